Source: an optimization exercise on an open RTL-to-GDS flow (aim: small area, a short achievable clock period and few clock cycles). Production flows keep margins and buffers that such runs may drop. In this exercise RTL edits were held to simulation tests only and were not proved equivalent to the original. The runs stand in the order in which they began. Some may have run side by side, so a run need not build on the results above it, and the first need not be the original design. Not every run is shown, and edits may drop behaviour that the tests do not exercise.

==> design.v <==
module eac3lc_crc_step (
    input  wire [15:0] crc_in,
    input  wire [7:0]  data,
    output reg  [15:0] crc_out
);
    integer i;
    reg [15:0] c;
    always @* begin
        c = crc_in ^ {data, 8'h00};
        for (i = 0; i < 8; i = i + 1) begin
            if (c[15])
                c = {c[14:0], 1'b0} ^ 16'h8005;
            else
                c = {c[14:0], 1'b0};
        end
        crc_out = c;
    end
endmodule
module eac3lc (
    input  wire        clk,
    input  wire        rst,
    input  wire        host_req,
    input  wire        host_we,
    input  wire        host_buf,
    input  wire [7:0]  host_addr,
    input  wire [31:0] host_wdata,
    output reg  [31:0] host_rdata,
    output wire        busy
);
    localparam BUF_CAP = 64;
    localparam [31:0] ID_VALUE = 32'h4C433136;
    localparam [3:0] R_ID = 4'h0, R_CMD = 4'h1, R_STATUS = 4'h2, R_LEN = 4'h3,
                     R_ARG_A = 4'h4, R_ARG_B = 4'h5, R_ARG_C = 4'h6, R_RESULT = 4'h7,
                     R_FCOUNT = 4'h8, R_TRIM = 4'h9, R_CURSOR = 4'hA, R_CAP = 4'hB;
    localparam [31:0] C_GET_BIT = 32'h01, C_SET_BIT = 32'h02, C_SET_BYTE = 32'h03,
                      C_CRC_TABLE = 32'h10, C_CRC_BYTE = 32'h11, C_CRC_COMPUTE = 32'h12,
                      C_SYNC_FIND = 32'h20, C_LEN_DECODE = 32'h21, C_FRAME_PATCH = 32'h22,
                      C_RUN = 32'h23;
    localparam [3:0] O_OK = 4'h0, O_NO_SYNC = 4'h1, O_TRUNCATED = 4'h2, O_RESYNC_EXH = 4'h3,
                     O_NOT_FOUND = 4'h4, O_ILLEGAL = 4'h5;
    localparam [3:0] S_IDLE = 4'd0, S_EXEC = 4'd1, S_SBAB2 = 4'd2, S_SCAN = 4'd3,
                     S_LOOP = 4'd4, S_LEN = 4'd5, S_MUT7 = 4'd6, S_MUT8 = 4'd7,
                     S_MUT9 = 4'd8, S_CRC = 4'd9, S_CKW1 = 4'd10, S_CKW2 = 4'd11;
    localparam [1:0] M_FIND = 2'd0, M_SEEK = 2'd1, M_RESYNC = 2'd2;
    reg [7:0]  mem [0:BUF_CAP-1];
    reg [6:0]  len_q;
    reg [31:0] arg_a, arg_b, arg_c;
    reg [31:0] result;
    reg [6:0]  frame_count;
    reg [6:0]  trim;
    reg [6:0]  cursor;
    reg        st_busy, st_done;
    reg [3:0]  st_outcome;
    reg [7:0]  st_last_op;
    reg        st_overrun, st_conflict;
    reg [3:0]  state;
    reg [31:0] cw, a_l, b_l, c_l;
    reg [6:0]  lc;
    reg [1:0]  scan_mode;
    reg [6:0]  ptr;        
    reg [6:0]  lim;        
    reg [6:0]  crc_end;    
    reg [6:0]  fs;         
    reg [6:0]  ffl;        
    reg [6:0]  cur;        
    reg [15:0] crc;
    assign busy = st_busy;
    wire        h_reg_wr = host_req &  host_we & ~host_buf;
    wire        h_buf_wr = host_req &  host_we &  host_buf;
    wire [3:0]  h_reg    = host_addr[5:2];
    wire        cmd_wr   = h_reg_wr && h_reg == R_CMD;
    wire        accept   = cmd_wr && !st_busy;
    reg  [6:0] ra;
    wire [6:0] ra1 = ra + 7'd1;
    wire [7:0] r0  = mem[ra[5:0]];
    wire [7:0] r1  = mem[ra1[5:0]];
    wire [28:0] bit_n   = a_l[31:3];              
    wire [2:0]  bit_s   = a_l[2:0];               
    wire [7:0]  bit_m   = 8'h80 >> bit_s;
    wire        n_in    = bit_n < {22'd0, lc};
    wire        n1_in   = ({1'b0, bit_n} + 30'd1) < {23'd0, lc};
    wire        a2_in   = ({1'b0, a_l} + 33'd2) < {26'd0, lc};
    wire        a3_in   = ({1'b0, a_l} + 33'd3) < {26'd0, lc};
    wire [10:0] a_fsz   = {(a2_in ? r0[2:0] : 3'd0), (a3_in ? r1 : 8'd0)};
    wire [12:0] a_fl    = {1'b0, a_fsz, 1'b0} + 13'd2;
    wire        a_trunc = ({1'b0, a_l} + {20'd0, a_fl}) > {26'd0, lc};
    wire [31:0] cc_end  = (b_l < {25'd0, lc}) ? b_l : {25'd0, lc};
    wire        cc_some = a_l < cc_end;
    wire [32:0] sf_ab   = {1'b0, a_l} + {1'b0, b_l};
    wire [6:0]  sf_lim  = (b_l == 32'd0 || sf_ab >= {26'd0, lc}) ? lc : sf_ab[6:0];
    wire        sf_none = ({1'b0, a_l} + 33'd1) >= {26'd0, sf_lim};
    wire        is_marker = (r0 == 8'h0B) && (r1 == 8'h77);
    wire [10:0] run_fsz   = {r0[2:0], r1};
    wire [12:0] run_fl    = {1'b0, run_fsz, 1'b0} + 13'd2;
    wire        run_trunc = ({6'd0, cur} + run_fl) > {6'd0, lc};
    wire [6:0]  fend = fs + ffl;
    reg  [15:0] cs_in;
    reg  [7:0]  cs_data;
    wire [15:0] cs_out;
    eac3lc_crc_step u_crc (.crc_in(cs_in), .data(cs_data), .crc_out(cs_out));
    always @* begin
        cs_in   = crc;
        cs_data = r0;
        if (state == S_EXEC) begin
            cs_in   = (cw == C_CRC_BYTE) ? c_l[15:0] : 16'd0;
            cs_data = b_l[7:0];
        end
    end
    always @* begin
        ra = ptr;
        case (state)
            S_EXEC:  ra = (cw == C_LEN_DECODE || cw == C_FRAME_PATCH) ? (a_l[6:0] + 7'd2)
                                                                     : bit_n[6:0];
            S_SBAB2: ra = bit_n[6:0];
            S_LOOP:  ra = cur;
            S_LEN:   ra = cur + 7'd2;
            S_MUT7:  ra = fs + 7'd7;
            S_MUT8:  ra = fs + 7'd8;
            S_MUT9:  ra = fs + 7'd9;
            default: ra = ptr;
        endcase
    end
    reg        e_we;
    reg [6:0]  e_wa;
    reg [7:0]  e_wd;
    always @* begin
        e_we = 1'b0;
        e_wa = ra;
        e_wd = 8'h00;
        case (state)
            S_EXEC: begin
                if (cw == C_SET_BIT && n_in) begin
                    e_we = 1'b1;
                    e_wd = b_l[0] ? (r0 | bit_m) : (r0 & ~bit_m);
                end else if (cw == C_SET_BYTE) begin
                    if (bit_s == 3'd0) begin
                        e_we = n_in;
                        e_wd = b_l[7:0];
                    end else begin
                        e_we = n1_in;
                        e_wd = (r0 & ~(8'hFF >> bit_s)) | (b_l[7:0] >> bit_s);
                    end
                end
            end
            S_SBAB2: begin
                e_we = 1'b1;
                e_wa = ra1;
                e_wd = (r1 & (8'hFF >> bit_s)) | (b_l[7:0] << (4'd8 - {1'b0, bit_s}));
            end
            S_MUT7: begin
                e_we = ra < lc;
                e_wd = (ra1 < lc) ? ((r0 & 8'hF8) | 8'h05) : (r0 | 8'h04);
            end
            S_MUT8: begin
                e_we = ra < lc;
                e_wd = (ra1 < lc) ? 8'hA0 : ((r0 & 8'h03) | 8'hA0);
            end
            S_MUT9: begin
                e_we = ra < lc;
                e_wd = r0 & 8'h03;
            end
            S_CKW1: begin
                e_we = 1'b1;
                e_wa = fend - 7'd2;
                e_wd = crc[15:8];
            end
            S_CKW2: begin
                e_we = 1'b1;
                e_wa = fend - 7'd1;
                e_wd = crc[7:0];
            end
            default: ;
        endcase
    end
    wire h_buf_ok = !st_busy && host_addr < BUF_CAP;
    always @(posedge clk) begin
        if (e_we)
            mem[e_wa[5:0]] <= e_wd;
        else if (h_buf_wr && h_buf_ok)
            mem[host_addr[5:0]] <= host_wdata[7:0];
    end
    wire [31:0] status_word = {14'd0, st_conflict, st_overrun, st_last_op, st_outcome,
                               2'b00, st_done, st_busy};
    always @(posedge clk) begin
        if (rst) begin
            host_rdata <= 32'd0;
        end else if (host_req && !host_we) begin
            if (host_buf) begin
                host_rdata <= h_buf_ok ? {24'd0, mem[host_addr[5:0]]} : 32'd0;
            end else begin
                case (h_reg)
                    R_ID:     host_rdata <= ID_VALUE;
                    R_STATUS: host_rdata <= status_word;
                    R_LEN:    host_rdata <= {25'd0, len_q};
                    R_ARG_A:  host_rdata <= arg_a;
                    R_ARG_B:  host_rdata <= arg_b;
                    R_ARG_C:  host_rdata <= arg_c;
                    R_RESULT: host_rdata <= result;
                    R_FCOUNT: host_rdata <= {25'd0, frame_count};
                    R_TRIM:   host_rdata <= {25'd0, trim};
                    R_CURSOR: host_rdata <= {25'd0, cursor};
                    R_CAP:    host_rdata <= BUF_CAP;
                    default:  host_rdata <= 32'd0;
                endcase
            end
        end
    end
    always @(posedge clk) begin
        if (rst) begin
            len_q <= 7'd0;
            arg_a <= 32'd0;
            arg_b <= 32'd0;
            arg_c <= 32'd0;
        end else if (h_reg_wr) begin
            case (h_reg)
                R_LEN:   len_q <= (host_wdata > BUF_CAP) ? BUF_CAP[6:0] : host_wdata[6:0];
                R_ARG_A: arg_a <= host_wdata;
                R_ARG_B: arg_b <= host_wdata;
                R_ARG_C: arg_c <= host_wdata;
                default: ;
            endcase
        end
    end
    always @(posedge clk) begin
        if (rst) begin
            st_overrun  <= 1'b0;
            st_conflict <= 1'b0;
        end else begin
            if (h_reg_wr && h_reg == R_STATUS) begin
                if (host_wdata[16]) st_overrun  <= 1'b0;
                if (host_wdata[17]) st_conflict <= 1'b0;
            end
            if (cmd_wr && st_busy)
                st_overrun <= 1'b1;
            if (host_req && host_buf && st_busy)
                st_conflict <= 1'b1;
        end
    end
    reg        fin;
    reg [3:0]  fin_code;
    always @(posedge clk) begin
        fin      = 1'b0;
        fin_code = O_OK;
        if (rst) begin
            state       <= S_IDLE;
            st_busy     <= 1'b0;
            st_done     <= 1'b0;
            st_outcome  <= 4'd0;
            st_last_op  <= 8'd0;
            result      <= 32'd0;
            frame_count <= 7'd0;
            trim        <= 7'd0;
            cursor      <= 7'd0;
            cw          <= 32'd0;
            a_l         <= 32'd0;
            b_l         <= 32'd0;
            c_l         <= 32'd0;
            lc          <= 7'd0;
            scan_mode   <= M_FIND;
            ptr         <= 7'd0;
            lim         <= 7'd0;
            crc_end     <= 7'd0;
            fs          <= 7'd0;
            ffl         <= 7'd0;
            cur         <= 7'd0;
            crc         <= 16'd0;
        end else if (accept) begin
            cw         <= host_wdata;
            a_l        <= arg_a;
            b_l        <= arg_b;
            c_l        <= arg_c;
            lc         <= len_q;
            st_busy    <= 1'b1;
            st_done    <= 1'b0;
            st_outcome <= 4'd0;
            st_last_op <= host_wdata[7:0];
            if (host_wdata == C_RUN) begin
                frame_count <= 7'd0;
                trim        <= 7'd0;
                cursor      <= 7'd0;
            end
            state <= S_EXEC;
        end else begin
            case (state)
                S_EXEC: begin
                    case (cw)
                        C_GET_BIT: begin
                            result <= {31'd0, n_in & |(r0 & bit_m)};
                            begin fin = 1'b1; fin_code = O_OK; end
                        end
                        C_SET_BIT: begin fin = 1'b1; fin_code = O_OK; end
                        C_SET_BYTE: begin
                            if (bit_s != 3'd0 && n1_in)
                                state <= S_SBAB2;
                            else
                                begin fin = 1'b1; fin_code = O_OK; end
                        end
                        C_CRC_TABLE, C_CRC_BYTE: begin
                            result <= {16'd0, cs_out};
                            begin fin = 1'b1; fin_code = O_OK; end
                        end
                        C_CRC_COMPUTE: begin
                            if (cc_some) begin
                                ptr     <= a_l[6:0];
                                crc_end <= cc_end[6:0];
                                crc     <= c_l[15:0];
                                state   <= S_CRC;
                            end else begin
                                result <= {16'd0, c_l[15:0]};
                                begin fin = 1'b1; fin_code = O_OK; end
                            end
                        end
                        C_SYNC_FIND: begin
                            if (sf_none) begin
                                result <= 32'hFFFF_FFFF;
                                begin fin = 1'b1; fin_code = O_NOT_FOUND; end
                            end else begin
                                ptr       <= a_l[6:0];
                                lim       <= sf_lim;
                                scan_mode <= M_FIND;
                                state     <= S_SCAN;
                            end
                        end
                        C_LEN_DECODE: begin
                            result <= {19'd0, a_fl};
                            begin fin = 1'b1; fin_code = O_OK; end
                        end
                        C_FRAME_PATCH: begin
                            if (a_trunc) begin
                                result <= {19'd0, a_fl};
                                begin fin = 1'b1; fin_code = O_TRUNCATED; end
                            end else begin
                                fs    <= a_l[6:0];
                                ffl   <= a_fl[6:0];
                                state <= S_MUT7;
                            end
                        end
                        C_RUN: begin
                            if (lc < 7'd2) begin
                                result <= 32'd0;
                                begin fin = 1'b1; fin_code = O_NO_SYNC; end
                            end else begin
                                ptr       <= 7'd0;
                                lim       <= lc;
                                scan_mode <= M_SEEK;
                                state     <= S_SCAN;
                            end
                        end
                        default: begin fin = 1'b1; fin_code = O_ILLEGAL; end
                    endcase
                end
                S_SBAB2: begin fin = 1'b1; fin_code = O_OK; end
                S_SCAN: begin
                    if (is_marker) begin
                        case (scan_mode)
                            M_FIND: begin
                                result <= {25'd0, ptr};
                                begin fin = 1'b1; fin_code = O_OK; end
                            end
                            M_SEEK: begin
                                trim  <= ptr;
                                cur   <= ptr;
                                state <= S_LOOP;
                            end
                            default: begin
                                cursor <= ptr - trim;
                                cur    <= ptr;
                                state  <= S_LOOP;
                            end
                        endcase
                    end else if (ptr + 7'd2 >= lim) begin
                        case (scan_mode)
                            M_FIND: begin
                                result <= 32'hFFFF_FFFF;
                                begin fin = 1'b1; fin_code = O_NOT_FOUND; end
                            end
                            M_SEEK: begin
                                result <= 32'd0;
                                begin fin = 1'b1; fin_code = O_NO_SYNC; end
                            end
                            default: begin
                                result <= {25'd0, frame_count};
                                begin fin = 1'b1; fin_code = O_RESYNC_EXH; end
                            end
                        endcase
                    end else begin
                        ptr <= ptr + 7'd1;
                    end
                end
                S_LOOP: begin
                    if (lc - cur < 7'd5) begin
                        result <= {25'd0, frame_count};
                        begin fin = 1'b1; fin_code = O_OK; end
                    end else if (!is_marker) begin
                        ptr       <= cur + 7'd1;
                        lim       <= lc;
                        scan_mode <= M_RESYNC;
                        state     <= S_SCAN;
                    end else begin
                        state <= S_LEN;
                    end
                end
                S_LEN: begin
                    if (run_trunc) begin
                        result <= {25'd0, frame_count};
                        begin fin = 1'b1; fin_code = O_TRUNCATED; end
                    end else begin
                        fs    <= cur;
                        ffl   <= run_fl[6:0];
                        state <= S_MUT7;
                    end
                end
                S_MUT7: state <= S_MUT8;
                S_MUT8: state <= S_MUT9;
                S_MUT9: begin
                    crc <= 16'd0;
                    if (ffl > 7'd4) begin
                        ptr     <= fs + 7'd2;
                        crc_end <= fend - 7'd2;
                        state   <= S_CRC;
                    end else begin
                        state <= S_CKW1;
                    end
                end
                S_CRC: begin
                    crc <= cs_out;
                    ptr <= ptr + 7'd1;
                    if (ptr + 7'd1 == crc_end) begin
                        if (cw == C_CRC_COMPUTE) begin
                            result <= {16'd0, cs_out};
                            begin fin = 1'b1; fin_code = O_OK; end
                        end else begin
                            state <= S_CKW1;
                        end
                    end
                end
                S_CKW1: state <= S_CKW2;
                S_CKW2: begin
                    if (cw == C_FRAME_PATCH) begin
                        result <= {crc, 9'd0, ffl};
                        begin fin = 1'b1; fin_code = O_OK; end
                    end else begin
                        frame_count <= frame_count + 7'd1;
                        cursor      <= cursor + ffl;
                        cur         <= cur + ffl;
                        state       <= S_LOOP;
                    end
                end
                default: state <= S_IDLE;
            endcase
            if (fin) begin
                st_outcome <= fin_code;
                st_busy    <= 1'b0;
                st_done    <= 1'b1;
                state      <= S_IDLE;
            end
        end
    end
endmodule
==> run.sh <==
#!/bin/bash
# synth_recipe.tcl (not shown) runs the flow's synth.tcl, then flattens the netlist and writes it again
# the make line also repeats each setting of config.mk as NAME=value (left out here)
make -C /OpenROAD-flow-scripts/flow DESIGN_CONFIG=/design/flow/config.mk WORK_HOME=/design/flow/orfs CLKGATE_MAP_FILE= SYNTH_SCRIPT=/design/flow/synth_recipe.tcl finish
==> config.mk <==
export PLATFORM = sky130hd
export DESIGN_NAME = eac3lc
export DESIGN_NICKNAME = eac3lc
export VERILOG_FILES = /design/flow/design.v
export SDC_FILE = /design/flow/constraint.sdc
export NUM_CORES = 4
export LEC_CHECK = 0
export CAP_MARGIN = 20
export CORE_MARGIN = 2
export CORE_UTILIZATION = 30
export PLACE_DENSITY = 0.4
export SLEW_MARGIN = 20
==> constraint.sdc <==
create_clock -name core_clock -period 12.0 [get_ports {clk}]
set_input_delay 2.4000 -clock core_clock [delete_from_list [all_inputs] [get_ports {clk}]]
set_output_delay 2.4000 -clock core_clock [all_outputs]
set_load 0.01 [all_outputs]
==> results of run 1 <==
## cell type report
type	count	area (um2)	area share, %
well taps	2624	3280	4.88
inverters	134	518	0.770
diodes	9	22.5	0.0335
clock inverters	56	698	1.04
flip-flops and latches	889	22900	34.1
repair buffers	355	2950	4.39
clock buffers	140	2950	4.39
multi-input cells	4588	33900	50.4
## flip-flops by register name, indices dropped and copies added, names as in the netlist, 16 cells and up
| name | flops |
|---|---|
| a_l | 32 |
| arg_a | 32 |
| arg_b | 32 |
| arg_c | 32 |
| b_l | 32 |
| c_l | 16 |
| crc | 16 |
| cw | 25 |
| host_rdata | 32 |
| mem | 512 |
| result | 32 |
## cell usage in the layout, fill, tap and decap left out, drive strengths merged, types with 141 or more instances in the layout
cell type	n
mux2i	174
dfxtp	377
o21ai	209
clkbuf	141
nor2	441
mux4	310
buf	282
a21oi	482
ha	223
nand3	211
nand2	920
edfxtp	512
## worst max-delay path, delay by kind of cell (launching register included)
family	cells	cell delay, ns
buffers and inverters	8	2.42
and+or+nand+nor	14	4.27
adders and majority gates	1	0.27
DFF	1	0.32
AOI/OAI and AO/OA	11	2.39
xor gates and xnor gates	2	1.32
## worst paths after layout
check        startpoint          to  slack [ns]  depth (start not counted)
min reg2reg      cw[22]      cw[22]        0.46                          2
min              cw[22]      cw[22]        0.46                          2
max            state[0]  result[25]        0.80                         36
max reg2reg    state[0]  result[25]        0.80                         36
## layer usage
layer | up-vias | share of wire (%) | track usage (%)
met5 | - | 0.040 | 0
met4 | 18 | 6.9 | 17.8
met3 | 658 | 6.6 | 4.78
met2 | 2609 | 47 | 49.6
met1 | 27086 | 40 | 38.2
li1 | 22968 | - | -
## Yosys cell counts, types with 63 or more instances
master,n,share of area (%)
a211oi_1,119,1.5
a21oi_1,482,4.1
a22oi_1,85,1.1
a31oi_1,66,0.70
and3_1,98,1.0
clkbuf_1,326,2.1
dfxtp_1,377,13
edfxtp_1,512,26
ha_1,223,4.7
inv_1,125,0.80
mux2i_1,174,3.0
mux4_2,310,12
nand2_1,917,5.8
nand3_1,211,1.8
nand4_1,77,0.82
nor2_1,441,2.8
nor3_1,105,0.89
nor4_1,63,0.67
o21ai_0,205,1.7
xnor2_1,111,1.7
xor2_1,79,1.2
## through the flow
stage	hold WS [ns]	worst slack [ns]	instance area, um2	cells	util (%)
final	0.456	0.796	67300	8795	34.5
after global routing	0.478	0.227	67300	8791	34.5
after CTS	0.458	1.08	67200	8786	34.5
after detailed placement	0.451	1.13	63600	8590	32.6
after global placement	0.444	1.07	63600	8590	32.6
after floorplan	0.432	0.487	59000	6070	-
## cells by family (layout without fill, tap and decap cells)
kind of cell,after synthesis,count (layout)
mux,539,539
simple gates,2158,2158
flops,889,889
xor+xnor,194,194
buf+inv,593,685
compound gates,1440,1440
other cells,1,34
fa+ha+maj,232,232
==> flow_summary.toml, run 1 <==
[status]
outcome = "finished clean"

[die]
pin_count = 78
rows = 162
die_h_um = 447
initial_core_util_pct = 30.2
die_w_um = 447
die_area_um2 = 200000
core-area_um2 = 195000

[clock_tree]
cts_buffers = 106
clk_latency_ns = 0.81
cts-resized-gates = 0
cts-root-buf = "clkbuf_16"
clkSinkCount = 889
cts_tree = "done"
ctsHoldBuffers = 0
clkSlewWorstSetupHoldPaths_ns = 0.06
clock_path_buffers = 3
cts_setup_buffers = 0
ctsHtreeMaxLevel = 3

[yosys]
synth_flop_cell = "edfxtp_1"
yosys-mux-area-fraction_pct = 15.9
synthesis.area_um2 = 58900
synth_comb_area_leader = "simple AND/OR/NAND/NOR gates"
synth-async-reset-ratio_pct = 0
ys_ff_latch = 889
synth_xor_area_share_pct = 2.96
synth.distinct_cells = 102
synth_simple_gate_area_share_pct = 16.9
synth_cells = 6046
synth-warning-count = 2
synth_edf_count = 512
synth_compound_area_share_pct = 16.0
ys_seq_area_share_pct = 38.9
synthAdderAreaFrac_pct = 5.05
postSynthAreaPerCell_um2 = 9.74

[global_route]
grt_util_all_layers_pct = 30.5
antenna_found_initial = 17
grt_max_degree = 129
grt_pass1_wl_um = 428000
overflow = 0
first_global_vias = 50729

[worst_setup_path]
required_ns = 12.61
cp_slowest_cell = "xnor2_2"
crit_top_cell = "buf_4"
max_stage_delay_ns = 0.85
worstSetupEndpointType = "flop"
crit_type = "flop to flop"
path_max_fanout = 48
arrival_ns = 11.81
start_kind = "flop"

[placement]
place.gp.congestion = 1.00
place_hpwl_um = 230000
io_buffers = 77

[finish]
n_fill_cell = 19905
fin_nets = 6351
drive_gt1_share_pct = 15.2
area_growth_pct = 14.3

[timing]
rsz0062_at_grt = "false"
final_min_period_over_clock_period_pct = 93.4
min_period_ns = 11.20
setup_violations = 0
final-hold-violation-count = 0
setup_tns_ns = 0
max_freq_mhz = 89.3
final_max_slew_viol_count = 0
worst_slew_pin_slew_ns = 1.17
finClkSkew_ns = 0.0528
max_slew_margin_pct = 21.2

[routing]
drt_first_pass_iters = 6
drt_iter0_drc = 5911
drc = 0
antenna_left = 0
postRouteWirelength_um = 311000
wl_per_cell_um = 35.4
viasPerCell = 6.06
vias = 53339

[hold_path]
hold_path.class = "flop to flop"

[job]
drv_cap = 0
Testbench counts, summed over its fixed seeds: cycles 33,036.
Power of run 1 is not shown: the default activity estimate is doubtful for this run.
==> run 2: changes to the inputs <==
==> design.v (replaced) <==
module eac3lc_crc_step (
    input  wire [15:0] crc_in,
    input  wire [7:0]  data,
    output reg  [15:0] crc_out
);
    integer i;
    reg [15:0] c;
    always @* begin
        c = crc_in ^ {data, 8'h00};
        for (i = 0; i < 8; i = i + 1) begin
            if (c[15])
                c = {c[14:0], 1'b0} ^ 16'h8005;
            else
                c = {c[14:0], 1'b0};
        end
        crc_out = c;
    end
endmodule
module eac3lc (
    input  wire        clk,
    input  wire        rst,
    input  wire        host_req,
    input  wire        host_we,
    input  wire        host_buf,
    input  wire [7:0]  host_addr,
    input  wire [31:0] host_wdata,
    output reg  [31:0] host_rdata,
    output wire        busy
);
    localparam [31:0] ID_VALUE = 32'h4C433136;
    localparam [3:0] R_ID = 4'h0, R_CMD = 4'h1, R_STATUS = 4'h2, R_LEN = 4'h3,
                     R_ARG_A = 4'h4, R_ARG_B = 4'h5, R_ARG_C = 4'h6, R_RESULT = 4'h7,
                     R_FCOUNT = 4'h8, R_TRIM = 4'h9, R_CURSOR = 4'hA, R_CAP = 4'hB;
    localparam [3:0] O_OK = 4'h0, O_NO_SYNC = 4'h1, O_TRUNCATED = 4'h2, O_RESYNC_EXH = 4'h3,
                     O_NOT_FOUND = 4'h4, O_ILLEGAL = 4'h5;
    localparam [3:0] S_BIT   = 4'd0,    
                     S_SBAB2 = 4'd1,    
                     S_CRC1  = 4'd2,    
                     S_CRCC  = 4'd3,    
                     S_SCAN  = 4'd4,    
                     S_L2    = 4'd5,    
                     S_L3    = 4'd6,    
                     S_FCRC  = 4'd7,    
                     S_FINW  = 4'd8,    
                     S_MUT7  = 4'd9,    
                     S_MUT8  = 4'd10,
                     S_MUT9  = 4'd11,
                     S_SCRC  = 4'd12,   
                     S_CKW1  = 4'd13,   
                     S_CKW2  = 4'd14,
                     S_ILL   = 4'd15;
    localparam [1:0] M_FIND = 2'd0, M_SEEK = 2'd1, M_RUN = 2'd2;
    reg [7:0]  mem [0:63];
    reg [6:0]  len_q;
    reg [31:0] arg_a, arg_b, arg_c;
    reg [31:0] result;
    reg [6:0]  frame_count;
    reg [6:0]  trim;
    reg [6:0]  cursor;       
    reg        st_busy, st_done;
    reg [3:0]  st_outcome;
    reg [7:0]  st_last_op;
    reg        st_overrun, st_conflict;
    reg [3:0]  state;
    reg [1:0]  mode;         
    reg        is_fp;        
    reg        is_run;
    reg [1:0]  bop;          
    reg [6:0]  lc;
    reg [6:0]  ptr;          
    reg [6:0]  lim;          
    reg        abig;         
    reg        in0, in1;     
    reg [2:0]  bsh;          
    reg [7:0]  bval;         
    reg [15:0] crc;
    reg        prevok;       
    reg        prev0b;
    reg [2:0]  lenhi;
    reg [6:0]  ffl;          
    reg [3:0]  off;          
    reg [1:0]  ckp;          
    reg [6:0]  cka;          
    assign busy = st_busy;
    wire        h_reg_wr = host_req &  host_we & ~host_buf;
    wire        h_buf_wr = host_req &  host_we &  host_buf;
    wire [3:0]  h_reg    = host_addr[5:2];
    wire        cmd_wr   = h_reg_wr && h_reg == R_CMD;
    wire        accept   = cmd_wr && !st_busy;
    wire        h_buf_ok = !st_busy && host_addr[7:6] == 2'b00;
    wire [7:0]  cwl      = host_wdata[7:0];
    wire        cw_hi0   = host_wdata[31:8] == 24'd0;
    wire [5:0]  ra = st_busy ? ptr[5:0] : host_addr[5:0];
    wire [7:0]  rd = mem[ra];
    wire        a_hi7   = |arg_a[31:7];
    wire        a_hi10  = |arg_a[31:10];
    wire        b_hi7   = |arg_b[31:7];
    wire        b_zero  = arg_b == 32'd0;
    wire [7:0]  a_p2    = {1'b0, arg_a[6:0]} + 8'd2;
    wire [7:0]  a_p3    = {1'b0, arg_a[6:0]} + 8'd3;
    wire [7:0]  n_p1    = {1'b0, arg_a[9:3]} + 8'd1;
    wire [6:0]  cc_end  = (b_hi7 || arg_b[6:0] > len_q) ? len_q : arg_b[6:0];
    wire [7:0]  ab_sum  = {1'b0, arg_a[6:0]} + {1'b0, arg_b[6:0]};
    wire [6:0]  sf_lim  = (b_zero || a_hi7 || b_hi7 || ab_sum >= {1'b0, len_q}) ? len_q
                                                                                : ab_sum[6:0];
    reg  [15:0] cs_in;
    reg  [7:0]  cs_data;
    wire [15:0] cs_out;
    eac3lc_crc_step u_crc (.crc_in(cs_in), .data(cs_data), .crc_out(cs_out));
    reg  [7:0]  fmut;
    reg         fmut_we;
    always @* begin
        fmut    = rd;
        fmut_we = 1'b0;
        case (off)
            4'd7: begin fmut = (rd & 8'hF8) | 8'h05; fmut_we = 1'b1; end
            4'd8: begin fmut = 8'hA0;                fmut_we = 1'b1; end
            4'd9: begin fmut = rd & 8'h03;           fmut_we = 1'b1; end
            default: ;
        endcase
    end
    always @* begin
        cs_in   = crc;
        cs_data = rd;
        case (state)
            S_CRC1: cs_data = 8'h00;         
            S_L2:   cs_in   = 16'h0000;
            S_FCRC: cs_data = fmut;
            default: ;
        endcase
    end
    wire        rd_0b     = rd == 8'h0B;
    wire        found     = prevok && prev0b && rd == 8'h77;    
    wire [6:0]  ptr_m1    = ptr - 7'd1;
    wire [6:0]  ptr_p1    = ptr + 7'd1;
    wire        scan_end  = abig || ({1'b0, ptr} + 8'd1 >= {1'b0, lim});
    wire        p_near    = {1'b0, lc} < {1'b0, ptr} + 8'd4;
    wire [7:0]  lo_byte   = in1 ? rd : 8'h00;
    wire [12:0] fl        = {1'b0, lenhi, lo_byte, 1'b0} + 13'd2;
    wire [6:0]  fstart    = is_run ? cursor : (ptr - 7'd3);
    wire        f_trunc   = abig || ({6'd0, fstart} + fl > {6'd0, lc});
    wire        f_short   = lenhi == 3'd0 && lo_byte < 8'd5;      
    wire [6:0]  fend      = fstart + fl[6:0];                     
    wire        p_in0     = ptr < lc;
    wire        p_in1     = ptr_p1 < lc;
    reg        e_we;
    reg [5:0]  e_wa;
    reg [7:0]  e_wd;
    wire [7:0] bit_m = 8'h80 >> bsh;
    always @* begin
        e_we = 1'b0;
        e_wa = ptr[5:0];
        e_wd = 8'h00;
        if (ckp != 2'd0) begin
            e_we = 1'b1;
            e_wa = cka[5:0];
            e_wd = ckp[1] ? crc[15:8] : crc[7:0];
        end
        case (state)
            S_BIT: begin
                if (bop == 2'd2) begin
                    e_we = in0;
                    e_wd = bval[0] ? (rd | bit_m) : (rd & ~bit_m);
                end else if (bop == 2'd3) begin
                    if (bsh == 3'd0) begin
                        e_we = in0;
                        e_wd = bval;
                    end else begin
                        e_we = in1;
                        e_wd = (rd & ~(8'hFF >> bsh)) | (bval >> bsh);
                    end
                end
            end
            S_SBAB2: begin
                e_we = 1'b1;
                e_wd = (rd & (8'hFF >> bsh)) | (bval << (4'd8 - {1'b0, bsh}));
            end
            S_FCRC: begin
                e_we = fmut_we;
                e_wd = fmut;
            end
            S_MUT7: begin
                e_we = p_in0;
                e_wd = p_in1 ? ((rd & 8'hF8) | 8'h05) : (rd | 8'h04);
            end
            S_MUT8: begin
                e_we = p_in0;
                e_wd = p_in1 ? 8'hA0 : ((rd & 8'h03) | 8'hA0);
            end
            S_MUT9: begin
                e_we = p_in0;
                e_wd = rd & 8'h03;
            end
            S_CKW1: begin
                e_we = 1'b1;
                e_wd = crc[15:8];
            end
            S_CKW2: begin
                e_we = 1'b1;
                e_wd = crc[7:0];
            end
            default: ;
        endcase
    end
    wire       b_we = st_busy ? e_we : (h_buf_wr && h_buf_ok);
    wire [5:0] b_wa = st_busy ? e_wa : host_addr[5:0];
    wire [7:0] b_wd = st_busy ? e_wd : host_wdata[7:0];
    always @(posedge clk) begin
        if (b_we)
            mem[b_wa] <= b_wd;
    end
    wire [31:0] status_word = {14'd0, st_conflict, st_overrun, st_last_op, st_outcome,
                               2'b00, st_done, st_busy};
    reg  [31:0] reg_rdata;
    always @* begin
        case (h_reg)
            R_ID:     reg_rdata = ID_VALUE;
            R_STATUS: reg_rdata = status_word;
            R_LEN:    reg_rdata = {25'd0, len_q};
            R_ARG_A:  reg_rdata = arg_a;
            R_ARG_B:  reg_rdata = arg_b;
            R_ARG_C:  reg_rdata = arg_c;
            R_RESULT: reg_rdata = result;
            R_FCOUNT: reg_rdata = {25'd0, frame_count};
            R_TRIM:   reg_rdata = {25'd0, trim};
            R_CURSOR: reg_rdata = {25'd0, cursor};
            R_CAP:    reg_rdata = 32'd64;
            default:  reg_rdata = 32'd0;
        endcase
    end
    always @(posedge clk) begin
        if (host_buf)
            host_rdata <= {24'd0, h_buf_ok ? rd : 8'h00};
        else
            host_rdata <= reg_rdata;
    end
    always @(posedge clk) begin
        if (rst) begin
            len_q <= 7'd0;
            arg_a <= 32'd0;
            arg_b <= 32'd0;
            arg_c <= 32'd0;
        end else if (h_reg_wr) begin
            case (h_reg)
                R_LEN:   len_q <= (host_wdata[31:7] != 25'd0 || host_wdata[6]) ?
                                  7'd64 : host_wdata[6:0];
                R_ARG_A: arg_a <= host_wdata;
                R_ARG_B: arg_b <= host_wdata;
                R_ARG_C: arg_c <= host_wdata;
                default: ;
            endcase
        end
    end
    always @(posedge clk) begin
        if (rst) begin
            st_overrun  <= 1'b0;
            st_conflict <= 1'b0;
        end else begin
            if (h_reg_wr && h_reg == R_STATUS) begin
                if (host_wdata[16]) st_overrun  <= 1'b0;
                if (host_wdata[17]) st_conflict <= 1'b0;
            end
            if (cmd_wr && st_busy)
                st_overrun <= 1'b1;
            if (host_req && host_buf && st_busy)
                st_conflict <= 1'b1;
        end
    end
    reg        fin;
    reg [3:0]  fin_code;
    reg        fin_res;         
    reg [31:0] fin_val;
    reg        run_fin;         
    always @(posedge clk) begin
        fin      = 1'b0;
        fin_code = O_OK;
        fin_res  = 1'b0;
        fin_val  = 32'd0;
        run_fin  = 1'b0;
        if (rst) begin
            st_busy     <= 1'b0;
            st_done     <= 1'b0;
            st_outcome  <= 4'd0;
            st_last_op  <= 8'd0;
            result      <= 32'd0;
            frame_count <= 7'd0;
            trim        <= 7'd0;
            cursor      <= 7'd0;
            ckp         <= 2'd0;
        end else if (accept) begin
            st_busy    <= 1'b1;
            st_done    <= 1'b0;
            st_outcome <= 4'd0;
            st_last_op <= cwl;
            lc         <= len_q;
            bval       <= arg_b[7:0];
            bsh        <= arg_a[2:0];
            crc        <= arg_c[15:0] ^ {arg_b[7:0], 8'h00};
            prevok     <= 1'b0;
            is_fp      <= 1'b0;
            is_run     <= 1'b0;
            bop        <= cwl[1:0];
            abig       <= a_hi7;
            ptr        <= arg_a[6:0];
            lim        <= len_q;
            mode       <= M_FIND;
            in0        <= !a_hi10 && arg_a[9:3] < len_q;
            in1        <= !a_hi10 && n_p1 < {1'b0, len_q};
            ckp        <= 2'd0;
            state      <= S_ILL;
            if (cw_hi0) begin
                case (cwl)
                    8'h01, 8'h02, 8'h03: begin
                        ptr   <= arg_a[9:3];
                        state <= S_BIT;
                    end
                    8'h10: begin
                        crc   <= {arg_b[7:0], 8'h00};
                        state <= S_CRC1;
                    end
                    8'h11: state <= S_CRC1;
                    8'h12: begin
                        crc   <= arg_c[15:0];
                        lim   <= cc_end;
                        state <= S_CRCC;
                    end
                    8'h20: begin
                        lim   <= sf_lim;
                        state <= S_SCAN;
                    end
                    8'h21, 8'h22: begin
                        ptr   <= a_p2[6:0];
                        in0   <= !a_hi7 && a_p2 < {1'b0, len_q};
                        in1   <= !a_hi7 && a_p3 < {1'b0, len_q};
                        is_fp <= cwl[1];
                        state <= S_L2;
                    end
                    8'h23: begin
                        frame_count <= 7'd0;
                        trim        <= 7'd0;
                        cursor      <= 7'd0;
                        ptr         <= 7'd0;
                        abig        <= 1'b0;
                        is_run      <= 1'b1;
                        mode        <= M_SEEK;
                        state       <= S_SCAN;
                    end
                    default: ;
                endcase
            end
        end else if (st_busy) begin
            if (ckp != 2'd0) begin
                ckp <= {1'b0, ckp[1]};
                cka <= cka + 7'd1;
            end
            case (state)
                S_BIT: begin
                    if (bop == 2'd1) begin
                        fin = 1'b1; fin_res = 1'b1;
                        fin_val = {31'd0, in0 & |(rd & bit_m)};
                    end else if (bop == 2'd3 && bsh != 3'd0 && in1) begin
                        ptr   <= ptr_p1;
                        state <= S_SBAB2;
                    end else begin
                        fin = 1'b1;
                    end
                end
                S_SBAB2: fin = 1'b1;
                S_CRC1: begin
                    fin = 1'b1; fin_res = 1'b1; fin_val = {16'd0, cs_out};
                end
                S_CRCC: begin
                    if (abig || ptr >= lim) begin
                        fin = 1'b1; fin_res = 1'b1; fin_val = {16'd0, crc};
                    end else begin
                        crc <= cs_out;
                        ptr <= ptr_p1;
                        if (ptr_p1 >= lim) begin
                            fin = 1'b1; fin_res = 1'b1; fin_val = {16'd0, cs_out};
                        end
                    end
                end
                S_SCAN: begin
                    if (found) begin
                        case (mode)
                            M_FIND: begin
                                fin = 1'b1; fin_res = 1'b1; fin_val = {25'd0, ptr_m1};
                            end
                            default: begin
                                if (mode == M_SEEK) trim <= ptr_m1;
                                cursor <= ptr_m1;
                                mode   <= M_RUN;
                                ptr    <= ptr_p1;
                                in0    <= 1'b1;
                                in1    <= 1'b1;
                                state  <= S_L2;
                                if (p_near) begin
                                    fin = 1'b1; fin_res = 1'b1;
                                    fin_val = {25'd0, frame_count};
                                    run_fin = 1'b1;
                                    cursor <= ptr_m1 - (mode == M_SEEK ? ptr_m1 : trim);
                                end
                            end
                        endcase
                    end else if (scan_end) begin
                        fin = 1'b1; fin_res = 1'b1;
                        case (mode)
                            M_FIND: begin fin_code = O_NOT_FOUND; fin_val = 32'hFFFF_FFFF; end
                            M_SEEK: begin fin_code = O_NO_SYNC; fin_val = 32'd0; end
                            default: begin
                                fin_code = O_RESYNC_EXH; fin_val = {25'd0, frame_count};
                                run_fin = 1'b1;
                            end
                        endcase
                    end else begin
                        prevok <= 1'b1;
                        prev0b <= rd_0b;
                        ptr    <= ptr_p1;
                    end
                end
                S_L2: begin
                    lenhi <= in0 ? rd[2:0] : 3'd0;
                    crc   <= cs_out;
                    ptr   <= ptr_p1;
                    state <= S_L3;
                end
                S_L3: begin
                    crc   <= cs_out;
                    ffl   <= fl[6:0];
                    off   <= 4'd4;
                    if (!is_run && !is_fp) begin
                        fin = 1'b1; fin_res = 1'b1; fin_val = {19'd0, fl};
                    end else if (f_trunc) begin
                        fin = 1'b1; fin_res = 1'b1; fin_code = O_TRUNCATED;
                        fin_val = is_run ? {25'd0, frame_count} : {19'd0, fl};
                        run_fin = is_run;
                    end else if (is_run && !f_short) begin
                        lim   <= fend - 7'd2;
                        ptr   <= ptr_p1;
                        state <= S_FCRC;
                    end else begin
                        ptr   <= ptr + 7'd4;      
                        state <= S_MUT7;
                    end
                end
                S_FCRC: begin
                    crc <= cs_out;
                    ptr <= ptr_p1;
                    if (off != 4'hF) off <= off + 4'd1;
                    if (ptr_p1 >= lim) begin
                        ckp         <= 2'd2;
                        cka         <= ptr_p1;
                        cursor      <= ptr + 7'd3;
                        frame_count <= frame_count + 7'd1;
                        prevok      <= 1'b0;
                        lim         <= lc;
                        ptr         <= ptr + 7'd3;
                        if ({1'b0, lc} < {1'b0, ptr} + 8'd8)
                            state <= S_FINW;
                        else
                            state <= S_SCAN;
                    end
                end
                S_FINW: begin
                    if (ckp == 2'd1) begin
                        fin = 1'b1; fin_res = 1'b1; fin_val = {25'd0, frame_count};
                        run_fin = 1'b1;
                    end
                end
                S_MUT7: begin ptr <= ptr_p1; state <= S_MUT8; end
                S_MUT8: begin ptr <= ptr_p1; state <= S_MUT9; end
                S_MUT9: begin
                    crc <= 16'd0;
                    ptr <= ptr - 7'd7;                     
                    lim <= ptr - 7'd11 + ffl;              
                    if (ffl > 7'd4)
                        state <= S_SCRC;
                    else begin
                        ptr   <= ptr - 7'd11 + ffl;        
                        state <= S_CKW1;
                    end
                end
                S_SCRC: begin
                    crc <= cs_out;
                    ptr <= ptr_p1;
                    if (ptr_p1 >= lim) state <= S_CKW1;
                end
                S_CKW1: begin ptr <= ptr_p1; state <= S_CKW2; end
                S_CKW2: begin
                    ptr <= ptr_p1;                         
                    if (is_fp) begin
                        fin = 1'b1; fin_res = 1'b1; fin_val = {crc, 9'd0, ffl};
                    end else begin
                        frame_count <= frame_count + 7'd1;
                        cursor      <= ptr_p1;
                        prevok      <= 1'b0;
                        lim         <= lc;
                        if ({1'b0, lc} < {1'b0, ptr} + 8'd6) begin
                            fin = 1'b1; fin_res = 1'b1;
                            fin_val = {25'd0, frame_count + 7'd1};
                            cursor <= ptr_p1 - trim;
                        end else
                            state <= S_SCAN;
                    end
                end
                default: begin
                    fin = 1'b1; fin_code = O_ILLEGAL;
                end
            endcase
            if (run_fin) begin
                if (!(state == S_SCAN && found))
                    cursor <= cursor - trim;
            end
            if (fin) begin
                st_outcome <= fin_code;
                st_busy    <= 1'b0;
                st_done    <= 1'b1;
                if (fin_res) result <= fin_val;
            end
        end
    end
endmodule
==> run 2 against run 1 <==
  * Die area down 22%
  * Hold slack worse by 0.0038 ns
  * Core utilization down 0.052 points
  * Largest cell class unchanged
  * Routed wire length down 35%
  * First-iteration DRC count down 39%
  * Highest routed layer unchanged
  * Synthesized cell count down 20%
  * Cell count down 21%
  * Worst setup slack better by 0.83 ns
  * Critical endpoint is now lim[1]
  * Still clean on timing, DRC and antenna
  * Count of clock-buffer cells in the layout down 16
  * Via count down 27%
==> flow_summary.toml, run 2 <==
[status]
outcome = "finished clean"

[global_route]
grt_util_all_layers_pct = 25.1
antenna_found_initial = 6
overflow = 0
grt_max_degree = 102
grt_pass1_wl_um = 286000
first_global_vias = 36659

[timing]
max_slew_margin_pct = 16.1
finClkSkew_ns = 0.0833
setup_violations = 0
min_period_ns = 10.37
rsz0062_at_grt = "false"
hold_slack_ns = 0.453
final_min_period_over_clock_period_pct = 86.4
final_max_slew_viol_count = 0
worst_slew_pin_slew_ns = 1.26
final-hold-violation-count = 0
setup_tns_ns = 0
max_freq_mhz = 96.4

[clock_tree]
cts-resized-gates = 0
clkSlewWorstSetupHoldPaths_ns = 0.06
cts-root-buf = "clkbuf_16"
cts_setup_buffers = 0
cts_tree = "done"
cts_buffers = 99
ctsHtreeMaxLevel = 3
clkSinkCount = 799
clock_path_buffers = 3
ctsHoldBuffers = 0
clk_latency_ns = 0.77

[yosys]
synth_cells = 4818
synth_edf_count = 594
ys_seq_area_share_pct = 47.7
synth-warning-count = 2
synth-async-reset-ratio_pct = 0
yosysMostFrequentCell = "edfxtp_1"
synth_flop_cell = "edfxtp_1"
netlist_top_cells_count = "edfxtp_1, nor2b_1, nand2_1"
synth.distinct_cells = 92
synth_area_leader_cell = "edfxtp_1"
ys_ff_latch = 799
postSynthAreaPerCell_um2 = 9.56
synthesis.area_um2 = 46000
synth_top_area_share_pct = 38.7
synthTopCellsByArea = "edfxtp_1, dfxtp_1, nor2b_1, a21oi_1, ha_1"

[finish]
drive_gt1_share_pct = 8.41
area_growth_pct = 13.8
layout_commonest_cell = "edfxtp_1"
n_fill_cell = 15562
final_cell_mix = "edfxtp_1, nor2b_1, nand2_1"
fin_nets = 5042
largest_reg_flops = 512

[die]
die_h_um = 396
rows = 143
die_w_um = 396
die_area_um2 = 157000
core-area_um2 = 152000
pin_count = 78
initial_core_util_pct = 30.3

[placement]
place_hpwl_um = 141000
io_buffers = 77
place.gp.congestion = 0.995

[routing]
drc = 0
drt_first_pass_iters = 8
antenna_left = 0
vias = 38866
drt_iter0_drc = 3607
viasPerCell = 5.61
wl_per_cell_um = 29.2
postRouteWirelength_um = 202000

[worst_setup_path]
arrival_ns = 10.78
max_stage_delay_ns = 0.78
path_max_fanout = 7
crit_type = "input port to flop"
worstSetupEndpointType = "flop"
required_ns = 12.40
start_kind = "input port"
cp_slowest_cell = "o21ai_1"

[hold_path]
hold_path.class = "flop to flop"

[job]
drv_cap = 0
run 2: metrics by stage:
| step | instances | setup WS (ns) | instance area (um2) | utilization (%) |
|---|---|---|---|---|
| after global routing | 6927 | 1.43 | 52400 | 34.4 |
| after global placement | 6744 | 1.26 | 49100 | 32.3 |
| after floorplan | 4818 | 4.14 | 46000 | - |
| after detailed placement | 6746 | 1.19 | 49100 | 32.3 |
| final | 6931 | 1.63 | 52400 | 34.4 |
| after CTS | 6925 | 1.90 | 52300 | 34.4 |
run 2: worst paths after layout:
check / start / to / slack (ns) / cells after the start
setup / recovery: host_addr[4] / lim[1] / 1.63 / 32
hold / removal: arg_c[18] / arg_c[18] / 0.45 / 2
setup reg to reg: ptr[0] / lim[1] / 2.90 / 32
hold reg to reg: arg_c[18] / arg_c[18] / 0.45 / 2
run 2: layer usage:
| metal | vias up | wire (um) | track usage [%] |
|---|---|---|---|
| li1 | 17765 | - | - |
| met1 | 19424 | 89700 | 34.2 |
| met2 | 1343 | 92800 | 40.3 |
| met3 | 330 | 11000 | 3.53 |
| met4 | 4 | 8580 | 9.59 |
| met5 | - | 23 | 0 |
run 2: cell families after synthesis:
| group | share of synthesized area [%] |
|---|---|
| muxes | 1.99 |
| adders and majority gates | 4.95 |
| AOI/OAI and AO/OA | 20.9 |
| and+or+nand+nor | 17.8 |
| DFF | 47.7 |
| xor gates and xnor gates | 2.38 |
| buffers and inverters | 4.32 |
run 2: final cells by class:
class	count	area (um2)	share of cell area, %
Tap cell	2030	2540	4.85
Clock inverter	55	583	1.11
Inverter	146	548	1.05
Timing Repair Buffer	222	1920	3.67
Clock buffer	124	2610	4.99
Antenna cell	4	10.0	0.0191
Multi-Input combinational cell	3551	22200	42.4
Sequential cell	799	21900	41.9
run 2: critical path, delay by kind of cell:
family                   cells  cell delay (ns)
buffers and inverters        6             1.57
XOR/XNOR                     1             0.16
AO/OA/AOI/OAI               12             3.39
adder cells (fa/ha/maj)      2             0.72
AND/OR/NAND/NOR             11             2.52
Testbench counts for the RTL of run 2, summed over its fixed seeds: cycles 31,654.
Power of run 2 is not shown: the default activity estimate is doubtful for this run.
==> run 3: changes to the inputs <==
==> design.v (replaced) <==
module eac3lc_crc_step (
    input  wire [15:0] crc_in,
    input  wire [7:0]  data,
    output reg  [15:0] crc_out
);
    integer i;
    reg [15:0] c;
    always @* begin
        c = crc_in ^ {data, 8'h00};
        for (i = 0; i < 8; i = i + 1) begin
            if (c[15])
                c = {c[14:0], 1'b0} ^ 16'h8005;
            else
                c = {c[14:0], 1'b0};
        end
        crc_out = c;
    end
endmodule
module eac3lc (
    input  wire        clk,
    input  wire        rst,
    input  wire        host_req,
    input  wire        host_we,
    input  wire        host_buf,
    input  wire [7:0]  host_addr,
    input  wire [31:0] host_wdata,
    output reg  [31:0] host_rdata,
    output wire        busy
);
    localparam [31:0] ID_VALUE = 32'h4C433136;
    localparam [3:0] R_ID = 4'h0, R_CMD = 4'h1, R_STATUS = 4'h2, R_LEN = 4'h3,
                     R_ARG_A = 4'h4, R_ARG_B = 4'h5, R_ARG_C = 4'h6, R_RESULT = 4'h7,
                     R_FCOUNT = 4'h8, R_TRIM = 4'h9, R_CURSOR = 4'hA, R_CAP = 4'hB;
    localparam [3:0] O_OK = 4'h0, O_NO_SYNC = 4'h1, O_TRUNCATED = 4'h2, O_RESYNC_EXH = 4'h3,
                     O_NOT_FOUND = 4'h4, O_ILLEGAL = 4'h5;
    localparam [3:0] S_BT0  = 4'd0,     
                     S_BT1  = 4'd1,     
                     S_BT2  = 4'd2,     
                     S_CR1  = 4'd3,     
                     S_CRC  = 4'd4,     
                     S_SCAN = 4'd5,     
                     S_PA   = 4'd6,     
                     S_PB   = 4'd7,
                     S_PC   = 4'd8,
                     S_FR1  = 4'd9,     
                     S_FR2  = 4'd10,    
                     S_STRM = 4'd11,    
                     S_FINW = 4'd12,    
                     S_ILL  = 4'd13;
    localparam [1:0] M_FIND = 2'd0, M_SEEK = 2'd1, M_RUN = 2'd2;
    reg [7:0]  mem [0:63];
    reg [6:0]  len_q;
    reg [31:0] arg_a, arg_b, arg_c;
    reg [31:0] result;
    reg [6:0]  frame_count;
    reg [6:0]  trim;
    reg [6:0]  cursor;
    reg        st_busy, st_done;
    reg [3:0]  st_outcome;
    reg [7:0]  st_last_op;
    reg        st_overrun, st_conflict;
    reg [3:0]  state;
    reg [1:0]  mode;         
    reg        is_run, is_fp;
    reg [1:0]  bop;          
    reg [6:0]  lc;
    reg [6:0]  ptr;          
    reg [6:0]  lim;          
    reg        abig;         
    reg [6:0]  qa;           
    reg [7:0]  rq;           
    reg        v;            
    reg        qin;          
    reg        prevok;       
    reg        prev0b;       
    reg [2:0]  bsh;          
    reg [7:0]  bval;         
    reg [15:0] crc;
    reg [6:0]  sa;           
    reg [2:0]  lenhi;
    reg [5:0]  flo;          
    reg        fshort;       
    reg [3:0]  off;          
    reg [6:0]  cka;          
    reg [1:0]  ckp;          
    assign busy = st_busy;
    wire        h_reg_wr = host_req &  host_we & ~host_buf;
    wire        h_buf_wr = host_req &  host_we &  host_buf;
    wire [3:0]  h_reg    = host_addr[5:2];
    wire        cmd_wr   = h_reg_wr && h_reg == R_CMD;
    wire        accept   = cmd_wr && !st_busy;
    wire        h_buf_ok = !st_busy && host_addr[7:6] == 2'b00;
    wire [7:0]  cwl      = host_wdata[7:0];
    wire        cw_hi0   = host_wdata[31:8] == 24'd0;
    wire [5:0]  ra = st_busy ? ptr[5:0] : host_addr[5:0];
    wire [7:0]  rd = mem[ra];
    wire        a_hi6   = |arg_a[31:6];
    wire        a_hi9   = |arg_a[31:9];
    wire        b_hi7   = |arg_b[31:7];
    wire        b_zero  = arg_b == 32'd0;
    wire [6:0]  cc_end  = (b_hi7 || arg_b[6:0] > len_q) ? len_q : arg_b[6:0];
    wire [7:0]  ab_sum  = {2'b00, arg_a[5:0]} + {1'b0, arg_b[6:0]};
    wire [6:0]  sf_lim  = (b_zero || b_hi7 || ab_sum >= {1'b0, len_q}) ? len_q : ab_sum[6:0];
    wire        p_lt    = !abig && ptr < lim;     
    wire [6:0]  ptr_p1  = ptr + 7'd1;
    wire        rq_0b   = rq == 8'h0B;
    wire        found   = v && prevok && prev0b && rq == 8'h77;    
    wire [6:0]  qa_m1   = qa - 7'd1;
    wire        near    = {1'b0, sa} + 8'd5 > {1'b0, lc};          
    wire [7:0]  lo      = qin ? rq : 8'h00;
    wire [12:0] fl      = {1'b0, lenhi, lo, 1'b0} + 13'd2;
    wire [7:0]  em2     = {1'b0, sa} + {1'b0, lo[5:0], 1'b0};     
    wire        f_trunc = abig || lenhi != 3'd0 || lo[7:6] != 2'b00 ||
                          ({1'b0, em2} + 9'd2 > {2'b00, lc});
    wire [12:0] ffl     = {6'd0, flo, 1'b0} + 13'd2;
    reg  [7:0]  mval;
    reg         mwe;
    always @* begin
        mval = rq;
        mwe  = 1'b0;
        case (off)
            4'd7: begin mval = p_lt ? ((rq & 8'hF8) | 8'h05) : (rq | 8'h04);  mwe = qin; end
            4'd8: begin mval = p_lt ? 8'hA0 : ((rq & 8'h03) | 8'hA0);         mwe = qin; end
            4'd9: begin mval = rq & 8'h03;                                    mwe = qin; end
            default: ;
        endcase
    end
    wire        s_crc_en = !fshort || ({1'b0, off} < {flo[3:0], 1'b0});
    wire        s_last   = fshort ? (off == 4'd9) : !p_lt;
    reg  [15:0] cs_in;
    reg  [7:0]  cs_data;
    wire [15:0] cs_out;
    eac3lc_crc_step u_crc (.crc_in(cs_in), .data(cs_data), .crc_out(cs_out));
    always @* begin
        cs_in   = crc;
        cs_data = rq;
        case (state)
            S_CR1:  cs_data = 8'h00;         
            S_FR1:  cs_in   = 16'h0000;
            S_STRM: cs_data = mval;
            default: ;
        endcase
    end
    wire [7:0]  bit_m = 8'h80 >> bsh;
    reg        e_we;
    reg [7:0]  e_wd;
    always @* begin
        e_we = 1'b0;
        e_wd = 8'h00;
        if (ckp != 2'd0) begin
            e_we = 1'b1;
            e_wd = ckp[1] ? crc[15:8] : crc[7:0];
        end
        case (state)
            S_BT1: begin
                if (bop == 2'd2) begin
                    e_we = qin;
                    e_wd = bval[0] ? (rq | bit_m) : (rq & ~bit_m);
                end else if (bop == 2'd3) begin
                    if (bsh == 3'd0) begin
                        e_we = qin;
                        e_wd = bval;
                    end else begin
                        e_we = p_lt;
                        e_wd = (rq & ~(8'hFF >> bsh)) | (bval >> bsh);
                    end
                end
            end
            S_BT2: begin
                e_we = 1'b1;
                e_wd = (rq & (8'hFF >> bsh)) | (bval << (4'd8 - {1'b0, bsh}));
            end
            S_STRM: begin
                e_we = mwe;
                e_wd = mval;
            end
            default: ;
        endcase
    end
    wire [5:0] e_wa = (ckp != 2'd0) ? cka[5:0] : qa[5:0];
    wire       b_we = st_busy ? e_we : (h_buf_wr && h_buf_ok);
    wire [5:0] b_wa = st_busy ? e_wa : host_addr[5:0];
    wire [7:0] b_wd = st_busy ? e_wd : host_wdata[7:0];
    always @(posedge clk) begin
        if (b_we)
            mem[b_wa] <= b_wd;
    end
    wire [31:0] status_word = {14'd0, st_conflict, st_overrun, st_last_op, st_outcome,
                               2'b00, st_done, st_busy};
    reg  [31:0] reg_rdata;
    always @* begin
        case (h_reg)
            R_ID:     reg_rdata = ID_VALUE;
            R_STATUS: reg_rdata = status_word;
            R_LEN:    reg_rdata = {25'd0, len_q};
            R_ARG_A:  reg_rdata = arg_a;
            R_ARG_B:  reg_rdata = arg_b;
            R_ARG_C:  reg_rdata = arg_c;
            R_RESULT: reg_rdata = result;
            R_FCOUNT: reg_rdata = {25'd0, frame_count};
            R_TRIM:   reg_rdata = {25'd0, trim};
            R_CURSOR: reg_rdata = {25'd0, cursor};
            R_CAP:    reg_rdata = 32'd64;
            default:  reg_rdata = 32'd0;
        endcase
    end
    always @(posedge clk) begin
        if (host_buf)
            host_rdata <= {24'd0, h_buf_ok ? rd : 8'h00};
        else
            host_rdata <= reg_rdata;
        rq <= rd;
        qa <= ptr;
        qin <= p_lt;
    end
    always @(posedge clk) begin
        if (rst) begin
            len_q <= 7'd0;
            arg_a <= 32'd0;
            arg_b <= 32'd0;
            arg_c <= 32'd0;
        end else if (h_reg_wr) begin
            case (h_reg)
                R_LEN:   len_q <= (host_wdata[31:7] != 25'd0 || host_wdata[6]) ?
                                  7'd64 : host_wdata[6:0];
                R_ARG_A: arg_a <= host_wdata;
                R_ARG_B: arg_b <= host_wdata;
                R_ARG_C: arg_c <= host_wdata;
                default: ;
            endcase
        end
    end
    always @(posedge clk) begin
        if (rst) begin
            st_overrun  <= 1'b0;
            st_conflict <= 1'b0;
        end else begin
            if (h_reg_wr && h_reg == R_STATUS) begin
                if (host_wdata[16]) st_overrun  <= 1'b0;
                if (host_wdata[17]) st_conflict <= 1'b0;
            end
            if (cmd_wr && st_busy)
                st_overrun <= 1'b1;
            if (host_req && host_buf && st_busy)
                st_conflict <= 1'b1;
        end
    end
    reg        fin;
    reg [3:0]  fin_code;
    reg        fin_res;         
    reg [31:0] fin_val;
    reg        issue;           
    always @(posedge clk) begin
        fin      = 1'b0;
        fin_code = O_OK;
        fin_res  = 1'b0;
        fin_val  = 32'd0;
        issue    = 1'b0;
        if (rst) begin
            st_busy     <= 1'b0;
            st_done     <= 1'b0;
            st_outcome  <= 4'd0;
            st_last_op  <= 8'd0;
            result      <= 32'd0;
            frame_count <= 7'd0;
            trim        <= 7'd0;
            cursor      <= 7'd0;
            ckp         <= 2'd0;
        end else if (accept) begin
            st_busy    <= 1'b1;
            st_done    <= 1'b0;
            st_outcome <= 4'd0;
            st_last_op <= cwl;
            lc         <= len_q;
            lim        <= len_q;
            bval       <= arg_b[7:0];
            bsh        <= arg_a[2:0];
            bop        <= cwl[1:0];
            crc        <= arg_c[15:0] ^ {arg_b[7:0], 8'h00};
            ptr        <= {1'b0, arg_a[5:0]};
            sa         <= {1'b0, arg_a[5:0]};
            abig       <= a_hi6;
            v          <= 1'b0;
            prevok     <= 1'b0;
            is_run     <= 1'b0;
            is_fp      <= cwl[1];
            mode       <= M_FIND;
            ckp        <= 2'd0;
            state      <= S_ILL;
            if (cw_hi0) begin
                case (cwl)
                    8'h01, 8'h02, 8'h03: begin
                        ptr   <= {1'b0, arg_a[8:3]};
                        abig  <= a_hi9;
                        state <= S_BT0;
                    end
                    8'h10: begin
                        crc   <= {arg_b[7:0], 8'h00};
                        state <= S_CR1;
                    end
                    8'h11: state <= S_CR1;
                    8'h12: begin
                        crc   <= arg_c[15:0];
                        lim   <= cc_end;
                        state <= S_CRC;
                    end
                    8'h20: begin
                        lim   <= sf_lim;
                        state <= S_SCAN;
                    end
                    8'h21, 8'h22: state <= S_PA;
                    8'h23: begin
                        frame_count <= 7'd0;
                        trim        <= 7'd0;
                        cursor      <= 7'd0;
                        ptr         <= 7'd0;
                        sa          <= 7'd0;
                        abig        <= 1'b0;
                        is_run      <= 1'b1;
                        mode        <= M_SEEK;
                        state       <= S_SCAN;
                    end
                    default: ;
                endcase
            end
        end else if (st_busy) begin
            if (ckp != 2'd0) begin
                ckp <= {1'b0, ckp[1]};
                cka <= cka + 7'd1;
            end
            case (state)
                S_BT0: begin
                    issue = 1'b1;
                    state <= S_BT1;
                end
                S_BT1: begin
                    if (bop == 2'd1) begin
                        fin = 1'b1; fin_res = 1'b1;
                        fin_val = {31'd0, qin & |(rq & bit_m)};
                    end else if (bop == 2'd3 && bsh != 3'd0 && p_lt) begin
                        issue = 1'b1;
                        state <= S_BT2;
                    end else begin
                        fin = 1'b1;
                    end
                end
                S_BT2: fin = 1'b1;
                S_CR1: begin
                    fin = 1'b1; fin_res = 1'b1; fin_val = {16'd0, cs_out};
                end
                S_CRC: begin
                    issue = p_lt;
                    if (v) crc <= cs_out;
                    if (!p_lt) begin
                        fin = 1'b1; fin_res = 1'b1;
                        fin_val = {16'd0, v ? cs_out : crc};
                    end
                end
                S_SCAN: begin
                    issue = p_lt;
                    if (v) begin
                        prevok <= 1'b1;
                        prev0b <= rq_0b;
                    end
                    if (mode == M_RUN && near) begin
                        issue = 1'b0;
                        state <= S_FINW;
                    end else if (found) begin
                        if (mode == M_FIND) begin
                            fin = 1'b1; fin_res = 1'b1; fin_val = {25'd0, qa_m1};
                        end else begin
                            if (mode == M_SEEK) trim <= qa_m1;
                            sa    <= qa_m1;
                            mode  <= M_RUN;
                            issue = 1'b1;
                            state <= S_FR1;
                        end
                    end else if (!p_lt) begin
                        fin = 1'b1; fin_res = 1'b1;
                        case (mode)
                            M_FIND: begin fin_code = O_NOT_FOUND; fin_val = 32'hFFFF_FFFF; end
                            M_SEEK: begin fin_code = O_NO_SYNC; fin_val = 32'd0; end
                            default: begin
                                fin_code = O_RESYNC_EXH; fin_val = {25'd0, frame_count};
                            end
                        endcase
                    end
                end
                S_PA: begin issue = 1'b1; state <= S_PB; end
                S_PB: begin issue = 1'b1; state <= S_PC; end
                S_PC: begin issue = 1'b1; state <= S_FR1; end
                S_FR1: begin
                    issue = 1'b1;
                    lenhi <= qin ? rq[2:0] : 3'd0;
                    crc   <= cs_out;
                    state <= S_FR2;
                    if (is_run && near) begin
                        fin = 1'b1; fin_res = 1'b1; fin_val = {25'd0, frame_count};
                    end
                end
                S_FR2: begin
                    issue  = 1'b1;
                    crc    <= (lenhi == 3'd0 && lo < 8'd2) ? 16'h0000 : cs_out;
                    cka    <= em2[6:0];
                    flo    <= lo[5:0];
                    fshort <= lenhi == 3'd0 && lo < 8'd5;
                    off    <= 4'd4;
                    state  <= S_STRM;
                    if (!is_run && !is_fp) begin
                        fin = 1'b1; fin_res = 1'b1; fin_val = {19'd0, fl};
                    end else if (f_trunc) begin
                        fin = 1'b1; fin_res = 1'b1; fin_code = O_TRUNCATED;
                        fin_val = is_run ? {25'd0, frame_count} : {19'd0, fl};
                    end else if (!(lenhi == 3'd0 && lo < 8'd5)) begin
                        lim <= em2[6:0];
                    end
                end
                S_STRM: begin
                    issue = fshort || p_lt;
                    if (s_crc_en) crc <= cs_out;
                    if (off != 4'hF) off <= off + 4'd1;
                    if (s_last) begin
                        issue  = 1'b0;
                        ckp    <= 2'd2;
                        ptr    <= cka + 7'd2;
                        sa     <= cka + 7'd2;
                        lim    <= lc;
                        prevok <= 1'b0;
                        if (is_run) begin
                            frame_count <= frame_count + 7'd1;
                            state       <= S_SCAN;
                        end else begin
                            state <= S_FINW;
                        end
                    end
                end
                S_FINW: begin
                    if (ckp != 2'd2) begin
                        fin = 1'b1; fin_res = 1'b1;
                        fin_val = is_run ? {25'd0, frame_count} : {crc, 3'd0, ffl};
                    end
                end
                default: begin
                    fin = 1'b1; fin_code = O_ILLEGAL;
                end
            endcase
            v <= issue;
            if (issue) ptr <= ptr_p1;
            if (fin) begin
                st_outcome <= fin_code;
                st_busy    <= 1'b0;
                st_done    <= 1'b1;
                if (fin_res) result <= fin_val;
                if (is_run) cursor <= sa - trim;
            end
        end
    end
endmodule
--- a/config.mk
+++ b/config.mk
@@ -8,5 +8,6 @@
 export CAP_MARGIN = 20
 export CORE_MARGIN = 2
-export CORE_UTILIZATION = 30
-export PLACE_DENSITY = 0.4
+export CORE_UTILIZATION = 40
+export PLACE_DENSITY = 0.5
+export SETUP_SLACK_MARGIN = 5
 export SLEW_MARGIN = 20
==> run 3 against run 2 <==
  * Global-route usage rose by 0.82 points
  * Routed wire length fell by 35%
  * Sequential share of layout area rose by 9.0 points
  * Area after synthesis fell by 15%
  * Via count fell by 27%
  * Cell count fell by 33%
  * Maximum frequency rose by 55%
  * First-iteration DRC count fell by 17%
  * Largest cell class is now flip-flops and latches
  * Worst setup slack improved by 3.7 ns
==> flow_summary.toml, run 3 <==
[yosys]
synth-warning-count = 2
yosysMostFrequentCell = "edfxtp_1"
synth_flop_cell = "edfxtp_1"
postSynthAreaPerCell_um2 = 11.8
synthesis.area_um2 = 39000
synth-async-reset-ratio_pct = 0
synth.distinct_cells = 91
synth_top_area_share_pct = 46.2
netlist_top_cells_count = "edfxtp_1, nand2_1, nor2_1"
ys_seq_area_share_pct = 57.6
ys_ff_latch = 822
synthTopCellsByArea = "edfxtp_1, dfxtp_1, mux4_2, nand2_1, a21oi_1"
synth_cells = 3318
synth_area_leader_cell = "edfxtp_1"
synth_edf_count = 601

[die]
core-area_um2 = 96700
die_h_um = 316
initial_core_util_pct = 40.4
die_area_um2 = 100000
rows = 114
pin_count = 78
die_w_um = 316

[worst_setup_path]
worstSetupEndpointType = "flop"
start_kind = "flop"
cp_num_cells = 20
critical-path-top-delay-family = "compound AO/OA/AOI/OAI gates"
crit_chain = "and2_1 > ha_1 > ha_1 > a21oi_1 > o221ai_1 > xor2_2 > nor3_2 > and3_1 > xnor2_1 > ha_1 > o21a_1 > o22ai_1 > a31oi_1 > nor3b_1 > mux2i_1 > buf_4 > and2_1 > o31a_2 > o2111ai_1 > o221a_1"
required_ns = 12.58
crit_type = "flop to flop"
arrival_ns = 7.25
crit_buf_inv = 1
max_stage_delay_ns = 0.92
r2r_cells = 20
crit_top_cell = "ha_1"
path_max_fanout = 45
cp_slowest_cell = "o31a_2"

[routing]
antenna_left = 0
routedLengthMet1_um = 59000
drt_iter0_drc = 2977
vias = 28291
drt_first_pass_iters = 7
routed.top_layer = "met5"
viasPerCell = 6.05
drc = 0
postRouteWirelength_um = 130000
wl_met2_um = 58300
wl_per_cell_um = 27.9
met3WireLength_um = 9740

[global_route]
grt_max_degree = 112
antenna_found_initial = 7
first_global_vias = 27608
grt_pass1_wl_um = 190000
grt_util_all_layers_pct = 25.9
overflow = 0

[clock_tree]
cts_tree = "done"
ctsHoldBuffers = 0
clk_latency_ns = 0.70
cts-resized-gates = 0
cts_buffers = 93
clock_path_buffers = 3
ctsHtreeMaxLevel = 3
clkSinkCount = 822
clkSlewWorstSetupHoldPaths_ns = 0.06
cts_setup_buffers = 0
cts-root-buf = "clkbuf_16"

[finish]
layout_commonest_cell = "edfxtp_1"
final_cell_mix = "edfxtp_1, nand2_1, nor2_1"
stdcell_count = 4677
largest_reg_flops = 512
regArea_um2 = 22500
drive_gt1_share_pct = 12.2
multi_input_area_um2 = 15500
antenna_cells = 0
area_growth_pct = 13.1
fin_nets = 3454
n_fill_cell = 8805

[timing]
max_freq_mhz = 150
final_max_slew_viol_count = 0
rsz0062_at_grt = "false"
min_period_ns = 6.67
max_slew_margin_pct = 19.3
worst_slew_pin_slew_ns = 1.21
final_min_period_over_clock_period_pct = 55.6
setup_tns_ns = 0
final-hold-violation-count = 0
finClkSkew_ns = 0.0470
setup_violations = 0

[job]
drv_cap = 0

[placement]
io_buffers = 77
place.gp.congestion = 0.923
dp.cells = 4511
place_hpwl_um = 88400

[hold_path]
hold_path.class = "flop to flop"
whs_path_depth = 2

[status]
outcome = "finished clean"
[run 3: kinds of logic after synthesis]
family / count (synthesis) / share of synthesized area, %
AO/OA/AOI/OAI: 801 / 13.6
multiplexers: 191 / 9.15
XOR/XNOR: 86 / 2.01
flip-flops: 822 / 57.6
AND/OR/NAND/NOR: 1037 / 12.0
adder cells (fa/ha/maj): 79 / 2.57
buffers and inverters: 302 / 3.13
[run 3: metal layers]
| metal | GRT usage (%) | up-vias |
|---|---|---|
| met5 | 0 | - |
| met4 | 7.29 | 10 |
| met3 | 4.02 | 192 |
| met2 | 39.3 | 1161 |
| met1 | 38.6 | 14383 |
| li1 | - | 12545 |
[run 3: final cells by class]
type	count	share of cell area [%]
clock inverter	41	0.875
sequential	822	50.9
inverter	72	0.612
tap	1276	3.61
multi-input combinational	2194	35.1
clock buffer	125	5.91
timing repair buffer	147	2.98
[run 3: final timing paths]
path	end	slack [ns]	startpoint
min reg2reg	arg_c[20]	0.46	arg_c[20]
max reg2reg	result[4]	5.33	qin
max	result[4]	5.33	qin
min	arg_c[20]	0.46	arg_c[20]
[run 3: per-stage QoR]
| stage | worst slack [ns] | hold WS [ns] | instance area, um2 | utilization (%) |
|---|---|---|---|---|
| finish | 5.33 | 0.455 | 44200 | 45.7 |
| CTS | 5.45 | 0.456 | 44200 | 45.7 |
| floorplan | 6.48 | 0.397 | 39000 | - |
| global route | 5.17 | 0.475 | 44200 | 45.7 |
| global placement | 5.27 | 0.441 | 41200 | 42.6 |
| detailed placement | 5.24 | 0.448 | 41200 | 42.6 |
[run 3: worst min-delay path: stages (launching register included)]
cell     delay, ns
dfxtp_1       0.31
nand2_1       0.05
a21oi_1       0.05
Testbench counts for the RTL of run 3, summed over its fixed seeds: cycles 32,240.
Power of run 3 is not shown: the default activity estimate is doubtful for this run.
==> run 4: changes to the inputs <==
--- a/design.v
+++ b/design.v
@@ -84,5 +84,8 @@
     reg [6:0]  cka;          
     reg [1:0]  ckp;          
-    assign busy = st_busy;
+    reg        tneg;         
+    reg [5:0]  tdh;          
+    reg        busy_o;       
+    assign busy = busy_o;
     wire        h_reg_wr = host_req &  host_we & ~host_buf;
     wire        h_buf_wr = host_req &  host_we &  host_buf;
@@ -111,6 +114,6 @@
     wire [12:0] fl      = {1'b0, lenhi, lo, 1'b0} + 13'd2;
     wire [7:0]  em2     = {1'b0, sa} + {1'b0, lo[5:0], 1'b0};     
-    wire        f_trunc = abig || lenhi != 3'd0 || lo[7:6] != 2'b00 ||
-                          ({1'b0, em2} + 9'd2 > {2'b00, lc});
+    wire [7:0]  tdiff   = {1'b0, lc} - {1'b0, sa} - 8'd2;
+    wire        f_trunc = abig || tneg || lenhi != 3'd0 || lo > {2'b00, tdh};
     wire [12:0] ffl     = {6'd0, flo, 1'b0} + 13'd2;
     reg  [7:0]  mval;
@@ -259,4 +262,5 @@
         if (rst) begin
             st_busy     <= 1'b0;
+            busy_o      <= 1'b0;
             st_done     <= 1'b0;
             st_outcome  <= 4'd0;
@@ -269,4 +273,5 @@
         end else if (accept) begin
             st_busy    <= 1'b1;
+            busy_o     <= 1'b1;
             st_done    <= 1'b0;
             st_outcome <= 4'd0;
@@ -380,7 +385,7 @@
                         case (mode)
                             M_FIND: begin fin_code = O_NOT_FOUND; fin_val = 32'hFFFF_FFFF; end
-                            M_SEEK: begin fin_code = O_NO_SYNC; fin_val = 32'd0; end
+                            M_SEEK: fin_code = O_NO_SYNC;
                             default: begin
-                                fin_code = O_RESYNC_EXH; fin_val = {25'd0, frame_count};
+                                fin_code = O_RESYNC_EXH;
                             end
                         endcase
@@ -393,8 +398,10 @@
                     issue = 1'b1;
                     lenhi <= qin ? rq[2:0] : 3'd0;
+                    tneg  <= tdiff[7];
+                    tdh   <= tdiff[6:1];
                     crc   <= cs_out;
                     state <= S_FR2;
                     if (is_run && near) begin
-                        fin = 1'b1; fin_res = 1'b1; fin_val = {25'd0, frame_count};
+                        fin = 1'b1;
                     end
                 end
@@ -411,5 +418,5 @@
                     end else if (f_trunc) begin
                         fin = 1'b1; fin_res = 1'b1; fin_code = O_TRUNCATED;
-                        fin_val = is_run ? {25'd0, frame_count} : {19'd0, fl};
+                        fin_val = {19'd0, fl};
                     end else if (!(lenhi == 3'd0 && lo < 8'd5)) begin
                         lim <= em2[6:0];
@@ -438,5 +445,5 @@
                     if (ckp != 2'd2) begin
                         fin = 1'b1; fin_res = 1'b1;
-                        fin_val = is_run ? {25'd0, frame_count} : {crc, 3'd0, ffl};
+                        fin_val = {crc, 3'd0, ffl};
                     end
                 end
@@ -450,6 +457,8 @@
                 st_outcome <= fin_code;
                 st_busy    <= 1'b0;
+                busy_o     <= 1'b0;
                 st_done    <= 1'b1;
-                if (fin_res) result <= fin_val;
+                if (is_run) result <= {25'd0, frame_count};
+                else if (fin_res) result <= fin_val;
                 if (is_run) cursor <= sa - trim;
             end
==> run 4 against run 3 <==
  * Global-route usage grew 0.57 points
  * Non-clock buffer count down 2
  * Area after synthesis grew 0.43%
  * Critical path depth decreased by 8
  * Routed wire length up 2.5%
  * Largest cell class unchanged
  * Highest routed layer unchanged
==> flow_summary.toml, run 4 <==
[status]
outcome = "finished clean"

[clock_tree]
clkSinkCount = 830
cts-resized-gates = 0
ctsHtreeMaxLevel = 3
clk_latency_ns = 0.70
clkSlewWorstSetupHoldPaths_ns = 0.06
clock_path_buffers = 3
cts_buffers = 92
ctsHoldBuffers = 0
cts_tree = "done"
cts_setup_buffers = 0
cts-root-buf = "clkbuf_16"

[placement]
io_buffers = 77
place.gp.congestion = 0.921
place_hpwl_um = 90900

[timing]
final_min_period_over_clock_period_pct = 48.7
setup_violations = 0
setup_tns_ns = 0
max_slew_margin_pct = 15.5
min_period_ns = 5.85
rsz0062_at_grt = "false"
max_freq_mhz = 171
finClkSkew_ns = 0.0582
final_max_slew_viol_count = 0
worst_slew_pin_slew_ns = 1.26
final-hold-violation-count = 0

[die]
die_h_um = 317
die_w_um = 317
core-area_um2 = 97000
pin_count = 78
die_area_um2 = 101000
initial_core_util_pct = 40.4
rows = 114

[yosys]
synth_cells = 3301
ys_ff_latch = 830
yosysMostFrequentCell = "edfxtp_1"
postSynthAreaPerCell_um2 = 11.9
synth_area_leader_cell = "edfxtp_1"
synth.distinct_cells = 98
synth-async-reset-ratio_pct = 0
synthTopCellsByArea = "edfxtp_1, dfxtp_1, mux4_2, nand2_1, a21oi_1"
synth-warning-count = 2
ys_seq_area_share_pct = 57.9
synthesis.area_um2 = 39200
synth_edf_count = 608
netlist_top_cells_count = "edfxtp_1, nand2_1, a21oi_1"
synth_top_area_share_pct = 46.6
synth_flop_cell = "edfxtp_1"

[worst_setup_path]
path_max_fanout = 33
crit_type = "input port to flop"
arrival_ns = 6.37
start_kind = "input port"
max_stage_delay_ns = 0.65
crit_top_cell = "buf_4"
worstSetupEndpointType = "flop"
required_ns = 12.52
critical-path-top-delay-family = "simple AND/OR/NAND/NOR gates"
crit_buf_inv = 4
cp_slowest_cell = "nor4_2"
crit_chain = "clkdlybuf4s50_1 > inv_1 > ha_1 > buf_4 > and3_1 > and2_2 > buf_4 > nand2_1 > nor4_2 > a22o_1 > a21oi_1 > a21bo_2"

[global_route]
grt_max_degree = 129
antenna_found_initial = 5
overflow = 0
grt_util_all_layers_pct = 26.5
grt_pass1_wl_um = 194000
first_global_vias = 27677

[finish]
layout_commonest_cell = "edfxtp_1"
area_growth_pct = 12.9
largest_reg_flops = 512
drive_gt1_share_pct = 12.4
fin_nets = 3466
final_cell_mix = "edfxtp_1, nand2_1, a21oi_1"
antenna_cells = 0

[routing]
viasPerCell = 6.04
drt_iter0_drc = 3578
wl_per_cell_um = 28.5
antenna_left = 0
vias = 28308
drc = 0
postRouteWirelength_um = 134000
drt_first_pass_iters = 6

[hold_path]
hold_path.class = "flop to flop"

[job]
drv_cap = 0
-- run 4: cell count changes after synthesis, moves of 16 or more --
| cell | before | now |
|---|---|---|
| clkbuf_1 | 187 | 158 |
| nand2_1 | 446 | 499 |
| inv_1 | 71 | 89 |
| buf_4 | 1 | 17 |
| a31oi_1 | 49 | 31 |
| nor2_1 | 270 | 244 |
| a211oi_1 | 78 | 59 |
-- run 4: cell families after synthesis --
kind of cell / share of synthesized area [%]
xor+xnor: 2.18
compound gates: 12.8
fa+ha+maj: 3.01
mux: 9.20
simple gates: 11.8
buf+inv: 3.14
flops: 57.9
-- run 4: worst paths after layout --
check / cells past startpoint / start / end / slack (ns)
worst min register to register: 2 / st_last_op[5] / st_last_op[5] / 0.45
worst max register to register: 10 / bsh[1] / mem[6][0] / 6.98
worst min-delay path: 2 / st_last_op[5] / st_last_op[5] / 0.45
worst max-delay path: 12 / host_addr[5] / lim[2] / 6.15
-- run 4: stage by stage --
| step | hold slack [ns] | utilization (%) | instances | instance area (um2) | setup WS (ns) |
|---|---|---|---|---|---|
| 5_1_grt | 0.467 | 45.7 | 4684 | 44300 | 5.95 |
| 3_3_place_gp | 0.442 | 42.6 | 4509 | 41300 | 5.31 |
| 4_1_cts | 0.454 | 45.6 | 4683 | 44300 | 6.02 |
| 2_1_floorplan | 0.397 | - | 3301 | 39200 | 6.82 |
| 3_5_place_dp | 0.446 | 42.6 | 4510 | 41400 | 5.31 |
| 6_report | 0.455 | 45.7 | 4684 | 44300 | 6.15 |
-- run 4: tightest hold or removal path, delay by kind of cell, from the launching register on --
family | cells | cell delay, ns
AND/OR/NAND/NOR | 1 | 0.05
AO/OA/AOI/OAI | 1 | 0.05
flip-flops | 1 | 0.31
-- run 4: per-layer routing --
| layer | up-vias | part of all wire [%] | global-route usage (%) |
|---|---|---|---|
| met3 | 159 | 8.8 | 5.07 |
| li1 | 12460 | - | - |
| met5 | - | 0.016 | 0 |
| met1 | 14384 | 46 | 40.2 |
| met4 | 4 | 2.1 | 6.59 |
| met2 | 1301 | 43 | 39.0 |
-- run 4: layout make-up --
type / count / area, um2
clock buffers: 117 / 2430
clock inverters: 56 / 477
fillers: 8882 / 52700
inverters: 91 / 342
multi-input cells: 2169 / 15400
flip-flops and latches: 830 / 22700
well taps: 1276 / 1600
repair buffers: 145 / 1310
Testbench counts for the RTL of run 4, summed over its fixed seeds: cycles 32,240.
Power of run 4 is not shown: the default activity estimate is doubtful for this run.
==> run 5: changes to the inputs <==
==> design.v (replaced) <==
module eac3lc_crc_step (
    input  wire [15:0] crc_in,
    input  wire [7:0]  data,
    output reg  [15:0] crc_out
);
    integer i;
    reg [15:0] c;
    always @* begin
        c = crc_in ^ {data, 8'h00};
        for (i = 0; i < 8; i = i + 1) begin
            if (c[15])
                c = {c[14:0], 1'b0} ^ 16'h8005;
            else
                c = {c[14:0], 1'b0};
        end
        crc_out = c;
    end
endmodule
module eac3lc (
    input  wire        clk,
    input  wire        rst,
    input  wire        host_req,
    input  wire        host_we,
    input  wire        host_buf,
    input  wire [7:0]  host_addr,
    input  wire [31:0] host_wdata,
    output reg  [31:0] host_rdata,
    output wire        busy
);
    localparam [31:0] ID_VALUE = 32'h4C433136;
    localparam [3:0] R_ID = 4'h0, R_CMD = 4'h1, R_STATUS = 4'h2, R_LEN = 4'h3,
                     R_ARG_A = 4'h4, R_ARG_B = 4'h5, R_ARG_C = 4'h6, R_RESULT = 4'h7,
                     R_FCOUNT = 4'h8, R_TRIM = 4'h9, R_CURSOR = 4'hA, R_CAP = 4'hB;
    localparam [3:0] O_OK = 4'h0, O_NO_SYNC = 4'h1, O_TRUNCATED = 4'h2, O_RESYNC_EXH = 4'h3,
                     O_NOT_FOUND = 4'h4, O_ILLEGAL = 4'h5;
    localparam [3:0] S_BT0  = 4'd0,     
                     S_BT1  = 4'd1,     
                     S_BT2  = 4'd2,     
                     S_CR1  = 4'd3,     
                     S_CRC  = 4'd4,     
                     S_SCAN = 4'd5,     
                     S_FJ   = 4'd6,     
                     S_STRM = 4'd7,     
                     S_FINW = 4'd8,     
                     S_ILL  = 4'd9;
    localparam [1:0] M_FIND = 2'd0, M_SEEK = 2'd1, M_RUN = 2'd2;
    reg [511:0] mem;         
    reg [6:0]  len_q;
    reg [31:0] arg_a, arg_b, arg_c;
    reg [31:0] result;
    reg [6:0]  frame_count;
    reg [6:0]  trim;
    reg [6:0]  cursor;
    reg        st_busy, st_done;
    reg        busy_o;       
    reg [3:0]  st_outcome;
    reg [7:0]  st_last_op;
    reg        st_overrun, st_conflict;
    reg [63:0] rowq;         
    reg [31:0] regq;         
    reg [7:0]  hsel;         
    reg [3:0]  state;
    reg [1:0]  mode;         
    reg        is_run, is_fp;
    reg [1:0]  bop;          
    reg [6:0]  lc;
    reg [6:0]  ptr;          
    reg [6:0]  lim;          
    reg        abig;         
    reg [6:0]  qa;           
    reg        v;            
    reg [7:0]  vmask;        
    reg        vl0, vl1;     
    reg        carry0b;      
    reg        qin;          
    reg [2:0]  bsh;          
    reg [7:0]  bval;         
    reg [15:0] crc;
    reg [6:0]  sa;           
    reg [6:0]  off;          
    reg [2:0]  lenhi;
    reg        flk;          
    reg [5:0]  flo;          
    reg [6:0]  cend;         
    reg [6:0]  oend;         
    reg        r2, r3, r7, r8, r9;    
    reg        tneg;         
    reg [5:0]  tdh;          
    reg [6:0]  cka;          
    reg [1:0]  ckp;          
    assign busy = busy_o;
    wire        h_reg_wr = host_req &  host_we & ~host_buf;
    wire        h_buf_wr = host_req &  host_we &  host_buf;
    wire [3:0]  h_reg    = host_addr[5:2];
    wire        cmd_wr   = h_reg_wr && h_reg == R_CMD;
    wire        accept   = cmd_wr && !st_busy;
    wire        h_buf_ok = !st_busy && host_addr[7:6] == 2'b00;
    wire [7:0]  cwl      = host_wdata[7:0];
    wire        cw_hi0   = host_wdata[31:8] == 24'd0;
    wire [2:0]  ra  = st_busy ? ptr[5:3] : host_addr[5:3];
    wire [63:0] row = mem[64*ra +: 64];
    wire        a_hi6   = |arg_a[31:6];
    wire        a_hi9   = |arg_a[31:9];
    wire        b_hi7   = |arg_b[31:7];
    wire        b_zero  = arg_b == 32'd0;
    wire [6:0]  cc_end  = (b_hi7 || arg_b[6:0] > len_q) ? len_q : arg_b[6:0];
    wire [7:0]  ab_sum  = {2'b00, arg_a[5:0]} + {1'b0, arg_b[6:0]};
    wire [6:0]  sf_lim  = (b_zero || b_hi7 || ab_sum >= {1'b0, len_q}) ? len_q : ab_sum[6:0];
    wire        p_lt    = !abig && ptr < lim;                
    wire [6:0]  ptr_p1  = ptr + 7'd1;
    wire [6:0]  ptr_np  = {ptr[6:1] + 6'd1, 1'b0};           
    wire [6:0]  ptr_nr  = {ptr[6:3] + 4'd1, 3'b000};         
    wire        near    = {1'b0, sa} + 8'd5 > {1'b0, lc};    
    wire [15:0] pair    = rowq[16*qa[2:1] +: 16];
    wire [7:0]  pb0     = pair[7:0];
    wire [7:0]  pb1     = pair[15:8];
    wire [7:0]  qbyte   = qa[0] ? pb1 : pb0;
    reg  [7:0]  imask;
    integer j;
    wire        i_rlt = ptr[6:3] <  lim[6:3];
    wire        i_req = ptr[6:3] == lim[6:3];
    always @* begin
        for (j = 0; j < 8; j = j + 1)
            imask[j] = (j[2:0] >= ptr[2:0]) && (i_rlt || (i_req && j[2:0] < lim[2:0]));
    end
    reg  [7:0]  is0b, is77;
    reg  [7:0]  cand;
    always @* begin
        for (j = 0; j < 8; j = j + 1) begin
            is0b[j] = rowq[8*j +: 8] == 8'h0B;
            is77[j] = rowq[8*j +: 8] == 8'h77;
        end
        cand[0] = carry0b && vmask[0] && is77[0];
        for (j = 0; j < 7; j = j + 1)
            cand[j+1] = vmask[j] && vmask[j+1] && is0b[j] && is77[j+1];
    end
    reg  [2:0]  cidx;
    always @* begin
        cidx = 3'd0;
        for (j = 7; j >= 0; j = j - 1)
            if (cand[j]) cidx = j[2:0];
    end
    wire        found   = v && cand != 8'd0;
    wire [6:0]  fpos    = {qa[6:3], 3'b000} + {4'd0, cidx} - 7'd1;    
    wire [6:0]  fpos2   = {qa[6:3], 3'b000} + {4'd0, cidx} + 7'd1;    
    wire [6:0]  o0      = off;
    wire [6:0]  o1      = off + 7'd1;
    wire        lo_in0  = o0 == 7'd3;                 
    wire [7:0]  lo      = lo_in0 ? (r3 ? pb0 : 8'h00) : (r3 ? pb1 : 8'h00);
    wire [2:0]  hi      = (o0 == 7'd2) ? (r2 ? pb0[2:0] : 3'd0) : lenhi;
    wire        lo_now  = !flk && (o0 == 7'd3 || o1 == 7'd3);
    wire        x_le1   = hi == 3'd0 && lo < 8'd2;         
    wire        x_ge3   = hi != 3'd0 || lo >= 8'd3;        
    wire [12:0] fl      = {1'b0, hi, lo, 1'b0} + 13'd2;
    wire [12:0] ffl     = {6'd0, flo, 1'b0} + 13'd2;
    wire        f_trunc = abig || tneg || hi != 3'd0 || lo > {2'b00, tdh};
    wire [6:0]  em2     = sa + {lo[5:0], 1'b0};           
    wire [6:0]  fl_m3   = x_le1 ? 7'd0 : ({lo[5:0], 1'b0} - 7'd1);    
    function [8:0] mutate;   
        input [6:0] o;
        input [7:0] b;
        begin
            mutate = {1'b0, b};
            if (o == 7'd7)
                mutate = {r7, r8 ? ((b & 8'hF8) | 8'h05) : (b | 8'h04)};
            else if (o == 7'd8)
                mutate = {r8, r9 ? 8'hA0 : ((b & 8'h03) | 8'hA0)};
            else if (o == 7'd9)
                mutate = {r9, b & 8'h03};
        end
    endfunction
    wire [8:0]  m0      = mutate(o0, pb0);
    wire [8:0]  m1      = mutate(o1, pb1);
    wire        fc0     = o0 >= 7'd2 && (flk ? o0 <= cend : 1'b1);
    wire        fc1     = o1 >= 7'd2 && (flk ? o1 <= cend : (o1 != 7'd4 || x_ge3));
    wire        s_end   = flk && o1 >= oend;
    reg  [15:0] cu_in;
    reg  [7:0]  cu_b0, cu_b1;
    reg         cu_e0, cu_e1;
    wire [15:0] cu_s0, cu_s1;
    wire [15:0] cu_c1 = cu_e0 ? cu_s0 : cu_in;
    wire [15:0] cu_out = cu_e1 ? cu_s1 : cu_c1;
    eac3lc_crc_step u_crc0 (.crc_in(cu_in), .data(cu_b0), .crc_out(cu_s0));
    eac3lc_crc_step u_crc1 (.crc_in(cu_c1), .data(cu_b1), .crc_out(cu_s1));
    always @* begin
        cu_in = crc;
        cu_b0 = pb0;
        cu_b1 = pb1;
        cu_e0 = vl0;
        cu_e1 = vl1;
        case (state)
            S_CR1: begin
                cu_b0 = 8'h00;            
                cu_e0 = 1'b1;
                cu_e1 = 1'b0;
            end
            S_STRM: begin
                cu_b0 = m0[7:0];
                cu_b1 = m1[7:0];
                cu_e0 = fc0;
                cu_e1 = fc1;
            end
            default: ;
        endcase
    end
    wire [7:0]  bit_m = 8'h80 >> bsh;
    reg        e_we0, e_we1;
    reg [4:0]  e_wp;
    reg [7:0]  e_wd0, e_wd1;
    reg [7:0]  e_bd;            
    reg        e_bwe;           
    always @* begin
        e_bwe = 1'b0;
        e_bd  = 8'h00;
        case (state)
            S_BT1: begin
                if (bop == 2'd2) begin
                    e_bwe = qin;
                    e_bd  = bval[0] ? (qbyte | bit_m) : (qbyte & ~bit_m);
                end else if (bop == 2'd3) begin
                    if (bsh == 3'd0) begin
                        e_bwe = qin;
                        e_bd  = bval;
                    end else begin
                        e_bwe = p_lt;
                        e_bd  = (qbyte & ~(8'hFF >> bsh)) | (bval >> bsh);
                    end
                end
            end
            S_BT2: begin
                e_bwe = 1'b1;
                e_bd  = (qbyte & (8'hFF >> bsh)) | (bval << (4'd8 - {1'b0, bsh}));
            end
            default: ;
        endcase
        if (ckp != 2'd0) begin
            e_wp  = cka[5:1];
            e_we0 = !cka[0];
            e_we1 = cka[0];
            e_wd0 = ckp[1] ? crc[15:8] : crc[7:0];
            e_wd1 = e_wd0;
        end else if (state == S_STRM) begin
            e_wp  = qa[5:1];
            e_we0 = m0[8];
            e_we1 = m1[8];
            e_wd0 = m0[7:0];
            e_wd1 = m1[7:0];
        end else begin
            e_wp  = qa[5:1];
            e_we0 = e_bwe && !qa[0];
            e_we1 = e_bwe && qa[0];
            e_wd0 = e_bd;
            e_wd1 = e_bd;
        end
    end
    wire       b_we0 = st_busy ? e_we0 : (h_buf_wr && h_buf_ok && !host_addr[0]);
    wire       b_we1 = st_busy ? e_we1 : (h_buf_wr && h_buf_ok &&  host_addr[0]);
    wire [4:0] b_wp  = st_busy ? e_wp  : host_addr[5:1];
    wire [7:0] b_wd0 = st_busy ? e_wd0 : host_wdata[7:0];
    wire [7:0] b_wd1 = st_busy ? e_wd1 : host_wdata[7:0];
    integer i;
    always @(posedge clk) begin
        for (i = 0; i < 32; i = i + 1) begin
            if (b_wp == i[4:0] && b_we0) mem[16*i +: 8]     <= b_wd0;
            if (b_wp == i[4:0] && b_we1) mem[16*i + 8 +: 8] <= b_wd1;
        end
    end
    wire [31:0] status_word = {14'd0, st_conflict, st_overrun, st_last_op, st_outcome,
                               2'b00, st_done, st_busy};
    reg  [31:0] reg_rdata;
    always @* begin
        case (h_reg)
            R_ID:     reg_rdata = ID_VALUE;
            R_STATUS: reg_rdata = status_word;
            R_LEN:    reg_rdata = {25'd0, len_q};
            R_ARG_A:  reg_rdata = arg_a;
            R_ARG_B:  reg_rdata = arg_b;
            R_ARG_C:  reg_rdata = arg_c;
            R_RESULT: reg_rdata = result;
            R_FCOUNT: reg_rdata = {25'd0, frame_count};
            R_TRIM:   reg_rdata = {25'd0, trim};
            R_CURSOR: reg_rdata = {25'd0, cursor};
            R_CAP:    reg_rdata = 32'd64;
            default:  reg_rdata = 32'd0;
        endcase
    end
    always @(posedge clk) begin
        rowq <= row;
        regq <= host_buf ? 32'd0 : reg_rdata;
        for (i = 0; i < 8; i = i + 1)
            hsel[i] <= host_buf && h_buf_ok && host_addr[2:0] == i[2:0];
        qa   <= ptr;
        qin  <= p_lt;
    end
    reg [7:0] hbyte;
    always @* begin
        hbyte = 8'h00;
        for (i = 0; i < 8; i = i + 1)
            hbyte = hbyte | (rowq[8*i +: 8] & {8{hsel[i]}});
        host_rdata = {regq[31:8], regq[7:0] | hbyte};
    end
    always @(posedge clk) begin
        if (rst) begin
            len_q <= 7'd0;
            arg_a <= 32'd0;
            arg_b <= 32'd0;
            arg_c <= 32'd0;
        end else if (h_reg_wr) begin
            case (h_reg)
                R_LEN:   len_q <= (host_wdata[31:7] != 25'd0 || host_wdata[6]) ?
                                  7'd64 : host_wdata[6:0];
                R_ARG_A: arg_a <= host_wdata;
                R_ARG_B: arg_b <= host_wdata;
                R_ARG_C: arg_c <= host_wdata;
                default: ;
            endcase
        end
    end
    always @(posedge clk) begin
        if (rst) begin
            st_overrun  <= 1'b0;
            st_conflict <= 1'b0;
        end else begin
            if (h_reg_wr && h_reg == R_STATUS) begin
                if (host_wdata[16]) st_overrun  <= 1'b0;
                if (host_wdata[17]) st_conflict <= 1'b0;
            end
            if (cmd_wr && st_busy)
                st_overrun <= 1'b1;
            if (host_req && host_buf && st_busy)
                st_conflict <= 1'b1;
        end
    end
    reg        fin;
    reg [3:0]  fin_code;
    reg        fin_res;         
    reg [31:0] fin_val;
    reg [7:0]  dlt;             
    always @(posedge clk) begin
        fin      = 1'b0;
        fin_code = O_OK;
        fin_res  = 1'b0;
        fin_val  = 32'd0;
        dlt      = {1'b0, lc} - {1'b0, sa};
        if (rst) begin
            st_busy     <= 1'b0;
            busy_o      <= 1'b0;
            st_done     <= 1'b0;
            st_outcome  <= 4'd0;
            st_last_op  <= 8'd0;
            result      <= 32'd0;
            frame_count <= 7'd0;
            trim        <= 7'd0;
            cursor      <= 7'd0;
            ckp         <= 2'd0;
        end else if (accept) begin
            st_busy    <= 1'b1;
            busy_o     <= 1'b1;
            st_done    <= 1'b0;
            st_outcome <= 4'd0;
            st_last_op <= cwl;
            lc         <= len_q;
            lim        <= len_q;
            bval       <= arg_b[7:0];
            bsh        <= arg_a[2:0];
            bop        <= cwl[1:0];
            crc        <= arg_c[15:0] ^ {arg_b[7:0], 8'h00};
            ptr        <= {1'b0, arg_a[5:0]};
            sa         <= {1'b0, arg_a[5:0]};
            abig       <= a_hi6;
            v          <= 1'b0;
            carry0b    <= 1'b0;
            is_run     <= 1'b0;
            is_fp      <= cwl[1];
            mode       <= M_FIND;
            ckp        <= 2'd0;
            state      <= S_ILL;
            if (cw_hi0) begin
                case (cwl)
                    8'h01, 8'h02, 8'h03: begin
                        ptr   <= {1'b0, arg_a[8:3]};
                        abig  <= a_hi9;
                        state <= S_BT0;
                    end
                    8'h10: begin
                        crc   <= {arg_b[7:0], 8'h00};
                        state <= S_CR1;
                    end
                    8'h11: state <= S_CR1;
                    8'h12: begin
                        crc   <= arg_c[15:0];
                        lim   <= cc_end;
                        state <= S_CRC;
                    end
                    8'h20: begin
                        lim   <= sf_lim;
                        state <= S_SCAN;
                    end
                    8'h21, 8'h22: begin
                        ptr   <= {1'b0, arg_a[5:0]} + 7'd2;
                        state <= S_FJ;
                    end
                    8'h23: begin
                        frame_count <= 7'd0;
                        trim        <= 7'd0;
                        cursor      <= 7'd0;
                        ptr         <= 7'd0;
                        sa          <= 7'd0;
                        abig        <= 1'b0;
                        is_run      <= 1'b1;
                        mode        <= M_SEEK;
                        state       <= S_SCAN;
                    end
                    default: ;
                endcase
            end
        end else if (st_busy) begin
            if (ckp != 2'd0) begin
                ckp <= {1'b0, ckp[1]};
                cka <= cka + 7'd1;
            end
            v <= 1'b0;
            case (state)
                S_BT0: begin
                    v     <= 1'b1;
                    ptr   <= ptr_p1;
                    state <= S_BT1;
                end
                S_BT1: begin
                    if (bop == 2'd1) begin
                        fin = 1'b1; fin_res = 1'b1;
                        fin_val = {31'd0, qin & |(qbyte & bit_m)};
                    end else if (bop == 2'd3 && bsh != 3'd0 && p_lt) begin
                        v     <= 1'b1;
                        ptr   <= ptr_p1;
                        state <= S_BT2;
                    end else begin
                        fin = 1'b1;
                    end
                end
                S_BT2: fin = 1'b1;
                S_CR1: begin
                    fin = 1'b1; fin_res = 1'b1; fin_val = {16'd0, cu_out};
                end
                S_CRC: begin
                    if (v) crc <= cu_out;
                    if (p_lt) begin
                        v   <= 1'b1;
                        vl0 <= !ptr[0];
                        vl1 <= {ptr[6:1], 1'b1} < lim;
                        ptr <= ptr_np;
                    end else begin
                        fin = 1'b1; fin_res = 1'b1;
                        fin_val = {16'd0, v ? cu_out : crc};
                    end
                end
                S_SCAN: begin
                    if (p_lt) begin
                        v     <= 1'b1;
                        vmask <= imask;
                        ptr   <= ptr_nr;
                    end
                    if (v) carry0b <= vmask[7] && is0b[7];
                    if (mode == M_RUN && near) begin
                        v     <= 1'b0;
                        state <= S_FINW;
                    end else if (found) begin
                        if (mode == M_FIND) begin
                            fin = 1'b1; fin_res = 1'b1; fin_val = {25'd0, fpos};
                        end else begin
                            if (mode == M_SEEK) trim <= fpos;
                            sa    <= fpos;
                            ptr   <= fpos2;
                            mode  <= M_RUN;
                            v     <= 1'b0;
                            state <= S_FJ;
                        end
                    end else if (!p_lt) begin
                        fin = 1'b1;
                        case (mode)
                            M_FIND: begin
                                fin_res = 1'b1; fin_code = O_NOT_FOUND; fin_val = 32'hFFFF_FFFF;
                            end
                            M_SEEK:  fin_code = O_NO_SYNC;
                            default: fin_code = O_RESYNC_EXH;
                        endcase
                    end
                end
                S_FJ: begin
                    v     <= 1'b1;
                    ptr   <= ptr_np;
                    off   <= ptr[0] ? 7'd1 : 7'd2;
                    flk   <= 1'b0;
                    crc   <= 16'h0000;
                    r2    <= !abig && !dlt[7] && dlt[6:0] > 7'd2;
                    r3    <= !abig && !dlt[7] && dlt[6:0] > 7'd3;
                    r7    <= !dlt[7] && dlt[6:0] > 7'd7;
                    r8    <= !dlt[7] && dlt[6:0] > 7'd8;
                    r9    <= !dlt[7] && dlt[6:0] > 7'd9;
                    tneg  <= dlt[7] || dlt[6:0] < 7'd2;
                    tdh   <= dlt[6:1] - 6'd1;
                    state <= S_STRM;
                    if (is_run && near) fin = 1'b1;
                end
                S_STRM: begin
                    v   <= 1'b1;
                    ptr <= ptr_np;
                    off <= off + 7'd2;
                    crc <= cu_out;
                    if (o0 == 7'd2) lenhi <= r2 ? pb0[2:0] : 3'd0;
                    if (o1 == 7'd2) lenhi <= r2 ? pb1[2:0] : 3'd0;
                    if (lo_now) begin
                        flk  <= 1'b1;
                        flo  <= lo[5:0];
                        cka  <= em2;
                        cend <= fl_m3;
                        oend <= (hi == 3'd0 && lo < 8'd6) ? 7'd9 : fl_m3;
                        if (x_le1) crc <= 16'h0000;
                        if (!is_run && !is_fp) begin
                            fin = 1'b1; fin_res = 1'b1; fin_val = {19'd0, fl};
                        end else if (f_trunc) begin
                            fin = 1'b1; fin_code = O_TRUNCATED;
                            fin_res = 1'b1; fin_val = {19'd0, fl};
                        end
                    end
                    if (s_end) begin
                        v      <= 1'b0;
                        ckp    <= 2'd2;
                        ptr    <= cka + 7'd2;
                        sa     <= cka + 7'd2;
                        carry0b <= 1'b0;
                        if (is_run) begin
                            frame_count <= frame_count + 7'd1;
                            state       <= S_SCAN;
                        end else begin
                            state <= S_FINW;
                        end
                    end
                end
                S_FINW: begin
                    if (ckp != 2'd2) begin
                        fin = 1'b1; fin_res = 1'b1;
                        fin_val = {crc, 3'd0, ffl};
                    end
                end
                default: begin
                    fin = 1'b1; fin_code = O_ILLEGAL;
                end
            endcase
            if (fin) begin
                st_outcome <= fin_code;
                st_busy    <= 1'b0;
                busy_o     <= 1'b0;
                st_done    <= 1'b1;
                if (is_run) begin
                    result <= {25'd0, frame_count};
                    cursor <= sa - trim;
                end else if (fin_res) begin
                    result <= fin_val;
                end
            end
        end
    end
endmodule
==> run 5 against run 4 <==
  * Still clean
  * Maximum frequency decreased by 7.6%
  * First-iteration DRC count decreased by 6.2%
  * Via count increased by 14%
  * Sequential cell count increased by 95
  * Cell area increased by 15%
  * Worst setup slack got worse by 0.48 ns
  * Cell count increased by 16%
  * Routed wire length increased by 15%
  * Critical path type unchanged
  * Critical endpoint is now lc[0]
==> flow_summary.toml, run 5 <==
[status]
outcome = "finished clean"

[placement]
io_buffers = 77
place.gp.congestion = 0.946
placed_cell_area_um2 = 47300
place_hpwl_um = 108000
pre_cts_slack_ns = 5.02

[yosys]
synth_top_area_share_pct = 42.6
ys_ff_latch = 925
ys_seq_area_share_pct = 55.4
synth-async-reset-ratio_pct = 0
synth_cells = 3859
synthesis.area_um2 = 45000
synth_flop_cell = "edfxtp_1"
netlist_top_cells_count = "edfxtp_1, nand2_1, a21oi_1"
synthTopCellsByArea = "edfxtp_1, dfxtp_1, mux4_2, a21oi_1, nand2_1"
yosysMostFrequentCell = "edfxtp_1"
synth.distinct_cells = 100
synth-warning-count = 2
postSynthAreaPerCell_um2 = 11.7
synth_area_leader_cell = "edfxtp_1"
synth_edf_count = 639

[clock_tree]
ctsHtreeMaxLevel = 3
ctsHoldBuffers = 0
clkSinkCount = 925
clkSlewWorstSetupHoldPaths_ns = 0.06
cts_setup_buffers = 0
clk_latency_ns = 0.70
cts_tree = "done"
clock_path_buffers = 3
cts_buffers = 100
cts-root-buf = "clkbuf_16"
cts-resized-gates = 0

[finish]
fin_nets = 4032
postLayoutCellArea_um2 = 50700
area_growth_pct = 12.7
layout_commonest_cell = "edfxtp_1"
largest_reg_flops = 512
reg_top3 = "mem: 512 flops, rowq: 64 flops"
drive_gt1_share_pct = 13.3
final_cell_mix = "edfxtp_1, nand2_1, a21oi_1"

[worst_setup_path]
crit_type = "input port to flop"
path_max_fanout = 51
arrival_ns = 6.71
crit_buf_inv = 6
cp_slowest_cell = "nor2_2"
cp_num_cells = 10
crit_chain = "clkdlybuf4s50_1 > buf_4 > nor2b_1 > and3_1 > nor2b_4 > buf_4 > clkinv_1 > buf_4 > nor2_2 > buf_4"
required_ns = 12.39
r2r_cells = 22
crit_top_cell = "buf_4"
critical-path-top-delay-family = "buffers and inverters"
worstSetupEndpointType = "flop"
max_stage_delay_ns = 0.66
start_kind = "input port"

[timing]
setup_tns_ns = 0
worst_slew_pin_slew_ns = 1.14
timing.final.ws_setup_ns = 5.68
final-hold-violation-count = 0
min_period_ns = 6.32
max_freq_mhz = 158
finClkSkew_ns = 0.0399
final_max_slew_viol_count = 0
rsz0062_at_grt = "false"
setup_violations = 0
final_min_period_over_clock_period_pct = 52.7
max_slew_margin_pct = 23.8

[die]
die_area_um2 = 115000
initial_core_util_pct = 40.2
pin_count = 78
core-area_um2 = 112000
die_w_um = 339
die_h_um = 339
rows = 123

[routing]
drt_iter0_drc = 3356
postRouteWirelength_um = 154000
drc = 0
viasPerCell = 5.92
drt_first_pass_iters = 6
antenna_left = 0
vias = 32241
wl_per_cell_um = 28.3

[global_route]
first_global_vias = 31038
overflow = 0
grt_util_all_layers_pct = 26.2
antenna_found_initial = 4
grt_pass1_wl_um = 222000
grt_max_degree = 129

[job]
drv_cap = 0

[hold_path]
whs_path_depth = 2
hold_path.class = "flop to flop"
run 5: changes by cell type after synthesis, sizes merged, moves of 33 or more:
cell,before,now
nand3,51,87
ha,88,121
nor2,244,319
o21ai,115,150
mux2i,43,77
dfxtp,222,286
a211oi,61,20
mux2,14,78
nand2,500,440
a21oi,269,335
run 5: path summary, 6_finish.rpt:
check,to,slack (ns),from
setup / recovery,lc[0],5.68,host_addr[2]
hold / removal,st_done,0.45,st_done
setup reg to reg,result[6],6.01,off[1]
hold reg to reg,st_done,0.45,st_done
run 5: routing by layer:
metal	share of wire [%]	vias to the layer above	global-route usage, %
li1	-	14431	-
met1	43	16212	36.2
met2	46	1317	41.9
met3	6.5	277	3.52
met4	4.0	4	10.4
met5	0.016	-	0
run 5: stage by stage:
step                hold WS [ns]  util [%]  cells
finish                     0.452      45.3   5450
global route               0.471      45.3   5449
CTS                        0.452      45.3   5449
detailed placement         0.440      42.2   5260
global placement           0.439      42.2   5260
floorplan                  0.375         -   3859
run 5: cells by family after synthesis:
kind of cell    Yosys count  share of synthesized area [%]
flops                   925                           55.4
compound gates          867                           12.3
fa+ha+maj               125                           3.54
buf+inv                 370                           3.38
simple gates           1138                           11.7
mux                     300                           10.9
xor+xnor                133                           2.84
other cells               1                        0.00833
run 5: cell type report:
cell class                      count  area (um2)
Fill cell                       10423       61300
Clock buffer                      141        2860
Sequential cell                   925       24900
Inverter                          118         443
Tap cell                         1500        1880
Clock inverter                     48         522
Timing Repair Buffer              153        1360
Multi-Input combinational cell   2564       18700
Antenna cell                        1        2.50
run 5: worst min-delay path: stages, from the launching register on:
cell and delay, ns:
dfxtp_1 0.31, inv_1 0.05, a21oi_1 0.05
Testbench counts for the RTL of run 5, summed over its fixed seeds: cycles 26,361.
Power of run 5 is not shown: the default activity estimate is doubtful for this run.
==> run 6: changes to the inputs <==
--- a/design.v
+++ b/design.v
@@ -145,9 +145,8 @@
     wire [6:0]  fpos2   = {qa[6:3], 3'b000} + {4'd0, cidx} + 7'd1;    
     wire [6:0]  o0      = off;
-    wire [6:0]  o1      = off + 7'd1;
-    wire        lo_in0  = o0 == 7'd3;                 
+    wire        lo_in0  = off[0];                     
     wire [7:0]  lo      = lo_in0 ? (r3 ? pb0 : 8'h00) : (r3 ? pb1 : 8'h00);
-    wire [2:0]  hi      = (o0 == 7'd2) ? (r2 ? pb0[2:0] : 3'd0) : lenhi;
-    wire        lo_now  = !flk && (o0 == 7'd3 || o1 == 7'd3);
+    wire [2:0]  hi      = !off[0] ? (r2 ? pb0[2:0] : 3'd0) : lenhi;
+    wire        lo_now  = !flk && (o0 == 7'd3 || o0 == 7'd2);
     wire        x_le1   = hi == 3'd0 && lo < 8'd2;         
     wire        x_ge3   = hi != 3'd0 || lo >= 8'd3;        
@@ -158,21 +157,26 @@
     wire [6:0]  fl_m3   = x_le1 ? 7'd0 : ({lo[5:0], 1'b0} - 7'd1);    
     function [8:0] mutate;   
-        input [6:0] o;
+        input       at7, at8, at9;
         input [7:0] b;
         begin
             mutate = {1'b0, b};
-            if (o == 7'd7)
+            if (at7)
                 mutate = {r7, r8 ? ((b & 8'hF8) | 8'h05) : (b | 8'h04)};
-            else if (o == 7'd8)
+            else if (at8)
                 mutate = {r8, r9 ? 8'hA0 : ((b & 8'h03) | 8'hA0)};
-            else if (o == 7'd9)
+            else if (at9)
                 mutate = {r9, b & 8'h03};
         end
     endfunction
-    wire [8:0]  m0      = mutate(o0, pb0);
-    wire [8:0]  m1      = mutate(o1, pb1);
-    wire        fc0     = o0 >= 7'd2 && (flk ? o0 <= cend : 1'b1);
-    wire        fc1     = o1 >= 7'd2 && (flk ? o1 <= cend : (o1 != 7'd4 || x_ge3));
-    wire        s_end   = flk && o1 >= oend;
+    wire        o_is6   = o0 == 7'd6;
+    wire        o_is7   = o0 == 7'd7;
+    wire        o_is8   = o0 == 7'd8;
+    wire        o_is9   = o0 == 7'd9;
+    wire [8:0]  m0      = mutate(o_is7, o_is8, o_is9, pb0);
+    wire [8:0]  m1      = mutate(o_is6, o_is7, o_is8, pb1);
+    wire        o_lt_c  = o0 < cend;
+    wire        fc0     = o0 >= 7'd2 && (flk ? (o_lt_c || o0 == cend) : 1'b1);
+    wire        fc1     = o0 >= 7'd1 && (flk ? o_lt_c : (o0 != 7'd3 || x_ge3));
+    wire        s_end   = flk && o0 >= oend;      
     reg  [15:0] cu_in;
     reg  [7:0]  cu_b0, cu_b1;
@@ -217,12 +221,12 @@
                 if (bop == 2'd2) begin
                     e_bwe = qin;
-                    e_bd  = bval[0] ? (qbyte | bit_m) : (qbyte & ~bit_m);
+                    e_bd  = crc[0] ? (qbyte | bval) : (qbyte & ~bval);
                 end else if (bop == 2'd3) begin
                     if (bsh == 3'd0) begin
                         e_bwe = qin;
-                        e_bd  = bval;
+                        e_bd  = crc[15:8];
                     end else begin
                         e_bwe = p_lt;
-                        e_bd  = (qbyte & ~(8'hFF >> bsh)) | (bval >> bsh);
+                        e_bd  = (qbyte & ~bval) | crc[15:8];
                     end
                 end
@@ -230,5 +234,5 @@
             S_BT2: begin
                 e_bwe = 1'b1;
-                e_bd  = (qbyte & (8'hFF >> bsh)) | (bval << (4'd8 - {1'b0, bsh}));
+                e_bd  = (qbyte & bval) | crc[7:0];
             end
             default: ;
@@ -354,66 +358,47 @@
             cursor      <= 7'd0;
             ckp         <= 2'd0;
-        end else if (accept) begin
-            st_busy    <= 1'b1;
-            busy_o     <= 1'b1;
-            st_done    <= 1'b0;
-            st_outcome <= 4'd0;
-            st_last_op <= cwl;
+        end else if (!st_busy) begin
+            if (accept) begin
+                st_busy    <= 1'b1;
+                busy_o     <= 1'b1;
+                st_done    <= 1'b0;
+                st_outcome <= 4'd0;
+                st_last_op <= cwl;
+                if (cw_hi0 && cwl == 8'h23) begin
+                    frame_count <= 7'd0;
+                    trim        <= 7'd0;
+                    cursor      <= 7'd0;
+                end
+            end
             lc         <= len_q;
-            lim        <= len_q;
+            lim        <= cwl[4] ? cc_end : (cwl[5] && !cwl[0]) ? sf_lim : len_q;
             bval       <= arg_b[7:0];
             bsh        <= arg_a[2:0];
             bop        <= cwl[1:0];
-            crc        <= arg_c[15:0] ^ {arg_b[7:0], 8'h00};
-            ptr        <= {1'b0, arg_a[5:0]};
-            sa         <= {1'b0, arg_a[5:0]};
-            abig       <= a_hi6;
+            crc        <= (cwl[4] && cwl[1]) ? arg_c[15:0] :
+                          (cwl[4] && !cwl[0]) ? {arg_b[7:0], 8'h00} :
+                          (arg_c[15:0] ^ {arg_b[7:0], 8'h00});
+            ptr        <= (cwl[5:4] == 2'b00) ? {1'b0, arg_a[8:3]} :
+                          (cwl[5] && cwl[1:0] == 2'b11) ? 7'd0 :
+                          (cwl[5] && cwl[1:0] != 2'b00) ? ({1'b0, arg_a[5:0]} + 7'd2) :
+                          {1'b0, arg_a[5:0]};
+            sa         <= (cwl[5] && cwl[1:0] == 2'b11) ? 7'd0 : {1'b0, arg_a[5:0]};
+            abig       <= (cwl[5:4] == 2'b00) ? a_hi9 : (cwl[5] && cwl[1:0] == 2'b11) ? 1'b0 : a_hi6;
+            mode       <= (cwl[5] && cwl[1:0] == 2'b11) ? M_SEEK : M_FIND;
             v          <= 1'b0;
             carry0b    <= 1'b0;
-            is_run     <= 1'b0;
+            is_run     <= cw_hi0 && cwl == 8'h23;
             is_fp      <= cwl[1];
-            mode       <= M_FIND;
             ckp        <= 2'd0;
-            state      <= S_ILL;
-            if (cw_hi0) begin
-                case (cwl)
-                    8'h01, 8'h02, 8'h03: begin
-                        ptr   <= {1'b0, arg_a[8:3]};
-                        abig  <= a_hi9;
-                        state <= S_BT0;
-                    end
-                    8'h10: begin
-                        crc   <= {arg_b[7:0], 8'h00};
-                        state <= S_CR1;
-                    end
-                    8'h11: state <= S_CR1;
-                    8'h12: begin
-                        crc   <= arg_c[15:0];
-                        lim   <= cc_end;
-                        state <= S_CRC;
-                    end
-                    8'h20: begin
-                        lim   <= sf_lim;
-                        state <= S_SCAN;
-                    end
-                    8'h21, 8'h22: begin
-                        ptr   <= {1'b0, arg_a[5:0]} + 7'd2;
-                        state <= S_FJ;
-                    end
-                    8'h23: begin
-                        frame_count <= 7'd0;
-                        trim        <= 7'd0;
-                        cursor      <= 7'd0;
-                        ptr         <= 7'd0;
-                        sa          <= 7'd0;
-                        abig        <= 1'b0;
-                        is_run      <= 1'b1;
-                        mode        <= M_SEEK;
-                        state       <= S_SCAN;
-                    end
-                    default: ;
-                endcase
-            end
-        end else if (st_busy) begin
+            case (cwl)
+                8'h01, 8'h02, 8'h03: state <= S_BT0;
+                8'h10, 8'h11:        state <= S_CR1;
+                8'h12:               state <= S_CRC;
+                8'h20, 8'h23:        state <= S_SCAN;
+                8'h21, 8'h22:        state <= S_FJ;
+                default:             state <= S_ILL;
+            endcase
+            if (!cw_hi0) state <= S_ILL;
+        end else begin
             if (ckp != 2'd0) begin
                 ckp <= {1'b0, ckp[1]};
@@ -423,4 +408,7 @@
             case (state)
                 S_BT0: begin
+                    bval  <= (bop == 2'd3) ? (8'hFF >> bsh) : bit_m;
+                    crc   <= {bval >> bsh, bval << (4'd8 - {1'b0, bsh})};
+                    if (bop != 2'd3) crc[0] <= bval[0];
                     v     <= 1'b1;
                     ptr   <= ptr_p1;
@@ -430,5 +418,5 @@
                     if (bop == 2'd1) begin
                         fin = 1'b1; fin_res = 1'b1;
-                        fin_val = {31'd0, qin & |(qbyte & bit_m)};
+                        fin_val = {31'd0, qin & |(qbyte & bval)};
                     end else if (bop == 2'd3 && bsh != 3'd0 && p_lt) begin
                         v     <= 1'b1;
@@ -508,6 +496,5 @@
                     off <= off + 7'd2;
                     crc <= cu_out;
-                    if (o0 == 7'd2) lenhi <= r2 ? pb0[2:0] : 3'd0;
-                    if (o1 == 7'd2) lenhi <= r2 ? pb1[2:0] : 3'd0;
+                    if (o0 == 7'd1) lenhi <= r2 ? pb1[2:0] : 3'd0;
                     if (lo_now) begin
                         flk  <= 1'b1;
@@ -515,5 +502,5 @@
                         cka  <= em2;
                         cend <= fl_m3;
-                        oend <= (hi == 3'd0 && lo < 8'd6) ? 7'd9 : fl_m3;
+                        oend <= (hi == 3'd0 && lo < 8'd6) ? 7'd8 : (fl_m3 - 7'd1);
                         if (x_le1) crc <= 16'h0000;
                         if (!is_run && !is_fp) begin
==> run 6 against run 5 <==
  * Count of clock-buffer cells in the layout decreased by 1
  * Critical path depth increased by 3
  * Global-route usage increased by 0.10 points
  * Worst setup slack improved by 0.62 ns
  * Routed wire length about the same
  * Cell count decreased by 0.59%
  * Sequential share of layout area increased by 0.27 points
  * Die area decreased by 0.66%
==> flow_summary.toml, run 6 <==
[status]
outcome = "finished clean"

[job]
drv_cap = 0

[clock_tree]
cts_setup_buffers = 0
cts-resized-gates = 0
cts_buffers = 101
ctsHtreeMaxLevel = 3
clk_latency_ns = 0.71
clkSinkCount = 925
cts_tree = "done"
cts-root-buf = "clkbuf_16"
clock_path_buffers = 3
clkSlewWorstSetupHoldPaths_ns = 0.06
ctsHoldBuffers = 0

[die]
die_area_um2 = 114000
rows = 122
die_w_um = 338
core-area_um2 = 111000
die_h_um = 338
pin_count = 78
initial_core_util_pct = 40.3

[routing]
drt_iter0_drc = 3547
antenna_left = 0
wl_per_cell_um = 28.4
vias = 32017
drc = 0
viasPerCell = 5.91
postRouteWirelength_um = 154000
drt_first_pass_iters = 9

[yosys]
synth-async-reset-ratio_pct = 0
synth_edf_count = 639
synth.distinct_cells = 92
synthesis.area_um2 = 44700
synth_xor_area_share_pct = 2.98
synth_area_leader_cell = "edfxtp_1"
netlist_top_cells_count = "edfxtp_1, nand2_1, a21oi_1"
synth_simple_gate_area_share_pct = 11.6
synth_cells = 3856
synthAdderAreaFrac_pct = 3.09
yosysMostFrequentCell = "edfxtp_1"
ys_seq_area_share_pct = 55.7
postSynthAreaPerCell_um2 = 11.6
synth_comb_area_leader = "compound AO/OA/AOI/OAI gates"
yosys-mux-area-fraction_pct = 10.7
synth_top_area_share_pct = 42.9
ys_ff_latch = 925
synth_flop_cell = "edfxtp_1"
synth-warning-count = 2
synth_compound_area_share_pct = 12.4
synthTopCellsByArea = "edfxtp_1, dfxtp_1, mux4_2, nand2_1, a21oi_1"

[worst_setup_path]
r2r-start = "state[1]"
path_max_fanout = 19
start_kind = "flop"
crit_type = "flop to flop"
rr_endpoint = "crc[0]"
r2r_cells = 13
crit_chain = "nand4b_1 > buf_4 > a31oi_1 > o21ai_0 > xnor2_1 > xnor2_2 > xnor3_1 > o21a_1 > xnor2_4 > xnor3_1 > o21a_1 > nand2_1 > nand3_1"
crit_path_end = "crc[0]"
cp_slowest_cell = "edfxtp_1"
max_stage_delay_ns = 0.80
required_ns = 12.44
crit_start = "state[1]"
r2r_setup_slack_ns = 6.29
worstSetupEndpointType = "flop"
arrival_ns = 6.15

[timing]
setup_tns_ns = 0
final-hold-violation-count = 0
final_min_period_over_clock_period_pct = 47.6
setup_violations = 0
final_max_slew_viol_count = 0
max_slew_margin_pct = 26.5
max_freq_mhz = 175
worst_slew_pin_slew_ns = 1.10
min_period_ns = 5.71
finClkSkew_ns = 0.0448
rsz0062_at_grt = "false"

[global_route]
first_global_vias = 30873
overflow = 0
grt_max_degree = 129
antenna_found_initial = 12
grt_util_all_layers_pct = 26.3
grt_pass1_wl_um = 222000

[finish]
area_growth_pct = 12.8
largest_reg_flops = 512
drive_gt1_share_pct = 13.2
n_fill_cell = 10297
fin_nets = 3995
reg_top3 = "mem: 512 flops, rowq: 64 flops"
finish.utilization_pct = 45.5
final_cell_mix = "edfxtp_1, nand2_1, a21oi_1"
layout_commonest_cell = "edfxtp_1"

[placement]
place.gp.congestion = 0.947
io_buffers = 77
place_hpwl_um = 109000

[hold_path]
hold_path.class = "flop to flop"
==> run 6: cell types whose count changed after synthesis, moves of 12 or more <==
cell / before / now
o211ai_1: 9 / 21
clkbuf_1: 181 / 202
nor2_1: 319 / 298
ha_1: 121 / 104
nand2_1: 440 / 478
mux2i_1: 77 / 57
==> run 6: worst min-delay path by stage <==
stage          slack [ns]      start  cells after the start   endpoint
5_1_grt              0.47  arg_c[23]                      2  arg_c[23]
4_1_cts              0.45  arg_c[23]                      2  arg_c[23]
3_3_place_gp         0.44  arg_c[27]                      2  arg_c[27]
3_5_place_dp         0.45  arg_c[23]                      2  arg_c[23]
6_report             0.45  arg_c[23]                      2  arg_c[23]
2_1_floorplan        0.37     ptr[5]                      0      qa[5]
==> run 6: logic make-up after synthesis <==
kind of cell | count (synthesis)
AOI/OAI and AO/OA | 879
xor gates and xnor gates | 137
adders and majority gates | 108
buffers and inverters | 389
DFF | 925
muxes | 286
other | 1
and+or+nand+nor | 1131
==> run 6: critical path, delay by kind of cell, from the launching register on <==
| family | cells | cell delay [ns] |
|---|---|---|
| flops | 1 | 0.80 |
| buf+inv | 1 | 0.49 |
| compound gates | 4 | 1.49 |
| xor+xnor | 5 | 1.74 |
| simple gates | 3 | 0.93 |
==> run 6: per-layer routing <==
metal / share of wire (%) / GRT usage (%)
met1: 43 / 36.2
met2: 46 / 41.7
met3: 6.6 / 3.90
met4: 4.4 / 10.8
met5: 0.024 / 0
==> run 6: final cells by class <==
type                       count  area [um2]  area share [%]
antenna                        2        5.00         0.00992
clock buffer                 140        2910            5.76
clock inverter                49         598            1.19
inverter                     119         447           0.885
multi-input combinational   2542       18400            36.4
sequential                   925       24900            49.4
tap                         1488        1860            3.69
timing repair buffer         153        1360            2.70
==> run 6: per-stage QoR <==
stage / setup slack, ns / hold slack [ns] / std cells / cell area, um2
finish: 6.29 / 0.454 / 5418 / 50500
global route: 5.95 / 0.466 / 5416 / 50400
CTS: 6.36 / 0.454 / 5416 / 50400
detailed placement: 5.88 / 0.446 / 5227 / 46900
global placement: 5.81 / 0.441 / 5227 / 46900
floorplan: 7.34 / 0.375 / 3856 / 44700
Testbench counts for the RTL of run 6, summed over its fixed seeds: cycles 26,361.
Power of run 6 is not shown: the default activity estimate is doubtful for this run.
==> run 7: changes to the inputs <==
==> flow/run.sh (new file) <==
#!/bin/bash
# The standard layout, with the timing repair aiming 7 ns below the clock
# period instead of the standard flow's margin. Each step's full output stays
# in the ORFS logs under orfs/logs; make's own output goes to make.log.
set -euo pipefail
bash standard.sh SETUP_SLACK_MARGIN=7 finish > make.log 2>&1
==> standard.sh (new file) <==
#!/bin/bash
# synth_recipe.tcl (not shown) runs the flow's synth.tcl, then flattens the netlist and writes it again
# the make line also repeats each setting of config.mk as NAME=value (left out here)
make -C /OpenROAD-flow-scripts/flow DESIGN_CONFIG=/design/flow/config.mk WORK_HOME=/design/flow/orfs CLKGATE_MAP_FILE= SYNTH_SCRIPT=/design/flow/synth_recipe.tcl "${@:-finish}"
--- a/config.mk
+++ b/config.mk
@@ -10,4 +10,3 @@
 export CORE_UTILIZATION = 40
 export PLACE_DENSITY = 0.5
-export SETUP_SLACK_MARGIN = 5
 export SLEW_MARGIN = 20
removed: run.sh
==> run 7 against run 6 <==
  * Global-route usage about the same
  * Via count rose by 0.25%
  * Die area is the same
  * Area after synthesis did not move
  * First-iteration DRC count shrank 0.48%
==> flow_summary.toml, run 7 <==
[status]
outcome = "finished clean"

[worst_setup_path]
crit_start = "host_buf"
cp_num_cells = 8
arrival_ns = 5.38
max_stage_delay_ns = 0.60
cp_slowest_cell = "or2_2"
required_ns = 12.33
r2r_cells = 15
critical-path-top-delay-family = "simple AND/OR/NAND/NOR gates"
crit_buf_inv = 2
r2r_setup_slack_ns = 7.08
rr_endpoint = "mem[232]"
r2r-start = "ptr[1]"
worstSetupEndpointType = "flop"
crit_path_end = "mem[87]"
crit_chain = "clkdlybuf4s50_1 > nor4b_1 > buf_4 > nand3_1 > nor2_1 > a31oi_1 > or2_2 > nor2_2"
path_max_fanout = 16
start_kind = "input port"
crit_type = "input port to flop"

[yosys]
synthesis.area_um2 = 44700
synth-async-reset-ratio_pct = 0
ys_ff_latch = 925
synthTopCellsByArea = "edfxtp_1, dfxtp_1, mux4_2, nand2_1, a21oi_1"
synth_edf_count = 639
synth_top_area_share_pct = 42.9
synth_cells = 3856
ys_seq_area_share_pct = 55.7
synth-warning-count = 2
synth_area_leader_cell = "edfxtp_1"
postSynthAreaPerCell_um2 = 11.6
yosysMostFrequentCell = "edfxtp_1"
synth_flop_cell = "edfxtp_1"
netlist_top_cells_count = "edfxtp_1, nand2_1, a21oi_1"
synth.distinct_cells = 92

[die]
pin_count = 78
rows = 122
die_w_um = 338
initial_core_util_pct = 40.3
die_h_um = 338
die_area_um2 = 114000
core-area_um2 = 111000

[routing]
viasPerCell = 5.91
wl_per_cell_um = 28.4
drc = 0
drt_first_pass_iters = 8
vias = 32097
drt_iter0_drc = 3530
antenna_left = 0
postRouteWirelength_um = 155000

[finish]
reg_top3 = "mem: 512 flops, rowq: 64 flops"
drive_gt1_share_pct = 15.6
layout_commonest_cell = "edfxtp_1"
fin_nets = 4009
final_cell_mix = "edfxtp_1, nand2_1, a21oi_1"
area_growth_pct = 14.1
largest_reg_flops = 512

[global_route]
grt_pass1_wl_um = 222000
overflow = 0
first_global_vias = 30930
grt_max_degree = 129
antenna_found_initial = 10
grt_util_all_layers_pct = 26.3

[clock_tree]
clkSinkCount = 925
ctsHtreeMaxLevel = 3
cts_tree = "done"
cts_buffers = 101
clock_path_buffers = 3
clk_latency_ns = 0.71
ctsHoldBuffers = 0
clkSlewWorstSetupHoldPaths_ns = 0.06
cts-root-buf = "clkbuf_16"

[placement]
place.gp.congestion = 0.947
io_buffers = 77
place_hpwl_um = 109000

[timing]
setup_violations = 0
max_slew_margin_pct = 24.8
final_min_period_over_clock_period_pct = 42.1
min_period_ns = 5.05
final_max_slew_viol_count = 0
final-hold-violation-count = 0
max_freq_mhz = 198
setup_tns_ns = 0
finClkSkew_ns = 0.0466
worst_slew_pin_slew_ns = 1.12
rsz0062_at_grt = "true"

[job]
drv_cap = 0

[hold_path]
whs_path_depth = 2
hold_path.class = "flop to flop"
==> run 7: cell counts after synthesis <==
No cell type changed its count.
==> run 7: layout make-up <==
cell class,instances,area [um2]
tap,1488,1860
timing repair buffer,166,1510
clock inverter,49,598
clock buffer,140,2910
fill,10260,59800
multi-input combinational,2543,18800
sequential,925,24900
antenna,4,10.0
inverter,119,453
==> run 7: cells by family (layout without fill, tap and decap cells) <==
| kind of cell | Yosys count | after routing | synth area share, % |
|---|---|---|---|
| fa+ha+maj | 108 | 108 | 3.09 |
| mux | 286 | 286 | 10.7 |
| flops | 925 | 925 | 55.7 |
| buf+inv | 389 | 474 | 3.52 |
| xor+xnor | 137 | 137 | 2.98 |
| other cells | 1 | 5 | 0.00839 |
| simple gates | 1131 | 1131 | 11.6 |
| compound gates | 879 | 880 | 12.4 |
==> run 7: routing by layer <==
layer / GRT usage (%) / share of wire [%] / vias to the layer above
met5: 0 / 0.015 / -
met4: 10.6 / 4.3 / 4
met3: 3.89 / 6.3 / 285
met2: 41.8 / 46 / 1256
met1: 36.3 / 43 / 16154
li1: - / - / 14398
==> run 7: worst min-delay path, stage by stage (launching register included) <==
cell	delay (ns)
dfxtp_1	0.30
nand2_1	0.05
a21oi_1	0.05
==> run 7: per-stage QoR <==
step           hold WS, ns  utilization [%]  setup slack, ns  cell area [um2]  cells
5_1_grt              0.466             46.0             6.78            51000   5430
3_3_place_gp         0.441             42.3             5.81            46900   5227
2_1_floorplan        0.375                -             7.34            44700   3856
6_report             0.453             46.0             6.95            51000   5434
3_5_place_dp         0.446             42.4             5.88            46900   5227
4_1_cts              0.454             45.7             6.85            50700   5417
==> run 7: repair_timing <==
item / in CTS / in global routing
setup buffers: 1 / 12
pin swaps: 1 / 2
cloned: 0 / 1
gates resized for setup: 68 / 63
endpoints found under the setup margin: 556 / 433
==> run 7: worst min-delay path by stage <==
stage                endpoint  slack (ns)  startpoint
floorplan               qa[5]        0.37      ptr[5]
global placement    arg_c[27]        0.44   arg_c[27]
detailed placement  arg_c[23]        0.45   arg_c[23]
CTS                 arg_c[23]        0.45   arg_c[23]
global route        arg_c[23]        0.47   arg_c[23]
finish              arg_c[23]        0.45   arg_c[23]
Power of run 7 is not shown: the default activity estimate is doubtful for this run.
==> run 8: changes to the inputs <==
--- a/design.v
+++ b/design.v
@@ -64,5 +64,4 @@
     reg        is_run, is_fp;
     reg [1:0]  bop;          
-    reg [6:0]  lc;
     reg [6:0]  ptr;          
     reg [6:0]  lim;          
@@ -111,5 +110,5 @@
     wire [6:0]  ptr_np  = {ptr[6:1] + 6'd1, 1'b0};           
     wire [6:0]  ptr_nr  = {ptr[6:3] + 4'd1, 3'b000};         
-    wire        near    = {1'b0, sa} + 8'd5 > {1'b0, lc};    
+    wire        near    = {1'b0, sa} + 8'd5 > {1'b0, lim};    
     wire [15:0] pair    = rowq[16*qa[2:1] +: 16];
     wire [7:0]  pb0     = pair[7:0];
@@ -124,4 +123,9 @@
             imask[j] = (j[2:0] >= ptr[2:0]) && (i_rlt || (i_req && j[2:0] < lim[2:0]));
     end
+    reg  [7:0]  i0mask;
+    always @* begin
+        for (j = 0; j < 8; j = j + 1)
+            i0mask[j] = {4'd0, j[2:0]} < len_q;
+    end
     reg  [7:0]  is0b, is77;
     reg  [7:0]  cand;
@@ -294,5 +298,5 @@
         for (i = 0; i < 8; i = i + 1)
             hsel[i] <= host_buf && h_buf_ok && host_addr[2:0] == i[2:0];
-        qa   <= ptr;
+        qa   <= st_busy ? ptr : {1'b0, host_addr[5:3], 3'b000};
         qin  <= p_lt;
     end
@@ -346,5 +350,5 @@
         fin_res  = 1'b0;
         fin_val  = 32'd0;
-        dlt      = {1'b0, lc} - {1'b0, sa};
+        dlt      = {1'b0, lim} - {1'b0, sa};
         if (rst) begin
             st_busy     <= 1'b0;
@@ -371,6 +375,5 @@
                 end
             end
-            lc         <= len_q;
-            lim        <= cwl[4] ? cc_end : (cwl[5] && !cwl[0]) ? sf_lim : len_q;
+            lim        <= cwl[4] ? cc_end : (cwl[5] && cwl[1:0] == 2'b00) ? sf_lim : len_q;
             bval       <= arg_b[7:0];
             bsh        <= arg_a[2:0];
@@ -380,5 +383,5 @@
                           (arg_c[15:0] ^ {arg_b[7:0], 8'h00});
             ptr        <= (cwl[5:4] == 2'b00) ? {1'b0, arg_a[8:3]} :
-                          (cwl[5] && cwl[1:0] == 2'b11) ? 7'd0 :
+                          (cwl[5] && cwl[1:0] == 2'b11) ? 7'd8 :
                           (cwl[5] && cwl[1:0] != 2'b00) ? ({1'b0, arg_a[5:0]} + 7'd2) :
                           {1'b0, arg_a[5:0]};
@@ -386,5 +389,8 @@
             abig       <= (cwl[5:4] == 2'b00) ? a_hi9 : (cwl[5] && cwl[1:0] == 2'b11) ? 1'b0 : a_hi6;
             mode       <= (cwl[5] && cwl[1:0] == 2'b11) ? M_SEEK : M_FIND;
-            v          <= 1'b0;
+            v          <= cwl[5] && cwl[1:0] == 2'b11;
+            vmask      <= i0mask;
+            vl0        <= 1'b0;
+            vl1        <= 1'b0;
             carry0b    <= 1'b0;
             is_run     <= cw_hi0 && cwl == 8'h23;
@@ -433,4 +439,6 @@
                 S_CRC: begin
                     if (v) crc <= cu_out;
+                    vl0 <= 1'b0;
+                    vl1 <= 1'b0;
                     if (p_lt) begin
                         v   <= 1'b1;
@@ -440,5 +448,5 @@
                     end else begin
                         fin = 1'b1; fin_res = 1'b1;
-                        fin_val = {16'd0, v ? cu_out : crc};
+                        fin_val = {16'd0, cu_out};
                     end
                 end
==> flow/run.sh (replaced) <==
#!/bin/bash
# The standard layout, with the timing repair aiming 8 ns below the clock
# period, free to resize cells across footprints, and buf_4 port buffers.
# Each step's full output stays in the ORFS logs under orfs/logs; make's own
# output goes to make.log.
set -euo pipefail
bash standard.sh SETUP_SLACK_MARGIN=8 MATCH_CELL_FOOTPRINT=0 \
  "BUFFER_PORTS_ARGS=-buffer_cell sky130_fd_sc_hd__buf_4" finish > make.log 2>&1
==> run 8 against run 7 <==
  * Cell count up 17%
  * Still clean
  * Highest routed layer unchanged
  * Critical endpoint is now host_rdata[4]
  * Critical path depth down 3
  * Non-clock buffer count up 163
  * Routed wire length up 11%
  * Count of clock-buffer cells in the layout up 6
  * Worst setup slack better by 0.46 ns
  * Area after synthesis up 1.2%
  * Critical path type is now flop to output pin
==> flow_summary.toml, run 8 <==
[clock_tree]
cts_buffers = 102
ctsHoldBuffers = 0
cts_tree = "done"
ctsHtreeMaxLevel = 3
cts-root-buf = "clkbuf_16"
clkSlewWorstSetupHoldPaths_ns = 0.06
clock_path_buffers = 3
clkSinkCount = 918
clk_latency_ns = 0.71

[job]
drv_cap = 0

[routing]
drt_iter0_drc = 3725
drt_first_pass_iters = 8
viasPerCell = 5.84
postRouteWirelength_um = 172000
antenna_left = 0
wl_per_cell_um = 27.0
vias = 37257
drc = 0

[yosys]
postSynthAreaPerCell_um2 = 9.63
synth-async-reset-ratio_pct = 0
synth_cells = 4699
ys_ff_latch = 918
synth_area_leader_cell = "edfxtp_1"
synthTopCellsByArea = "edfxtp_1, dfxtp_1, nand2_1, nand3_1, a21oi_1"
synth-warning-count = 2
synthesis.area_um2 = 45200
netlist_top_cells_count = "nand2_1, edfxtp_1, nand3_1"
synth_flop_cell = "edfxtp_1"
ys_seq_area_share_pct = 54.6
synth.distinct_cells = 96
yosysMostFrequentCell = "nand2_1"
synth_top_area_share_pct = 42.0
synth_edf_count = 632

[die]
die_w_um = 340
pin_count = 78
die_h_um = 340
initial_core_util_pct = 40.3
die_area_um2 = 116000
rows = 123
core-area_um2 = 112000

[global_route]
gr-usage-met1_pct = 39.6
first_global_vias = 34892
overflow = 0
use_met2_pct = 45.8
grt_max_degree = 98
antenna_found_initial = 5
busiest_layer = "met2"
grt_pass1_wl_um = 248000
grt_util_all_layers_pct = 28.9
grt_use_met3_pct = 4.08

[placement]
place_hpwl_um = 113000
io_buffers = 77
pre_cts_slack_ns = 6.07
place.gp.congestion = 0.953

[finish]
final_cell_mix = "nand2_1, edfxtp_1, nand3_1"
layout_commonest_cell = "nand2_1"
fin_nets = 4949
n_fill_cell = 10533
area_growth_pct = 20.5
finish.utilization_pct = 48.5
drive_gt1_share_pct = 17.8
largest_reg_flops = 512
reg_top3 = "mem: 512 flops, rowq: 64 flops"

[worst_setup_path]
crit_buf_inv = 3
crit_top_cell = "buf_6"
required_ns = 9.60
arrival_ns = 2.19
critical-path-top-delay-family = "buffers and inverters"
crit_type = "flop to output pin"
max_stage_delay_ns = 0.43
cp_slowest_cell = "a222oi_1"
worstSetupEndpointType = "output pin"
start_kind = "flop"
crit_chain = "buf_4 > buf_6 > a222oi_1 > nand3_2 > buf_6"
path_max_fanout = 4

[status]
outcome = "finished clean"

[timing]
rsz0062_at_grt = "true"
max_slew_margin_pct = 16.9
timing.final.ws_setup_ns = 7.41
final-hold-violation-count = 0
finClkSkew_ns = 0.0298
setup_violations = 0
worst_slew_pin_slew_ns = 1.23
hold_slack_ns = 0.459
final_min_period_over_clock_period_pct = 38.3
max_freq_mhz = 218
min_period_ns = 4.59
final_max_slew_viol_count = 0
setup_tns_ns = 0

[hold_path]
hold_path.class = "flop to flop"
-- run 8: final cells by class --
type                    instances  area (um2)  area share, %
clock inverters                43         477          0.875
repair buffers                329        3360           6.16
repair inverters                1        8.76         0.0161
diodes                          1        2.50        0.00459
multi-input cells            3329       20600           37.9
clock buffers                 146        2880           5.29
inverters                     115         473          0.868
flip-flops and latches        918       24800           45.4
well taps                    1500        1880           3.44
-- run 8: what timing repair did --
action | in CTS | in global routing
setup buffers | 95 | 78
gates resized for setup | 243 | 110
hold endpoints to repair | 0 | 0
cloned | 12 | 2
pin swaps | 79 | 80
setup endpoints to repair | 758 | 542
-- run 8: cell families (layout without fill, tap and decap cells) --
kind of cell	count (synthesis)	in the layout	share of synthesized area, %
xor+xnor	136	137	2.82
other cells	1	2	0.00829
mux	81	81	2.35
fa+ha+maj	108	108	3.05
buf+inv	455	634	4.05
flops	918	918	54.6
simple gates	2091	2091	20.4
compound gates	909	911	12.7
-- run 8: tightest hold or removal path: cells and delay by family (launching register included) --
kind | cells | cell delay (ns)
AO/OA/AOI/OAI | 1 | 0.05
AND/OR/NAND/NOR | 1 | 0.05
flip-flops | 1 | 0.31
-- run 8: per-layer routing --
metal / routed length (um) / part of all wire (%) / vias to the layer above
li1: - / - / 17001
met1: 73600 / 43 / 18355
met2: 78900 / 46 / 1518
met3: 11200 / 6.5 / 381
met4: 8350 / 4.9 / 2
met5: 13 / 0.0076 / -
-- run 8: worst paths after layout --
| kind | start | end | slack (ns) | cells past startpoint |
|---|---|---|---|---|
| max | hsel[2] | host_rdata[4] | 7.41 | 5 |
| min | arg_c[25] | arg_c[25] | 0.46 | 2 |
| max reg2reg | qa[1] | result[2] | 7.66 | 22 |
| min reg2reg | arg_c[25] | arg_c[25] | 0.46 | 2 |
-- run 8: per-stage QoR --
| stage | instance area (um2) | cells |
|---|---|---|
| 6_report | 54500 | 6382 |
| 5_1_grt | 54500 | 6381 |
| 3_5_place_dp | 47600 | 6005 |
| 2_1_floorplan | 46000 | 4699 |
| 3_3_place_gp | 47600 | 6005 |
| 4_1_cts | 53000 | 6301 |
Testbench counts for the RTL of run 8, summed over its fixed seeds: cycles 26,169.
Power of run 8 is not shown: the default activity estimate is doubtful for this run.
==> run 9: changes to the inputs <==
--- a/config.mk
+++ b/config.mk
@@ -8,5 +8,7 @@
 export CAP_MARGIN = 20
 export CORE_MARGIN = 2
-export CORE_UTILIZATION = 40
-export PLACE_DENSITY = 0.5
+export CORE_UTILIZATION = 55
+export CTS_BUF_LIST = sky130_fd_sc_hd__clkbuf_8
+export CTS_CLUSTER_SIZE = 24
+export PLACE_DENSITY = 0.65
 export SLEW_MARGIN = 20
==> run 9 against run 8 <==
  * Still clean
  * Worst setup slack got worse by 0.36 ns
  * Via count increased by 2.0%
  * Routed wire length shrank 7.9%
  * Count of clock-buffer cells in the layout rose by 31
  * Area after synthesis unchanged
  * Non-clock buffer count decreased by 48
  * Critical path type unchanged
==> flow_summary.toml, run 9 <==
[status]
outcome = "finished clean"

[clock_tree]
cts_tree = "done"
clock_path_buffers = 3
cts-root-buf = "clkbuf_8"
clkSlewWorstSetupHoldPaths_ns = 0.07
cts_buffers = 153
ctsHtreeMaxLevel = 4
clkSinkCount = 918
ctsHoldBuffers = 0
clk_latency_ns = 0.85

[global_route]
grt_max_degree = 130
grt_pass1_wl_um = 232000
first_global_vias = 35301
antenna_found_initial = 5
grt_util_all_layers_pct = 36.6
overflow = 0

[yosys]
postSynthAreaPerCell_um2 = 9.63
netlist_top_cells_count = "nand2_1, edfxtp_1, nand3_1"
ys_ff_latch = 918
synthTopCellsByArea = "edfxtp_1, dfxtp_1, nand2_1, nand3_1, a21oi_1"
synth_edf_count = 632
synth-warning-count = 2
synth_top_area_share_pct = 42.0
ys_seq_area_share_pct = 54.6
synthesis.area_um2 = 45200
synth-async-reset-ratio_pct = 0
synth_cells = 4699
synth_area_leader_cell = "edfxtp_1"
synth.distinct_cells = 96
synth_flop_cell = "edfxtp_1"
yosysMostFrequentCell = "nand2_1"

[worst_setup_path]
arrival_ns = 2.55
start_kind = "flop"
r2r_setup_slack_ns = 7.72
crit_type = "flop to output pin"
critical-path-top-delay-family = "compound AO/OA/AOI/OAI gates"
worstSetupEndpointType = "output pin"
required_ns = 9.60
cp_slowest_cell = "a222oi_1"
path_max_fanout = 5
crit_buf_inv = 1
max_stage_delay_ns = 0.78
crit_chain = "a222oi_1 > nand3_2 > buf_6"

[die]
pin_count = 78
initial_core_util_pct = 55.4
rows = 105
die_w_um = 291
die_area_um2 = 84600
core-area_um2 = 81700
die_h_um = 291

[timing]
rsz0062_at_grt = "true"
setup_violations = 0
final_max_slew_viol_count = 0
max_slew_margin_pct = 11.8
final-hold-violation-count = 0
max_freq_mhz = 202
worst_slew_pin_slew_ns = 1.32
min_period_ns = 4.95
finClkSkew_ns = 0.0323
setup_tns_ns = 0
final_min_period_over_clock_period_pct = 41.2

[finish]
layout_commonest_cell = "nand2_1"
n_fill_cell = 6732
regArea_um2 = 24700
area_growth_pct = 16.8
reg_top3 = "mem: 512 flops, rowq: 64 flops"
finish.utilization_pct = 64.6
drive_gt1_share_pct = 17.3
final_cell_mix = "nand2_1, edfxtp_1, nand3_1"
multi_input_area_um2 = 20600
fin_nets = 4953
largest_reg_flops = 512

[routing]
drt_first_pass_iters = 9
postRouteWirelength_um = 158000
drc = 0
vias = 37996
viasPerCell = 6.33
wl_per_cell_um = 26.4
antenna_left = 0
drt_iter0_drc = 4838

[placement]
place_hpwl_um = 104000
place.gp.congestion = 1.06
io_buffers = 77

[hold_path]
hold_path.class = "flop to flop"

[job]
drv_cap = 0
==> run 9: tightest hold or removal path, cell delays in order (launching register included) <==
cell,delay (ns)
dfxtp_1,0.31
nand2_1,0.05
a21oi_1,0.05
==> run 9: final timing paths <==
check | startpoint | end | cells past startpoint
setup reg to reg | qa[1] | result[1] | 18
setup / recovery | hsel[2] | host_rdata[7] | 3
hold reg to reg | arg_c[20] | arg_c[20] | 2
hold / removal | arg_c[20] | arg_c[20] | 2
==> run 9: timing repair <==
action	4_1_cts	5_1_grt
setup endpoints to repair	729	589
gates resized for setup	186	124
pin swaps	43	54
setup buffers	76	57
gates cloned	6	8
==> run 9: final cells by class <==
| cell class | instances | area share, % |
|---|---|---|
| Antenna cell | 4 | 0.0190 |
| Clock buffer | 177 | 4.61 |
| Clock inverter | 104 | 1.09 |
| Inverter | 115 | 0.886 |
| Multi-Input combinational cell | 3329 | 38.9 |
| Sequential cell | 918 | 46.8 |
| Tap cell | 1070 | 2.54 |
| Timing Repair Buffer | 281 | 5.07 |
| Timing Repair inverter | 2 | 0.0190 |
==> run 9: logic make-up after synthesis <==
kind of cell | after synthesis | share of synthesized area, %
other | 1 | 0.00829
adder cells (fa/ha/maj) | 108 | 3.05
buffers and inverters | 455 | 4.05
AND/OR/NAND/NOR | 2091 | 20.4
AO/OA/AOI/OAI | 909 | 12.7
XOR/XNOR | 136 | 2.82
multiplexers | 81 | 2.35
flip-flops | 918 | 54.6
==> run 9: layer usage <==
metal	vias to the layer above	part of all wire, %	global-route usage (%)
met4	6	6.5	20.7
met3	563	9.5	7.59
met5	-	0.016	0
met1	18250	39	48.7
li1	17042	-	-
met2	2135	45	56.1
==> run 9: stage by stage <==
| step | worst slack, ns | hold WS (ns) | std cells | area [um2] |
|---|---|---|---|---|
| CTS | 7.30 | 0.455 | 5931 | 51600 |
| global placement | 6.11 | 0.442 | 5568 | 47000 |
| floorplan | 7.74 | 0.432 | 4699 | 46000 |
| global route | 7.09 | 0.484 | 5997 | 52800 |
| detailed placement | 5.95 | 0.447 | 5568 | 47000 |
| finish | 7.05 | 0.456 | 6000 | 52800 |
Power of run 9 is not shown: the default activity estimate is doubtful for this run.
==> run 10: changes to the inputs <==
==> flow/run.sh (replaced) <==
#!/bin/bash
# The standard layout, with the timing repair aiming 8 ns below the clock
# period, free to resize cells across footprints, and buf_2 port buffers.
# Each step's full output stays in the ORFS logs under orfs/logs; make's own
# output goes to make.log.
set -euo pipefail
bash standard.sh SETUP_SLACK_MARGIN=8 MATCH_CELL_FOOTPRINT=0 \
  "BUFFER_PORTS_ARGS=-buffer_cell sky130_fd_sc_hd__buf_2" finish > make.log 2>&1
--- a/config.mk
+++ b/config.mk
@@ -9,6 +9,6 @@
 export CORE_MARGIN = 2
 export CORE_UTILIZATION = 55
-export CTS_BUF_LIST = sky130_fd_sc_hd__clkbuf_8
-export CTS_CLUSTER_SIZE = 24
+export CTS_BUF_LIST = sky130_fd_sc_hd__clkbuf_4 sky130_fd_sc_hd__clkbuf_8
+export CTS_CLUSTER_SIZE = 30
 export PLACE_DENSITY = 0.65
 export SLEW_MARGIN = 20
==> run 10 against run 9 <==
  * Critical path depth did not move
  * First-iteration DRC count rose by 3.8%
  * Die area did not move
  * Global-route usage rose by 0.32 points
  * Routed wire length rose by 0.16%
  * Area after synthesis did not move
  * Maximum frequency rose by 2.6%
  * Synthesized cell count did not move
  * Clock skew rose by 0.012 ns
  * Non-clock buffer count fell by 6
  * Largest cell class unchanged
==> flow_summary.toml, run 10 <==
[finish]
fin_nets = 4950
reg_top3 = "mem: 512 flops, rowq: 64 flops"
final_cell_mix = "nand2_1, edfxtp_1, nand3_1"
area_growth_pct = 16.7
layout_commonest_cell = "nand2_1"
drive_gt1_share_pct = 18.6
multi_input_area_um2 = 20600
regArea_um2 = 24700
largest_reg_flops = 512
n_fill_cell = 6771

[placement]
pre_cts_slack_ns = 6.36
io_buffers = 77
place_hpwl_um = 106000
place.gp.congestion = 1.07

[clock_tree]
clock_path_buffers = 3
ctsHtreeMaxLevel = 4
cts-root-buf = "clkbuf_8"
clkSlewWorstSetupHoldPaths_ns = 0.07
clkSinkCount = 918
cts_buffers = 157
cts_tree = "done"
clk_latency_ns = 0.87

[die]
die_h_um = 291
die_area_um2 = 84600
core-area_um2 = 81700
pin_count = 78
die_w_um = 291
rows = 105
initial_core_util_pct = 55.4

[routing]
antenna_left = 0
drt_iter0_drc = 5021
postRouteWirelength_um = 159000
drc = 0
drt_first_pass_iters = 9
vias = 37925
viasPerCell = 6.32
wl_per_cell_um = 26.5

[yosys]
postSynthAreaPerCell_um2 = 9.63
ys_seq_area_share_pct = 54.6
netlist_top_cells_count = "nand2_1, edfxtp_1, nand3_1"
synth.distinct_cells = 96
synthesis.area_um2 = 45200
synthTopCellsByArea = "edfxtp_1, dfxtp_1, nand2_1, nand3_1, a21oi_1"
synth_flop_cell = "edfxtp_1"
synth_top_area_share_pct = 42.0
synth_edf_count = 632
ys_ff_latch = 918
synth_area_leader_cell = "edfxtp_1"
synth-async-reset-ratio_pct = 0
synth-warning-count = 2
synth_cells = 4699
yosysMostFrequentCell = "nand2_1"

[global_route]
first_global_vias = 35352
grt_pass1_wl_um = 232000
grt_util_all_layers_pct = 37.0
antenna_found_initial = 7
overflow = 0
grt_max_degree = 182

[worst_setup_path]
r2r_cells = 23
max_stage_delay_ns = 0.61
start_kind = "flop"
path_max_fanout = 5
cp_num_cells = 3
critical-path-top-delay-family = "compound AO/OA/AOI/OAI gates"
required_ns = 9.60
crit_buf_inv = 1
arrival_ns = 2.43
cp_slowest_cell = "a222oi_1"
worstSetupEndpointType = "output pin"
crit_chain = "a222oi_1 > nand3_1 > buf_2"
crit_type = "flop to output pin"

[status]
outcome = "finished clean"

[hold_path]
whs_path_depth = 2
hold_path.class = "flop to flop"

[timing]
final_max_slew_viol_count = 0
max_slew_margin_pct = 12.4
rsz0062_at_grt = "true"
setup_tns_ns = 0
worst_slew_pin_slew_ns = 1.31
max_freq_mhz = 207
finClkSkew_ns = 0.0439
setup_violations = 0
min_period_ns = 4.83
timing.final.ws_setup_ns = 7.17
final_min_period_over_clock_period_pct = 40.2
final-hold-violation-count = 0

[job]
drv_cap = 0
-- run 10: cell counts after synthesis --
Identical to the previous run, type by type.
-- run 10: area by class of cell --
class	instances	share of cell area, %
Antenna cell	1	0.00474
Clock buffer	228	5.40
Clock inverter	62	0.837
Inverter	115	0.939
Multi-Input combinational cell	3330	39.0
Sequential cell	918	46.9
Tap cell	1070	2.54
Timing Repair Buffer	275	4.41
-- run 10: tightest hold or removal path, stage by stage (launching register included) --
cell and delay, ns:
dfxtp_1 0.31, nand2_1 0.05, a21oi_1 0.05
-- run 10: path summary, 6_finish.rpt --
| kind | to | slack [ns] | startpoint |
|---|---|---|---|
| worst min register to register | st_last_op[5] | 0.46 | st_last_op[5] |
| worst min-delay path | st_last_op[5] | 0.46 | st_last_op[5] |
| worst max register to register | result[10] | 7.70 | qa[1] |
| worst max-delay path | host_rdata[7] | 7.17 | hsel[2] |
-- run 10: through the flow --
stage / hold slack [ns] / util, % / cells / instance area [um2]
floorplan: 0.432 / - / 4699 / 46000
detailed placement: 0.447 / 57.3 / 5570 / 46900
CTS: 0.454 / 63.5 / 5955 / 51900
global placement: 0.444 / 57.3 / 5569 / 46800
finish: 0.457 / 64.6 / 5999 / 52800
global route: 0.477 / 64.6 / 5999 / 52800
-- run 10: kinds of logic after synthesis --
logic type | after synthesis | synth area share, %
xor gates and xnor gates | 136 | 2.82
buffers and inverters | 455 | 4.05
AOI/OAI and AO/OA | 909 | 12.7
DFF | 918 | 54.6
muxes | 81 | 2.35
and+or+nand+nor | 2091 | 20.4
other | 1 | 0.00829
adders and majority gates | 108 | 3.05
-- run 10: routing by layer --
layer | up-vias | GRT usage, % | part of all wire [%]
met4 | 4 | 21.0 | 6.3
met5 | - | 0 | 0.017
li1 | 17031 | - | -
met2 | 2115 | 57.2 | 45
met3 | 526 | 7.03 | 9.2
met1 | 18249 | 49.0 | 39
-- run 10: what timing repair did --
action / CTS / global route
setup buffers: 87 / 39
gates cloned: 8 / 4
setup endpoints to repair: 722 / 548
gates resized for setup: 197 / 115
pin swaps: 47 / 85
hold buffers: 0 / 0
Power of run 10 is not shown: the default activity estimate is doubtful for this run.
==> run 11: changes to the inputs <==
==> flow/run.sh (replaced) <==
#!/bin/bash
# The standard layout, with the timing repair aiming 8 ns below the clock
# period and free to resize cells across footprints. Each step's full output
# stays in the ORFS logs under orfs/logs; make's own output goes to make.log.
set -euo pipefail
bash standard.sh SETUP_SLACK_MARGIN=8 MATCH_CELL_FOOTPRINT=0 finish > make.log 2>&1
==> config.mk (replaced) <==
export PLATFORM = sky130hd
export DESIGN_NAME = eac3lc
export DESIGN_NICKNAME = eac3lc
export VERILOG_FILES = /design/flow/design.v
export SDC_FILE = /design/flow/constraint.sdc
export NUM_CORES = 4
export LEC_CHECK = 0
export ABC_AREA = 1
export CAP_MARGIN = 20
export CORE_MARGIN = 2
export CORE_UTILIZATION = 40
export PLACE_DENSITY = 0.5
export SLEW_MARGIN = 20
==> run 11 against run 10 <==
  * Critical endpoint is now result[2]
  * Hold slack gained 0.0095 ns
  * Core utilization is 14 points lower
  * Non-clock buffer count increased by 127
  * Global-route usage decreased by 5.2 points
  * Still clean
  * Critical path type is now flop to flop
==> flow_summary.toml, run 11 <==
[placement]
place.gp.congestion = 1.03
place_hpwl_um = 124000
io_buffers = 77

[yosys]
synth-warning-count = 2
synthTopCellsByArea = "edfxtp_1, dfxtp_1, o21ai_0, nor2_1, nand2_1"
yosysMostFrequentCell = "nor2_1"
netlist_top_cells_count = "nor2_1, o21ai_0, nand2_1"
synth_edf_count = 632
ys_ff_latch = 918
synth_area_leader_cell = "edfxtp_1"
synth-async-reset-ratio_pct = 0
synth.distinct_cells = 70
ys_seq_area_share_pct = 54.9
synth_cells = 5013
synth_flop_cell = "edfxtp_1"
synthesis.area_um2 = 45000
postSynthAreaPerCell_um2 = 8.98
synth_top_area_share_pct = 42.2

[worst_setup_path]
r2r-start = "qa[1]"
worstSetupEndpointType = "flop"
r2r_setup_slack_ns = 7.67
r2r_cells = 19
rr_endpoint = "result[2]"
start_kind = "flop"
arrival_ns = 4.89
path_max_fanout = 24
required_ns = 12.56
crit_type = "flop to flop"

[clock_tree]
clkSlewWorstSetupHoldPaths_ns = 0.06
ctsHtreeMaxLevel = 3
clk_latency_ns = 0.71
cts_buffers = 102
clock_path_buffers = 3
clkSinkCount = 918
cts_tree = "done"
cts-root-buf = "clkbuf_16"

[timing]
min_period_ns = 4.33
finClkSkew_ns = 0.0398
final_max_slew_viol_count = 0
max_freq_mhz = 231
worst_slew_pin_slew_ns = 1.23
setup_violations = 0
final_min_period_over_clock_period_pct = 36.1
setup_tns_ns = 0
max_slew_margin_pct = 16.9
rsz0062_at_grt = "true"
final-hold-violation-count = 0

[routing]
drt_iter0_drc = 4142
wl_per_cell_um = 27.3
antenna_left = 0
drt_first_pass_iters = 9
vias = 39359
drc = 0
viasPerCell = 5.73
postRouteWirelength_um = 187000

[hold_path]
worstHoldStart = "st_last_op[0]"
hold-path-endpoint = "st_last_op[0]"
whs_path_depth = 2
hold_path.class = "flop to flop"

[global_route]
grt_max_degree = 81
grt_pass1_wl_um = 268000
overflow = 0
first_global_vias = 37980
antenna_found_initial = 9
grt_util_all_layers_pct = 31.8

[finish]
n_fill_cell = 10583
drive_gt1_share_pct = 19.3
fin_nets = 5425
area_growth_pct = 25.5
finish.utilization_pct = 50.4
largest_reg_flops = 512
final_cell_mix = "edfxtp_1, nor2_1, o21ai_0"
reg_top3 = "mem: 512 flops, rowq: 64 flops"
layout_commonest_cell = "edfxtp_1"

[die]
pin_count = 78
die_w_um = 339
initial_core_util_pct = 40.2
die_h_um = 339
die_area_um2 = 115000
rows = 123
core-area_um2 = 112000

[status]
outcome = "finished clean"

[job]
drv_cap = 0
[run 11: cell count changes after synthesis, sizes merged, moves of 76 or more]
cell,before,now
xnor2,89,13
o22ai,23,110
nand3,409,203
nor2,306,711
inv,109,496
o21ai,205,652
nand2,1083,653
[run 11: per-stage QoR]
step	setup WS (ns)	hold WS, ns	instance area [um2]	instances
floorplan	7.55	0.429	45100	5013
global route	7.56	0.488	56500	6858
detailed placement	4.66	0.451	47200	6382
CTS	7.55	0.464	55000	6780
global placement	4.87	0.454	47200	6382
finish	7.67	0.466	56500	6864
[run 11: worst max-delay path: stages, from the launching register on]
cell	delay (ns)
dfxtp_4	0.37
buf_4	0.14
clkbuf_16	0.19
o21ai_2	0.39
a21oi_1	0.19
nor3_4	0.27
ha_1	0.28
nand3_1	0.11
nor2_1	0.06
o32ai_2	0.20
nand2_1	0.14
nor3_4	0.17
buf_12	0.15
o21ai_4	0.06
nand2_4	0.10
inv_4	0.06
a221oi_1	0.71
o21ai_0	0.38
nand2_4	0.15
a21oi_2	0.05
[run 11: layer usage]
layer | track usage [%] | up-vias | part of all wire, %
li1 | - | 18071 | -
met5 | 0 | - | 0.029
met2 | 51.3 | 1669 | 46
met1 | 40.6 | 19101 | 40
met3 | 5.15 | 510 | 7.3
met4 | 17.9 | 8 | 6.8
[run 11: how the worst max path moves through the flow]
stage,from,endpoint,cells after the start
after global routing,qa[1],result[9],31
after CTS,qa[1],result[13],30
final,qa[1],result[2],19
after floorplan,host_wdata[20],frame_count[5],11
after detailed placement,host_addr[4],arg_a[25],9
after global placement,host_addr[4],arg_a[29],9
[run 11: cell type report]
cell class	instances	area, um2	area share, %
timing repair buffer	402	4650	8.22
clock inverter	44	517	0.915
inverter	505	2070	3.66
clock buffer	146	2890	5.11
sequential	918	24800	43.9
timing repair inverter	12	85.1	0.151
multi-input combinational	3331	19600	34.7
antenna	6	15.0	0.0266
tap	1500	1880	3.32
[run 11: kinds of logic (layout without fill, tap and decap cells)]
family | count (synthesis) | in the layout | synth area share (%)
adder cells (fa/ha/maj) | 108 | 108 | 3.07
flip-flops | 918 | 918 | 54.9
buffers and inverters | 768 | 1109 | 6.72
multiplexers | 1 | 1 | 0.0222
XOR/XNOR | 64 | 64 | 1.25
AO/OA/AOI/OAI | 1412 | 1413 | 17.9
AND/OR/NAND/NOR | 1741 | 1744 | 16.1
other | 1 | 7 | 0.00833
[run 11: repair_timing]
action                     4_1_cts  5_1_grt
setup endpoints to repair     1190      658
gates resized for setup        628      227
cloned                          45        1
setup buffers                  163       76
hold buffers                     0        0
pin swaps                      105       88
Power of run 11 is not shown: the default activity estimate is doubtful for this run.
==> run 12: changes to the inputs <==
--- a/config.mk
+++ b/config.mk
@@ -6,5 +6,4 @@
 export NUM_CORES = 4
 export LEC_CHECK = 0
-export ABC_AREA = 1
 export CAP_MARGIN = 20
 export CORE_MARGIN = 2
==> run 12 against run 11 <==
  * Still clean
  * Core utilization fell by 1.4 points
  * Sequential share of layout area rose by 1.0 points
  * Hold slack got worse by 0.010 ns
  * Sequential cell count did not move
  * Via count fell by 4.9%
  * Synthesized cell count fell by 6.3%
  * First-iteration DRC count fell by 2.7%
  * Worst setup slack got worse by 0.20 ns
  * Routed wire length fell by 8.9%
  * Highest routed layer unchanged
==> flow_summary.toml, run 12 <==
[status]
outcome = "finished clean"

[finish]
largest_reg_flops = 512
area_growth_pct = 21.8
stdcell_count = 6394
reg_top3 = "mem: 512 flops, rowq: 64 flops"
layout_commonest_cell = "nand2_1"
drive_gt1_share_pct = 16.7
finish.utilization_pct = 49.0
n_fill_cell = 10500
final_cell_mix = "nand2_1, edfxtp_1, nand3_1"
fin_nets = 4956

[yosys]
synth.distinct_cells = 96
synth-async-reset-ratio_pct = 0
yosysMostFrequentCell = "nand2_1"
synthTopCellsByArea = "edfxtp_1, dfxtp_1, nand2_1, nand3_1, a21oi_1"
synth_area_leader_cell = "edfxtp_1"
synth-warning-count = 2
synth_top_area_share_pct = 42.0
ys_ff_latch = 918
netlist_top_cells_count = "nand2_1, edfxtp_1, nand3_1"
synth_cells = 4699
ys_seq_area_share_pct = 54.6
synth_edf_count = 632
synth_flop_cell = "edfxtp_1"
postSynthAreaPerCell_um2 = 9.63
synthesis.area_um2 = 45200

[timing]
max_freq_mhz = 221
rsz0062_at_grt = "true"
final_min_period_over_clock_period_pct = 37.8
worst_slew_pin_slew_ns = 1.13
setup_tns_ns = 0
finClkSkew_ns = 0.0493
min_period_ns = 4.53
hold_slack_ns = 0.456
final-hold-violation-count = 0
final_max_slew_viol_count = 0
setup_violations = 0
max_slew_margin_pct = 24.3

[die]
pin_count = 78
die_w_um = 340
core-area_um2 = 112000
rows = 123
initial_core_util_pct = 40.3
die_area_um2 = 116000
die_h_um = 340

[placement]
place_hpwl_um = 112000
place.gp.congestion = 0.956
io_buffers = 77
dp.cells = 6010

[clock_tree]
clkSlewWorstSetupHoldPaths_ns = 0.06
ctsHtreeMaxLevel = 3
cts_tree = "done"
clkSinkCount = 918
cts_buffers = 102
ctsHoldBuffers = 0
clock_path_buffers = 3
cts-root-buf = "clkbuf_16"
clk_latency_ns = 0.72

[routing]
wl_per_cell_um = 26.7
viasPerCell = 5.85
drt_iter0_drc = 4032
antenna_left = 0
postRouteWirelength_um = 171000
drt_first_pass_iters = 6
vias = 37418
drc = 0

[worst_setup_path]
path_max_fanout = 4
arrival_ns = 2.13
worstSetupEndpointType = "output pin"
required_ns = 9.60
crit_type = "flop to output pin"
start_kind = "flop"

[hold_path]
hold_path.class = "flop to flop"

[global_route]
antenna_found_initial = 8
grt_max_degree = 129
first_global_vias = 35268
grt_util_all_layers_pct = 28.7
overflow = 0
grt_pass1_wl_um = 248000

[job]
drv_cap = 0
run 12: cell type report:
class	count	area, um2	area share, %
multi-input cells	3329	20800	37.8
inverters	115	483	0.877
well taps	1500	1880	3.41
repair buffers	337	3770	6.85
diodes	4	10.0	0.0182
clock buffers	148	2890	5.24
clock inverters	43	487	0.884
flip-flops and latches	918	24700	44.9
run 12: worst paths after layout:
| kind | slack [ns] | start | end | cells after the start |
|---|---|---|---|---|
| max | 7.47 | hsel[2] | host_rdata[1] | 3 |
| min | 0.46 | arg_c[28] | arg_c[28] | 2 |
| max reg2reg | 7.67 | qa[1] | result[1] | 18 |
| min reg2reg | 0.46 | arg_c[28] | arg_c[28] | 2 |
run 12: critical path, stage by stage (launching register included):
cell	delay, ns
dfxtp_4	0.38
a222oi_1	0.57
nand3_2	0.26
buf_2	0.22
run 12: stage by stage:
stage	area [um2]	setup slack, ns
2_1_floorplan	46000	7.74
3_3_place_gp	47800	6.09
3_5_place_dp	47800	6.04
4_1_cts	54100	7.43
5_1_grt	55100	7.41
6_report	55100	7.47
run 12: cells by family after synthesis:
logic type      synth area share [%]
other cells                  0.00829
buf+inv                         4.05
xor+xnor                        2.82
mux                             2.35
compound gates                  12.7
flops                           54.6
fa+ha+maj                       3.05
simple gates                    20.4
run 12: timing repair:
action                                  4_1_cts  5_1_grt
cloned                                       14        1
pin swaps                                    86       50
setup buffers                               126       46
gates resized for setup                     345      119
endpoints found under the setup margin      868      632
endpoints found under the hold margin         0        0
run 12: routing by layer:
| metal | track usage [%] | part of all wire, % |
|---|---|---|
| met5 | 0 | 0.027 |
| met4 | 10.6 | 4.3 |
| met3 | 4.71 | 7.6 |
| met2 | 45.3 | 46 |
| met1 | 39.8 | 42 |
Power of run 12 is not shown: the default activity estimate is doubtful for this run.
==> run 13: changes to the inputs <==
--- a/design.v
+++ b/design.v
@@ -59,5 +59,4 @@
     reg [63:0] rowq;         
     reg [31:0] regq;         
-    reg [7:0]  hsel;         
     reg [3:0]  state;
     reg [1:0]  mode;         
@@ -97,6 +96,14 @@
     wire [7:0]  cwl      = host_wdata[7:0];
     wire        cw_hi0   = host_wdata[31:8] == 24'd0;
-    wire [2:0]  ra  = st_busy ? ptr[5:3] : host_addr[5:3];
-    wire [63:0] row = mem[64*ra +: 64];
+    wire [5:0]  pre_a = host_wdata[0] ? 6'd0 : arg_a[5:0];
+    wire [2:0]  ra  = st_busy ? ptr[5:3] : host_buf ? host_addr[5:3] : pre_a[5:3];
+    reg  [7:0]  rsel;
+    reg  [63:0] row;
+    integer rr;
+    always @* begin
+        for (rr = 0; rr < 8; rr = rr + 1) rsel[rr] = ra == rr[2:0];
+        row = 64'd0;
+        for (rr = 0; rr < 8; rr = rr + 1) row = row | (mem[64*rr +: 64] & {64{rsel[rr]}});
+    end
     wire        a_hi6   = |arg_a[31:6];
     wire        a_hi9   = |arg_a[31:9];
@@ -111,5 +118,10 @@
     wire [6:0]  ptr_nr  = {ptr[6:3] + 4'd1, 3'b000};         
     wire        near    = {1'b0, sa} + 8'd5 > {1'b0, lim};    
-    wire [15:0] pair    = rowq[16*qa[2:1] +: 16];
+    reg  [15:0] pair;
+    integer pp;
+    always @* begin
+        pair = 16'd0;
+        for (pp = 0; pp < 4; pp = pp + 1) pair = pair | (rowq[16*pp +: 16] & {16{qa[2:1] == pp[1:0]}});
+    end
     wire [7:0]  pb0     = pair[7:0];
     wire [7:0]  pb1     = pair[15:8];
@@ -128,4 +140,12 @@
             i0mask[j] = {4'd0, j[2:0]} < len_q;
     end
+    reg  [7:0]  amask;
+    wire        a_rlt = {1'b0, arg_a[5:3]} <  sf_lim[6:3];
+    wire        a_req = {1'b0, arg_a[5:3]} == sf_lim[6:3];
+    always @* begin
+        for (j = 0; j < 8; j = j + 1)
+            amask[j] = !a_hi6 && (j[2:0] >= arg_a[2:0]) &&
+                       (a_rlt || (a_req && j[2:0] < sf_lim[2:0]));
+    end
     reg  [7:0]  is0b, is77;
     reg  [7:0]  cand;
@@ -278,26 +298,15 @@
     reg  [31:0] reg_rdata;
     always @* begin
-        case (h_reg)
-            R_ID:     reg_rdata = ID_VALUE;
-            R_STATUS: reg_rdata = status_word;
-            R_LEN:    reg_rdata = {25'd0, len_q};
-            R_ARG_A:  reg_rdata = arg_a;
-            R_ARG_B:  reg_rdata = arg_b;
-            R_ARG_C:  reg_rdata = arg_c;
-            R_RESULT: reg_rdata = result;
-            R_FCOUNT: reg_rdata = {25'd0, frame_count};
-            R_TRIM:   reg_rdata = {25'd0, trim};
-            R_CURSOR: reg_rdata = {25'd0, cursor};
-            R_CAP:    reg_rdata = 32'd64;
-            default:  reg_rdata = 32'd0;
-        endcase
-    end
-    always @(posedge clk) begin
-        rowq <= row;
-        regq <= host_buf ? 32'd0 : reg_rdata;
-        for (i = 0; i < 8; i = i + 1)
-            hsel[i] <= host_buf && h_buf_ok && host_addr[2:0] == i[2:0];
-        qa   <= st_busy ? ptr : {1'b0, host_addr[5:3], 3'b000};
-        qin  <= p_lt;
+        reg_rdata = ({32{h_reg == R_ID}}     & ID_VALUE)
+                  | ({32{h_reg == R_STATUS}} & status_word)
+                  | ({32{h_reg == R_LEN}}    & {25'd0, len_q})
+                  | ({32{h_reg == R_ARG_A}}  & arg_a)
+                  | ({32{h_reg == R_ARG_B}}  & arg_b)
+                  | ({32{h_reg == R_ARG_C}}  & arg_c)
+                  | ({32{h_reg == R_RESULT}} & result)
+                  | ({32{h_reg == R_FCOUNT}} & {25'd0, frame_count})
+                  | ({32{h_reg == R_TRIM}}   & {25'd0, trim})
+                  | ({32{h_reg == R_CURSOR}} & {25'd0, cursor})
+                  | ({32{h_reg == R_CAP}}    & 32'd64);
     end
     reg [7:0] hbyte;
@@ -305,7 +314,13 @@
         hbyte = 8'h00;
         for (i = 0; i < 8; i = i + 1)
-            hbyte = hbyte | (rowq[8*i +: 8] & {8{hsel[i]}});
-        host_rdata = {regq[31:8], regq[7:0] | hbyte};
+            hbyte = hbyte | (row[8*i +: 8] & {8{host_addr[2:0] == i[2:0]}});
+    end
+    always @(posedge clk) begin
+        rowq <= row;
+        regq <= host_buf ? {24'd0, h_buf_ok ? hbyte : 8'h00} : reg_rdata;
+        qa   <= st_busy ? ptr : {1'b0, pre_a};
+        qin  <= p_lt;
     end
+    always @* host_rdata = regq;
     always @(posedge clk) begin
         if (rst) begin
@@ -385,12 +400,14 @@
                           (cwl[5] && cwl[1:0] == 2'b11) ? 7'd8 :
                           (cwl[5] && cwl[1:0] != 2'b00) ? ({1'b0, arg_a[5:0]} + 7'd2) :
-                          {1'b0, arg_a[5:0]};
+                          cwl[5] ? {{1'b0, arg_a[5:3]} + 4'd1, 3'b000} :
+                          {arg_a[5:1] + 6'd1, 1'b0};
             sa         <= (cwl[5] && cwl[1:0] == 2'b11) ? 7'd0 : {1'b0, arg_a[5:0]};
             abig       <= (cwl[5:4] == 2'b00) ? a_hi9 : (cwl[5] && cwl[1:0] == 2'b11) ? 1'b0 : a_hi6;
             mode       <= (cwl[5] && cwl[1:0] == 2'b11) ? M_SEEK : M_FIND;
-            v          <= cwl[5] && cwl[1:0] == 2'b11;
-            vmask      <= i0mask;
-            vl0        <= 1'b0;
-            vl1        <= 1'b0;
+            v          <= (cwl[5] && (cwl[1:0] == 2'b11 || cwl[1:0] == 2'b00)) ||
+                          (cwl[4] && cwl[1]);
+            vmask      <= cwl[0] ? i0mask : amask;
+            vl0        <= !a_hi6 && !arg_a[0] && {1'b0, arg_a[5:0]} < cc_end;
+            vl1        <= !a_hi6 && {1'b0, arg_a[5:1], 1'b1} < cc_end;
             carry0b    <= 1'b0;
             is_run     <= cw_hi0 && cwl == 8'h23;
==> run 13 against run 12 <==
  * Non-clock buffer count up 222
  * First-iteration DRC count up 13%
  * Cell area up 5.6%
  * Critical path type is now input port to flop
  * Core utilization up 4.6 points
  * Register-to-register slack worse by 0.07 ns
  * Synthesized cell count down 13%
  * Count of clock-buffer cells in the layout down 12
  * Cell count down 5.8%
==> flow_summary.toml, run 13 <==
[yosys]
synth_cells = 4106
synth.distinct_cells = 100
synth_top_area_share_pct = 43.4
postSynthAreaPerCell_um2 = 10.6
synth_edf_count = 632
ys_seq_area_share_pct = 56.2
synth_comb_area_leader = "compound AO/OA/AOI/OAI gates"
synth_flop_cell = "edfxtp_1"
synthAdderAreaFrac_pct = 3.59
synth_compound_area_share_pct = 17.0
synth-warning-count = 2
synth_xor_area_share_pct = 3.14
synthTopCellsByArea = "edfxtp_1, dfxtp_1, a22oi_1, nand2_1, a21oi_1"
netlist_top_cells_count = "edfxtp_1, nand2_1, a21oi_1"
synth-async-reset-ratio_pct = 0
yosys-mux-area-fraction_pct = 2.93
synth_area_leader_cell = "edfxtp_1"
synth_simple_gate_area_share_pct = 13.8
yosysMostFrequentCell = "edfxtp_1"
ys_ff_latch = 910
synthesis.area_um2 = 43700

[placement]
place_hpwl_um = 119000
place.gp.congestion = 0.985
io_buffers = 77

[job]
drv_cap = 0

[worst_setup_path]
path_max_fanout = 18
cp_slowest_cell = "mux4_2"
worstSetupEndpointType = "flop"
start_kind = "input port"
critical-path-top-delay-family = "buffers and inverters"
crit_buf_inv = 5
crit_chain = "buf_6 > buf_12 > nand2b_4 > nor2_4 > a21oi_2 > o21a_1 > nand2_2 > nor2_4 > buf_4 > clkbuf_16 > a22oi_2 > nand4_1 > buf_4 > mux4_2 > mux2i_1 > o22ai_1"
crit_type = "input port to flop"
arrival_ns = 5.00
max_stage_delay_ns = 0.49
required_ns = 12.56

[finish]
fin_nets = 4695
area_growth_pct = 33.2
reg_top3 = "mem: 512 flops, rowq: 64 flops"
final_cell_mix = "edfxtp_1, nand2_1, a21oi_1"
drive_gt1_share_pct = 29.2
n_fill_cell = 9269
largest_reg_flops = 512
layout_commonest_cell = "edfxtp_1"

[clock_tree]
cts_tree = "done"
clock_path_buffers = 3
clk_latency_ns = 0.71
cts-root-buf = "clkbuf_16"
ctsHoldBuffers = 0
cts_buffers = 100
ctsHtreeMaxLevel = 3
clkSlewWorstSetupHoldPaths_ns = 0.06
clkSinkCount = 910

[timing]
min_period_ns = 4.43
hold_slack_ns = 0.455
rsz0062_at_grt = "true"
setup_violations = 0
setup_tns_ns = 0
finClkSkew_ns = 0.0396
max_slew_margin_pct = 14.3
max_freq_mhz = 226
final_min_period_over_clock_period_pct = 36.9
final-hold-violation-count = 0
final_max_slew_viol_count = 0
worst_slew_pin_slew_ns = 1.28

[die]
die_w_um = 334
initial_core_util_pct = 40.2
die_area_um2 = 112000
core-area_um2 = 109000
rows = 121
die_h_um = 334
pin_count = 78

[routing]
drt_first_pass_iters = 8
drc = 0
postRouteWirelength_um = 189000
viasPerCell = 6.21
drt_iter0_drc = 4560
antenna_left = 0
vias = 37407
wl_per_cell_um = 31.4

[global_route]
antenna_found_initial = 7
grt_util_all_layers_pct = 32.9
grt_pass1_wl_um = 264000
first_global_vias = 35691
grt_max_degree = 80
overflow = 0

[hold_path]
hold_path.class = "flop to flop"

[status]
outcome = "finished clean"
## run 13: path summary, 6_finish.rpt
| path | start | endpoint | slack, ns | cells past startpoint |
|---|---|---|---|---|
| max | host_wdata[0] | regq[5] | 7.57 | 16 |
| min | st_last_op[2] | st_last_op[2] | 0.46 | 2 |
| max reg2reg | qa[1] | crc[10] | 7.60 | 16 |
| min reg2reg | st_last_op[2] | st_last_op[2] | 0.46 | 2 |
## run 13: repair_timing
item | CTS | global route
gates cloned | 36 | 6
gates resized for setup | 577 | 236
setup buffers | 328 | 46
pin swaps | 228 | 123
setup endpoints to repair | 873 | 752
## run 13: cells by family after synthesis
family	count (synthesis)
compound gates	1142
xor+xnor	147
fa+ha+maj	123
buf+inv	379
flops	910
mux	91
other cells	1
simple gates	1313
## run 13: per-stage QoR
| step | cells | area [um2] | worst slack, ns | util (%) |
|---|---|---|---|---|
| finish | 6026 | 58200 | 7.57 | 53.6 |
| CTS | 5970 | 56600 | 7.65 | 52.2 |
| detailed placement | 5421 | 47300 | 5.33 | 43.6 |
| global route | 6024 | 58200 | 7.53 | 53.6 |
| floorplan | 4106 | 45500 | 7.63 | - |
| global placement | 5421 | 47300 | 5.33 | 43.6 |
## run 13: final cells by class
class                   instances  area (um2)  area share [%]
diodes                          2        5.00         0.00860
flip-flops and latches        910       24600            42.3
repair buffers                559        6290            10.8
well taps                    1414        1770            3.04
multi-input cells            2826       21700            37.3
clock inverters                49         477           0.819
clock buffers                 136        2830            4.86
inverters                     130         518           0.890
## run 13: worst min-delay path, cell delays in order (launching register included)
cell	delay [ns]
dfxtp_1	0.31
nand2_1	0.05
a21oi_1	0.05
## run 13: layer usage
metal	part of all wire, %	global-route usage [%]	vias to the layer above
li1	-	-	16231
met1	39	41.5	18765
met2	47	54.5	1884
met3	6.8	4.74	525
met4	6.7	18.1	2
met5	0.0058	0	-
Testbench counts for the RTL of run 13, summed over its fixed seeds: cycles 25,847.
Power of run 13 is not shown: the default activity estimate is doubtful for this run.
==> run 14: changes to the inputs <==
--- a/config.mk
+++ b/config.mk
@@ -9,4 +9,5 @@
 export CORE_MARGIN = 2
 export CORE_UTILIZATION = 40
+export CTS_BUF_LIST = sky130_fd_sc_hd__clkbuf_8
 export PLACE_DENSITY = 0.5
 export SLEW_MARGIN = 20
==> run 14 against run 13 <==
  * Register-to-register slack worse by 0.04 ns
  * Core utilization down 0.89 points
  * Largest cell class unchanged
  * Highest routed layer unchanged
  * Clock skew up 0.014 ns
  * Still clean
  * Critical path type is now flop to flop
==> flow_summary.toml, run 14 <==
[global_route]
grt_max_degree = 80
grt_pass1_wl_um = 265000
grt_util_all_layers_pct = 33.1
overflow = 0
antenna_found_initial = 11
first_global_vias = 36071

[yosys]
synth_area_leader_cell = "edfxtp_1"
synth-async-reset-ratio_pct = 0
yosys-mux-area-fraction_pct = 2.93
synth_cells = 4106
ys_ff_latch = 910
synthesis.area_um2 = 43700
postSynthAreaPerCell_um2 = 10.6
synth.distinct_cells = 100
netlist_top_cells_count = "edfxtp_1, nand2_1, a21oi_1"
synth_comb_area_leader = "compound AO/OA/AOI/OAI gates"
synth_compound_area_share_pct = 17.0
synth_edf_count = 632
synth_simple_gate_area_share_pct = 13.8
synth-warning-count = 2
yosysMostFrequentCell = "edfxtp_1"
synthTopCellsByArea = "edfxtp_1, dfxtp_1, a22oi_1, nand2_1, a21oi_1"
ys_seq_area_share_pct = 56.2
synthAdderAreaFrac_pct = 3.59
synth_flop_cell = "edfxtp_1"
synth_xor_area_share_pct = 3.14
synth_top_area_share_pct = 43.4

[die]
rows = 121
die_area_um2 = 112000
pin_count = 78
die_w_um = 334
die_h_um = 334
core-area_um2 = 109000
initial_core_util_pct = 40.2

[timing]
worst_slew_pin_slew_ns = 1.22
setup_violations = 0
hold_slack_ns = 0.454
setup_tns_ns = 0
finClkSkew_ns = 0.0540
min_period_ns = 4.44
final_min_period_over_clock_period_pct = 37.0
final-hold-violation-count = 0
final_max_slew_viol_count = 0
max_slew_margin_pct = 18.1
rsz0062_at_grt = "true"
max_freq_mhz = 225

[clock_tree]
ctsHoldBuffers = 0
ctsHtreeMaxLevel = 4
clkSinkCount = 910
cts_tree = "done"
cts_buffers = 160
clk_latency_ns = 0.90
cts-root-buf = "clkbuf_8"
clock_path_buffers = 3
clkSlewWorstSetupHoldPaths_ns = 0.07

[worst_setup_path]
r2r_cells = 14
crit_type = "flop to flop"
arrival_ns = 5.24
path_max_fanout = 28
worstSetupEndpointType = "flop"
start_kind = "flop"
required_ns = 12.80

[placement]
io_buffers = 77
place.gp.congestion = 0.985
place_hpwl_um = 119000

[finish]
drive_gt1_share_pct = 28.3
n_fill_cell = 9426
final_cell_mix = "edfxtp_1, nand2_1, a21oi_1"
layout_commonest_cell = "edfxtp_1"
reg_top3 = "mem: 512 flops, rowq: 64 flops"
finish.utilization_pct = 52.7
area_growth_pct = 31.0
fin_nets = 4710
largest_reg_flops = 512

[routing]
drc = 0
wl_per_cell_um = 31.2
postRouteWirelength_um = 190000
vias = 37452
drt_first_pass_iters = 6
drt_iter0_drc = 4306
viasPerCell = 6.16
antenna_left = 0

[hold_path]
whs_path_depth = 2
hold_path.class = "flop to flop"

[job]
drv_cap = 0

[status]
outcome = "finished clean"
==> run 14: critical path: stages (launching register included) <==
cell and delay (ns):
edfxtp_1 0.47, buf_4 0.37, nand3_1 0.44, o22ai_1 0.39, xnor2_1 0.15, xnor2_1 0.34, xnor3_2 0.45, xnor2_2 0.17
mux2i_4 0.28, buf_4 0.19, xnor2_2 0.09, buf_4 0.16, a2111oi_2 0.30, nand4_1 0.34, a21oi_1 0.21
==> run 14: layout make-up <==
cell class,count,area (um2),area share (%)
well taps,1414,1770,3.09
repair buffers,515,5830,10.2
diodes,3,7.51,0.0131
clock buffers,169,2330,4.06
inverters,130,510,0.892
multi-input cells,2825,21400,37.5
clock inverters,118,758,1.32
flip-flops and latches,910,24600,43.0
==> run 14: logic make-up (layout without fill, tap and decap cells) <==
group | after synthesis | count (layout)
AND/OR/NAND/NOR | 1313 | 1319
flip-flops | 910 | 910
multiplexers | 91 | 91
AO/OA/AOI/OAI | 1142 | 1143
other | 1 | 4
buffers and inverters | 379 | 932
XOR/XNOR | 147 | 148
adder cells (fa/ha/maj) | 123 | 123
==> run 14: worst paths after layout <==
kind | slack (ns) | endpoint | start
max reg2reg | 7.56 | result[15] | state[0]
min | 0.45 | cursor[6] | cursor[6]
max | 7.56 | result[15] | state[0]
min reg2reg | 0.45 | cursor[6] | cursor[6]
==> run 14: through the flow <==
step	cells	setup slack, ns	cell area, um2
after floorplan	4106	7.63	45500
after global placement	5421	5.33	47300
after detailed placement	5421	5.33	47300
after CTS	6013	7.62	55500
after global routing	6083	7.50	57200
final	6084	7.56	57200
==> run 14: metal layers <==
layer	vias to the layer above	share of wire [%]	GRT usage (%)
li1	16309	-	-
met1	18589	38	41.1
met2	2024	47	54.3
met3	524	7.7	5.59
met4	6	6.8	19.8
met5	-	0.022	0
==> run 14: repair_timing <==
item / 4_1_cts / 5_1_grt
resized for setup: 482 / 222
endpoints found under the setup margin: 863 / 749
pin swaps: 176 / 130
setup buffers: 263 / 61
gates cloned: 42 / 6
Power of run 14 is not shown: the default activity estimate is doubtful for this run.
==> run 15: changes to the inputs <==
--- a/design.v
+++ b/design.v
@@ -59,4 +59,5 @@
     reg [63:0] rowq;         
     reg [31:0] regq;         
+    reg [7:0]  hsel;         
     reg [3:0]  state;
     reg [1:0]  mode;         
@@ -98,12 +99,5 @@
     wire [5:0]  pre_a = host_wdata[0] ? 6'd0 : arg_a[5:0];
     wire [2:0]  ra  = st_busy ? ptr[5:3] : host_buf ? host_addr[5:3] : pre_a[5:3];
-    reg  [7:0]  rsel;
-    reg  [63:0] row;
-    integer rr;
-    always @* begin
-        for (rr = 0; rr < 8; rr = rr + 1) rsel[rr] = ra == rr[2:0];
-        row = 64'd0;
-        for (rr = 0; rr < 8; rr = rr + 1) row = row | (mem[64*rr +: 64] & {64{rsel[rr]}});
-    end
+    wire [63:0] row = mem[64*ra +: 64];
     wire        a_hi6   = |arg_a[31:6];
     wire        a_hi9   = |arg_a[31:9];
@@ -118,10 +112,5 @@
     wire [6:0]  ptr_nr  = {ptr[6:3] + 4'd1, 3'b000};         
     wire        near    = {1'b0, sa} + 8'd5 > {1'b0, lim};    
-    reg  [15:0] pair;
-    integer pp;
-    always @* begin
-        pair = 16'd0;
-        for (pp = 0; pp < 4; pp = pp + 1) pair = pair | (rowq[16*pp +: 16] & {16{qa[2:1] == pp[1:0]}});
-    end
+    wire [15:0] pair    = rowq[16*qa[2:1] +: 16];
     wire [7:0]  pb0     = pair[7:0];
     wire [7:0]  pb1     = pair[15:8];
@@ -141,10 +130,7 @@
     end
     reg  [7:0]  amask;
-    wire        a_rlt = {1'b0, arg_a[5:3]} <  sf_lim[6:3];
-    wire        a_req = {1'b0, arg_a[5:3]} == sf_lim[6:3];
     always @* begin
         for (j = 0; j < 8; j = j + 1)
-            amask[j] = !a_hi6 && (j[2:0] >= arg_a[2:0]) &&
-                       (a_rlt || (a_req && j[2:0] < sf_lim[2:0]));
+            amask[j] = !a_hi6 && (j[2:0] >= arg_a[2:0]) && ({1'b0, arg_a[5:3], j[2:0]} < sf_lim);
     end
     reg  [7:0]  is0b, is77;
@@ -298,29 +284,34 @@
     reg  [31:0] reg_rdata;
     always @* begin
-        reg_rdata = ({32{h_reg == R_ID}}     & ID_VALUE)
-                  | ({32{h_reg == R_STATUS}} & status_word)
-                  | ({32{h_reg == R_LEN}}    & {25'd0, len_q})
-                  | ({32{h_reg == R_ARG_A}}  & arg_a)
-                  | ({32{h_reg == R_ARG_B}}  & arg_b)
-                  | ({32{h_reg == R_ARG_C}}  & arg_c)
-                  | ({32{h_reg == R_RESULT}} & result)
-                  | ({32{h_reg == R_FCOUNT}} & {25'd0, frame_count})
-                  | ({32{h_reg == R_TRIM}}   & {25'd0, trim})
-                  | ({32{h_reg == R_CURSOR}} & {25'd0, cursor})
-                  | ({32{h_reg == R_CAP}}    & 32'd64);
-    end
-    reg [7:0] hbyte;
-    always @* begin
-        hbyte = 8'h00;
-        for (i = 0; i < 8; i = i + 1)
-            hbyte = hbyte | (row[8*i +: 8] & {8{host_addr[2:0] == i[2:0]}});
+        case (h_reg)
+            R_ID:     reg_rdata = ID_VALUE;
+            R_STATUS: reg_rdata = status_word;
+            R_LEN:    reg_rdata = {25'd0, len_q};
+            R_ARG_A:  reg_rdata = arg_a;
+            R_ARG_B:  reg_rdata = arg_b;
+            R_ARG_C:  reg_rdata = arg_c;
+            R_RESULT: reg_rdata = result;
+            R_FCOUNT: reg_rdata = {25'd0, frame_count};
+            R_TRIM:   reg_rdata = {25'd0, trim};
+            R_CURSOR: reg_rdata = {25'd0, cursor};
+            R_CAP:    reg_rdata = 32'd64;
+            default:  reg_rdata = 32'd0;
+        endcase
     end
     always @(posedge clk) begin
         rowq <= row;
-        regq <= host_buf ? {24'd0, h_buf_ok ? hbyte : 8'h00} : reg_rdata;
+        regq <= host_buf ? 32'd0 : reg_rdata;
+        for (i = 0; i < 8; i = i + 1)
+            hsel[i] <= host_buf && h_buf_ok && host_addr[2:0] == i[2:0];
         qa   <= st_busy ? ptr : {1'b0, pre_a};
         qin  <= p_lt;
     end
-    always @* host_rdata = regq;
+    reg [7:0] hbyte;
+    always @* begin
+        hbyte = 8'h00;
+        for (i = 0; i < 8; i = i + 1)
+            hbyte = hbyte | (rowq[8*i +: 8] & {8{hsel[i]}});
+        host_rdata = {regq[31:8], regq[7:0] | hbyte};
+    end
     always @(posedge clk) begin
         if (rst) begin
--- a/config.mk
+++ b/config.mk
@@ -9,5 +9,4 @@
 export CORE_MARGIN = 2
 export CORE_UTILIZATION = 40
-export CTS_BUF_LIST = sky130_fd_sc_hd__clkbuf_8
 export PLACE_DENSITY = 0.5
 export SLEW_MARGIN = 20
==> run 15 against run 14 <==
  * Routed wire length shrank 11%
  * Sequential cell count increased by 8
  * Die area up 3.4%
  * Core utilization decreased by 1.4 points
  * Global-route usage decreased by 4.4 points
  * Synthesized cell count fell by 4.1%
  * Area after synthesis increased by 3.4%
  * Sequential share of layout area increased by 0.11 points
  * Hold slack better by 0.00099 ns
==> flow_summary.toml, run 15 <==
[status]
outcome = "finished clean"

[placement]
place.gp.congestion = 0.945
dp.cells = 5318
placed_cell_area_um2 = 48000
place_hpwl_um = 109000
io_buffers = 77

[timing]
finClkSkew_ns = 0.0712
setup_violations = 0
final-hold-violation-count = 0
worst_slew_pin_slew_ns = 1.07
max_slew_margin_pct = 28.4
final_max_slew_viol_count = 0
final_min_period_over_clock_period_pct = 36.9
setup_tns_ns = 0
rsz0062_at_grt = "true"
max_freq_mhz = 226
min_period_ns = 4.43

[worst_setup_path]
worstSetupEndpointType = "output pin"
arrival_ns = 2.03
path_max_fanout = 3
required_ns = 9.60
crit_type = "flop to output pin"
start_kind = "flop"

[global_route]
grt_max_degree = 81
first_global_vias = 33729
antenna_found_initial = 10
grt_util_all_layers_pct = 28.7
overflow = 0
grt_pass1_wl_um = 242000

[yosys]
synth.distinct_cells = 102
postSynthAreaPerCell_um2 = 11.5
synth_area_leader_cell = "edfxtp_1"
synthTopCellsByArea = "edfxtp_1, dfxtp_1, mux4_2, nand2_1, a21oi_1"
synth_flop_cell = "edfxtp_1"
synth_edf_count = 632
yosysMostFrequentCell = "edfxtp_1"
ys_ff_latch = 918
synth-warning-count = 2
synth-async-reset-ratio_pct = 0
ys_seq_area_share_pct = 54.7
synth_top_area_share_pct = 42.0
synthesis.area_um2 = 45200
netlist_top_cells_count = "edfxtp_1, nand2_1, a21oi_1"
synth_cells = 3938

[finish]
stdcell_count = 5849
n_fill_cell = 9788
fin_nets = 4437
largest_reg_flops = 512
postLayoutCellArea_um2 = 57600
reg_top3 = "mem: 512 flops, rowq: 64 flops"
area_growth_pct = 27.5
final_cell_mix = "edfxtp_1, nand2_1, a21oi_1"
drive_gt1_share_pct = 30.2
finish.utilization_pct = 51.3
layout_commonest_cell = "edfxtp_1"

[routing]
wl_per_cell_um = 28.9
drt_first_pass_iters = 8
viasPerCell = 5.96
drc = 0
antenna_left = 0
vias = 34858
drt_iter0_drc = 3687
postRouteWirelength_um = 169000

[clock_tree]
ctsHoldBuffers = 0
clk_latency_ns = 0.73
cts_buffers = 100
clock_path_buffers = 3
ctsHtreeMaxLevel = 3
clkSinkCount = 918
cts_tree = "done"
cts-root-buf = "clkbuf_16"
clkSlewWorstSetupHoldPaths_ns = 0.06

[die]
pin_count = 78
die_area_um2 = 116000
rows = 123
die_w_um = 340
core-area_um2 = 112000
die_h_um = 340
initial_core_util_pct = 40.3

[job]
drv_cap = 0

[hold_path]
hold_path.class = "flop to flop"
run 15: cell type report:
type,count,area (um2),area share [%]
clock inverters,47,538,0.934
flip-flops and latches,918,24800,43.1
repair buffers,489,5250,9.12
clock buffers,138,2850,4.95
inverters,122,514,0.893
well taps,1500,1880,3.26
multi-input cells,2634,21700,37.8
diodes,1,2.50,0.00435
run 15: per-layer routing:
| layer | part of all wire [%] | up-vias | global-route usage [%] | wire (um) |
|---|---|---|---|---|
| li1 | - | 15379 | - | - |
| met1 | 40 | 17406 | 37.3 | 67800 |
| met2 | 47 | 1590 | 46.6 | 79100 |
| met3 | 7.5 | 473 | 4.77 | 12600 |
| met4 | 5.6 | 10 | 13.9 | 9550 |
| met5 | 0.038 | - | 0 | 64 |
run 15: what timing repair did:
action                     in CTS  in global routing
gates resized for setup       512                191
setup buffers                 246                 74
setup endpoints to repair     895                738
gates cloned                   22                  3
pin swaps                     187                123
run 15: kinds of logic after synthesis:
family | share of synthesized area [%]
other | 0.00830
AO/OA/AOI/OAI | 12.9
adder cells (fa/ha/maj) | 3.58
buffers and inverters | 3.51
multiplexers | 10.8
XOR/XNOR | 2.77
AND/OR/NAND/NOR | 11.7
flip-flops | 54.7
run 15: path summary, 6_finish.rpt:
check,start,end,slack (ns),cells past startpoint
setup / recovery,rowq[40],host_rdata[0],7.57,4
hold / removal,arg_c[18],arg_c[18],0.45,2
setup reg to reg,qa[1],result[4],7.69,19
hold reg to reg,arg_c[18],arg_c[18],0.45,2
run 15: critical path, stage by stage, from the launching register on:
cell,delay [ns]
dfxtp_2,0.36
a22o_1,0.26
a221oi_4,0.28
nand3_2,0.21
buf_6,0.18
run 15: metrics by stage:
stage,setup WS [ns],hold slack (ns)
finish,7.57,0.455
global route,7.52,0.464
CTS,7.57,0.454
detailed placement,5.40,0.445
global placement,5.46,0.442
floorplan,7.73,0.406
Testbench counts for the RTL of run 15, summed over its fixed seeds: cycles 25,847.
Power of run 15 is not shown: the default activity estimate is doubtful for this run.
==> run 16: changes to the inputs <==
--- a/design.v
+++ b/design.v
@@ -97,6 +97,5 @@
     wire [7:0]  cwl      = host_wdata[7:0];
     wire        cw_hi0   = host_wdata[31:8] == 24'd0;
-    wire [5:0]  pre_a = host_wdata[0] ? 6'd0 : arg_a[5:0];
-    wire [2:0]  ra  = st_busy ? ptr[5:3] : host_buf ? host_addr[5:3] : pre_a[5:3];
+    wire [2:0]  ra  = st_busy ? ptr[5:3] : host_addr[5:3];
     wire [63:0] row = mem[64*ra +: 64];
     wire        a_hi6   = |arg_a[31:6];
@@ -129,9 +128,4 @@
             i0mask[j] = {4'd0, j[2:0]} < len_q;
     end
-    reg  [7:0]  amask;
-    always @* begin
-        for (j = 0; j < 8; j = j + 1)
-            amask[j] = !a_hi6 && (j[2:0] >= arg_a[2:0]) && ({1'b0, arg_a[5:3], j[2:0]} < sf_lim);
-    end
     reg  [7:0]  is0b, is77;
     reg  [7:0]  cand;
@@ -304,5 +298,5 @@
         for (i = 0; i < 8; i = i + 1)
             hsel[i] <= host_buf && h_buf_ok && host_addr[2:0] == i[2:0];
-        qa   <= st_busy ? ptr : {1'b0, pre_a};
+        qa   <= st_busy ? ptr : {1'b0, host_addr[5:3], 3'b000};
         qin  <= p_lt;
     end
@@ -391,14 +385,12 @@
                           (cwl[5] && cwl[1:0] == 2'b11) ? 7'd8 :
                           (cwl[5] && cwl[1:0] != 2'b00) ? ({1'b0, arg_a[5:0]} + 7'd2) :
-                          cwl[5] ? {{1'b0, arg_a[5:3]} + 4'd1, 3'b000} :
-                          {arg_a[5:1] + 6'd1, 1'b0};
+                          {1'b0, arg_a[5:0]};
             sa         <= (cwl[5] && cwl[1:0] == 2'b11) ? 7'd0 : {1'b0, arg_a[5:0]};
             abig       <= (cwl[5:4] == 2'b00) ? a_hi9 : (cwl[5] && cwl[1:0] == 2'b11) ? 1'b0 : a_hi6;
             mode       <= (cwl[5] && cwl[1:0] == 2'b11) ? M_SEEK : M_FIND;
-            v          <= (cwl[5] && (cwl[1:0] == 2'b11 || cwl[1:0] == 2'b00)) ||
-                          (cwl[4] && cwl[1]);
-            vmask      <= cwl[0] ? i0mask : amask;
-            vl0        <= !a_hi6 && !arg_a[0] && {1'b0, arg_a[5:0]} < cc_end;
-            vl1        <= !a_hi6 && {1'b0, arg_a[5:1], 1'b1} < cc_end;
+            v          <= cwl[5] && cwl[1:0] == 2'b11;
+            vmask      <= i0mask;
+            vl0        <= 1'b0;
+            vl1        <= 1'b0;
             carry0b    <= 1'b0;
             is_run     <= cw_hi0 && cwl == 8'h23;
--- a/config.mk
+++ b/config.mk
@@ -9,4 +9,6 @@
 export CORE_MARGIN = 2
 export CORE_UTILIZATION = 40
+export CTS_CLUSTER_DIAMETER = 45
+export CTS_CLUSTER_SIZE = 24
 export PLACE_DENSITY = 0.5
 export SLEW_MARGIN = 20
==> run 16 against run 15 <==
  * Global-route usage up 0.23 points
  * Sequential share of layout area increased by 0.83 points
  * Critical path depth shrank 1
  * First-iteration DRC count rose by 3.9%
  * Worst setup slack got worse by 0.11 ns
  * Area after synthesis is 0.12% higher
  * Highest routed layer unchanged
  * Via count increased by 8.2%
  * Non-clock buffer count down 146
  * Still clean on timing, DRC and antenna
==> flow_summary.toml, run 16 <==
[status]
outcome = "finished clean"

[timing]
rsz0062_at_grt = "true"
max_freq_mhz = 221
final-hold-violation-count = 0
finClkSkew_ns = 0.0452
setup_tns_ns = 0
setup_violations = 0
final_min_period_over_clock_period_pct = 37.8
worst_slew_pin_slew_ns = 1.18
hold_slack_ns = 0.455
max_slew_margin_pct = 21.3
final_max_slew_viol_count = 0
min_period_ns = 4.53

[yosys]
synth_top_area_share_pct = 42.0
synth.distinct_cells = 96
synthTopCellsByArea = "edfxtp_1, dfxtp_1, nand2_1, nand3_1, a21oi_1"
synth_flop_cell = "edfxtp_1"
ys_ff_latch = 918
synth_area_leader_cell = "edfxtp_1"
synth_cells = 4699
ys_seq_area_share_pct = 54.6
synth_edf_count = 632
synthesis.area_um2 = 45200
netlist_top_cells_count = "nand2_1, edfxtp_1, nand3_1"
yosysMostFrequentCell = "nand2_1"
synth-warning-count = 2
postSynthAreaPerCell_um2 = 9.63
synth-async-reset-ratio_pct = 0

[global_route]
antenna_found_initial = 13
grt_pass1_wl_um = 249000
grt_max_degree = 129
first_global_vias = 35644
overflow = 0
grt_util_all_layers_pct = 28.9

[routing]
postRouteWirelength_um = 171000
vias = 37729
drt_first_pass_iters = 8
viasPerCell = 5.85
wl_per_cell_um = 26.6
antenna_left = 0
drc = 0
drt_iter0_drc = 3832

[die]
core-area_um2 = 112000
pin_count = 78
die_w_um = 340
die_h_um = 340
initial_core_util_pct = 40.3
rows = 123
die_area_um2 = 116000

[worst_setup_path]
crit_chain = "a222oi_1 > nand3_2 > buf_2"
path_max_fanout = 4
critical-path-top-delay-family = "compound AO/OA/AOI/OAI gates"
start_kind = "flop"
r2r_cells = 18
worstSetupEndpointType = "output pin"
required_ns = 9.60
cp_num_cells = 3
cp_slowest_cell = "a222oi_1"
max_stage_delay_ns = 0.53
crit_buf_inv = 1
crit_type = "flop to output pin"
arrival_ns = 2.13

[hold_path]
hold_path.class = "flop to flop"
whs_path_depth = 2

[clock_tree]
cts_buffers = 132
cts_tree = "done"
clkSinkCount = 918
cts-root-buf = "clkbuf_16"
clkSlewWorstSetupHoldPaths_ns = 0.06
clock_path_buffers = 3
ctsHtreeMaxLevel = 4
clk_latency_ns = 0.77

[finish]
drive_gt1_share_pct = 18.1
final_cell_mix = "nand2_1, edfxtp_1, nand3_1"
reg_top3 = "mem: 512 flops, rowq: 64 flops"
finish.utilization_pct = 50.2
antenna_cells = 0
largest_reg_flops = 512
postLayoutCellArea_um2 = 56400
area_growth_pct = 24.7
layout_commonest_cell = "nand2_1"
fin_nets = 4994

[placement]
place_hpwl_um = 112000
place.gp.congestion = 0.956
io_buffers = 77
placed_cell_area_um2 = 47800

[job]
drv_cap = 0
==> run 16: cell types whose count changed after synthesis, sizes merged, moves of 19 or more <==
cell	change
nand2	+575
nand3	+327
mux4	-127
mux2	-74
clkbuf	+73
o21ai	+48
a21oi	-41
ha	-19
==> run 16: worst paths after layout <==
| kind | slack [ns] | endpoint | from |
|---|---|---|---|
| worst min register to register | 0.45 | arg_c[17] | arg_c[17] |
| worst min-delay path | 0.45 | arg_c[17] | arg_c[17] |
| worst max-delay path | 7.47 | host_rdata[1] | hsel[2] |
| worst max register to register | 7.70 | result[1] | qa[1] |
==> run 16: routing by layer <==
metal,global-route usage [%],up-vias,routed length (um)
met5,0,-,58
met4,11.7,10,7720
met3,5.25,371,13400
met2,45.3,1663,77800
met1,39.6,18513,72400
li1,-,17172,-
==> run 16: metrics by stage <==
| step | worst slack (ns) | instances |
|---|---|---|
| finish | 7.47 | 6452 |
| global route | 7.42 | 6452 |
| CTS | 7.40 | 6389 |
| detailed placement | 6.04 | 6010 |
| global placement | 6.09 | 6010 |
| floorplan | 7.74 | 4699 |
==> run 16: area by class of cell <==
class	instances	area (um2)
Timing Repair Buffer	343	3860
Clock inverter	87	1020
Fill cell	10399	56000
Inverter	115	487
Multi-Input combinational cell	3331	20800
Clock buffer	158	3530
Sequential cell	918	24800
Tap cell	1500	1880
==> run 16: cells by family (layout without fill, tap and decap cells) <==
| group | count (synthesis) | after routing | share of synthesized area [%] |
|---|---|---|---|
| simple gates | 2091 | 2091 | 20.4 |
| flops | 918 | 918 | 54.6 |
| compound gates | 909 | 914 | 12.7 |
| buf+inv | 455 | 703 | 4.05 |
| xor+xnor | 136 | 136 | 2.82 |
| fa+ha+maj | 108 | 108 | 3.05 |
| mux | 81 | 81 | 2.35 |
| other cells | 1 | 1 | 0.00829 |
==> run 16: what timing repair did <==
action	4_1_cts	5_1_grt
setup endpoints to repair	862	624
pin swaps	94	62
setup buffers	119	60
hold buffers	0	0
gates cloned	15	3
resized for setup	366	112
==> run 16: tightest hold or removal path: cells and delay by family, from the launching register on <==
kind	cells	cell delay [ns]
compound gates	1	0.05
flops	1	0.31
simple gates	1	0.05
Testbench counts for the RTL of run 16, summed over its fixed seeds: cycles 26,169.
Power of run 16 is not shown: the default activity estimate is doubtful for this run.
==> run 17: changes to the inputs <==
--- a/design.v
+++ b/design.v
@@ -59,5 +59,6 @@
     reg [63:0] rowq;         
     reg [31:0] regq;         
-    reg [7:0]  hsel;         
+    reg [31:0] hq4;          
+    reg [3:0]  hsel;         
     reg [3:0]  state;
     reg [1:0]  mode;         
@@ -296,6 +297,7 @@
         rowq <= row;
         regq <= host_buf ? 32'd0 : reg_rdata;
-        for (i = 0; i < 8; i = i + 1)
-            hsel[i] <= host_buf && h_buf_ok && host_addr[2:0] == i[2:0];
+        hq4  <= host_addr[2] ? row[63:32] : row[31:0];
+        for (i = 0; i < 4; i = i + 1)
+            hsel[i] <= host_buf && h_buf_ok && host_addr[1:0] == i[1:0];
         qa   <= st_busy ? ptr : {1'b0, host_addr[5:3], 3'b000};
         qin  <= p_lt;
@@ -304,6 +306,6 @@
     always @* begin
         hbyte = 8'h00;
-        for (i = 0; i < 8; i = i + 1)
-            hbyte = hbyte | (rowq[8*i +: 8] & {8{hsel[i]}});
+        for (i = 0; i < 4; i = i + 1)
+            hbyte = hbyte | (hq4[8*i +: 8] & {8{hsel[i]}});
         host_rdata = {regq[31:8], regq[7:0] | hbyte};
     end
--- a/config.mk
+++ b/config.mk
@@ -9,6 +9,6 @@
 export CORE_MARGIN = 2
 export CORE_UTILIZATION = 40
-export CTS_CLUSTER_DIAMETER = 45
-export CTS_CLUSTER_SIZE = 24
+export CTS_CLUSTER_DIAMETER = 60
+export CTS_CLUSTER_SIZE = 20
 export PLACE_DENSITY = 0.5
 export SLEW_MARGIN = 20
==> run 17 against run 16 <==
  * Via count is 1.3% lower
  * Critical endpoint is now result[5]
  * Still clean
  * Register-to-register slack got worse by 0.04 ns
  * Sequential share of layout area increased by 1.1 points
  * Largest cell class unchanged
  * Routed wire length grew 2.3%
==> flow_summary.toml, run 17 <==
[die]
pin_count = 78
rows = 123
die_area_um2 = 117000
die_w_um = 342
die_h_um = 342
initial_core_util_pct = 40.5
core-area_um2 = 113000

[finish]
largest_reg_flops = 512
reg_top3 = "mem: 512 flops, rowq: 64 flops"
n_fill_cell = 10237
final_cell_mix = "nand2_1, edfxtp_1, dfxtp_1"
area_growth_pct = 22.9
fin_nets = 4899
drive_gt1_share_pct = 19.8
finish.utilization_pct = 49.8
layout_commonest_cell = "nand2_1"

[yosys]
synth_edf_count = 632
ys_ff_latch = 946
postSynthAreaPerCell_um2 = 9.95
yosysMostFrequentCell = "nand2_1"
synth_flop_cell = "edfxtp_1"
synth.distinct_cells = 92
synthTopCellsByArea = "edfxtp_1, dfxtp_1, nand2_1, a21oi_1, ha_1"
netlist_top_cells_count = "nand2_1, edfxtp_1, a21oi_1"
synth-async-reset-ratio_pct = 0
synthesis.area_um2 = 45700
synth-warning-count = 2
ys_seq_area_share_pct = 55.3
synth_cells = 4591
synth_top_area_share_pct = 41.5
synth_area_leader_cell = "edfxtp_1"

[routing]
drt_first_pass_iters = 8
drc = 0
antenna_left = 0
viasPerCell = 5.89
wl_per_cell_um = 27.7
postRouteWirelength_um = 175000
drt_iter0_drc = 3983
vias = 37224

[worst_setup_path]
arrival_ns = 4.91
r2r_cells = 20
r2r-start = "qa[1]"
rr_endpoint = "result[5]"
start_kind = "flop"
path_max_fanout = 7
required_ns = 12.57
crit_type = "flop to flop"
worstSetupEndpointType = "flop"
r2r_setup_slack_ns = 7.66
crit_start = "qa[1]"

[timing]
min_period_ns = 4.34
final_min_period_over_clock_period_pct = 36.2
setup_violations = 0
setup_tns_ns = 0
worst_slew_pin_slew_ns = 1.24
max_freq_mhz = 230
rsz0062_at_grt = "true"
final_max_slew_viol_count = 0
max_slew_margin_pct = 16.9
final-hold-violation-count = 0
finClkSkew_ns = 0.0324

[clock_tree]
cts_tree = "done"
clk_latency_ns = 0.72
cts_buffers = 90
ctsHtreeMaxLevel = 3
clock_path_buffers = 3
clkSinkCount = 946
cts-root-buf = "clkbuf_16"
clkSlewWorstSetupHoldPaths_ns = 0.07
ctsHoldBuffers = 0

[placement]
place_hpwl_um = 113000
place.gp.congestion = 0.964
io_buffers = 77

[global_route]
overflow = 0
grt_util_all_layers_pct = 29.4
first_global_vias = 35488
antenna_found_initial = 8
grt_pass1_wl_um = 252000
grt_max_degree = 87

[hold_path]
hold-path-endpoint = "st_last_op[6]"
hold_path.class = "flop to flop"
worstHoldStart = "st_last_op[6]"
whs_path_depth = 2

[job]
drv_cap = 0

[status]
outcome = "finished clean"
-- run 17: cell types whose count changed in the layout (fill, tap and decap cells not counted), moves of 19 or more --
cell / delta
a31oi_1: +42
and3_1: +50
clkbuf_16: -38
clkdlybuf4s50_1: +19
dfxtp_1: +42
dlymetal6s2s_1: -22
mux2_2: +65
nand3_1: -247
nor2_1: -35
o211ai_1: +33
o21ai_0: -25
-- run 17: timing repair --
action / 4_1_cts / 5_1_grt
setup buffers: 163 / 44
cloned: 23 / 3
pin swaps: 126 / 86
setup endpoints to repair: 880 / 647
resized for setup: 360 / 140
-- run 17: critical path, cell delays in order, from the launching register on --
cell	delay, ns
dfxtp_4	0.40
buf_12	0.15
mux4_2	0.61
mux2_4	0.34
nand2_8	0.09
clkinvlp_4	0.15
ha_4	0.23
o21a_1	0.09
o21a_1	0.16
o21a_1	0.17
o21ai_2	0.12
a32oi_2	0.07
nor4_2	0.14
buf_4	0.17
a21boi_2	0.06
buf_6	0.14
buf_6	0.12
a22oi_2	0.36
o211ai_1	0.20
a222oi_1	0.31
nor2_1	0.06
-- run 17: cells by family after synthesis --
kind of cell | Yosys count | synth area share [%]
adder cells (fa/ha/maj) | 108 | 3.02
other | 1 | 0.00821
multiplexers | 156 | 4.27
flip-flops | 946 | 55.3
AO/OA/AOI/OAI | 961 | 13.1
buffers and inverters | 429 | 3.76
AND/OR/NAND/NOR | 1844 | 17.6
XOR/XNOR | 146 | 2.93
-- run 17: routing by layer --
layer  vias up  track usage, %  wire [um]
met5         -               0         45
met4         6            13.1       8660
met3       403            5.09      13200
met2      1586            46.8      80800
met1     18436            39.3      72600
li1      16793               -          -
-- run 17: worst max path at each step --
stage	endpoint	slack, ns	cells after the start
detailed placement	hq4[27]	5.55	11
global placement	hq4[22]	5.64	11
floorplan	mem[296]	7.77	6
finish	result[5]	7.66	20
CTS	result[12]	7.70	22
global route	result[5]	7.46	20
-- run 17: layout make-up --
class / count / area (um2) / area share [%]
Sequential cell: 946 / 25300 / 45.0
Multi-Input combinational cell: 3220 / 20900 / 37.3
Timing Repair Buffer: 378 / 4320 / 7.70
Clock buffer: 99 / 2350 / 4.18
Tap cell: 1500 / 1880 / 3.34
Clock inverter: 71 / 897 / 1.60
Inverter: 107 / 455 / 0.811
Timing Repair inverter: 3 / 33.8 / 0.0602
Antenna cell: 1 / 2.50 / 0.00446
-- run 17: through the flow --
stage	worst slack, ns	hold WS, ns	instances	area, um2
floorplan	7.77	0.429	4591	46300
global placement	5.64	0.439	5921	48200
detailed placement	5.55	0.446	5921	48200
CTS	7.70	0.456	6277	55000
global route	7.46	0.485	6324	56100
finish	7.66	0.453	6325	56100
Testbench counts for the RTL of run 17, summed over its fixed seeds: cycles 26,169.
Power of run 17 is not shown: the default activity estimate is doubtful for this run.
==> run 18: changes to the inputs <==
--- a/design.v
+++ b/design.v
@@ -59,6 +59,5 @@
     reg [63:0] rowq;         
     reg [31:0] regq;         
-    reg [31:0] hq4;          
-    reg [3:0]  hsel;         
+    reg [7:0]  hsel;         
     reg [3:0]  state;
     reg [1:0]  mode;         
@@ -297,7 +296,6 @@
         rowq <= row;
         regq <= host_buf ? 32'd0 : reg_rdata;
-        hq4  <= host_addr[2] ? row[63:32] : row[31:0];
-        for (i = 0; i < 4; i = i + 1)
-            hsel[i] <= host_buf && h_buf_ok && host_addr[1:0] == i[1:0];
+        for (i = 0; i < 8; i = i + 1)
+            hsel[i] <= host_buf && h_buf_ok && host_addr[2:0] == i[2:0];
         qa   <= st_busy ? ptr : {1'b0, host_addr[5:3], 3'b000};
         qin  <= p_lt;
@@ -306,6 +304,6 @@
     always @* begin
         hbyte = 8'h00;
-        for (i = 0; i < 4; i = i + 1)
-            hbyte = hbyte | (hq4[8*i +: 8] & {8{hsel[i]}});
+        for (i = 0; i < 8; i = i + 1)
+            hbyte = hbyte | (rowq[8*i +: 8] & {8{hsel[i]}});
         host_rdata = {regq[31:8], regq[7:0] | hbyte};
     end
==> run 18 against run 17 <==
  * Cell area is 2.1% lower
  * First-iteration DRC count rose by 5.5%
  * Maximum frequency is 4.3% lower
  * Count of clock-buffer cells in the layout down 1
  * Sequential cell count is 28 lower
  * Critical path depth decreased by 17
  * Register-to-register slack improved by 0.04 ns
  * Non-clock buffer count fell by 23
  * Core utilization decreased by 0.86 points
  * Highest routed layer unchanged
==> flow_summary.toml, run 18 <==
[finish]
layout_commonest_cell = "nand2_1"
reg_top3 = "mem: 512 flops, rowq: 64 flops"
final_cell_mix = "nand2_1, edfxtp_1, nand3_1"
drive_gt1_share_pct = 17.2
largest_reg_flops = 512
area_growth_pct = 21.4
postLayoutCellArea_um2 = 54900
multi_input_area_um2 = 20800
fin_nets = 4959
regArea_um2 = 24700
stdcell_count = 6382
n_fill_cell = 10511

[die]
core-area_um2 = 112000
die_w_um = 340
rows = 123
die_h_um = 340
pin_count = 78
initial_core_util_pct = 40.3
die_area_um2 = 116000

[placement]
placed_cell_area_um2 = 47800
place.gp.congestion = 0.956
dp.cells = 6010
place_hpwl_um = 112000
io_buffers = 77

[timing]
final-hold-violation-count = 0
setup_tns_ns = 0
max_freq_mhz = 220
setup_violations = 0
max_slew_margin_pct = 21.2
rsz0062_at_grt = "true"
finClkSkew_ns = 0.0796
final_max_slew_viol_count = 0
worst_slew_pin_slew_ns = 1.18
final_min_period_over_clock_period_pct = 37.8
min_period_ns = 4.54

[clock_tree]
clk_latency_ns = 0.72
clkSinkCount = 918
ctsHtreeMaxLevel = 3
cts_tree = "done"
clock_path_buffers = 3
cts-root-buf = "clkbuf_16"
cts_buffers = 86
clkSlewWorstSetupHoldPaths_ns = 0.07

[yosys]
synth_simple_gate_area_share_pct = 20.4
synth.distinct_cells = 96
synth_xor_area_share_pct = 2.82
synthesis.area_um2 = 45200
yosysMostFrequentCell = "nand2_1"
ys_seq_area_share_pct = 54.6
synth-warning-count = 2
synth_compound_area_share_pct = 12.7
synth_comb_area_leader = "simple AND/OR/NAND/NOR gates"
synth_edf_count = 632
netlist_top_cells_count = "nand2_1, edfxtp_1, nand3_1"
synth-async-reset-ratio_pct = 0
yosys-mux-area-fraction_pct = 2.35
synth_flop_cell = "edfxtp_1"
synthAdderAreaFrac_pct = 3.05
synth_top_area_share_pct = 42.0
synth_area_leader_cell = "edfxtp_1"
postSynthAreaPerCell_um2 = 9.63
ys_ff_latch = 918
synthTopCellsByArea = "edfxtp_1, dfxtp_1, nand2_1, nand3_1, a21oi_1"
synth_cells = 4699

[routing]
viasPerCell = 5.90
antenna_left = 0
drc = 0
drt_iter0_drc = 4201
postRouteWirelength_um = 171000
vias = 37622
drt_first_pass_iters = 8
wl_per_cell_um = 26.8

[worst_setup_path]
worstSetupEndpointType = "output pin"
required_ns = 9.60
crit_chain = "a222oi_1 > nand3_2 > buf_6"
cp_slowest_cell = "a222oi_1"
path_max_fanout = 4
start_kind = "flop"
max_stage_delay_ns = 0.57
crit_type = "flop to output pin"
arrival_ns = 2.14

[hold_path]
hold_path.class = "flop to flop"

[global_route]
first_global_vias = 35046
grt_max_degree = 129
grt_util_all_layers_pct = 28.7
grt_pass1_wl_um = 247000
antenna_found_initial = 8
overflow = 0

[status]
outcome = "finished clean"

[job]
drv_cap = 0
run 18: changes by cell type in the layout (fill, tap and decap cells not counted), sizes merged, moves of 12 or more:
| cell | delta |
|---|---|
| dfxtp | -28 |
| mux2 | -65 |
| a31oi | -45 |
| a21oi | -33 |
| clkbuf | -12 |
| nand3 | +254 |
| nor3 | +17 |
| nor2 | +20 |
| a22o | +16 |
| xor2 | -15 |
| and3 | -48 |
| buf | -13 |
| o211ai | -33 |
run 18: cells by family after synthesis:
| kind of cell | after synthesis |
|---|---|
| other cells | 1 |
| mux | 81 |
| fa+ha+maj | 108 |
| buf+inv | 455 |
| simple gates | 2091 |
| flops | 918 |
| xor+xnor | 136 |
| compound gates | 909 |
run 18: final cells by class:
cell class / count / share of cell area (%)
inverters: 115 / 0.891
clock buffers: 98 / 4.08
clock inverters: 64 / 1.46
diodes: 2 / 0.00911
multi-input cells: 3330 / 37.9
well taps: 1500 / 3.42
flip-flops and latches: 918 / 45.0
repair buffers: 355 / 7.15
run 18: final timing paths:
check	cells after the start	slack (ns)	from	endpoint
max reg2reg	20	7.70	qa[1]	result[15]
max	3	7.46	hsel[2]	host_rdata[1]
min reg2reg	2	0.46	arg_c[17]	arg_c[17]
min	2	0.46	arg_c[17]	arg_c[17]
run 18: layer usage:
| metal | up-vias | global-route usage, % | part of all wire, % |
|---|---|---|---|
| li1 | 17075 | - | - |
| met4 | 8 | 11.7 | 4.7 |
| met5 | - | 0 | 0.024 |
| met3 | 357 | 4.12 | 7.2 |
| met2 | 1650 | 45.2 | 46 |
| met1 | 18532 | 39.8 | 43 |
run 18: repair_timing:
action | CTS | global route
hold buffers | 0 | 0
pin swaps | 115 | 56
setup buffers | 125 | 66
gates resized for setup | 349 | 118
endpoints found under the setup margin | 868 | 597
gates cloned | 15 | 2
hold endpoints to repair | 0 | 0
run 18: worst max-delay path, delay by kind of cell, from the launching register on:
kind | cells | cell delay (ns)
simple gates | 1 | 0.27
flops | 1 | 0.38
compound gates | 1 | 0.57
buf+inv | 1 | 0.20
run 18: metrics by stage:
stage               worst slack [ns]  utilization (%)  hold WS (ns)
floorplan                       7.74                -         0.432
global placement                6.09             42.6         0.442
detailed placement              6.04             42.6         0.447
CTS                             7.44             47.9         0.457
global route                    7.41             48.9         0.470
finish                          7.46             48.9         0.457
Testbench counts for the RTL of run 18, summed over its fixed seeds: cycles 26,169.
Power of run 18 is not shown: the default activity estimate is doubtful for this run.
==> run 19: changes to the inputs <==
--- a/design.v
+++ b/design.v
@@ -59,5 +59,6 @@
     reg [63:0] rowq;         
     reg [31:0] regq;         
-    reg [7:0]  hsel;         
+    reg [31:0] hq4;          
+    reg [3:0]  hsel;         
     reg [3:0]  state;
     reg [1:0]  mode;         
@@ -80,5 +81,6 @@
     reg [2:0]  lenhi;
     reg        flk;          
-    reg [5:0]  flo;          
+    reg [10:0] flx;          
+    reg        fdec;         
     reg [6:0]  cend;         
     reg [6:0]  oend;         
@@ -156,5 +158,5 @@
     wire        x_ge3   = hi != 3'd0 || lo >= 8'd3;        
     wire [12:0] fl      = {1'b0, hi, lo, 1'b0} + 13'd2;
-    wire [12:0] ffl     = {6'd0, flo, 1'b0} + 13'd2;
+    wire [12:0] ffl     = {1'b0, flx, 1'b0} + 13'd2;
     wire        f_trunc = abig || tneg || hi != 3'd0 || lo > {2'b00, tdh};
     wire [6:0]  em2     = sa + {lo[5:0], 1'b0};           
@@ -182,5 +184,5 @@
     wire        fc0     = o0 >= 7'd2 && (flk ? (o_lt_c || o0 == cend) : 1'b1);
     wire        fc1     = o0 >= 7'd1 && (flk ? o_lt_c : (o0 != 7'd3 || x_ge3));
-    wire        s_end   = flk && o0 >= oend;      
+    wire        s_end   = flk && !fdec && o0 >= oend;    
     reg  [15:0] cu_in;
     reg  [7:0]  cu_b0, cu_b1;
@@ -296,6 +298,7 @@
         rowq <= row;
         regq <= host_buf ? 32'd0 : reg_rdata;
-        for (i = 0; i < 8; i = i + 1)
-            hsel[i] <= host_buf && h_buf_ok && host_addr[2:0] == i[2:0];
+        hq4  <= host_addr[2] ? row[63:32] : row[31:0];
+        for (i = 0; i < 4; i = i + 1)
+            hsel[i] <= host_buf && h_buf_ok && host_addr[1:0] == i[1:0];
         qa   <= st_busy ? ptr : {1'b0, host_addr[5:3], 3'b000};
         qin  <= p_lt;
@@ -304,6 +307,6 @@
     always @* begin
         hbyte = 8'h00;
-        for (i = 0; i < 8; i = i + 1)
-            hbyte = hbyte | (rowq[8*i +: 8] & {8{hsel[i]}});
+        for (i = 0; i < 4; i = i + 1)
+            hbyte = hbyte | (hq4[8*i +: 8] & {8{hsel[i]}});
         host_rdata = {regq[31:8], regq[7:0] | hbyte};
     end
@@ -489,4 +492,5 @@
                     flk   <= 1'b0;
                     crc   <= 16'h0000;
+                    fdec  <= 1'b0;
                     r2    <= !abig && !dlt[7] && dlt[6:0] > 7'd2;
                     r3    <= !abig && !dlt[7] && dlt[6:0] > 7'd3;
@@ -507,15 +511,14 @@
                     if (lo_now) begin
                         flk  <= 1'b1;
-                        flo  <= lo[5:0];
+                        flx  <= {hi, lo};
                         cka  <= em2;
                         cend <= fl_m3;
                         oend <= (hi == 3'd0 && lo < 8'd6) ? 7'd8 : (fl_m3 - 7'd1);
                         if (x_le1) crc <= 16'h0000;
-                        if (!is_run && !is_fp) begin
-                            fin = 1'b1; fin_res = 1'b1; fin_val = {19'd0, fl};
-                        end else if (f_trunc) begin
-                            fin = 1'b1; fin_code = O_TRUNCATED;
-                            fin_res = 1'b1; fin_val = {19'd0, fl};
-                        end
+                        fdec <= (!is_run && !is_fp) || f_trunc;
+                    end
+                    if (fdec) begin
+                        fin = 1'b1; fin_res = 1'b1; fin_val = {19'd0, ffl};
+                        if (is_run || is_fp) fin_code = O_TRUNCATED;
                     end
                     if (s_end) begin
==> run 19 against run 18 <==
  * Critical endpoint is now frame_count[6]
  * Highest routed layer unchanged
  * Cell area up 1.2%
  * Critical path type is now input port to flop
  * Still clean
  * Sequential share of layout area up 0.75 points
  * Routed wire length up 1.1%
  * Register-to-register slack better by 0.03 ns
  * Area after synthesis up 1.6%
==> flow_summary.toml, run 19 <==
[worst_setup_path]
worstSetupEndpointType = "flop"
start_kind = "input port"
rr_endpoint = "result[15]"
r2r_setup_slack_ns = 7.73
max_stage_delay_ns = 0.86
path_max_fanout = 7
cp_num_cells = 9
r2r_cells = 14
crit_start = "host_wdata[3]"
arrival_ns = 4.94
crit_chain = "clkdlybuf4s50_1 > or3_4 > nor2_4 > nand2_2 > o21ai_2 > a21boi_4 > nand4_1 > or3_1 > a21oi_2"
crit_buf_inv = 1
required_ns = 12.61
critical-path-top-delay-family = "simple AND/OR/NAND/NOR gates"
r2r-start = "qa[1]"
crit_path_end = "frame_count[6]"
crit_type = "input port to flop"
cp_slowest_cell = "clkdlybuf4s50_1"

[yosys]
synth_xor_area_share_pct = 2.71
synth_area_leader_cell = "edfxtp_1"
synthesis.area_um2 = 46000
synth_edf_count = 638
synth_compound_area_share_pct = 13.6
synthTopCellsByArea = "edfxtp_1, dfxtp_1, nand2_1, a21oi_1, ha_1"
synthAdderAreaFrac_pct = 3.01
ys_ff_latch = 952
synth_flop_cell = "edfxtp_1"
postSynthAreaPerCell_um2 = 10.0
yosys-mux-area-fraction_pct = 4.08
synth-async-reset-ratio_pct = 0
synth.distinct_cells = 100
yosysMostFrequentCell = "nand2_1"
synth-warning-count = 2
synth_simple_gate_area_share_pct = 17.4
synth_top_area_share_pct = 41.7
synth_cells = 4585
synth_comb_area_leader = "simple AND/OR/NAND/NOR gates"
ys_seq_area_share_pct = 55.4
netlist_top_cells_count = "nand2_1, edfxtp_1, a21oi_1"

[routing]
drt_first_pass_iters = 6
antenna_left = 0
drt_iter0_drc = 3627
vias = 37006
postRouteWirelength_um = 173000
wl_per_cell_um = 27.4
viasPerCell = 5.87
drc = 0

[finish]
layout_commonest_cell = "nand2_1"
area_growth_pct = 21.0
largest_reg_flops = 512
drive_gt1_share_pct = 18.6
reg_top3 = "mem: 512 flops, rowq: 64 flops"
fin_nets = 4865
final_cell_mix = "nand2_1, edfxtp_1, a21oi_1"

[placement]
io_buffers = 77
place.gp.congestion = 0.972
place_hpwl_um = 112000

[global_route]
grt_pass1_wl_um = 244000
grt_util_all_layers_pct = 28.3
overflow = 0
antenna_found_initial = 7
grt_max_degree = 123
first_global_vias = 34624

[timing]
max_slew_margin_pct = 31.4
max_freq_mhz = 231
finClkSkew_ns = 0.0489
final_max_slew_viol_count = 0
rsz0062_at_grt = "true"
setup_violations = 0
hold_slack_ns = 0.455
setup_tns_ns = 0
worst_slew_pin_slew_ns = 1.03
min_period_ns = 4.34
final-hold-violation-count = 0
final_min_period_over_clock_period_pct = 36.1

[clock_tree]
clkSlewWorstSetupHoldPaths_ns = 0.07
ctsHtreeMaxLevel = 3
ctsHoldBuffers = 0
clk_latency_ns = 0.71
cts-root-buf = "clkbuf_16"
clock_path_buffers = 3
cts_buffers = 91
clkSinkCount = 952
cts_tree = "done"

[die]
die_area_um2 = 118000
core-area_um2 = 114000
die_h_um = 343
die_w_um = 343
rows = 124
initial_core_util_pct = 40.2
pin_count = 78

[status]
outcome = "finished clean"

[hold_path]
hold_path.class = "flop to flop"
worstHoldStart = "arg_c[25]"

[job]
drv_cap = 0
==> run 19: worst min-delay path: cells and delay by family (launching register included) <==
kind | cells | cell delay [ns]
AO/OA/AOI/OAI | 1 | 0.05
flip-flops | 1 | 0.31
AND/OR/NAND/NOR | 1 | 0.05
==> run 19: routing by layer <==
metal	global-route usage, %	up-vias	wire (um)
met5	0	-	13
met4	12.2	2	8270
met3	4.45	372	12300
met2	45.1	1548	79900
met1	38.1	18304	72100
li1	-	16780	-
==> run 19: cell type report <==
type,instances,area (um2)
Antenna cell,1,2.50
Clock buffer,105,2400
Clock inverter,67,891
Fill cell,10568,58600
Inverter,104,438
Multi-Input combinational cell,3212,20700
Sequential cell,952,25500
Tap cell,1512,1890
Timing Repair Buffer,350,3790
Timing Repair inverter,1,11.3
==> run 19: worst min path at each step <==
stage	end	slack [ns]	cells after the start
CTS	arg_c[29]	0.46	2
floorplan	st_conflict	0.43	2
global route	arg_c[26]	0.47	2
detailed placement	arg_c[29]	0.45	2
global placement	arg_c[24]	0.44	2
finish	arg_c[25]	0.45	2
==> run 19: kinds of logic after synthesis <==
logic type,count (synthesis)
buffers and inverters,428
other,1
XOR/XNOR,130
flip-flops,952
AND/OR/NAND/NOR,1812
multiplexers,152
adder cells (fa/ha/maj),108
AO/OA/AOI/OAI,1002
==> run 19: stage by stage <==
step	area (um2)	std cells	setup slack, ns	utilization (%)
after floorplan	46600	4585	7.15	-
after global placement	48500	5925	5.77	42.5
after detailed placement	48500	5925	5.79	42.5
after CTS	54300	6236	7.71	47.5
after global routing	55600	6304	7.61	48.7
final	55600	6304	7.66	48.7
==> run 19: what timing repair did <==
| item | CTS | global route |
|---|---|---|
| resized for setup | 293 | 134 |
| gates cloned | 13 | 9 |
| pin swaps | 121 | 80 |
| setup buffers | 126 | 58 |
| endpoints found under the setup margin | 866 | 524 |
Testbench counts for the RTL of run 19, summed over its fixed seeds: cycles 26,306.
Power of run 19 is not shown: the default activity estimate is doubtful for this run.
==> run 20: changes to the inputs <==
--- a/design.v
+++ b/design.v
@@ -81,6 +81,5 @@
     reg [2:0]  lenhi;
     reg        flk;          
-    reg [10:0] flx;          
-    reg        fdec;         
+    reg [5:0]  flo;          
     reg [6:0]  cend;         
     reg [6:0]  oend;         
@@ -158,5 +157,5 @@
     wire        x_ge3   = hi != 3'd0 || lo >= 8'd3;        
     wire [12:0] fl      = {1'b0, hi, lo, 1'b0} + 13'd2;
-    wire [12:0] ffl     = {1'b0, flx, 1'b0} + 13'd2;
+    wire [12:0] ffl     = {6'd0, flo, 1'b0} + 13'd2;
     wire        f_trunc = abig || tneg || hi != 3'd0 || lo > {2'b00, tdh};
     wire [6:0]  em2     = sa + {lo[5:0], 1'b0};           
@@ -184,5 +183,5 @@
     wire        fc0     = o0 >= 7'd2 && (flk ? (o_lt_c || o0 == cend) : 1'b1);
     wire        fc1     = o0 >= 7'd1 && (flk ? o_lt_c : (o0 != 7'd3 || x_ge3));
-    wire        s_end   = flk && !fdec && o0 >= oend;    
+    wire        s_end   = flk && o0 >= oend;      
     reg  [15:0] cu_in;
     reg  [7:0]  cu_b0, cu_b1;
@@ -492,5 +491,4 @@
                     flk   <= 1'b0;
                     crc   <= 16'h0000;
-                    fdec  <= 1'b0;
                     r2    <= !abig && !dlt[7] && dlt[6:0] > 7'd2;
                     r3    <= !abig && !dlt[7] && dlt[6:0] > 7'd3;
@@ -511,14 +509,15 @@
                     if (lo_now) begin
                         flk  <= 1'b1;
-                        flx  <= {hi, lo};
+                        flo  <= lo[5:0];
                         cka  <= em2;
                         cend <= fl_m3;
                         oend <= (hi == 3'd0 && lo < 8'd6) ? 7'd8 : (fl_m3 - 7'd1);
                         if (x_le1) crc <= 16'h0000;
-                        fdec <= (!is_run && !is_fp) || f_trunc;
-                    end
-                    if (fdec) begin
-                        fin = 1'b1; fin_res = 1'b1; fin_val = {19'd0, ffl};
-                        if (is_run || is_fp) fin_code = O_TRUNCATED;
+                        if (!is_run && !is_fp) begin
+                            fin = 1'b1; fin_res = 1'b1; fin_val = {19'd0, fl};
+                        end else if (f_trunc) begin
+                            fin = 1'b1; fin_code = O_TRUNCATED;
+                            fin_res = 1'b1; fin_val = {19'd0, fl};
+                        end
                     end
                     if (s_end) begin
--- a/config.mk
+++ b/config.mk
@@ -8,7 +8,7 @@
 export CAP_MARGIN = 20
 export CORE_MARGIN = 2
-export CORE_UTILIZATION = 40
+export CORE_UTILIZATION = 46
 export CTS_CLUSTER_DIAMETER = 60
 export CTS_CLUSTER_SIZE = 20
-export PLACE_DENSITY = 0.5
+export PLACE_DENSITY = 0.56
 export SLEW_MARGIN = 20
==> run 20 against run 19 <==
  * Hold slack got worse by 0.0011 ns
  * Routed wire length decreased by 3.3%
  * Maximum frequency increased by 0.13%
  * Critical endpoint is now result[12]
  * Still clean on timing, DRC and antenna
==> flow_summary.toml, run 20 <==
[finish]
finish.utilization_pct = 55.8
n_fill_cell = 8591
largest_reg_flops = 512
area_growth_pct = 20.2
layout_commonest_cell = "nand2_1"
fin_nets = 4856
final_cell_mix = "nand2_1, edfxtp_1, dfxtp_1"
reg_top3 = "mem: 512 flops, rowq: 64 flops"
drive_gt1_share_pct = 18.1

[job]
drv_cap = 0

[timing]
finClkSkew_ns = 0.0495
max_slew_margin_pct = 18.8
final-hold-violation-count = 0
final_min_period_over_clock_period_pct = 36.1
max_freq_mhz = 231
setup_violations = 0
setup_tns_ns = 0
worst_slew_pin_slew_ns = 1.21
hold_slack_ns = 0.454
rsz0062_at_grt = "true"
final_max_slew_viol_count = 0
min_period_ns = 4.33

[global_route]
grt_util_all_layers_pct = 31.9
first_global_vias = 34673
overflow = 0
antenna_found_initial = 2
grt_pass1_wl_um = 240000
grt_max_degree = 76

[yosys]
netlist_top_cells_count = "nand2_1, edfxtp_1, a21oi_1"
ys_seq_area_share_pct = 55.3
synthesis.area_um2 = 45700
synth-warning-count = 2
synth_edf_count = 632
ys_ff_latch = 946
synthTopCellsByArea = "edfxtp_1, dfxtp_1, nand2_1, a21oi_1, ha_1"
synth_area_leader_cell = "edfxtp_1"
yosysMostFrequentCell = "nand2_1"
synth_flop_cell = "edfxtp_1"
synth_cells = 4591
synth-async-reset-ratio_pct = 0
synth_top_area_share_pct = 41.5
postSynthAreaPerCell_um2 = 9.95
synth.distinct_cells = 92

[clock_tree]
cts_buffers = 90
ctsHtreeMaxLevel = 3
clkSinkCount = 946
clk_latency_ns = 0.71
clkSlewWorstSetupHoldPaths_ns = 0.08
clock_path_buffers = 3
cts_tree = "done"
cts-root-buf = "clkbuf_16"
ctsHoldBuffers = 0

[worst_setup_path]
arrival_ns = 4.89
start_kind = "flop"
crit_path_end = "result[12]"
cp_slowest_cell = "mux4_2"
cp_num_cells = 26
r2r-start = "qa[1]"
required_ns = 12.56
r2r_cells = 26
rr_endpoint = "result[12]"
max_stage_delay_ns = 0.62
path_max_fanout = 9
worstSetupEndpointType = "flop"
critical-path-top-delay-family = "compound AO/OA/AOI/OAI gates"
crit_type = "flop to flop"
crit_start = "qa[1]"
crit_buf_inv = 8
r2r_setup_slack_ns = 7.67

[placement]
place.gp.congestion = 0.985
io_buffers = 77
place_hpwl_um = 107000

[status]
outcome = "finished clean"

[die]
die_h_um = 319
rows = 115
pin_count = 78
core-area_um2 = 98400
die_area_um2 = 102000
initial_core_util_pct = 46.4
die_w_um = 319

[routing]
viasPerCell = 6.14
drt_first_pass_iters = 8
antenna_left = 0
drc = 0
postRouteWirelength_um = 167000
vias = 37232
drt_iter0_drc = 4226
wl_per_cell_um = 27.5

[hold_path]
whs_path_depth = 2
hold_path.class = "flop to flop"
-- run 20: cell count changes in the layout (fill, tap and decap cells not counted), sizes merged, moves of 9 or more --
cell,delta
a21boi,-12
a31oi,-18
xor2,+9
nand3,+20
nor3,-9
buf,-28
nand2,+49
nor2,-16
dlymetal6s2s,+9
xnor2,+10
and2,-9
-- run 20: repair_timing --
| item | in CTS | in global routing |
|---|---|---|
| endpoints found under the setup margin | 866 | 645 |
| gates cloned | 20 | 4 |
| pin swaps | 91 | 58 |
| gates resized for setup | 309 | 137 |
| setup buffers | 130 | 45 |
-- run 20: worst min-delay path: cells and delay by family (launching register included) --
family | cells | cell delay, ns
compound gates | 1 | 0.05
flops | 1 | 0.31
simple gates | 1 | 0.05
-- run 20: worst min-delay path by stage --
stage | from | endpoint
after floorplan | cursor[6] | cursor[6]
after global placement | st_last_op[6] | st_last_op[6]
after detailed placement | st_last_op[6] | st_last_op[6]
after CTS | st_last_op[6] | st_last_op[6]
after global routing | st_last_op[0] | st_last_op[0]
final | st_last_op[6] | st_last_op[6]
-- run 20: logic make-up after synthesis --
logic type	count (synthesis)	synth area share [%]
adders and majority gates	108	3.02
xor gates and xnor gates	146	2.93
muxes	156	4.27
DFF	946	55.3
other	1	0.00821
and+or+nand+nor	1844	17.6
AOI/OAI and AO/OA	961	13.1
buffers and inverters	429	3.76
-- run 20: area by class of cell --
type | count | area (um2) | share of cell area [%]
diodes | 1 | 2.50 | 0.00456
clock buffers | 99 | 2370 | 4.32
clock inverters | 70 | 891 | 1.62
inverters | 107 | 460 | 0.838
multi-input cells | 3219 | 20600 | 37.6
flip-flops and latches | 946 | 25300 | 46.0
well taps | 1287 | 1610 | 2.93
repair buffers | 337 | 3640 | 6.63
repair inverters | 2 | 22.5 | 0.0410
-- run 20: metrics by stage --
step	setup slack [ns]	instance area, um2	instances
after floorplan	7.77	46300	4591
after global placement	5.94	47900	5699
after detailed placement	5.89	47900	5699
after CTS	7.69	54000	6018
after global routing	7.52	54900	6067
final	7.67	54900	6068
-- run 20: layer usage --
metal	wire length (um)	vias up	global-route usage [%]
met5	0	-	0
met4	8700	0	15.0
met3	12400	395	4.74
met2	75800	1805	49.4
met1	70100	18350	44.0
li1	-	16682	-
Testbench counts for the RTL of run 20, summed over its fixed seeds: cycles 26,169.
Power of run 20 is not shown: the default activity estimate is doubtful for this run.
==> run 21: changes to the inputs <==
--- a/config.mk
+++ b/config.mk
@@ -8,7 +8,7 @@
 export CAP_MARGIN = 20
 export CORE_MARGIN = 2
-export CORE_UTILIZATION = 46
+export CORE_UTILIZATION = 50
 export CTS_CLUSTER_DIAMETER = 60
 export CTS_CLUSTER_SIZE = 20
-export PLACE_DENSITY = 0.56
+export PLACE_DENSITY = 0.6
 export SLEW_MARGIN = 20
==> run 21 against run 20 <==
  * Synthesized cell count unchanged
  * Maximum frequency decreased by 3.2%
  * Die area decreased by 7.9%
  * Cell count decreased by 2.1%
  * Via count decreased by 0.20%
  * Sequential share of layout area increased by 0.44 points
  * Critical endpoint is now result[5]
  * Global-route usage increased by 1.7 points
  * Critical path depth decreased by 6
  * Cell area decreased by 0.91%
  * Still clean on timing, DRC and antenna
  * Non-clock buffer count increased by 2
  * Core utilization increased by 4.5 points
  * Routed wire length decreased by 3.0%
==> flow_summary.toml, run 21 <==
[status]
outcome = "finished clean"

[yosys]
synth_area_leader_cell = "edfxtp_1"
synth-warning-count = 2
synth.distinct_cells = 92
synthesis.area_um2 = 45700
yosysMostFrequentCell = "nand2_1"
synth_top_area_share_pct = 41.5
synth-async-reset-ratio_pct = 0
synth_flop_cell = "edfxtp_1"
synth_cells = 4591
netlist_top_cells_count = "nand2_1, edfxtp_1, a21oi_1"
synthTopCellsByArea = "edfxtp_1, dfxtp_1, nand2_1, a21oi_1, ha_1"
postSynthAreaPerCell_um2 = 9.95
synth_edf_count = 632
ys_seq_area_share_pct = 55.3
ys_ff_latch = 946

[clock_tree]
ctsHtreeMaxLevel = 3
cts-root-buf = "clkbuf_16"
ctsHoldBuffers = 0
cts_tree = "done"
cts_buffers = 81
clkSinkCount = 946
clk_latency_ns = 0.71
clock_path_buffers = 3
clkSlewWorstSetupHoldPaths_ns = 0.08

[placement]
place_hpwl_um = 103000
place.gp.congestion = 1.04
io_buffers = 77

[timing]
final-hold-violation-count = 0
finClkSkew_ns = 0.0494
final_max_slew_viol_count = 0
max_slew_margin_pct = 23.1
min_period_ns = 4.47
worst_slew_pin_slew_ns = 1.15
setup_tns_ns = 0
rsz0062_at_grt = "true"
setup_violations = 0
max_freq_mhz = 223
final_min_period_over_clock_period_pct = 37.3

[hold_path]
hold_path.class = "flop to flop"
whs_path_depth = 2
hold-path-endpoint = "arg_c[31]"
worstHoldStart = "arg_c[31]"

[worst_setup_path]
crit_chain = "buf_12 > buf_6 > mux4_2 > mux2_4 > nand2_8 > inv_8 > ha_4 > o21a_1 > o21a_1 > o21a_1 > o21ai_1 > a32oi_1 > nor4_2 > a21boi_1 > buf_6 > buf_4 > a22oi_2 > o211ai_1 > a222oi_1 > nor2_1"
path_max_fanout = 8
arrival_ns = 5.04
r2r-start = "qa[1]"
worstSetupEndpointType = "flop"
rr_endpoint = "result[5]"
max_stage_delay_ns = 0.57
required_ns = 12.56
start_kind = "flop"
critical-path-top-delay-family = "compound AO/OA/AOI/OAI gates"
r2r_cells = 20
crit_buf_inv = 5
crit_top_cell = "o21a_1"
cp_num_cells = 20
cp_slowest_cell = "mux4_2"
crit_type = "flop to flop"
r2r_setup_slack_ns = 7.53

[finish]
layout_commonest_cell = "nand2_1"
reg_top3 = "mem: 512 flops, rowq: 64 flops"
largest_reg_flops = 512
drive_gt1_share_pct = 18.2
fin_nets = 4851
final_cell_mix = "nand2_1, edfxtp_1, dfxtp_1"
n_fill_cell = 7489
area_growth_pct = 19.1
antenna_cells = 0

[routing]
drc = 0
drt_iter0_drc = 4632
postRouteWirelength_um = 162000
drt_first_pass_iters = 6
vias = 37159
antenna_left = 0
viasPerCell = 6.25
wl_per_cell_um = 27.3

[global_route]
grt_max_degree = 120
grt_pass1_wl_um = 233000
antenna_found_initial = 0
first_global_vias = 34574
grt_util_all_layers_pct = 33.6
overflow = 0

[job]
drv_cap = 0

[die]
rows = 110
die_h_um = 306
initial_core_util_pct = 50.6
core-area_um2 = 90300
pin_count = 78
die_w_um = 306
die_area_um2 = 93800
-- run 21: stage by stage --
step	hold slack (ns)	cells	setup slack [ns]	util (%)	area (um2)
floorplan	0.429	4591	7.77	-	46300
global placement	0.441	5589	6.04	52.8	47700
detailed placement	0.447	5589	6.00	52.8	47700
CTS	0.458	5880	7.68	59.1	53300
global route	0.478	5941	7.44	60.3	54400
finish	0.461	5941	7.53	60.3	54400
-- run 21: cell type report --
type / instances / area [um2] / share of cell area [%]
Clock buffer: 94 / 2150 / 3.95
Clock inverter: 56 / 737 / 1.35
Inverter: 107 / 469 / 0.862
Multi-Input combinational cell: 3222 / 20700 / 38.1
Sequential cell: 946 / 25300 / 46.5
Tap cell: 1176 / 1470 / 2.70
Timing Repair Buffer: 339 / 3550 / 6.53
Timing Repair inverter: 1 / 11.3 / 0.0207
-- run 21: what timing repair did --
action | in CTS | in global routing
pin swaps | 102 | 63
setup buffers | 122 | 54
setup endpoints to repair | 870 | 552
resized for setup | 371 | 106
cloned | 19 | 7
hold endpoints to repair | 0 | 0
-- run 21: metal layers --
layer,vias to the layer above,track usage [%],part of all wire (%)
met5,-,0,0
met4,0,16.8,6.1
met3,473,6.17,8.8
met2,1868,52.3,45
met1,18153,45.1,40
li1,16665,-,-
-- run 21: how the worst max path moves through the flow --
stage                     endpoint         start  slack, ns
global route            result[12]         qa[1]       7.44
finish                   result[5]         qa[1]       7.53
CTS                  host_rdata[1]       hsel[1]       7.68
global placement         arg_b[18]  host_addr[2]       6.04
floorplan                 mem[296]  host_addr[2]       7.77
detailed placement  frame_count[5]  host_addr[2]       6.00
-- run 21: worst min-delay path, stage by stage, from the launching register on --
cell and delay [ns]:
dfxtp_1 0.31, nand2_1 0.05, a21oi_1 0.05
-- run 21: cell families (layout without fill, tap and decap cells) --
group	Yosys count	after routing	synth area share, %
AND/OR/NAND/NOR	1844	1848	17.6
adder cells (fa/ha/maj)	108	108	3.02
multiplexers	156	156	4.27
XOR/XNOR	146	146	2.93
other	1	1	0.00821
flip-flops	946	946	55.3
AO/OA/AOI/OAI	961	963	13.1
buffers and inverters	429	597	3.76
Power of run 21 is not shown: the default activity estimate is doubtful for this run.
==> run 22: changes to the inputs <==
==> flow/run.sh (replaced) <==
#!/bin/bash
# The standard layout, with the timing repair aiming 7.5 ns below the clock
# period and free to resize cells across footprints. Each step's full output
# stays in the ORFS logs under orfs/logs; make's own output goes to make.log.
set -euo pipefail
bash standard.sh SETUP_SLACK_MARGIN=7.5 MATCH_CELL_FOOTPRINT=0 finish > make.log 2>&1
--- a/config.mk
+++ b/config.mk
@@ -8,7 +8,7 @@
 export CAP_MARGIN = 20
 export CORE_MARGIN = 2
-export CORE_UTILIZATION = 50
+export CORE_UTILIZATION = 46
 export CTS_CLUSTER_DIAMETER = 60
 export CTS_CLUSTER_SIZE = 20
-export PLACE_DENSITY = 0.6
+export PLACE_DENSITY = 0.56
 export SLEW_MARGIN = 20
==> run 22 against run 21 <==
  * Cell count about the same
  * First-iteration DRC count down 3.1%
  * Via count is 2.5% lower
  * Register-to-register slack improved by 0.07 ns
  * Area after synthesis unchanged
  * Worst setup slack got worse by 0.076 ns
  * Global-route usage fell by 3.2 points
  * Count of clock-buffer cells in the layout grew 3
  * Core utilization shrank 6.9 points
  * Highest routed layer is now met5
==> flow_summary.toml, run 22 <==
[status]
outcome = "finished clean"

[finish]
reg_top3 = "mem: 512 flops, rowq: 64 flops"
finish.utilization_pct = 53.4
layout_commonest_cell = "nand2_1"
final_cell_mix = "nand2_1, edfxtp_1, a21oi_1"
largest_reg_flops = 512
antenna_cells = 0
fin_nets = 4734
n_fill_cell = 8766
drive_gt1_share_pct = 13.1
area_growth_pct = 15.0
postLayoutCellArea_um2 = 52500

[yosys]
postSynthAreaPerCell_um2 = 9.95
synth.distinct_cells = 92
netlist_top_cells_count = "nand2_1, edfxtp_1, a21oi_1"
synth_area_leader_cell = "edfxtp_1"
synth-async-reset-ratio_pct = 0
ys_ff_latch = 946
synth_edf_count = 632
yosysMostFrequentCell = "nand2_1"
ys_seq_area_share_pct = 55.3
synth_flop_cell = "edfxtp_1"
synth-warning-count = 2
synthesis.area_um2 = 45700
synthTopCellsByArea = "edfxtp_1, dfxtp_1, nand2_1, a21oi_1, ha_1"
synth_cells = 4591
synth_top_area_share_pct = 41.5

[worst_setup_path]
start_kind = "input port"
worstSetupEndpointType = "flop"
crit_chain = "clkdlybuf4s50_1 > nor2_1 > a31oi_2 > nor2_1 > nand2_1 > nor2_4"
crit_type = "input port to flop"
required_ns = 12.38
crit_buf_inv = 1
cp_slowest_cell = "clkdlybuf4s50_1"
arrival_ns = 4.93
path_max_fanout = 8
max_stage_delay_ns = 0.55
crit_top_cell = "nor2_1"
critical-path-top-delay-family = "simple AND/OR/NAND/NOR gates"

[die]
core-area_um2 = 98400
rows = 115
pin_count = 78
die_area_um2 = 102000
die_w_um = 319
die_h_um = 319
initial_core_util_pct = 46.4

[clock_tree]
clkSlewWorstSetupHoldPaths_ns = 0.07
cts_buffers = 91
clk_latency_ns = 0.73
ctsHoldBuffers = 0
cts-root-buf = "clkbuf_16"
cts_tree = "done"
clock_path_buffers = 3
clkSinkCount = 946
ctsHtreeMaxLevel = 3

[timing]
setup_tns_ns = 0
timing.final.ws_setup_ns = 7.45
max_freq_mhz = 220
final-hold-violation-count = 0
rsz0062_at_grt = "true"
worst_slew_pin_slew_ns = 1.16
final_max_slew_viol_count = 0
setup_violations = 0
max_slew_margin_pct = 21.7
final_min_period_over_clock_period_pct = 37.9
min_period_ns = 4.55
finClkSkew_ns = 0.0643

[routing]
routedLengthMet1_um = 66000
wl_met2_um = 71700
drt_first_pass_iters = 9
viasPerCell = 6.09
vias = 36213
postRouteWirelength_um = 158000
met3WireLength_um = 12900
routed.top_layer = "met5"
drt_iter0_drc = 4490
antenna_left = 0
drc = 0
wl_per_cell_um = 26.7

[global_route]
grt_pass1_wl_um = 231000
grt_max_degree = 103
overflow = 0
grt_util_all_layers_pct = 30.4
antenna_found_initial = 4
first_global_vias = 33921

[placement]
placed_cell_area_um2 = 47400
pre_cts_slack_ns = 5.64
io_buffers = 77
place_hpwl_um = 106000
place.gp.congestion = 1.00

[hold_path]
hold_path.class = "flop to flop"

[job]
drv_cap = 0
==> run 22: cell types whose count changed in the layout (fill, tap and decap cells not counted), moves of 13 or more <==
cell             change
buf_4               -74
dlymetal6s2s_1      -13
buf_12              -19
nand2_1             +14
o21ai_0             +18
buf_6               -20
a21oi_1             +31
nor2_1              +21
clkdlybuf4s50_1     +21
a21oi_2             -26
==> run 22: tightest hold or removal path, delay by kind of cell, from the launching register on <==
family / cells / cell delay, ns
DFF: 1 / 0.31
and+or+nand+nor: 1 / 0.05
AOI/OAI and AO/OA: 1 / 0.05
==> run 22: cells by family (layout without fill, tap and decap cells) <==
kind of cell,Yosys count,in the layout,synth area share [%]
multiplexers,156,156,4.27
XOR/XNOR,146,146,2.93
other,1,1,0.00821
flip-flops,946,946,55.3
adder cells (fa/ha/maj),108,108,3.02
AND/OR/NAND/NOR,1844,1845,17.6
AO/OA/AOI/OAI,961,962,13.1
buffers and inverters,429,494,3.76
==> run 22: layout make-up <==
type	count	area, um2	share of cell area, %
clock buffer	97	2360	4.50
clock inverter	73	892	1.70
inverter	107	437	0.831
multi-input combinational	3218	19700	37.6
sequential	946	25300	48.1
tap	1287	1610	3.07
timing repair buffer	217	2210	4.21
==> run 22: final timing paths <==
| check | start | endpoint | slack (ns) | cells past startpoint |
|---|---|---|---|---|
| setup / recovery | host_addr[4] | mem[260] | 7.45 | 6 |
| hold / removal | st_last_op[0] | st_last_op[0] | 0.45 | 2 |
| setup reg to reg | state[1] | result[9] | 7.60 | 17 |
| hold reg to reg | st_last_op[0] | st_last_op[0] | 0.45 | 2 |
==> run 22: through the flow <==
step	std cells	hold WS, ns
3_5_place_dp	5698	0.445
5_1_grt	5945	0.473
3_3_place_gp	5695	0.440
6_report	5945	0.452
2_1_floorplan	4591	0.429
4_1_cts	5910	0.454
==> run 22: metal layers <==
metal  global-route usage [%]  up-vias
met5                        0        -
met4                     13.4        2
met3                     5.24      376
met2                     47.2     1750
met1                     41.7    17657
li1                         -    16428
==> run 22: repair_timing <==
action	in CTS	in global routing
gates cloned	6	3
setup buffers	36	32
gates resized for setup	215	66
setup endpoints to repair	810	500
pin swaps	25	18
Power of run 22 is not shown: the default activity estimate is doubtful for this run.
==> run 23: changes to the inputs <==
==> flow/run.sh (replaced) <==
#!/bin/bash
# The standard layout, with the timing repair aiming 8.5 ns below the clock
# period and free to resize cells across footprints. Each step's full output
# stays in the ORFS logs under orfs/logs; make's own output goes to make.log.
set -euo pipefail
bash standard.sh SETUP_SLACK_MARGIN=8.5 MATCH_CELL_FOOTPRINT=0 finish > make.log 2>&1
==> run 23 against run 22 <==
  * Maximum frequency increased by 4.2%
  * Cell area increased by 16%
  * Core utilization increased by 8.6 points
  * Die area unchanged
  * Non-clock buffer count increased by 364
  * Largest cell class unchanged
  * Highest routed layer is now met4
  * Via count increased by 7.9%
  * First-iteration DRC count increased by 4.9%
  * Still clean on timing, DRC and antenna
==> flow_summary.toml, run 23 <==
[timing]
max_slew_margin_pct = 23.7
max_freq_mhz = 229
setup_tns_ns = 0
min_period_ns = 4.37
final_min_period_over_clock_period_pct = 36.4
timing.final.ws_setup_ns = 7.63
rsz0062_at_grt = "true"
final_max_slew_viol_count = 0
final-hold-violation-count = 0
finClkSkew_ns = 0.0609
setup_violations = 0
hold_slack_ns = 0.458
worst_slew_pin_slew_ns = 1.14

[worst_setup_path]
worstSetupEndpointType = "output pin"
crit_chain = "a222oi_1 > nand2_1 > clkbuf_2"
start_kind = "flop"
r2r-start = "qa[1]"
critical-path-top-delay-family = "compound AO/OA/AOI/OAI gates"
crit_start = "hsel[1]"
crit_buf_inv = 1
cp_slowest_cell = "a222oi_1"
max_stage_delay_ns = 0.44
required_ns = 9.60
crit_type = "flop to output pin"
arrival_ns = 1.97
path_max_fanout = 8

[finish]
n_fill_cell = 7866
drive_gt1_share_pct = 30.3
fin_nets = 5117
stdcell_count = 6327
largest_reg_flops = 512
reg_top3 = "mem: 512 flops, rowq: 64 flops"
area_growth_pct = 33.6
final_cell_mix = "nand2_1, edfxtp_1, dfxtp_1"
layout_commonest_cell = "nand2_1"

[routing]
drt_first_pass_iters = 8
drt_iter0_drc = 4708
antenna_left = 0
postRouteWirelength_um = 184000
viasPerCell = 6.18
vias = 39073
wl_per_cell_um = 29.0
drc = 0

[yosys]
synth_flop_cell = "edfxtp_1"
synth_top_area_share_pct = 41.5
synth_edf_count = 632
synth_area_leader_cell = "edfxtp_1"
ys_ff_latch = 946
synth-warning-count = 2
synthTopCellsByArea = "edfxtp_1, dfxtp_1, nand2_1, a21oi_1, ha_1"
ys_seq_area_share_pct = 55.3
netlist_top_cells_count = "nand2_1, edfxtp_1, a21oi_1"
postSynthAreaPerCell_um2 = 9.95
synth_cells = 4591
synthesis.area_um2 = 45700
synth-async-reset-ratio_pct = 0
synth.distinct_cells = 92
yosysMostFrequentCell = "nand2_1"

[global_route]
grt_max_degree = 96
antenna_found_initial = 9
grt_util_all_layers_pct = 34.9
overflow = 0
grt_pass1_wl_um = 260000
first_global_vias = 36778

[die]
pin_count = 78
die_h_um = 319
die_w_um = 319
rows = 115
initial_core_util_pct = 46.4
die_area_um2 = 102000
core-area_um2 = 98400

[clock_tree]
clk_latency_ns = 0.71
clkSlewWorstSetupHoldPaths_ns = 0.08
cts_tree = "done"
ctsHtreeMaxLevel = 3
cts_buffers = 86
clkSinkCount = 946
clock_path_buffers = 3
cts-root-buf = "clkbuf_16"

[hold_path]
worstHoldStart = "arg_c[27]"
hold_path.class = "flop to flop"

[placement]
place.gp.congestion = 0.999
pre_cts_slack_ns = 5.73
io_buffers = 77
place_hpwl_um = 109000
dp.cells = 5694

[job]
drv_cap = 0

[status]
outcome = "finished clean"
## run 23: cell counts after synthesis
Identical to the previous run, type by type.
## run 23: worst paths after layout
kind	to	slack [ns]	depth (start not counted)
max	host_rdata[5]	7.63	3
min	arg_c[27]	0.46	2
max reg2reg	result[26]	7.68	23
min reg2reg	arg_c[27]	0.46	2
## run 23: routing by layer
| metal | vias up | global-route usage, % | part of all wire, % |
|---|---|---|---|
| li1 | 17263 | - | - |
| met1 | 19294 | 44.7 | 38 |
| met2 | 1978 | 56.2 | 46 |
| met3 | 538 | 6.37 | 8.4 |
| met4 | 0 | 18.9 | 6.8 |
| met5 | - | 0 | 0 |
## run 23: worst reg2reg max path, delay by kind of cell (launching register included)
family / cells / cell delay, ns
compound gates: 8 / 1.18
fa+ha+maj: 1 / 0.21
flops: 1 / 0.39
buf+inv: 5 / 0.81
simple gates: 8 / 0.94
mux: 1 / 0.64
## run 23: what timing repair did
item | in CTS | in global routing
endpoints found under the setup margin | 1364 | 1265
gates resized for setup | 808 | 401
gates cloned | 71 | 9
hold buffers | 0 | 0
pin swaps | 240 | 227
setup buffers | 296 | 93
endpoints found under the hold margin | 0 | 0
## run 23: cell families after synthesis
family / count (synthesis) / share of synthesized area [%]
buf+inv: 429 / 3.76
flops: 946 / 55.3
mux: 156 / 4.27
fa+ha+maj: 108 / 3.02
compound gates: 961 / 13.1
other cells: 1 / 0.00821
simple gates: 1844 / 17.6
xor+xnor: 146 / 2.93
## run 23: final cells by class
cell class | count | area, um2 | area share, %
diodes | 5 | 12.5 | 0.0205
clock buffers | 97 | 2290 | 3.75
clock inverters | 62 | 816 | 1.34
inverters | 107 | 492 | 0.806
multi-input cells | 3234 | 23300 | 38.1
flip-flops and latches | 946 | 25300 | 41.5
well taps | 1287 | 1610 | 2.64
repair buffers | 581 | 7080 | 11.6
repair inverters | 8 | 149 | 0.244
## run 23: metrics by stage
| stage | instance area [um2] | utilization (%) |
|---|---|---|
| floorplan | 47500 | - |
| global placement | 48600 | 49.3 |
| detailed placement | 48600 | 49.4 |
| CTS | 58500 | 59.5 |
| global route | 61000 | 62.0 |
| finish | 61000 | 62.0 |
Power of run 23 is not shown: the default activity estimate is doubtful for this run.

==> afterwards: timing with drivers on the ports <==
The results above use ideal ports. As a check the final layouts listed here were re-extracted and re-timed, cells and wires unchanged. Step 1: set_driving_cell puts a clkbuf_16 on clk and a buf_2 on each other input, an assumption about the parent block. Step 2 adds t to the input delays and takes it off the output delays; t is the mean of the earliest and latest rising clock arrival at the registers after step 1. Input paths then give back, and output paths get back, about the clock's delay inside the block. Three values: no drivers, after step 1, after step 2; two values: the first two.
| run | t, ns | setup WS [ns] | clock arrival spread, ns | slew at the worst register clock pin (ns) | cell pins on the clock port's net |
|---|---|---|---|---|---|
| run 1 | 0.869 | 0.796 / 0.796 / 0.796 | 0.053 / 0.053 | 0.08 / 0.08 | 1 |
| run 2 | 0.806 | 1.627 / 1.579 / 0.773 | 0.084 / 0.084 | 0.07 / 0.07 | 1 |
| run 3 | 0.744 | 5.326 / 5.326 / 5.293 | 0.047 / 0.047 | 0.07 / 0.07 | 1 |
| run 4 | 0.746 | 6.154 / 6.203 / 5.457 | 0.058 / 0.059 | 0.07 / 0.07 | 1 |
| run 5 | 0.762 | 5.676 / 5.731 / 4.969 | 0.040 / 0.040 | 0.07 / 0.07 | 1 |
| run 6 | 0.764 | 6.293 / 6.293 / 5.814 | 0.046 / 0.046 | 0.07 / 0.07 | 1 |
| run 7 | 0.764 | 6.954 / 6.998 / 6.234 | 0.047 / 0.047 | 0.07 / 0.07 | 1 |
| run 8 | 0.773 | 7.410 / 7.332 / 7.185 | 0.030 / 0.030 | 0.07 / 0.07 | 1 |
| run 9 | 0.899 | 7.050 / 6.981 / 7.183 | 0.034 / 0.034 | 0.07 / 0.07 | 1 |
| run 10 | 0.910 | 7.174 / 7.108 / 7.103 | 0.044 / 0.044 | 0.07 / 0.07 | 1 |
| run 11 | 0.766 | 7.670 / 7.670 / 7.167 | 0.040 / 0.041 | 0.07 / 0.07 | 1 |
| run 12 | 0.772 | 7.469 / 7.389 / 7.227 | 0.049 / 0.049 | 0.06 / 0.06 | 1 |
| run 13 | 0.772 | 7.569 / 7.600 / 6.842 | 0.040 / 0.040 | 0.07 / 0.07 | 1 |
| run 14 | 0.939 | 7.563 / 7.563 / 6.819 | 0.062 / 0.062 | 0.07 / 0.07 | 1 |
| run 15 | 0.768 | 7.575 / 7.500 / 7.275 | 0.071 / 0.071 | 0.07 / 0.07 | 1 |
| run 16 | 0.824 | 7.468 / 7.390 / 7.160 | 0.046 / 0.046 | 0.07 / 0.07 | 1 |
| run 17 | 0.780 | 7.656 / 7.656 / 7.140 | 0.032 / 0.032 | 0.09 / 0.09 | 1 |
| run 18 | 0.757 | 7.461 / 7.383 / 7.192 | 0.080 / 0.080 | 0.09 / 0.09 | 1 |
| run 19 | 0.763 | 7.663 / 7.676 / 6.953 | 0.052 / 0.052 | 0.08 / 0.08 | 1 |
| run 20 | 0.762 | 7.669 / 7.627 / 7.228 | 0.050 / 0.049 | 0.09 / 0.09 | 1 |
| run 21 | 0.752 | 7.526 / 7.526 / 7.267 | 0.049 / 0.050 | 0.08 / 0.08 | 1 |
| run 22 | 0.777 | 7.449 / 7.490 / 6.713 | 0.064 / 0.064 | 0.08 / 0.08 | 1 |
| run 23 | 0.760 | 7.633 / 7.554 / 7.450 | 0.061 / 0.062 | 0.09 / 0.09 | 1 |
After both steps every run listed still meets setup and hold. For run 2, which loses most, drivers alone change the setup slack by -0.048 ns; drivers and shift together by -0.854 ns.
